From an optimization exercise on the open Yosys and OpenROAD flow, aimed at small area, a short achievable clock period and few clock cycles; shortcuts taken in it are not production practice. RTL that was checked went through simulation tests only; none was proved equivalent to the original. The runs stand in the order in which they began. Some may have run side by side, so a run need not build on the results above it, and the first need not be the original design. The series may have gaps, and a smaller design here may also do less where the tests do not look. Function not checked in runs 11, 19 and 21: the RTL went through the layout flow alone. No driver is modelled on the clock port, so clocking that relies on it looks cheaper here than on a real chip. No activity file was given, so power comes from the tool's default toggle rates.

===== flow/config.mk =====
export PLATFORM = sky130hd
export DESIGN_NAME = btmp3_sensor_core
export DESIGN_NICKNAME = btmp3_sensor_core
export VERILOG_FILES = /design/flow/design.v
export SDC_FILE = /design/flow/constraint.sdc
export NUM_CORES = 4
export LEC_CHECK = 0
export CAP_MARGIN = 20
export CORE_MARGIN = 2
export CORE_UTILIZATION = 40
export SLEW_MARGIN = 20

===== flow/constraint.sdc =====
create_clock -name core_clock -period 30.0 [get_ports {clk}]
set_input_delay 6.0000 -clock core_clock [delete_from_list [all_inputs] [get_ports {clk}]]
set_output_delay 6.0000 -clock core_clock [all_outputs]
set_load 0.01 [all_outputs]

===== flow/design.v =====
module touch_channel #(
    parameter WIN_N = 10
) (
    input  wire        clk,
    input  wire        clr,         
    input  wire        edge_en,     
    input  wire [31:0] now,         
    output wire [31:0] avg_out      
);
    reg [31:0] win [0:WIN_N-1];
    reg [35:0] sum;
    reg [31:0] avg;
    reg [3:0]  idx;
    reg [31:0] prev_ts;
    reg        first;
    wire [31:0] delta    = now - prev_ts;
    wire [35:0] sum_next = sum - {4'd0, win[idx]} + {4'd0, delta};
    wire [35:0] avg_next = sum_next / WIN_N;
    integer i;
    always @(posedge clk) begin
        if (clr) begin
            for (i = 0; i < WIN_N; i = i + 1)
                win[i] <= 32'd0;
            sum   <= 36'd0;
            avg   <= 32'd0;
            idx   <= 4'd0;
            first <= 1'b1;
        end else if (edge_en) begin
            prev_ts <= now;
            if (first) begin
                first <= 1'b0;
            end else begin
                win[idx] <= delta;
                sum      <= sum_next;
                idx      <= (idx == WIN_N - 1) ? 4'd0 : idx + 4'd1;
                avg      <= avg_next[31:0];
            end
        end
    end
    assign avg_out = avg;
endmodule
module quad_decoder #(
    parameter ENC_LIMIT = 96
) (
    input  wire       clk,
    input  wire       clr,          
    input  wire [1:0] clr_ab,       
    input  wire       edge_en,      
    input  wire [1:0] ab,           
    input  wire       zero_en,      
    input  wire       press_en,     
    input  wire       btn_rd_en,    
    output wire [7:0] position,     
    output wire       btn           
);
    reg signed [7:0] count;
    reg        [1:0] last_ab;
    reg              btn_latch;
    reg signed [1:0] qdelta;
    always @(*) begin
        case ({last_ab, ab})
            4'b00_01, 4'b01_11, 4'b11_10, 4'b10_00: qdelta = 2'sd1;
            4'b00_10, 4'b10_11, 4'b11_01, 4'b01_00: qdelta = -2'sd1;
            default:                                qdelta = 2'sd0;
        endcase
    end
    wire signed [7:0] count_step = count + {{6{qdelta[1]}}, qdelta};
    wire lap = (count_step >= ENC_LIMIT) || (count_step <= -ENC_LIMIT);
    always @(posedge clk) begin
        if (clr) begin
            count     <= 8'sd0;
            last_ab   <= clr_ab;
            btn_latch <= 1'b0;
        end else begin
            if (edge_en) begin
                count   <= lap ? 8'sd0 : count_step;
                last_ab <= ab;
            end else if (zero_en) begin
                count <= 8'sd0;
            end
            if (press_en)
                btn_latch <= 1'b1;
            else if (btn_rd_en)
                btn_latch <= 1'b0;
        end
    end
    assign position = count / 8'sd4;
    assign btn      = btn_latch;
endmodule
module btmp3_sensor_core (
    input  wire        clk,
    input  wire        rst,         
    input  wire        cmd_valid,
    output wire        cmd_ready,
    input  wire [7:0]  cmd_op,
    input  wire [31:0] cmd_arg,
    input  wire [31:0] thresh0,
    input  wire [31:0] thresh1,
    output reg         rsp_valid,
    output reg  [7:0]  rsp_data
);
    localparam OP_TOUCH_IS_TOUCHED = 7'b0000100;    
    localparam OP_ENC_GET_POSITION = 8'h0C;
    localparam OP_ENC_RESET_POS    = 8'h0D;
    localparam OP_ENC_BUTTON       = 8'h0E;
    localparam OP_EV_TOUCH_EDGE    = 7'b0010100;    
    localparam OP_EV_ENC_EDGE      = 6'b001100;     
    localparam OP_EV_BTN_PRESS     = 8'h34;
    localparam OP_RESET            = 6'b111100;     
    assign cmd_ready = 1'b1;
    wire fire = cmd_valid;
    wire is_poll      = fire && (cmd_op[7:1] == OP_TOUCH_IS_TOUCHED);
    wire is_get_pos   = fire && (cmd_op == OP_ENC_GET_POSITION);
    wire is_reset_pos = fire && (cmd_op == OP_ENC_RESET_POS);
    wire is_btn_rd    = fire && (cmd_op == OP_ENC_BUTTON);
    wire is_touch     = fire && (cmd_op[7:1] == OP_EV_TOUCH_EDGE);
    wire is_enc       = fire && (cmd_op[7:2] == OP_EV_ENC_EDGE);
    wire is_press     = fire && (cmd_op == OP_EV_BTN_PRESS);
    wire is_reset     = fire && (cmd_op[7:2] == OP_RESET);
    wire       clr    = rst || is_reset;
    wire [1:0] clr_ab = rst ? 2'b00 : cmd_op[1:0];
    wire [31:0] avg0, avg1;
    wire [7:0]  position;
    wire        btn;
    touch_channel u_touch0 (
        .clk     (clk),
        .clr     (clr),
        .edge_en (is_touch && !cmd_op[0]),
        .now     (cmd_arg),
        .avg_out (avg0)
    );
    touch_channel u_touch1 (
        .clk     (clk),
        .clr     (clr),
        .edge_en (is_touch && cmd_op[0]),
        .now     (cmd_arg),
        .avg_out (avg1)
    );
    quad_decoder u_enc (
        .clk       (clk),
        .clr       (clr),
        .clr_ab    (clr_ab),
        .edge_en   (is_enc),
        .ab        (cmd_op[1:0]),
        .zero_en   (is_reset_pos),
        .press_en  (is_press),
        .btn_rd_en (is_btn_rd),
        .position  (position),
        .btn       (btn)
    );
    wire touched0 = (avg0 >= thresh0);
    wire touched1 = (avg1 >= thresh1);
    always @(posedge clk) begin
        if (rst) begin
            rsp_valid <= 1'b0;
            rsp_data  <= 8'd0;
        end else begin
            rsp_valid <= is_poll || is_get_pos || is_btn_rd;
            if (is_poll)
                rsp_data <= {7'd0, cmd_op[0] ? touched1 : touched0};
            else if (is_get_pos)
                rsp_data <= position;
            else if (is_btn_rd)
                rsp_data <= {7'd0, btn};
        end
    end
endmodule

===== flow/run.sh =====
#!/bin/bash
# synth_recipe.tcl (not shown) runs the flow's synth.tcl, then flattens the netlist and writes it again
# the make line also repeats each setting of config.mk as NAME=value (left out here)
make -C /OpenROAD-flow-scripts/flow DESIGN_CONFIG=/design/flow/config.mk WORK_HOME=/design/flow/orfs CLKGATE_MAP_FILE= SYNTH_SCRIPT=/design/flow/synth_recipe.tcl finish

==> impl_metrics.py, run 1 <==
metrics = {
    "sta": {
        "final.min_clock_period_ns": 28.48,
        "max-slew-margin-rel": 0.2260,
        "fmax_mhz": 35.12,
        "hold-worst-slack_ns": 0.4526,
        "setup_tns_ns": 0,
        "max_slew.worst_pin.slew_ns": 1.153,
        "skew_ns": 0.03375,
        "setup_viol": 0,
        "drv_slew": 0,
        "final_min_period_over_clock_period": 0.9492,
        "post-route-worst-setup-slack_ns": 1.524,
        "hold_viol_final": 0,
    },
    "drt": {
        "totalWireLength_um": 216900,
        "drtIter0Drc": 6204,
        "drcViolationCount": 0,
        "routedWlPerCell_um": 25.03,
        "first_pass_iters": 6,
        "antenna_left": 0,
        "dr_total_vias": 52090,
        "vias_per_cell": 6.013,
    },
    "clock_tree": {
        "ctsRootBufferMaster": "sky130_fd_sc_hd__clkbuf_16",
        "numCtsBuffers": 136,
        "cts_htree_levels": 4,
        "ctsHoldBuffers": 0,
        "tritoncts_clock_tree": "done",
        "cts_max_path_buffers": 3,
        "cts.clk_slew.worst_paths_ns": 0.06,
        "clock-sinks": 1262,
        "clk_latency_worst_skew_pair_ns": 0.80,
    },
    "global_route": {
        "first_global_vias": 49800,
        "grt_pass1_wl_um": 322900,
        "antenna_violations_before_repair": 16,
        "grt_start_max_net_pins": 67,
        "global_route.overflow_total": 0,
        "global_route.usage.total": 0.2358,
    },
    "placed_design": {
        "place.port_buffers": 115,
        "gp_congestion": 0.9039,
        "pre_cts_slack_ns": 0.6021,
        "post-dp-hpwl_um": 145100,
    },
    "layout": {
        "layout.nets": 6595,
        "register_area_sq_um": 36190,
        "multiInputGateArea_sq_um": 32250,
        "drive_above_1_share": 0.1308,
        "syn2layout_area_growth_pct": 11.77,
        "utilization": 0.4500,
        "fillCellCount": 16070,
    },
    "synth": {
        "synth-edff-count": 1090,
        "ys_dominant_reg_cell": "sky130_fd_sc_hd__edfxtp_1",
        "syn_area_per_cell_sq_um": 11.48,
        "netlist_area_sq_um": 70990,
        "synthDominantAreaCellType": "sky130_fd_sc_hd__edfxtp_1",
        "yosysTopAreaCellShare": 0.4611,
        "ys_warn_count": 3,
        "synth_seq_cells": 1262,
        "synth.distinct_cells": 124,
        "synth.area.top_cells": "sky130_fd_sc_hd__edfxtp_1 (46%), sky130_fd_sc_hd__mux4_2 (10%), sky130_fd_sc_hd__dfxtp_1 (4.9%), sky130_fd_sc_hd__nor2_1 (4.5%), sky130_fd_sc_hd__ha_1 (3.7%)",
        "cell_count_after_synthesis": 6184,
        "synth-seq-area-share": 0.5096,
        "synthArstFlopShare": 0,
    },
    "floorplanning": {
        "row_count": 154,
        "floorplan.die_area_sq_um": 180900,
        "core-area_sq_um": 176300,
        "top_level_ports": 117,
        "chipHeight_um": 425.3,
        "floorplan.die.width_um": 425.3,
        "initial_utilization": 0.4026,
    },
    "setup_path": {
        "delay_of_the_slowest_cell_on_the_worst_path_ns": 0.64,
        "crit_path_top_delay_cell": "sky130_fd_sc_hd__clkdlybuf4s50_1",
        "timing.critical_path.from_type": "primary input",
        "worstPathMaxFanout": 13,
        "crit_path_frequent_cell": "sky130_fd_sc_hd__a21o_1",
        "cp_data_required_time_ns": 30.70,
        "crit_path_end_kind": "flip-flop",
        "worst-r2r-cell-count": 82,
        "cp_data_arrival_time_ns": 29.18,
        "worst-setup-path-type": "in2reg",
    },
    "worst_hold_path": {
        "hold_path_depth": 2,
        "worst_hold_path_type": "reg2reg",
    },
    "run_status": {
        "status": "finished clean",
    },
    "run": {
        "drv_cap": 0,
    },
}
-- sequential cells by signal, indices dropped and copies added, names as in the netlist, 2 cells and up, named ones only --
name              flops
u_touch0.sum         36
u_enc.count           8
u_touch1.sum         36
u_touch0.idx          4
u_touch0.prev_ts     32
u_touch0.avg         32
u_touch0.win        512
u_touch1.avg         32
u_touch1.idx          4
u_touch1.prev_ts     32
u_touch1.win        512
u_enc.last_ab         2
rsp_data              8
-- critical path, delay by kind of cell --
kind	cells	cell delay [ns]
simple gates	19	6.12
xor+xnor	1	0.35
buf+inv	2	0.80
fa+ha+maj	3	1.45
compound gates	57	14.40
-- per-layer routing --
| metal | track usage | share of wire | up-vias |
|---|---|---|---|
| met2 | 0.3584 | 0.45 | 2384 |
| li1 | - | - | 23330 |
| met3 | 0.04762 | 0.087 | 354 |
| met4 | 0.06909 | 0.029 | 14 |
| met5 | 0 | 0.00036 | - |
| met1 | 0.3407 | 0.43 | 26000 |
-- placed cells by master (no fill, tap or decap), drive strengths merged, types with 56 or more instances in the layout --
| master | count |
|---|---|
| a211oi | 60 |
| a21o | 152 |
| a21oi | 308 |
| a31oi | 59 |
| buf | 142 |
| clkbuf | 165 |
| clkdlybuf4s50 | 115 |
| clkinv | 56 |
| dfxtp | 172 |
| edfxtp | 1090 |
| fa | 67 |
| ha | 211 |
| inv | 365 |
| mux4 | 321 |
| nand2 | 516 |
| nand3 | 124 |
| nand4 | 70 |
| nor2 | 864 |
| nor3 | 120 |
| nor4 | 59 |
| o21ai | 221 |
| xnor2 | 152 |
| xor2 | 65 |
-- cell families (layout without fill, tap and decap cells) --
logic type	after synthesis	count (layout)	synth area share
DFF	1262	1262	0.5096
and+or+nand+nor	1998	1999	0.1264
other	1	8	0.00005283
buffers and inverters	729	859	0.04050
muxes	363	363	0.1080
adders and majority gates	284	284	0.05697
xor gates and xnor gates	217	217	0.02677
AOI/OAI and AO/OA	1330	1330	0.1317
-- metrics by stage --
step,instances,cell area [sq um]
2_1_floorplan,6184,70990
3_3_place_gp,8407,74800
3_5_place_dp,8408,74840
4_1_cts,8651,79220
5_1_grt,8662,79340
6_report,8662,79340
-- cell type report --
type	count	share of cell area
Tap cell	2340	0.03690
Sequential cell	1262	0.4562
Antenna cell	7	0.0002208
Multi-Input combinational cell	4194	0.4064
Clock buffer	165	0.04532
Timing Repair Buffer	257	0.02810
Inverter	359	0.01698
Clock inverter	78	0.009856
-- timing repair --
action / 4_1_cts / 5_1_grt
endpoints found under the setup margin: 0 / 6
setup buffers: 0 / 3
gates resized for setup: 0 / 11
endpoints found under the hold margin: 0 / 0
-- Yosys cell counts (20+ instances only) --
cell type	instances
sky130_fd_sc_hd__o22ai_1	27
sky130_fd_sc_hd__and3_1	39
sky130_fd_sc_hd__inv_1	359
sky130_fd_sc_hd__o21a_1	36
sky130_fd_sc_hd__nand4_1	69
sky130_fd_sc_hd__ha_1	211
sky130_fd_sc_hd__buf_1	26
sky130_fd_sc_hd__nor2_1	855
sky130_fd_sc_hd__nand2b_1	49
sky130_fd_sc_hd__nor4_1	53
sky130_fd_sc_hd__a221oi_1	20
sky130_fd_sc_hd__nor2b_1	32
sky130_fd_sc_hd__a22oi_1	28
sky130_fd_sc_hd__a31oi_1	53
sky130_fd_sc_hd__o21ai_1	38
sky130_fd_sc_hd__o211ai_1	48
sky130_fd_sc_hd__edfxtp_1	1090
sky130_fd_sc_hd__xor2_1	65
sky130_fd_sc_hd__mux4_2	321
sky130_fd_sc_hd__and2_1	22
sky130_fd_sc_hd__or3_1	21
sky130_fd_sc_hd__a211oi_1	57
sky130_fd_sc_hd__o221ai_1	23
sky130_fd_sc_hd__buf_2	42
sky130_fd_sc_hd__fa_1	67
sky130_fd_sc_hd__a311oi_1	27
sky130_fd_sc_hd__o21ai_0	180
sky130_fd_sc_hd__clkbuf_1	285
sky130_fd_sc_hd__nor3_1	117
sky130_fd_sc_hd__a21oi_1	306
sky130_fd_sc_hd__dfxtp_1	172
sky130_fd_sc_hd__nand3_1	121
sky130_fd_sc_hd__a21o_1	152
sky130_fd_sc_hd__xnor2_1	152
sky130_fd_sc_hd__o31ai_1	31
sky130_fd_sc_hd__nand2_1	513
sky130_fd_sc_hd__mux2i_1	33
-- final timing paths --
path | from | to | slack [ns]
setup / recovery | cmd_arg[3] | u_touch0.avg[0]$_SDFFE_PP0P_ | 1.52
hold / removal | u_touch0.sum[0]$_SDFFE_PP0P_ | u_touch0.sum[0]$_SDFFE_PP0P_ | 0.45
setup reg to reg | u_touch0.prev_ts[1]$_DFFE_PP_ | u_touch0.avg[0]$_SDFFE_PP0P_ | 6.87
hold reg to reg | u_touch0.sum[0]$_SDFFE_PP0P_ | u_touch0.sum[0]$_SDFFE_PP0P_ | 0.45
Testbench counts, summed over its fixed seeds: cycles 24,008.
Power of run 1 is not shown: default switching activity piles up to over one toggle a cycle in this logic, so the estimate is an artifact.
==> inputs of run 2 (changes only) <==
--- a/flow/design.v
+++ b/flow/design.v
@@ -1,42 +1,48 @@
-module touch_channel #(
-    parameter WIN_N = 10
-) (
+module touch_channel (
     input  wire        clk,
     input  wire        clr,         
     input  wire        edge_en,     
     input  wire [31:0] now,         
-    output wire [31:0] avg_out      
+    output wire [31:0] t_new,       
+    output wire [31:0] t_old,       
+    output wire [3:0]  wraps,       
+    output wire        first_out    
 );
-    reg [31:0] win [0:WIN_N-1];
-    reg [35:0] sum;
-    reg [31:0] avg;
-    reg [3:0]  idx;
-    reg [31:0] prev_ts;
+    reg [31:0] ts [0:9];
+    reg [31:0] t10;
+    reg [9:0]  w;
+    reg [3:0]  cnt;                 
     reg        first;
-    wire [31:0] delta    = now - prev_ts;
-    wire [35:0] sum_next = sum - {4'd0, win[idx]} + {4'd0, delta};
-    wire [35:0] avg_next = sum_next / WIN_N;
+    wire wrap_in = now < ts[0];
     integer i;
     always @(posedge clk) begin
+        if (edge_en) begin
+            ts[0] <= now;
+            for (i = 1; i < 10; i = i + 1)
+                ts[i] <= ts[i-1];
+            if (first)
+                t10 <= now;
+            else if (cnt == 4'd9)
+                t10 <= ts[9];
+            if (first)
+                cnt <= 4'd0;
+            else if (cnt != 4'd9)
+                cnt <= cnt + 4'd1;
+        end
+    end
+    always @(posedge clk) begin
         if (clr) begin
-            for (i = 0; i < WIN_N; i = i + 1)
-                win[i] <= 32'd0;
-            sum   <= 36'd0;
-            avg   <= 32'd0;
-            idx   <= 4'd0;
+            w     <= 10'd0;
             first <= 1'b1;
         end else if (edge_en) begin
-            prev_ts <= now;
-            if (first) begin
-                first <= 1'b0;
-            end else begin
-                win[idx] <= delta;
-                sum      <= sum_next;
-                idx      <= (idx == WIN_N - 1) ? 4'd0 : idx + 4'd1;
-                avg      <= avg_next[31:0];
-            end
-        end
-    end
-    assign avg_out = avg;
+            w     <= {w[8:0], wrap_in & ~first};
+            first <= 1'b0;
+        end
+    end
+    assign t_new     = ts[0];
+    assign t_old     = t10;
+    assign wraps     = w[0] + w[1] + w[2] + w[3] + w[4]
+                     + w[5] + w[6] + w[7] + w[8] + w[9];
+    assign first_out = first;
 endmodule
 module quad_decoder #(
@@ -109,31 +115,52 @@
     localparam OP_RESET            = 6'b111100;     
     assign cmd_ready = 1'b1;
-    wire fire = cmd_valid;
-    wire is_poll      = fire && (cmd_op[7:1] == OP_TOUCH_IS_TOUCHED);
-    wire is_get_pos   = fire && (cmd_op == OP_ENC_GET_POSITION);
-    wire is_reset_pos = fire && (cmd_op == OP_ENC_RESET_POS);
-    wire is_btn_rd    = fire && (cmd_op == OP_ENC_BUTTON);
-    wire is_touch     = fire && (cmd_op[7:1] == OP_EV_TOUCH_EDGE);
-    wire is_enc       = fire && (cmd_op[7:2] == OP_EV_ENC_EDGE);
-    wire is_press     = fire && (cmd_op == OP_EV_BTN_PRESS);
-    wire is_reset     = fire && (cmd_op[7:2] == OP_RESET);
-    wire       clr    = rst || is_reset;
-    wire [1:0] clr_ab = rst ? 2'b00 : cmd_op[1:0];
-    wire [31:0] avg0, avg1;
+    reg        c_valid;
+    reg [7:0]  c_op;
+    reg [31:0] c_arg;
+    reg        c_rst;
+    reg [31:0] th0, th1;
+    always @(posedge clk) begin
+        c_valid <= cmd_valid & ~rst;
+        c_op    <= cmd_op;
+        c_arg   <= cmd_arg;
+        c_rst   <= rst;
+        th0     <= thresh0;
+        th1     <= thresh1;
+    end
+    wire fire = c_valid;
+    wire is_poll      = fire && (c_op[7:1] == OP_TOUCH_IS_TOUCHED);
+    wire is_get_pos   = fire && (c_op == OP_ENC_GET_POSITION);
+    wire is_reset_pos = fire && (c_op == OP_ENC_RESET_POS);
+    wire is_btn_rd    = fire && (c_op == OP_ENC_BUTTON);
+    wire is_touch     = fire && (c_op[7:1] == OP_EV_TOUCH_EDGE);
+    wire is_enc       = fire && (c_op[7:2] == OP_EV_ENC_EDGE);
+    wire is_press     = fire && (c_op == OP_EV_BTN_PRESS);
+    wire is_reset     = fire && (c_op[7:2] == OP_RESET);
+    wire       clr    = c_rst || is_reset;
+    wire [1:0] clr_ab = c_rst ? 2'b00 : c_op[1:0];
+    wire [31:0] tn0, to0, tn1, to1;
+    wire [3:0]  wr0, wr1;
+    wire        f0, f1;
     wire [7:0]  position;
     wire        btn;
     touch_channel u_touch0 (
-        .clk     (clk),
-        .clr     (clr),
-        .edge_en (is_touch && !cmd_op[0]),
-        .now     (cmd_arg),
-        .avg_out (avg0)
+        .clk       (clk),
+        .clr       (clr),
+        .edge_en   (is_touch && !c_op[0]),
+        .now       (c_arg),
+        .t_new     (tn0),
+        .t_old     (to0),
+        .wraps     (wr0),
+        .first_out (f0)
     );
     touch_channel u_touch1 (
-        .clk     (clk),
-        .clr     (clr),
-        .edge_en (is_touch && cmd_op[0]),
-        .now     (cmd_arg),
-        .avg_out (avg1)
+        .clk       (clk),
+        .clr       (clr),
+        .edge_en   (is_touch && c_op[0]),
+        .now       (c_arg),
+        .t_new     (tn1),
+        .t_old     (to1),
+        .wraps     (wr1),
+        .first_out (f1)
     );
     quad_decoder u_enc (
@@ -142,5 +169,5 @@
         .clr_ab    (clr_ab),
         .edge_en   (is_enc),
-        .ab        (cmd_op[1:0]),
+        .ab        (c_op[1:0]),
         .zero_en   (is_reset_pos),
         .press_en  (is_press),
@@ -149,6 +176,12 @@
         .btn       (btn)
     );
-    wire touched0 = (avg0 >= thresh0);
-    wire touched1 = (avg1 >= thresh1);
+    wire        sel   = c_op[0];
+    wire [31:0] tn    = sel ? tn1 : tn0;
+    wire [31:0] to    = sel ? to1 : to0;
+    wire [3:0]  wr    = sel ? wr1 : wr0;
+    wire        fst   = sel ? f1  : f0;
+    wire [31:0] th    = sel ? th1 : th0;
+    wire [37:0] diff  = {2'b00, wr, tn} - {6'd0, to} - {3'd0, th, 3'd0} - {5'd0, th, 1'b0};
+    wire        touched = fst ? (th == 32'd0) : ~diff[37];
     always @(posedge clk) begin
         if (rst) begin
@@ -158,5 +191,5 @@
             rsp_valid <= is_poll || is_get_pos || is_btn_rd;
             if (is_poll)
-                rsp_data <= {7'd0, cmd_op[0] ? touched1 : touched0};
+                rsp_data <= {7'd0, touched};
             else if (is_get_pos)
                 rsp_data <= position;
==> impl_metrics.py, run 2 <==
metrics = {
    "synth": {
        "synthDominantAreaCellType": "sky130_fd_sc_hd__edfxtp_1",
        "synth-edff-count": 714,
        "synthArstFlopShare": 0,
        "synth.distinct_cells": 78,
        "synth-seq-area-share": 0.7316,
        "ys_warn_count": 4,
        "syn_area_per_cell_sq_um": 16.28,
        "ys_dominant_reg_cell": "sky130_fd_sc_hd__edfxtp_1",
        "netlist_area_sq_um": 33300,
        "yosysTopAreaCellShare": 0.6438,
        "synth.area.top_cells": "sky130_fd_sc_hd__edfxtp_1 (64%), sky130_fd_sc_hd__dfxtp_1 (8.8%), sky130_fd_sc_hd__ha_1 (5.9%), sky130_fd_sc_hd__mux2_2 (2.8%), sky130_fd_sc_hd__fa_1 (2.6%)",
        "synthMostInstantiatedCell": "sky130_fd_sc_hd__edfxtp_1",
        "synth_seq_cells": 860,
        "synth.cells.most_frequent": "sky130_fd_sc_hd__edfxtp_1 (714), sky130_fd_sc_hd__inv_1 (185), sky130_fd_sc_hd__ha_1 (157)",
        "cell_count_after_synthesis": 2045,
    },
    "sta": {
        "setup_tns_ns": 0,
        "final.min_clock_period_ns": 7.500,
        "fmax_mhz": 133.3,
        "drv_slew": 0,
        "skew_ns": 0.02201,
        "hold_viol_final": 0,
        "rsz0062_at_grt": "false",
        "max_slew.worst_pin.slew_ns": 0.9874,
        "setup_viol": 0,
        "final_min_period_over_clock_period": 0.2500,
        "max-slew-margin-rel": 0.3247,
    },
    "setup_path": {
        "crit_path_end_kind": "output pin",
        "cp_data_required_time_ns": 24.00,
        "startpoint": "rsp_data[6]$_SDFFE_PP0P_",
        "worst-r2r-cell-count": 20,
        "worstPathMaxFanout": 2,
        "cp_top_family": "buffers and inverters",
        "cp_data_arrival_time_ns": 1.50,
        "critical_path.cell_chain": "clkdlybuf4s50_1",
        "worst-path-stages": 1,
        "worst_r2r_startpoint": "c_op[0]$_DFF_P_",
        "worst-setup-path-type": "reg2out",
        "critical_path.n_buffers_inverters": 1,
        "delay_of_the_slowest_cell_on_the_worst_path_ns": 0.54,
        "timing.critical_path.from_type": "flip-flop",
        "crit_path_top_delay_cell": "sky130_fd_sc_hd__clkdlybuf4s50_1",
    },
    "clock_tree": {
        "tritoncts_clock_tree": "done",
        "cts.clk_slew.worst_paths_ns": 0.06,
        "post_cts_buffers": 0,
        "cts-resized-gates": 0,
        "clk_latency_worst_skew_pair_ns": 0.64,
        "numCtsBuffers": 88,
        "cts_max_path_buffers": 3,
        "clock-sinks": 860,
        "ctsRootBufferMaster": "sky130_fd_sc_hd__clkbuf_16",
        "ctsHoldBuffers": 0,
        "cts_htree_levels": 3,
    },
    "drt": {
        "dr_total_vias": 16810,
        "vias_per_cell": 4.984,
        "antenna_left": 0,
        "drtIter0Drc": 1334,
        "first_pass_iters": 5,
        "totalWireLength_um": 63690,
        "drcViolationCount": 0,
        "routedWlPerCell_um": 18.89,
    },
    "run": {
        "drv_cap": 0,
    },
    "global_route": {
        "grt_pass1_wl_um": 97750,
        "antenna_violations_before_repair": 1,
        "global_route.overflow_total": 0,
        "global_route.usage.total": 0.1486,
        "first_global_vias": 16970,
        "grt_start_max_net_pins": 203,
    },
    "placed_design": {
        "post-dp-hpwl_um": 41840,
        "place.port_buffers": 115,
        "placed_area_sq_um": 35740,
        "gp_congestion": 0.8740,
    },
    "pwr": {
        "power_leakage_uw": 0.01399,
        "p_per_area_nw_per_um2": 64.77,
        "irDropWorstVdd_mv": 0.04245,
    },
    "run_status": {
        "status": "finished clean",
    },
    "layout": {
        "postLayoutCellArea_sq_um": 38660,
        "fillCellCount": 6999,
        "layout_common_cells": "sky130_fd_sc_hd__edfxtp_1 (714), sky130_fd_sc_hd__inv_1 (184), sky130_fd_sc_hd__ha_1 (157)",
        "top_regs": "u_touch0.ts (320), u_touch1.ts (320)",
        "layout.nets": 2534,
        "drive_above_1_share": 0.1121,
        "mostFrequentLayoutCell": "sky130_fd_sc_hd__edfxtp_1",
        "syn2layout_area_growth_pct": 16.10,
    },
    "floorplanning": {
        "floorplan.die.width_um": 292.5,
        "floorplan.die_area_sq_um": 85580,
        "top_level_ports": 117,
        "initial_utilization": 0.4049,
        "chipHeight_um": 292.5,
        "core-area_sq_um": 82240,
        "row_count": 105,
    },
    "worst_hold_path": {
        "hold_path_depth": 0,
        "worst_hold_path_type": "reg2reg",
        "hp-start": "u_touch1.ts[6][17]$_DFFE_PP_",
    },
}
run 2: cell types whose count changed in the layout (fill, tap and decap cells not counted), sizes merged, moves of 128 or more:
cell | before | now
nor2 | 864 | 60
nand2 | 516 | 92
edfxtp | 1090 | 714
mux4 | 321 | 1
a21oi | 308 | 76
inv | 365 | 190
o21ai | 221 | 84
xnor2 | 152 | 23
buf | 142 | 14
run 2: layer usage:
metal  track usage  part of all wire  vias up
li1              -                 -     7969
met1        0.2169              0.49     8337
met2        0.2262              0.44      405
met3       0.03043             0.048       96
met4       0.04040             0.019        0
met5             0                 0        -
run 2: kinds of logic (layout without fill, tap and decap cells):
| logic type | Yosys count | count (layout) | synth area share |
|---|---|---|---|
| compound gates | 295 | 295 | 0.05655 |
| xor+xnor | 42 | 42 | 0.01105 |
| fa+ha+maj | 201 | 201 | 0.08544 |
| buf+inv | 224 | 480 | 0.02675 |
| flops | 860 | 860 | 0.7316 |
| mux | 146 | 146 | 0.04787 |
| other cells | 1 | 2 | 0.0001126 |
| simple gates | 276 | 276 | 0.04062 |
run 2: area by class of cell:
cell class / count / area (sq um) / area share
Antenna cell: 1 / 2.502 / 0.00006472
Clock buffer: 127 / 2527 / 0.06537
Clock inverter: 38 / 354.1 / 0.009159
Inverter: 186 / 705.7 / 0.01825
Multi-Input combinational cell: 961 / 8068 / 0.2087
Sequential cell: 860 / 24370 / 0.6303
Tap cell: 1070 / 1339 / 0.03463
Timing Repair Buffer: 129 / 1296 / 0.03353
run 2: final timing paths:
check	end	slack [ns]
worst min register to register	u_touch1.ts[7][17]$_DFFE_PP_	0.40
worst max-delay path	rsp_data[6]	22.50
worst min-delay path	u_touch1.ts[7][17]$_DFFE_PP_	0.40
worst max register to register	rsp_data[0]$_SDFFE_PP0P_	23.42
run 2: metrics by stage:
| step | setup slack, ns | hold WS (ns) | total power (uW) | std cells | util |
|---|---|---|---|---|---|
| 2_1_floorplan | 19.20 | 0.4003 | 1409 | 2045 | - |
| 3_3_place_gp | 22.99 | 0.4002 | 1455 | 3205 | 0.4346 |
| 3_5_place_dp | 22.91 | 0.4045 | 1460 | 3205 | 0.4346 |
| 4_1_cts | 22.45 | 0.3959 | 2536 | 3370 | 0.4696 |
| 5_1_grt | 22.42 | 0.4053 | 2600 | 3371 | 0.4701 |
| 6_report | 22.50 | 0.4018 | 2504 | 3372 | 0.4701 |
run 2: where the power goes:
part	internal, uW	leakage, uW	switching [uW]	total, uW
Clock	624	0.00141	444	1070
Combinational	65.0	0.00495	76.1	141
Sequential	1290	0.00762	9.50	1300
Testbench counts for the RTL of run 2, summed over its fixed seeds: cycles 24,016.
==> inputs of run 3 (changes only) <==
--- a/flow/config.mk
+++ b/flow/config.mk
@@ -9,3 +9,5 @@
 export CORE_MARGIN = 2
 export CORE_UTILIZATION = 40
+export CTS_BUF_LIST = sky130_fd_sc_hd__clkbuf_4 sky130_fd_sc_hd__clkbuf_8
+export CTS_CLUSTER_SIZE = 30
 export SLEW_MARGIN = 20
==> impl_metrics.py, run 3 <==
metrics = {
    "floorplanning": {
        "floorplan.die_area_sq_um": 85580,
        "chipHeight_um": 292.5,
        "initial_utilization": 0.4049,
        "floorplan.die.width_um": 292.5,
        "core-area_sq_um": 82240,
        "top_level_ports": 117,
        "row_count": 105,
    },
    "clock_tree": {
        "ctsRootBufferMaster": "sky130_fd_sc_hd__clkbuf_8",
        "post_cts_buffers": 0,
        "cts-resized-gates": 0,
        "cts_max_path_buffers": 3,
        "cts_htree_levels": 4,
        "cts.clk_slew.worst_paths_ns": 0.06,
        "numCtsBuffers": 140,
        "clock-sinks": 860,
        "ctsHoldBuffers": 0,
        "tritoncts_clock_tree": "done",
        "clk_latency_worst_skew_pair_ns": 0.78,
    },
    "synth": {
        "post_synth_mux_area_share": 0.04787,
        "synth-edff-count": 714,
        "synthMostInstantiatedCell": "sky130_fd_sc_hd__edfxtp_1",
        "synthDominantAreaCellType": "sky130_fd_sc_hd__edfxtp_1",
        "synth.area.top_cells": "sky130_fd_sc_hd__edfxtp_1 (64%), sky130_fd_sc_hd__dfxtp_1 (8.8%), sky130_fd_sc_hd__ha_1 (5.9%), sky130_fd_sc_hd__mux2_2 (2.8%), sky130_fd_sc_hd__fa_1 (2.6%)",
        "synth.cells.most_frequent": "sky130_fd_sc_hd__edfxtp_1 (714), sky130_fd_sc_hd__inv_1 (185), sky130_fd_sc_hd__ha_1 (157)",
        "syn_area_per_cell_sq_um": 16.28,
        "synth.distinct_cells": 78,
        "yosysTopAreaCellShare": 0.6438,
        "synth-seq-area-share": 0.7316,
        "synth_compound_area_frac": 0.05655,
        "yosys.area_share.xor_xnor": 0.01105,
        "synth_comb_area_leader": "adder cells",
        "ys_dominant_reg_cell": "sky130_fd_sc_hd__edfxtp_1",
        "cell_count_after_synthesis": 2045,
        "netlist_area_sq_um": 33300,
        "ys_warn_count": 4,
        "synthArstFlopShare": 0,
        "yosys.area_share.adder": 0.08544,
        "area_fraction_in_and_or_nand_and_nor_cells_after_synthesis": 0.04062,
        "synth_seq_cells": 860,
    },
    "layout": {
        "mostFrequentLayoutCell": "sky130_fd_sc_hd__edfxtp_1",
        "drive_above_1_share": 0.1530,
        "top_regs": "u_touch0.ts (320), u_touch1.ts (320)",
        "syn2layout_area_growth_pct": 16.09,
        "register_area_sq_um": 24370,
        "layout_common_cells": "sky130_fd_sc_hd__edfxtp_1 (714), sky130_fd_sc_hd__inv_1 (184), sky130_fd_sc_hd__ha_1 (157)",
        "fillCellCount": 7041,
        "layout.nets": 2586,
        "multiInputGateArea_sq_um": 8068,
    },
    "setup_path": {
        "crit_path_end_kind": "output pin",
        "critical_path.n_buffers_inverters": 1,
        "worstPathMaxFanout": 2,
        "worst-r2r-cell-count": 20,
        "worst-path-stages": 1,
        "worst-setup-path-type": "reg2out",
        "delay_of_the_slowest_cell_on_the_worst_path_ns": 0.55,
        "critical_path.cell_chain": "clkdlybuf4s50_1",
        "crit_path_top_delay_cell": "sky130_fd_sc_hd__clkdlybuf4s50_1",
        "cp_top_family": "buffers and inverters",
        "cp_data_required_time_ns": 24.00,
        "timing.critical_path.from_type": "flip-flop",
        "cp_data_arrival_time_ns": 1.64,
    },
    "sta": {
        "drv_slew": 0,
        "max-slew-margin-rel": 0.2954,
        "final.min_clock_period_ns": 7.640,
        "final_min_period_over_clock_period": 0.2547,
        "setup_viol": 0,
        "post-route-worst-setup-slack_ns": 22.36,
        "rsz0062_at_grt": "false",
        "skew_ns": 0.03003,
        "hold_viol_final": 0,
        "setup_tns_ns": 0,
        "fmax_mhz": 130.9,
        "max_slew.worst_pin.slew_ns": 1.030,
    },
    "placed_design": {
        "gp_congestion": 0.8740,
        "pre_cts_slack_ns": 22.91,
        "post-dp-hpwl_um": 41840,
        "place.port_buffers": 115,
    },
    "global_route": {
        "global_route.overflow_total": 0,
        "grt_start_max_net_pins": 203,
        "global_route.usage.total": 0.1526,
        "grt_pass1_wl_um": 99670,
        "first_global_vias": 17550,
        "antenna_violations_before_repair": 2,
    },
    "drt": {
        "routedWlPerCell_um": 18.74,
        "drtIter0Drc": 1207,
        "dr_total_vias": 17160,
        "antenna_left": 0,
        "drcViolationCount": 0,
        "totalWireLength_um": 64840,
        "vias_per_cell": 4.958,
        "first_pass_iters": 5,
    },
    "worst_hold_path": {
        "hold_path_depth": 0,
        "worst_hold_path_type": "reg2reg",
    },
    "run": {
        "drv_cap": 0,
    },
    "pwr": {
        "irDropWorstVdd_mv": 0.03500,
        "power_leakage_uw": 0.01410,
        "power.total_uw": 2462,
        "p_per_area_nw_per_um2": 63.68,
    },
    "run_status": {
        "status": "finished clean",
    },
}
run 3: metal layers:
metal / wire length [um] / up-vias / GRT usage
met5: 0 / - / 0
met4: 1166 / 0 / 0.04928
met3: 3659 / 104 / 0.03680
met2: 28760 / 469 / 0.2313
met1: 31250 / 8489 / 0.2169
li1: - / 8094 / -
run 3: report_power, final:
| part | switching (uW) | internal (uW) |
|---|---|---|
| sequential | 9.51 | 1290 |
| clock | 454 | 570 |
| combinational | 76.2 | 65.0 |
| total | 540 | 1920 |
run 3: per-stage QoR:
stage | util | hold WS [ns] | area (sq um) | cells
2_1_floorplan | - | 0.4003 | 33300 | 2045
3_3_place_gp | 0.4346 | 0.4002 | 35740 | 3205
3_5_place_dp | 0.4346 | 0.4045 | 35740 | 3205
4_1_cts | 0.4695 | 0.3787 | 38610 | 3455
5_1_grt | 0.4701 | 0.4010 | 38660 | 3460
6_report | 0.4701 | 0.3857 | 38660 | 3460
run 3: path summary, 6_finish.rpt:
check / startpoint / end / slack, ns
max: rsp_data[0]$_SDFFE_PP0P_ / rsp_data[0] / 22.36
min reg2reg: u_touch1.ts[3][9]$_DFFE_PP_ / u_touch1.ts[4][9]$_DFFE_PP_ / 0.39
max reg2reg: c_op[0]$_DFF_P_ / rsp_data[0]$_SDFFE_PP0P_ / 23.39
min: u_touch1.ts[3][9]$_DFFE_PP_ / u_touch1.ts[4][9]$_DFFE_PP_ / 0.39
run 3: cell families after synthesis:
family                   count (synthesis)
AND/OR/NAND/NOR                        276
flip-flops                             860
multiplexers                           146
buffers and inverters                  224
XOR/XNOR                                42
other                                    1
AO/OA/AOI/OAI                          295
adder cells (fa/ha/maj)                201
run 3: final cells by class:
cell class / count / share of cell area
clock inverter: 34 / 0.008544
multi-input combinational: 961 / 0.2087
antenna: 4 / 0.0002589
tap: 1070 / 0.03463
clock buffer: 216 / 0.06573
timing repair buffer: 129 / 0.03353
inverter: 186 / 0.01825
sequential: 860 / 0.6304
==> inputs of run 4 (changes only) <==
--- a/flow/config.mk
+++ b/flow/config.mk
@@ -8,6 +8,6 @@
 export CAP_MARGIN = 20
 export CORE_MARGIN = 2
-export CORE_UTILIZATION = 40
-export CTS_BUF_LIST = sky130_fd_sc_hd__clkbuf_4 sky130_fd_sc_hd__clkbuf_8
-export CTS_CLUSTER_SIZE = 30
+export CORE_UTILIZATION = 60
+export CTS_BUF_LIST = sky130_fd_sc_hd__clkbuf_8
+export CTS_CLUSTER_SIZE = 50
 export SLEW_MARGIN = 20
==> impl_metrics.py, run 4 <==
metrics = {
    "global_route": {
        "global_route.usage.total": 0.2199,
        "grt_pass1_wl_um": 93900,
        "antenna_violations_before_repair": 2,
        "grt_start_max_net_pins": 131,
        "first_global_vias": 17320,
        "global_route.overflow_total": 0,
    },
    "synth": {
        "syn_area_per_cell_sq_um": 16.28,
        "ys_dominant_reg_cell": "sky130_fd_sc_hd__edfxtp_1",
        "synth.cells.most_frequent": "sky130_fd_sc_hd__edfxtp_1 (714), sky130_fd_sc_hd__inv_1 (185), sky130_fd_sc_hd__ha_1 (157)",
        "synth_seq_cells": 860,
        "synth.distinct_cells": 78,
        "synth-seq-area-share": 0.7316,
        "cell_count_after_synthesis": 2045,
        "synth.area.top_cells": "sky130_fd_sc_hd__edfxtp_1 (64%), sky130_fd_sc_hd__dfxtp_1 (8.8%), sky130_fd_sc_hd__ha_1 (5.9%), sky130_fd_sc_hd__mux2_2 (2.8%), sky130_fd_sc_hd__fa_1 (2.6%)",
        "netlist_area_sq_um": 33300,
        "synthMostInstantiatedCell": "sky130_fd_sc_hd__edfxtp_1",
        "synthArstFlopShare": 0,
        "synthDominantAreaCellType": "sky130_fd_sc_hd__edfxtp_1",
        "ys_warn_count": 4,
        "yosysTopAreaCellShare": 0.6438,
        "synth-edff-count": 714,
    },
    "drt": {
        "drcViolationCount": 0,
        "totalWireLength_um": 61280,
        "first_pass_iters": 5,
        "antenna_left": 0,
        "routedWlPerCell_um": 19.53,
        "drtIter0Drc": 1334,
        "dr_total_vias": 17170,
        "vias_per_cell": 5.472,
    },
    "sta": {
        "max-slew-margin-rel": 0.3012,
        "setup_viol": 0,
        "final_min_period_over_clock_period": 0.2560,
        "hold_viol_final": 0,
        "drv_slew": 0,
        "final.min_clock_period_ns": 7.679,
        "skew_ns": 0.02713,
        "fmax_mhz": 130.2,
        "setup_tns_ns": 0,
        "max_slew.worst_pin.slew_ns": 1.048,
        "rsz0062_at_grt": "false",
    },
    "setup_path": {
        "worstPathMaxFanout": 2,
        "crit_path_top_delay_cell": "sky130_fd_sc_hd__clkdlybuf4s50_1",
        "delay_of_the_slowest_cell_on_the_worst_path_ns": 0.55,
        "reg2reg_slack_ns": 23.39,
        "cp_top_family": "buffers and inverters",
        "cp_data_arrival_time_ns": 1.68,
        "worst-setup-path-type": "reg2out",
        "critical_path.n_buffers_inverters": 1,
        "timing.critical_path.from_type": "flip-flop",
        "crit_path_end_kind": "output pin",
        "cp_data_required_time_ns": 24.00,
        "critical_path.cell_chain": "clkdlybuf4s50_1",
    },
    "pwr": {
        "irDropWorstVdd_mv": 0.05516,
        "p_per_area_nw_per_um2": 62.37,
        "power_leakage_uw": 0.01411,
        "power.total_uw": 2370,
    },
    "floorplanning": {
        "floorplan.die_area_sq_um": 57400,
        "floorplan.die.width_um": 239.6,
        "initial_utilization": 0.6056,
        "core-area_sq_um": 54990,
        "top_level_ports": 117,
        "chipHeight_um": 239.6,
        "row_count": 86,
    },
    "placed_design": {
        "post-dp-hpwl_um": 39670,
        "place.port_buffers": 115,
        "gp_congestion": 0.8398,
    },
    "clock_tree": {
        "clock-sinks": 860,
        "clk_latency_worst_skew_pair_ns": 0.78,
        "ctsHoldBuffers": 0,
        "cts-resized-gates": 0,
        "numCtsBuffers": 136,
        "cts.clk_slew.worst_paths_ns": 0.06,
        "post_cts_buffers": 0,
        "cts_htree_levels": 4,
        "ctsRootBufferMaster": "sky130_fd_sc_hd__clkbuf_8",
        "tritoncts_clock_tree": "done",
        "cts_max_path_buffers": 3,
    },
    "layout": {
        "register_area_sq_um": 24370,
        "multiInputGateArea_sq_um": 8068,
        "layout_common_cells": "sky130_fd_sc_hd__edfxtp_1 (714), sky130_fd_sc_hd__inv_1 (233), sky130_fd_sc_hd__ha_1 (157)",
        "layout.nets": 2585,
        "mostFrequentLayoutCell": "sky130_fd_sc_hd__edfxtp_1",
        "syn2layout_area_growth_pct": 14.10,
        "drive_above_1_share": 0.1286,
        "fillCellCount": 3737,
        "top_regs": "u_touch0.ts (320), u_touch1.ts (320)",
    },
    "worst_hold_path": {
        "worst_hold_path_type": "reg2reg",
    },
    "run": {
        "drv_cap": 0,
    },
    "run_status": {
        "status": "finished clean",
    },
}
[run 4: cell families after synthesis]
| group | share of synthesized area |
|---|---|
| flip-flops | 0.7316 |
| AO/OA/AOI/OAI | 0.05655 |
| AND/OR/NAND/NOR | 0.04062 |
| buffers and inverters | 0.02675 |
| adder cells (fa/ha/maj) | 0.08544 |
| multiplexers | 0.04787 |
| XOR/XNOR | 0.01105 |
| other | 0.0001126 |
[run 4: report_power, final]
part | switching, uW | internal [uW] | total, uW
clock | 447 | 488 | 935
sequential | 8.77 | 1290 | 1290
combinational | 75.1 | 64.8 | 140
[run 4: cell type report]
| class | instances | area share |
|---|---|---|
| flip-flops and latches | 860 | 0.6414 |
| multi-input cells | 961 | 0.2123 |
| clock buffers | 148 | 0.05361 |
| repair buffers | 132 | 0.03365 |
| well taps | 748 | 0.02463 |
| inverters | 186 | 0.01857 |
| clock inverters | 101 | 0.01571 |
| diodes | 2 | 0.0001317 |
[run 4: through the flow]
stage	cell area [sq um]	worst slack, ns	cells	hold slack (ns)	utilization
final	38000	22.32	3138	0.4051	0.6910
after detailed placement	35360	22.97	2887	0.4045	0.6430
after global placement	35360	23.00	2887	0.4004	0.6430
after global routing	37990	22.23	3137	0.4123	0.6910
after floorplan	33300	19.20	2045	0.4003	-
after CTS	37990	22.22	3136	0.4027	0.6909
[run 4: metal layers]
metal,wire (um),part of all wire,vias to the layer above,global-route usage
met5,0,0,-,0
met4,1557,0.025,0,0.08693
met3,3329,0.054,103,0.04714
met2,27030,0.44,477,0.3253
met1,29360,0.48,8490,0.3216
li1,-,-,8100,-
[run 4: final timing paths]
| check | from | endpoint | cells past startpoint |
|---|---|---|---|
| setup reg to reg | c_op[0]$_DFF_P_ | rsp_data[0]$_SDFFE_PP0P_ | 20 |
| hold reg to reg | u_touch1.ts[3][1]$_DFFE_PP_ | u_touch1.ts[4][1]$_DFFE_PP_ | 0 |
| hold / removal | u_touch1.ts[3][1]$_DFFE_PP_ | u_touch1.ts[4][1]$_DFFE_PP_ | 0 |
| setup / recovery | rsp_data[0]$_SDFFE_PP0P_ | rsp_data[0] | 1 |
==> inputs of run 5 (changes only) <==
--- a/flow/design.v
+++ b/flow/design.v
@@ -14,5 +14,13 @@
     reg [3:0]  cnt;                 
     reg        first;
-    wire wrap_in = now < ts[0];
+    wire [31:0] lt_b = ~now & ts[0];
+    wire [31:0] gt_b = now & ~ts[0];
+    reg         wrap_in;
+    integer j;
+    always @(*) begin
+        wrap_in = 1'b0;
+        for (j = 0; j < 32; j = j + 1)
+            wrap_in = lt_b[j] | (~gt_b[j] & wrap_in);
+    end
     integer i;
     always @(posedge clk) begin
@@ -182,5 +190,13 @@
     wire        fst   = sel ? f1  : f0;
     wire [31:0] th    = sel ? th1 : th0;
-    wire [37:0] diff  = {2'b00, wr, tn} - {6'd0, to} - {3'd0, th, 3'd0} - {5'd0, th, 1'b0};
+    wire [37:0] op_a = {2'b00, wr, tn};
+    wire [37:0] op_b = ~{6'd0, to};
+    wire [37:0] op_c = ~{3'd0, th, 3'd0};
+    wire [37:0] op_d = ~{5'd0, th, 1'b0};
+    wire [37:0] s1   = op_a ^ op_b ^ op_c;
+    wire [37:0] c1   = {(op_a[36:0] & op_b[36:0]) | (op_a[36:0] & op_c[36:0]) | (op_b[36:0] & op_c[36:0]), 1'b1};
+    wire [37:0] s2   = s1 ^ c1 ^ op_d;
+    wire [37:0] c2   = {(s1[36:0] & c1[36:0]) | (s1[36:0] & op_d[36:0]) | (c1[36:0] & op_d[36:0]), 1'b1};
+    wire [37:0] diff = s2 + c2 + 38'd1;
     wire        touched = fst ? (th == 32'd0) : ~diff[37];
     always @(posedge clk) begin
--- a/flow/config.mk
+++ b/flow/config.mk
@@ -9,5 +9,3 @@
 export CORE_MARGIN = 2
 export CORE_UTILIZATION = 60
-export CTS_BUF_LIST = sky130_fd_sc_hd__clkbuf_8
-export CTS_CLUSTER_SIZE = 50
 export SLEW_MARGIN = 20
==> impl_metrics.py, run 5 <==
metrics = {
    "setup_path": {
        "worst-setup-path-type": "reg2out",
        "crit_path_end_kind": "output pin",
        "critical_path.n_buffers_inverters": 1,
        "worstPathMaxFanout": 2,
        "cp_top_family": "buffers and inverters",
        "cp_data_required_time_ns": 24.00,
        "crit_path_top_delay_cell": "sky130_fd_sc_hd__clkdlybuf4s50_1",
        "critical_path.cell_chain": "clkdlybuf4s50_1",
        "delay_of_the_slowest_cell_on_the_worst_path_ns": 0.54,
        "timing.critical_path.from_type": "flip-flop",
        "cp_data_arrival_time_ns": 1.50,
    },
    "pwr": {
        "p_per_area_nw_per_um2": 67.32,
        "power.total_uw": 2444,
        "comb_power_share": 0.045,
        "clock_power_share": 0.425,
        "power_leakage_uw": 0.01254,
        "cellInternalPower_uw": 1945,
        "seqPwrFrac": 0.530,
        "netSwitchingPower_uw": 499.4,
        "irDropWorstVdd_mv": 0.08252,
        "power.share.switching": 0.2043,
    },
    "layout": {
        "stdcell_count": 2641,
        "n_antenna_cell": 0,
        "syn2layout_area_growth_pct": 15.35,
        "drive_above_1_share": 0.1260,
        "postLayoutCellArea_sq_um": 36310,
        "top_regs": "u_touch0.ts (320), u_touch1.ts (320)",
        "layout.nets": 2139,
        "layout_common_cells": "sky130_fd_sc_hd__edfxtp_1 (714), sky130_fd_sc_hd__dfxtp_1 (143), sky130_fd_sc_hd__clkdlybuf4s50_1 (115)",
        "mostFrequentLayoutCell": "sky130_fd_sc_hd__edfxtp_1",
    },
    "sta": {
        "setup_viol": 0,
        "final.min_clock_period_ns": 7.503,
        "setup_tns_ns": 0,
        "max-slew-margin-rel": 0.2699,
        "drv_slew": 0,
        "hold_viol_final": 0,
        "fmax_mhz": 133.3,
        "rsz0062_at_grt": "false",
        "final_min_period_over_clock_period": 0.2501,
        "post-route-worst-setup-slack_ns": 22.50,
        "skew_ns": 0.01415,
        "max_slew.worst_pin.slew_ns": 1.081,
    },
    "clock_tree": {
        "cts-resized-gates": 0,
        "clock-sinks": 860,
        "clk_latency_worst_skew_pair_ns": 0.63,
        "cts_max_path_buffers": 3,
        "cts_htree_levels": 3,
        "ctsHoldBuffers": 0,
        "cts.clk_slew.worst_paths_ns": 0.06,
        "post_cts_buffers": 0,
        "tritoncts_clock_tree": "done",
        "numCtsBuffers": 84,
        "ctsRootBufferMaster": "sky130_fd_sc_hd__clkbuf_16",
    },
    "global_route": {
        "grt_start_max_net_pins": 186,
        "grt_pass1_wl_um": 85960,
        "antenna_violations_before_repair": 2,
        "first_global_vias": 14710,
        "global_route.usage.total": 0.2152,
        "global_route.overflow_total": 0,
    },
    "run": {
        "drv_cap": 0,
    },
    "drt": {
        "routedWlPerCell_um": 21.47,
        "dr_total_vias": 14670,
        "drcViolationCount": 0,
        "totalWireLength_um": 56700,
        "vias_per_cell": 5.555,
        "drtIter0Drc": 1273,
        "antenna_left": 0,
        "first_pass_iters": 7,
    },
    "run_status": {
        "status": "finished clean",
    },
    "placed_design": {
        "dpl.cell_count": 2485,
        "place.port_buffers": 115,
        "post-dp-hpwl_um": 36250,
        "pre_cts_slack_ns": 22.94,
        "placed_area_sq_um": 33520,
        "gp_congestion": 0.8111,
    },
    "synth": {
        "syn_area_per_cell_sq_um": 18.47,
        "synth-edff-count": 714,
        "synthDominantAreaCellType": "sky130_fd_sc_hd__edfxtp_1",
        "synth_seq_cells": 860,
        "ys_warn_count": 4,
        "synth-seq-area-share": 0.7740,
        "yosysTopAreaCellShare": 0.6812,
        "synth.cells.most_frequent": "sky130_fd_sc_hd__edfxtp_1 (714), sky130_fd_sc_hd__dfxtp_1 (146), sky130_fd_sc_hd__inv_1 (97)",
        "synth.distinct_cells": 73,
        "synth.area.top_cells": "sky130_fd_sc_hd__edfxtp_1 (68%), sky130_fd_sc_hd__dfxtp_1 (9.3%), sky130_fd_sc_hd__fa_1 (4.6%), sky130_fd_sc_hd__mux2_2 (3.1%), sky130_fd_sc_hd__ha_1 (2.7%)",
        "netlist_area_sq_um": 31480,
        "ys_dominant_reg_cell": "sky130_fd_sc_hd__edfxtp_1",
        "synthArstFlopShare": 0,
        "synthMostInstantiatedCell": "sky130_fd_sc_hd__edfxtp_1",
        "cell_count_after_synthesis": 1704,
    },
    "worst_hold_path": {
        "worst_hold_path_type": "reg2reg",
    },
    "floorplanning": {
        "floorplan.die.width_um": 233.0,
        "initial_utilization": 0.6099,
        "row_count": 83,
        "chipHeight_um": 233.0,
        "floorplan.die_area_sq_um": 54310,
        "core-area_sq_um": 51610,
        "top_level_ports": 117,
    },
}
run 5: power by group through the flow:
stage / sequential, uW / combinational (uW) / clock, uW
finish: 1300 / 110 / 1040
global placement: 1320 / 107 / 0
CTS: 1300 / 111 / 1060
floorplan: 1320 / 71.6 / 0
global route: 1300 / 124 / 1110
detailed placement: 1320 / 109 / 0
run 5: cell families (layout without fill, tap and decap cells):
group | after synthesis | in the layout | share of synthesized area
DFF | 860 | 860 | 0.7740
and+or+nand+nor | 205 | 205 | 0.03347
AOI/OAI and AO/OA | 174 | 174 | 0.03768
adders and majority gates | 167 | 167 | 0.08197
muxes | 153 | 153 | 0.05255
buffers and inverters | 127 | 384 | 0.01546
xor gates and xnor gates | 17 | 17 | 0.004730
other | 1 | 1 | 0.0001191
run 5: routing by layer:
metal  part of all wire  track usage  wire, um  vias up
li1                   -            -         -     6821
met1               0.47       0.3206     26570     7428
met2               0.46       0.3240     25960      326
met3              0.048      0.03873      2704       95
met4              0.026      0.07464      1471        0
met5                  0            0         0        -
run 5: cell type report:
cell class / count / area [sq um]
flip-flops and latches: 860 / 24370
fillers: 3261 / 15310
multi-input cells: 717 / 6641
clock buffers: 116 / 2377
repair buffers: 131 / 1284
well taps: 680 / 850.8
clock inverters: 40 / 405.4
inverters: 97 / 379.1
run 5: worst paths after layout:
kind	cells after the start	slack, ns	start	to
worst max-delay path	1	22.50	rsp_data[0]$_SDFFE_PP0P_	rsp_data[0]
worst min-delay path	0	0.41	u_touch1.ts[2][5]$_DFFE_PP_	u_touch1.ts[3][5]$_DFFE_PP_
worst max register to register	20	23.74	u_touch1.w[0]$_SDFFE_PP0P_	rsp_data[0]$_SDFFE_PP0P_
worst min register to register	0	0.41	u_touch1.ts[2][5]$_DFFE_PP_	u_touch1.ts[3][5]$_DFFE_PP_
run 5: metrics by stage:
stage | utilization | hold slack, ns
finish | 0.7035 | 0.4068
global route | 0.7035 | 0.4143
CTS | 0.7035 | 0.4090
detailed placement | 0.6495 | 0.4045
global placement | 0.6495 | 0.4002
floorplan | - | 0.4003
Testbench counts for the RTL of run 5, summed over its fixed seeds: cycles 24,016.
==> inputs of run 6 (changes only) <==
--- a/flow/config.mk
+++ b/flow/config.mk
@@ -9,3 +9,6 @@
 export CORE_MARGIN = 2
 export CORE_UTILIZATION = 60
+export CTS_BUF_LIST = sky130_fd_sc_hd__clkbuf_16
+export CTS_CLUSTER_DIAMETER = 70
+export CTS_CLUSTER_SIZE = 22
 export SLEW_MARGIN = 20
==> impl_metrics.py, run 6 <==
metrics = {
    "run": {
        "drv_cap": 0,
    },
    "setup_path": {
        "worst-r2r-cell-count": 20,
        "delay_of_the_slowest_cell_on_the_worst_path_ns": 0.54,
        "critical_path.cell_chain": "clkdlybuf4s50_1",
        "worst-setup-path-type": "reg2out",
        "endpoint_of_the_worst_slack_reg_to_reg_timing_path": "rsp_data[0]$_SDFFE_PP0P_",
        "cp_data_arrival_time_ns": 1.50,
        "crit_path_top_delay_cell": "sky130_fd_sc_hd__clkdlybuf4s50_1",
        "cp_top_family": "buffers and inverters",
        "critical_path.n_buffers_inverters": 1,
        "cp_data_required_time_ns": 24.00,
        "timing.critical_path.from_type": "flip-flop",
        "worst_r2r_startpoint": "u_touch1.w[0]$_SDFFE_PP0P_",
        "reg2reg_slack_ns": 23.72,
        "crit_path_end_kind": "output pin",
        "worstPathMaxFanout": 2,
    },
    "synth": {
        "synth-edff-count": 714,
        "synthMostInstantiatedCell": "sky130_fd_sc_hd__edfxtp_1",
        "synth-seq-area-share": 0.7740,
        "cell_count_after_synthesis": 1704,
        "synthArstFlopShare": 0,
        "netlist_area_sq_um": 31480,
        "synthDominantAreaCellType": "sky130_fd_sc_hd__edfxtp_1",
        "ys_warn_count": 4,
        "ys_dominant_reg_cell": "sky130_fd_sc_hd__edfxtp_1",
        "synth.cells.most_frequent": "sky130_fd_sc_hd__edfxtp_1 (714), sky130_fd_sc_hd__dfxtp_1 (146), sky130_fd_sc_hd__inv_1 (97)",
        "syn_area_per_cell_sq_um": 18.47,
        "synth.area.top_cells": "sky130_fd_sc_hd__edfxtp_1 (68%), sky130_fd_sc_hd__dfxtp_1 (9.3%), sky130_fd_sc_hd__fa_1 (4.6%), sky130_fd_sc_hd__mux2_2 (3.1%), sky130_fd_sc_hd__ha_1 (2.7%)",
        "synth_seq_cells": 860,
        "yosysTopAreaCellShare": 0.6812,
        "synth.distinct_cells": 73,
    },
    "pwr": {
        "power_leakage_uw": 0.01202,
        "p_per_area_nw_per_um2": 59.65,
        "irDropWorstVdd_mv": 0.04684,
    },
    "drt": {
        "dr_total_vias": 14430,
        "antenna_left": 0,
        "met1Wirelength_um": 26270,
        "drtIter0Drc": 1184,
        "met2RoutedLength_um": 25210,
        "totalWireLength_um": 55490,
        "drcViolationCount": 0,
        "first_pass_iters": 5,
        "met3RoutedLength_um": 2716,
        "route.top_layer_used": "met4",
        "vias_per_cell": 5.606,
        "routedWlPerCell_um": 21.56,
    },
    "clock_tree": {
        "cts_max_path_buffers": 3,
        "post_cts_buffers": 0,
        "tritoncts_clock_tree": "done",
        "clock-sinks": 860,
        "clk_latency_worst_skew_pair_ns": 0.61,
        "ctsRootBufferMaster": "sky130_fd_sc_hd__clkbuf_16",
        "numCtsBuffers": 48,
        "cts-resized-gates": 0,
        "cts_htree_levels": 2,
        "ctsHoldBuffers": 0,
        "cts.clk_slew.worst_paths_ns": 0.09,
    },
    "sta": {
        "hold_viol_final": 0,
        "fmax_mhz": 133.4,
        "final_min_period_over_clock_period": 0.2499,
        "final.min_clock_period_ns": 7.496,
        "setup_viol": 0,
        "drv_slew": 0,
        "setup_tns_ns": 0,
        "rsz0062_at_grt": "false",
        "max_slew.worst_pin.slew_ns": 1.116,
        "max-slew-margin-rel": 0.2463,
        "skew_ns": 0.02083,
    },
    "layout": {
        "layout_common_cells": "sky130_fd_sc_hd__edfxtp_1 (714), sky130_fd_sc_hd__dfxtp_1 (143), sky130_fd_sc_hd__inv_1 (121)",
        "utilization": 0.6785,
        "top_regs": "u_touch0.ts (320), u_touch1.ts (320)",
        "n_antenna_cell": 0,
        "drive_above_1_share": 0.09873,
        "layout.nets": 2103,
        "syn2layout_area_growth_pct": 11.26,
        "mostFrequentLayoutCell": "sky130_fd_sc_hd__edfxtp_1",
    },
    "placed_design": {
        "post-dp-hpwl_um": 36250,
        "place.port_buffers": 115,
        "gp_congestion": 0.8111,
    },
    "global_route": {
        "global_route.overflow_total": 0,
        "global_route.usage.total": 0.2087,
        "first_global_vias": 14230,
        "grt_pass1_wl_um": 83810,
        "antenna_violations_before_repair": 2,
        "grt_start_max_net_pins": 186,
    },
    "floorplanning": {
        "core-area_sq_um": 51610,
        "top_level_ports": 117,
        "floorplan.die.width_um": 233.0,
        "row_count": 83,
        "initial_utilization": 0.6099,
        "floorplan.die_area_sq_um": 54310,
        "chipHeight_um": 233.0,
    },
    "worst_hold_path": {
        "hold_path_depth": 0,
        "hp-start": "u_touch0.ts[5][16]$_DFFE_PP_",
        "hold-path-endpoint": "u_touch0.ts[6][16]$_DFFE_PP_",
        "worst_hold_path_type": "reg2reg",
    },
    "run_status": {
        "status": "finished clean",
    },
}
run 6: cell counts after synthesis:
No cell type changed its count.
run 6: worst max path at each step:
stage / end / from / slack [ns] / cells after the start
2_1_floorplan: u_touch1.ts[0][0]$_DFFE_PP_ / c_op[0]$_DFF_P_ / 19.05 / 5
3_3_place_gp: rsp_data[1]$_SDFFE_PP0P_ / rst / 22.97 / 3
3_5_place_dp: rsp_data[4]$_SDFFE_PP0P_ / rst / 22.94 / 3
4_1_cts: rsp_data[0] / rsp_data[0]$_SDFFE_PP0P_ / 22.45 / 1
5_1_grt: rsp_data[0] / rsp_data[0]$_SDFFE_PP0P_ / 22.45 / 1
6_report: rsp_data[0] / rsp_data[0]$_SDFFE_PP0P_ / 22.50 / 1
run 6: stage by stage:
| stage | setup WS (ns) | total power [uW] | hold WS, ns | instance area, sq um | instances |
|---|---|---|---|---|---|
| 2_1_floorplan | 19.05 | 1387 | 0.4003 | 31480 | 1704 |
| 3_3_place_gp | 22.97 | 1429 | 0.4002 | 33520 | 2485 |
| 3_5_place_dp | 22.94 | 1431 | 0.4045 | 33520 | 2485 |
| 4_1_cts | 22.45 | 2111 | 0.4157 | 35020 | 2574 |
| 5_1_grt | 22.45 | 2165 | 0.4146 | 35020 | 2574 |
| 6_report | 22.50 | 2089 | 0.4168 | 35020 | 2574 |
run 6: power breakdown:
part	leakage [uW]	total [uW]	internal (uW)	switching, uW
sequential	0.00762	1290	1280	10.8
combinational	0.00357	110	55.6	53.9
clock	0.000831	685	315	370
total	0.0120	2090	1650	435
run 6: metal layers:
layer  global-route usage  vias up
li1                     -     6714
met1               0.3202     7312
met2               0.3167      334
met3              0.02978       71
met4              0.05951        0
met5                    0        -
run 6: cell type report:
cell class / count / area, sq um
Clock buffer: 51 / 1276
Clock inverter: 38 / 219.0
Fill cell: 3409 / 16590
Inverter: 97 / 379.1
Multi-Input combinational cell: 717 / 6641
Sequential cell: 860 / 24370
Tap cell: 680 / 850.8
Timing Repair Buffer: 131 / 1284
run 6: kinds of logic (layout without fill, tap and decap cells):
kind of cell | count (synthesis) | in the layout | share of synthesized area
AOI/OAI and AO/OA | 174 | 174 | 0.03768
other | 1 | 1 | 0.0001191
DFF | 860 | 860 | 0.7740
buffers and inverters | 127 | 317 | 0.01546
and+or+nand+nor | 205 | 205 | 0.03347
muxes | 153 | 153 | 0.05255
xor gates and xnor gates | 17 | 17 | 0.004730
adders and majority gates | 167 | 167 | 0.08197
==> inputs of run 7 (changes only) <==
--- a/flow/config.mk
+++ b/flow/config.mk
@@ -10,5 +10,5 @@
 export CORE_UTILIZATION = 60
 export CTS_BUF_LIST = sky130_fd_sc_hd__clkbuf_16
-export CTS_CLUSTER_DIAMETER = 70
-export CTS_CLUSTER_SIZE = 22
+export CTS_CLUSTER_DIAMETER = 90
+export CTS_CLUSTER_SIZE = 30
 export SLEW_MARGIN = 20
==> impl_metrics.py, run 7 <==
metrics = {
    "global_route": {
        "antenna_violations_before_repair": 2,
        "global_route.usage.total": 0.2076,
        "first_global_vias": 14130,
        "grt_start_max_net_pins": 186,
        "global_route.overflow_total": 0,
        "grt_pass1_wl_um": 83380,
    },
    "layout": {
        "utilization": 0.6722,
        "drive_above_1_share": 0.09348,
        "top_regs": "u_touch0.ts (320), u_touch1.ts (320)",
        "mostFrequentLayoutCell": "sky130_fd_sc_hd__edfxtp_1",
        "syn2layout_area_growth_pct": 10.22,
        "layout.nets": 2092,
        "layout_common_cells": "sky130_fd_sc_hd__edfxtp_1 (714), sky130_fd_sc_hd__dfxtp_1 (143), sky130_fd_sc_hd__clkdlybuf4s50_1 (115)",
        "stdcell_count": 2552,
        "n_antenna_cell": 0,
    },
    "sta": {
        "final.min_clock_period_ns": 7.475,
        "max-slew-margin-rel": 0.2221,
        "final_min_period_over_clock_period": 0.2492,
        "fmax_mhz": 133.8,
        "skew_ns": 0.02237,
        "rsz0062_at_grt": "false",
        "setup_tns_ns": 0,
        "setup_viol": 0,
        "hold_viol_final": 0,
        "max_slew.worst_pin.slew_ns": 1.152,
        "post-route-worst-setup-slack_ns": 22.53,
        "drv_slew": 0,
    },
    "placed_design": {
        "pre_cts_slack_ns": 22.94,
        "place.port_buffers": 115,
        "gp_congestion": 0.8111,
        "dpl.cell_count": 2485,
        "post-dp-hpwl_um": 36250,
    },
    "setup_path": {
        "cp_top_family": "buffers and inverters",
        "worst-setup-path-type": "reg2out",
        "endpoint_of_the_worst_slack_reg_to_reg_timing_path": "rsp_data[0]$_SDFFE_PP0P_",
        "reg2reg_slack_ns": 23.64,
        "cp-endpoint": "rsp_data[6]",
        "worst_r2r_startpoint": "u_touch1.w[0]$_SDFFE_PP0P_",
        "delay_of_the_slowest_cell_on_the_worst_path_ns": 0.54,
        "critical_path.n_buffers_inverters": 1,
        "worst-r2r-cell-count": 20,
        "cp_data_required_time_ns": 24.00,
        "worst-path-stages": 1,
        "worstPathMaxFanout": 2,
        "crit_path_end_kind": "output pin",
        "cp_data_arrival_time_ns": 1.48,
        "crit_path_top_delay_cell": "sky130_fd_sc_hd__clkdlybuf4s50_1",
        "critical_path.cell_chain": "clkdlybuf4s50_1",
        "timing.critical_path.from_type": "flip-flop",
        "startpoint": "rsp_data[6]$_SDFFE_PP0P_",
    },
    "clock_tree": {
        "clk_latency_worst_skew_pair_ns": 0.60,
        "cts_htree_levels": 2,
        "tritoncts_clock_tree": "done",
        "post_cts_buffers": 0,
        "cts.clk_slew.worst_paths_ns": 0.11,
        "clock-sinks": 860,
        "cts-resized-gates": 0,
        "ctsRootBufferMaster": "sky130_fd_sc_hd__clkbuf_16",
        "cts_max_path_buffers": 3,
        "ctsHoldBuffers": 0,
        "numCtsBuffers": 37,
    },
    "drt": {
        "antenna_left": 0,
        "first_pass_iters": 5,
        "drcViolationCount": 0,
        "drtIter0Drc": 1281,
        "dr_total_vias": 14410,
        "routedWlPerCell_um": 21.64,
        "totalWireLength_um": 55220,
        "vias_per_cell": 5.646,
    },
    "synth": {
        "synth.distinct_cells": 73,
        "synth-seq-area-share": 0.7740,
        "synth-edff-count": 714,
        "synth_seq_cells": 860,
        "cell_count_after_synthesis": 1704,
        "area_fraction_in_and_or_nand_and_nor_cells_after_synthesis": 0.03347,
        "ys_dominant_reg_cell": "sky130_fd_sc_hd__edfxtp_1",
        "synth_comb_area_leader": "adder cells",
        "post_synth_mux_area_share": 0.05255,
        "synth.area.top_cells": "sky130_fd_sc_hd__edfxtp_1 (68%), sky130_fd_sc_hd__dfxtp_1 (9.3%), sky130_fd_sc_hd__fa_1 (4.6%), sky130_fd_sc_hd__mux2_2 (3.1%), sky130_fd_sc_hd__ha_1 (2.7%)",
        "synthMostInstantiatedCell": "sky130_fd_sc_hd__edfxtp_1",
        "yosys.area_share.xor_xnor": 0.004730,
        "synthDominantAreaCellType": "sky130_fd_sc_hd__edfxtp_1",
        "netlist_area_sq_um": 31480,
        "synth_compound_area_frac": 0.03768,
        "ys_warn_count": 4,
        "syn_area_per_cell_sq_um": 18.47,
        "synth.cells.most_frequent": "sky130_fd_sc_hd__edfxtp_1 (714), sky130_fd_sc_hd__dfxtp_1 (146), sky130_fd_sc_hd__inv_1 (97)",
        "yosys.area_share.adder": 0.08197,
        "yosysTopAreaCellShare": 0.6812,
        "synthArstFlopShare": 0,
    },
    "floorplanning": {
        "row_count": 83,
        "top_level_ports": 117,
        "core-area_sq_um": 51610,
        "floorplan.die_area_sq_um": 54310,
        "initial_utilization": 0.6099,
        "floorplan.die.width_um": 233.0,
        "chipHeight_um": 233.0,
    },
    "run": {
        "drv_cap": 0,
    },
    "run_status": {
        "status": "finished clean",
    },
    "pwr": {
        "p_per_area_nw_per_um2": 57.84,
        "power_leakage_uw": 0.01182,
        "irDropWorstVdd_mv": 0.05136,
    },
    "worst_hold_path": {
        "hold_path_depth": 0,
        "worst_hold_path_type": "reg2reg",
    },
}
-- run 7: final cells by class --
type / count / area [sq um]
repair buffers: 131 / 1284
multi-input cells: 717 / 6641
clock buffers: 39 / 975.9
fillers: 3443 / 16920
flip-flops and latches: 860 / 24370
clock inverters: 28 / 191.4
inverters: 97 / 379.1
well taps: 680 / 850.8
-- run 7: layer usage --
layer  share of wire  global-route usage  up-vias
li1                -                   -     6680
met4           0.021             0.05414        0
met3           0.052             0.02843       59
met5               0                   0        -
met2            0.46              0.3157      331
met1            0.47              0.3206     7339
-- run 7: worst min path at each step --
stage / startpoint / end
global route: u_touch0.ts[5][7]$_DFFE_PP_ / u_touch0.ts[6][7]$_DFFE_PP_
floorplan: u_touch0.ts[1][0]$_DFFE_PP_ / u_touch0.ts[2][0]$_DFFE_PP_
global placement: u_touch0.ts[5][8]$_DFFE_PP_ / u_touch0.ts[6][8]$_DFFE_PP_
finish: u_touch1.ts[7][8]$_DFFE_PP_ / u_touch1.ts[8][8]$_DFFE_PP_
CTS: u_touch0.ts[3][15]$_DFFE_PP_ / u_touch0.ts[4][15]$_DFFE_PP_
detailed placement: u_touch0.ts[2][21]$_DFFE_PP_ / u_touch0.ts[3][21]$_DFFE_PP_
-- run 7: logic make-up (layout without fill, tap and decap cells) --
| group | count (synthesis) | count (layout) |
|---|---|---|
| flip-flops | 860 | 860 |
| multiplexers | 153 | 153 |
| AND/OR/NAND/NOR | 205 | 205 |
| adder cells (fa/ha/maj) | 167 | 167 |
| buffers and inverters | 127 | 295 |
| XOR/XNOR | 17 | 17 |
| other | 1 | 1 |
| AO/OA/AOI/OAI | 174 | 174 |
-- run 7: power breakdown --
group | leakage (uW) | internal [uW] | switching [uW]
Combinational | 0.00357 | 55.6 | 53.8
Clock | 0.000636 | 248 | 355
Sequential | 0.00762 | 1280 | 10.8
-- run 7: per-stage QoR --
| stage | cell area [sq um] | hold slack, ns | total power, uW |
|---|---|---|---|
| after floorplan | 31480 | 0.4003 | 1387 |
| after global placement | 33520 | 0.4002 | 1429 |
| after detailed placement | 33520 | 0.4045 | 1431 |
| after CTS | 34690 | 0.4236 | 2027 |
| after global routing | 34690 | 0.4263 | 2081 |
| final | 34690 | 0.4136 | 2007 |
==> inputs of run 8 (changes only) <==
==> flow/flow/run.sh (new file) <==
#!/bin/bash
# The standard layout (standard.sh), with one change: the port buffers that
# global placement inserts are plain sky130_fd_sc_hd__buf_1 cells instead of
# the delay buffers it picks by default. Every port still gets its buffer.
# make's full output goes to layout.log; each ORFS step keeps its own log
# under orfs/logs/.
set -euo pipefail
bash standard.sh "BUFFER_PORTS_ARGS=-buffer_cell sky130_fd_sc_hd__buf_1" finish > layout.log 2>&1
==> flow/standard.sh (new file) <==
#!/bin/bash
# synth_recipe.tcl (not shown) runs the flow's synth.tcl, then flattens the netlist and writes it again
# the make line also repeats each setting of config.mk as NAME=value (left out here)
make -C /OpenROAD-flow-scripts/flow DESIGN_CONFIG=/design/flow/config.mk WORK_HOME=/design/flow/orfs CLKGATE_MAP_FILE= SYNTH_SCRIPT=/design/flow/synth_recipe.tcl "${@:-finish}"
--- a/flow/config.mk
+++ b/flow/config.mk
@@ -10,5 +10,5 @@
 export CORE_UTILIZATION = 60
 export CTS_BUF_LIST = sky130_fd_sc_hd__clkbuf_16
-export CTS_CLUSTER_DIAMETER = 90
-export CTS_CLUSTER_SIZE = 30
+export CTS_CLUSTER_DIAMETER = 70
+export CTS_CLUSTER_SIZE = 22
 export SLEW_MARGIN = 20
removed: flow/run.sh
==> impl_metrics.py, run 8 <==
metrics = {
    "run_status": {
        "status": "finished clean",
    },
    "worst_hold_path": {
        "worst_hold_path_type": "reg2reg",
        "hp-start": "u_touch0.ts[4][23]$_DFFE_PP_",
    },
    "global_route": {
        "grt_start_max_net_pins": 101,
        "grt_pass1_wl_um": 84700,
        "first_global_vias": 14460,
        "global_route.usage.total": 0.2113,
        "antenna_violations_before_repair": 0,
        "global_route.overflow_total": 0,
    },
    "layout": {
        "top_regs": "u_touch0.ts (320), u_touch1.ts (320)",
        "stdcell_count": 2576,
        "fillCellCount": 3473,
        "mostFrequentLayoutCell": "sky130_fd_sc_hd__edfxtp_1",
        "n_antenna_cell": 0,
        "drive_above_1_share": 0.1007,
        "syn2layout_area_growth_pct": 8.936,
        "layout.nets": 2105,
        "multiInputGateArea_sq_um": 6641,
        "register_area_sq_um": 24370,
        "utilization": 0.6643,
        "layout_common_cells": "sky130_fd_sc_hd__edfxtp_1 (714), sky130_fd_sc_hd__dfxtp_1 (143), sky130_fd_sc_hd__inv_1 (120)",
    },
    "clock_tree": {
        "ctsRootBufferMaster": "sky130_fd_sc_hd__clkbuf_16",
        "post_cts_buffers": 0,
        "cts_htree_levels": 2,
        "cts.clk_slew.worst_paths_ns": 0.08,
        "ctsHoldBuffers": 0,
        "clk_latency_worst_skew_pair_ns": 0.62,
        "clock-sinks": 860,
        "numCtsBuffers": 48,
        "cts_max_path_buffers": 3,
        "tritoncts_clock_tree": "done",
        "cts-resized-gates": 0,
    },
    "synth": {
        "netlist_area_sq_um": 31480,
        "syn_area_per_cell_sq_um": 18.47,
        "synthMostInstantiatedCell": "sky130_fd_sc_hd__edfxtp_1",
        "synth.cells.most_frequent": "sky130_fd_sc_hd__edfxtp_1 (714), sky130_fd_sc_hd__dfxtp_1 (146), sky130_fd_sc_hd__inv_1 (97)",
        "ys_dominant_reg_cell": "sky130_fd_sc_hd__edfxtp_1",
        "synth-seq-area-share": 0.7740,
        "synth_seq_cells": 860,
        "synthArstFlopShare": 0,
        "synthDominantAreaCellType": "sky130_fd_sc_hd__edfxtp_1",
        "synth.area.top_cells": "sky130_fd_sc_hd__edfxtp_1 (68%), sky130_fd_sc_hd__dfxtp_1 (9.3%), sky130_fd_sc_hd__fa_1 (4.6%), sky130_fd_sc_hd__mux2_2 (3.1%), sky130_fd_sc_hd__ha_1 (2.7%)",
        "yosysTopAreaCellShare": 0.6812,
        "ys_warn_count": 4,
        "cell_count_after_synthesis": 1704,
        "synth-edff-count": 714,
        "synth.distinct_cells": 73,
    },
    "setup_path": {
        "critical_path.n_buffers_inverters": 1,
        "worstPathMaxFanout": 2,
        "startpoint": "rsp_data[2]$_SDFFE_PP0P_",
        "timing.critical_path.from_type": "flip-flop",
        "crit_path_end_kind": "output pin",
        "cp_top_family": "flip-flops",
        "cp_data_arrival_time_ns": 1.11,
        "crit_path_top_delay_cell": "sky130_fd_sc_hd__dfxtp_1",
        "delay_of_the_slowest_cell_on_the_worst_path_ns": 0.36,
        "worst_r2r_startpoint": "u_touch1.w[0]$_SDFFE_PP0P_",
        "worst-setup-path-type": "reg2out",
        "cp_data_required_time_ns": 24.00,
        "critical_path.cell_chain": "buf_1",
    },
    "sta": {
        "max-slew-margin-rel": 0.3184,
        "fmax_mhz": 140.6,
        "rsz0062_at_grt": "false",
        "hold_viol_final": 0,
        "setup_viol": 0,
        "setup_tns_ns": 0,
        "skew_ns": 0.02537,
        "final_min_period_over_clock_period": 0.2371,
        "final.min_clock_period_ns": 7.112,
        "max_slew.worst_pin.slew_ns": 1.022,
        "hold-worst-slack_ns": 0.4158,
        "drv_slew": 0,
    },
    "run": {
        "drv_cap": 0,
    },
    "drt": {
        "routedWlPerCell_um": 21.69,
        "dr_total_vias": 14460,
        "drcViolationCount": 0,
        "vias_per_cell": 5.615,
        "antenna_left": 0,
        "drtIter0Drc": 1230,
        "totalWireLength_um": 55880,
        "first_pass_iters": 7,
    },
    "placed_design": {
        "post-dp-hpwl_um": 36690,
        "gp_congestion": 0.8372,
        "place.port_buffers": 115,
        "dpl.cell_count": 2487,
    },
    "floorplanning": {
        "core-area_sq_um": 51610,
        "chipHeight_um": 233.0,
        "floorplan.die_area_sq_um": 54310,
        "initial_utilization": 0.6099,
        "row_count": 83,
        "top_level_ports": 117,
        "floorplan.die.width_um": 233.0,
    },
    "pwr": {
        "power.share.switching": 0.2082,
        "irDropWorstVdd_mv": 0.04707,
        "power.total_uw": 2074,
        "clock_power_share": 0.328,
        "netSwitchingPower_uw": 431.9,
        "comb_power_share": 0.049,
        "cellInternalPower_uw": 1642,
        "power_leakage_uw": 0.01170,
        "seqPwrFrac": 0.624,
        "p_per_area_nw_per_um2": 60.50,
    },
}
[run 8: logic make-up (layout without fill, tap and decap cells)]
logic type               after synthesis  after routing  share of synthesized area
flip-flops                           860            860                     0.7740
AND/OR/NAND/NOR                      205            205                    0.03347
AO/OA/AOI/OAI                        174            174                    0.03768
adder cells (fa/ha/maj)              167            167                    0.08197
multiplexers                         153            153                    0.05255
buffers and inverters                127            319                    0.01546
XOR/XNOR                              17             17                   0.004730
other                                  1              1                  0.0001191
[run 8: path summary, 6_finish.rpt]
check,endpoint,slack [ns],cells after the start
setup / recovery,rsp_data[2],22.89,1
hold / removal,u_touch0.ts[5][23]$_DFFE_PP_,0.42,0
setup reg to reg,rsp_data[0]$_SDFFE_PP0P_,23.91,21
hold reg to reg,u_touch0.ts[5][23]$_DFFE_PP_,0.42,0
[run 8: layout make-up]
cell class	count	share of cell area
inverter	97	0.01106
clock buffer	49	0.03576
clock inverter	40	0.007225
timing repair buffer	133	0.01675
tap	680	0.02481
sequential	860	0.7107
multi-input combinational	717	0.1937
[run 8: layer usage]
layer	up-vias	wire length, um	global-route usage
li1	6733	-	-
met1	7290	25910	0.3174
met2	355	25620	0.3195
met3	85	2749	0.03468
met4	0	1611	0.07086
met5	-	0	0
[run 8: power by group through the flow]
stage,Clock [uW],Combinational [uW],Sequential (uW)
final,680,101,1290
after global routing,741,116,1300
after CTS,702,102,1290
after detailed placement,0,101,1320
after global placement,0,98.7,1320
after floorplan,0,71.6,1320
[run 8: through the flow]
step	setup slack [ns]	cell area (sq um)
floorplan	19.05	31480
global placement	23.36	32810
detailed placement	23.30	32810
CTS	22.85	34280
global route	22.82	34290
finish	22.89	34290
==> inputs of run 9 (changes only) <==
--- a/flow/design.v
+++ b/flow/design.v
@@ -5,10 +5,10 @@
     input  wire [31:0] now,         
     output wire [31:0] t_new,       
-    output wire [31:0] t_old,       
+    output wire [31:0] t_old_n,     
     output wire [3:0]  wraps,       
     output wire        first_out    
 );
     reg [31:0] ts [0:9];
-    reg [31:0] t10;
+    reg [31:0] t10n;                
     reg [9:0]  w;
     reg [3:0]  cnt;                 
@@ -30,7 +30,7 @@
                 ts[i] <= ts[i-1];
             if (first)
-                t10 <= now;
+                t10n <= ~now;
             else if (cnt == 4'd9)
-                t10 <= ts[9];
+                t10n <= ~ts[9];
             if (first)
                 cnt <= 4'd0;
@@ -49,5 +49,5 @@
     end
     assign t_new     = ts[0];
-    assign t_old     = t10;
+    assign t_old_n   = t10n;
     assign wraps     = w[0] + w[1] + w[2] + w[3] + w[4]
                      + w[5] + w[6] + w[7] + w[8] + w[9];
@@ -127,5 +127,5 @@
     reg [31:0] c_arg;
     reg        c_rst;
-    reg [31:0] th0, th1;
+    reg [31:0] c_thn;               
     always @(posedge clk) begin
         c_valid <= cmd_valid & ~rst;
@@ -133,6 +133,5 @@
         c_arg   <= cmd_arg;
         c_rst   <= rst;
-        th0     <= thresh0;
-        th1     <= thresh1;
+        c_thn   <= ~(cmd_op[0] ? thresh1 : thresh0);
     end
     wire fire = c_valid;
@@ -147,5 +146,5 @@
     wire       clr    = c_rst || is_reset;
     wire [1:0] clr_ab = c_rst ? 2'b00 : c_op[1:0];
-    wire [31:0] tn0, to0, tn1, to1;
+    wire [31:0] tn0, ton0, tn1, ton1;
     wire [3:0]  wr0, wr1;
     wire        f0, f1;
@@ -158,5 +157,5 @@
         .now       (c_arg),
         .t_new     (tn0),
-        .t_old     (to0),
+        .t_old_n   (ton0),
         .wraps     (wr0),
         .first_out (f0)
@@ -168,5 +167,5 @@
         .now       (c_arg),
         .t_new     (tn1),
-        .t_old     (to1),
+        .t_old_n   (ton1),
         .wraps     (wr1),
         .first_out (f1)
@@ -186,12 +185,11 @@
     wire        sel   = c_op[0];
     wire [31:0] tn    = sel ? tn1 : tn0;
-    wire [31:0] to    = sel ? to1 : to0;
+    wire [31:0] ton   = sel ? ton1 : ton0;
     wire [3:0]  wr    = sel ? wr1 : wr0;
     wire        fst   = sel ? f1  : f0;
-    wire [31:0] th    = sel ? th1 : th0;
     wire [37:0] op_a = {2'b00, wr, tn};
-    wire [37:0] op_b = ~{6'd0, to};
-    wire [37:0] op_c = ~{3'd0, th, 3'd0};
-    wire [37:0] op_d = ~{5'd0, th, 1'b0};
+    wire [37:0] op_b = {6'b111111, ton};
+    wire [37:0] op_c = {3'b111, c_thn, 3'b111};
+    wire [37:0] op_d = {5'b11111, c_thn, 1'b1};
     wire [37:0] s1   = op_a ^ op_b ^ op_c;
     wire [37:0] c1   = {(op_a[36:0] & op_b[36:0]) | (op_a[36:0] & op_c[36:0]) | (op_b[36:0] & op_c[36:0]), 1'b1};
@@ -199,5 +197,5 @@
     wire [37:0] c2   = {(s1[36:0] & c1[36:0]) | (s1[36:0] & op_d[36:0]) | (c1[36:0] & op_d[36:0]), 1'b1};
     wire [37:0] diff = s2 + c2 + 38'd1;
-    wire        touched = fst ? (th == 32'd0) : ~diff[37];
+    wire        touched = fst ? (&c_thn) : ~diff[37];
     always @(posedge clk) begin
         if (rst) begin
--- a/flow/config.mk
+++ b/flow/config.mk
@@ -10,5 +10,5 @@
 export CORE_UTILIZATION = 60
 export CTS_BUF_LIST = sky130_fd_sc_hd__clkbuf_16
-export CTS_CLUSTER_DIAMETER = 70
-export CTS_CLUSTER_SIZE = 22
+export CTS_CLUSTER_DIAMETER = 90
+export CTS_CLUSTER_SIZE = 30
 export SLEW_MARGIN = 20
==> impl_metrics.py, run 9 <==
metrics = {
    "run_status": {
        "status": "finished clean",
    },
    "layout": {
        "postLayoutCellArea_sq_um": 32990,
        "mostFrequentLayoutCell": "sky130_fd_sc_hd__edfxtp_1",
        "fillCellCount": 3430,
        "drive_above_1_share": 0.06887,
        "layout_common_cells": "sky130_fd_sc_hd__edfxtp_1 (714), sky130_fd_sc_hd__inv_1 (117), sky130_fd_sc_hd__buf_1 (114)",
        "top_regs": "u_touch0.ts (320), u_touch1.ts (320)",
        "syn2layout_area_growth_pct": 7.866,
        "n_antenna_cell": 0,
        "layout.nets": 2037,
        "stdcell_count": 2487,
    },
    "pwr": {
        "clock_power_share": 0.302,
        "comb_power_share": 0.050,
        "cellInternalPower_uw": 1530,
        "netSwitchingPower_uw": 406.0,
        "irDropWorstVdd_mv": 0.06335,
        "p_per_area_nw_per_um2": 58.69,
        "power.share.switching": 0.2097,
        "power_leakage_uw": 0.01147,
        "seqPwrFrac": 0.648,
    },
    "clock_tree": {
        "clk_latency_worst_skew_pair_ns": 0.59,
        "cts.clk_slew.worst_paths_ns": 0.11,
        "cts-resized-gates": 0,
        "clock-sinks": 828,
        "ctsRootBufferMaster": "sky130_fd_sc_hd__clkbuf_16",
        "post_cts_buffers": 0,
        "ctsHoldBuffers": 0,
        "tritoncts_clock_tree": "done",
        "cts_max_path_buffers": 3,
        "numCtsBuffers": 36,
        "cts_htree_levels": 2,
    },
    "setup_path": {
        "cp_data_arrival_time_ns": 1.17,
        "worst-setup-path-type": "reg2out",
        "worst-r2r-cell-count": 18,
        "worstPathMaxFanout": 2,
        "timing.critical_path.from_type": "flip-flop",
        "cp_data_required_time_ns": 24.00,
        "reg2reg_slack_ns": 24.64,
        "critical_path.n_buffers_inverters": 1,
        "delay_of_the_slowest_cell_on_the_worst_path_ns": 0.42,
        "critical_path.cell_chain": "buf_1",
        "endpoint_of_the_worst_slack_reg_to_reg_timing_path": "rsp_data[0]$_SDFFE_PP0P_",
        "cp_top_family": "flip-flops",
        "worst_r2r_startpoint": "u_touch1.w[0]$_SDFFE_PP0P_",
        "crit_path_top_delay_cell": "sky130_fd_sc_hd__dfxtp_1",
        "crit_path_end_kind": "output pin",
    },
    "synth": {
        "cell_count_after_synthesis": 1659,
        "synthMostInstantiatedCell": "sky130_fd_sc_hd__edfxtp_1",
        "netlist_area_sq_um": 30590,
        "synth.cells.most_frequent": "sky130_fd_sc_hd__edfxtp_1 (714), sky130_fd_sc_hd__dfxtp_1 (114), sky130_fd_sc_hd__inv_1 (102), sky130_fd_sc_hd__mux2i_1 (102), sky130_fd_sc_hd__nand2_1 (77)",
        "ys_warn_count": 4,
        "synth_seq_cells": 828,
        "synthDominantAreaCellType": "sky130_fd_sc_hd__edfxtp_1",
        "yosysTopAreaCellShare": 0.7009,
        "synth.distinct_cells": 69,
        "synthArstFlopShare": 0,
        "synth-edff-count": 714,
        "ys_dominant_reg_cell": "sky130_fd_sc_hd__edfxtp_1",
        "synth.area.top_cells": "sky130_fd_sc_hd__edfxtp_1 (70%), sky130_fd_sc_hd__dfxtp_1 (7.5%), sky130_fd_sc_hd__fa_1 (4.8%), sky130_fd_sc_hd__mux2i_1 (3.3%), sky130_fd_sc_hd__ha_1 (2.8%)",
        "synth-seq-area-share": 0.7756,
        "syn_area_per_cell_sq_um": 18.44,
    },
    "global_route": {
        "grt_start_max_net_pins": 190,
        "grtUsageMet1": 0.3091,
        "global_route.overflow_total": 0,
        "global_route.peak_usage_layer": "met2",
        "grt_use_met3": 0.02542,
        "grt_pass1_wl_um": 80880,
        "antenna_violations_before_repair": 0,
        "first_global_vias": 14090,
        "grt.met2_usage": 0.3171,
        "global_route.usage.total": 0.2030,
    },
    "drt": {
        "vias_per_cell": 5.616,
        "totalWireLength_um": 52800,
        "antenna_left": 0,
        "dr_total_vias": 13970,
        "routedWlPerCell_um": 21.23,
        "first_pass_iters": 5,
        "drtIter0Drc": 1191,
        "drcViolationCount": 0,
    },
    "run": {
        "drv_cap": 0,
    },
    "sta": {
        "setup_tns_ns": 0,
        "max-slew-margin-rel": 0.2888,
        "max_slew.worst_pin.slew_ns": 1.067,
        "final_min_period_over_clock_period": 0.2389,
        "hold-worst-slack_ns": 0.4079,
        "skew_ns": 0.02560,
        "post-route-worst-setup-slack_ns": 22.83,
        "drv_slew": 0,
        "hold_viol_final": 0,
        "final.min_clock_period_ns": 7.166,
        "fmax_mhz": 139.5,
        "setup_viol": 0,
        "rsz0062_at_grt": "false",
    },
    "worst_hold_path": {
        "hold_path_depth": 0,
        "worst_hold_path_type": "reg2reg",
        "hp-start": "u_touch0.ts[1][10]$_DFFE_PP_",
        "hold-path-endpoint": "u_touch0.ts[2][10]$_DFFE_PP_",
    },
    "placed_design": {
        "placed_area_sq_um": 31850,
        "gp_congestion": 0.8115,
        "dpl.cell_count": 2423,
        "place.port_buffers": 115,
        "pre_cts_slack_ns": 22.99,
        "post-dp-hpwl_um": 33650,
    },
    "floorplanning": {
        "floorplan.die.width_um": 229.8,
        "core-area_sq_um": 50270,
        "floorplan.die_area_sq_um": 52800,
        "chipHeight_um": 229.8,
        "top_level_ports": 117,
        "row_count": 82,
        "initial_utilization": 0.6084,
    },
}
## run 9: final cells by class
class | instances | area, sq um | share of cell area
clock buffers | 37 | 925.9 | 0.02806
clock inverters | 27 | 210.2 | 0.006371
inverters | 103 | 401.6 | 0.01217
multi-input cells | 695 | 6362 | 0.1928
flip-flops and latches | 828 | 23730 | 0.7192
well taps | 672 | 840.8 | 0.02548
repair buffers | 125 | 524.3 | 0.01589
## run 9: cell families (layout without fill, tap and decap cells)
kind of cell    count (synthesis)  after routing  share of synthesized area
buf+inv                       136            292                    0.01693
simple gates                  199            199                    0.03117
flops                         828            828                     0.7756
xor+xnor                       17             17                   0.004868
other cells                     1              1                  0.0001226
mux                           149            149                    0.05105
fa+ha+maj                     167            167                    0.08418
compound gates                162            162                    0.03612
## run 9: routing by layer
metal / vias up / part of all wire
met1: 7161 / 0.48
li1: 6462 / -
met3: 56 / 0.037
met5: - / 0
met4: 0 / 0.021
met2: 289 / 0.47
## run 9: how the worst max path moves through the flow
stage                     cells past startpoint                      from                           to
after floorplan                               6           c_op[6]$_DFF_P_  u_touch0.ts[0][0]$_DFFE_PP_
after global placement                        3                 cmd_op[0]            c_thn[28]$_DFF_P_
after detailed placement                      3                 cmd_op[0]            c_thn[17]$_DFF_P_
after CTS                                     1  rsp_data[0]$_SDFFE_PP0P_                  rsp_data[0]
after global routing                          1  rsp_data[0]$_SDFFE_PP0P_                  rsp_data[0]
final                                         1  rsp_data[0]$_SDFFE_PP0P_                  rsp_data[0]
## run 9: power by group through the flow
| stage | sequential [uW] | clock [uW] | combinational (uW) |
|---|---|---|---|
| global route | 1260 | 643 | 111 |
| CTS | 1260 | 606 | 97.8 |
| detailed placement | 1280 | 0 | 96.5 |
| finish | 1260 | 584 | 96.7 |
| floorplan | 1270 | 0 | 68.8 |
| global placement | 1280 | 0 | 94.0 |
## run 9: per-stage QoR
step,utilization,power [uW]
after floorplan,-,1343
after global placement,0.6336,1376
after detailed placement,0.6336,1379
after CTS,0.6562,1960
after global routing,0.6563,2012
final,0.6563,1936
Testbench counts for the RTL of run 9, summed over its fixed seeds: cycles 24,016.
==> inputs of run 10 (changes only) <==
--- a/flow/config.mk
+++ b/flow/config.mk
@@ -8,5 +8,5 @@
 export CAP_MARGIN = 20
 export CORE_MARGIN = 2
-export CORE_UTILIZATION = 60
+export CORE_UTILIZATION = 75
 export CTS_BUF_LIST = sky130_fd_sc_hd__clkbuf_16
 export CTS_CLUSTER_DIAMETER = 90
==> impl_metrics.py, run 10 <==
metrics = {
    "layout": {
        "syn2layout_area_growth_pct": 6.986,
        "mostFrequentLayoutCell": "sky130_fd_sc_hd__edfxtp_1",
        "postLayoutCellArea_sq_um": 32730,
        "layout.nets": 2038,
        "layout_common_cells": "sky130_fd_sc_hd__edfxtp_1 (714), sky130_fd_sc_hd__inv_1 (122), sky130_fd_sc_hd__buf_1 (114)",
        "drive_above_1_share": 0.06612,
        "stdcell_count": 2342,
        "top_regs": "u_touch0.ts (320), u_touch1.ts (320)",
    },
    "clock_tree": {
        "cts_htree_levels": 2,
        "post_cts_buffers": 0,
        "ctsRootBufferMaster": "sky130_fd_sc_hd__clkbuf_16",
        "cts_max_path_buffers": 3,
        "cts.clk_slew.worst_paths_ns": 0.10,
        "numCtsBuffers": 34,
        "clk_latency_worst_skew_pair_ns": 0.58,
        "ctsHoldBuffers": 0,
        "cts-resized-gates": 0,
        "tritoncts_clock_tree": "done",
        "clock-sinks": 828,
    },
    "global_route": {
        "first_global_vias": 14630,
        "grt_pass1_wl_um": 82420,
        "antenna_violations_before_repair": 3,
        "grt_start_max_net_pins": 129,
        "global_route.usage.total": 0.2663,
        "global_route.overflow_total": 0,
    },
    "synth": {
        "synthDominantAreaCellType": "sky130_fd_sc_hd__edfxtp_1",
        "synth.area.top_cells": "sky130_fd_sc_hd__edfxtp_1 (70%), sky130_fd_sc_hd__dfxtp_1 (7.5%), sky130_fd_sc_hd__fa_1 (4.8%), sky130_fd_sc_hd__mux2i_1 (3.3%), sky130_fd_sc_hd__ha_1 (2.8%)",
        "synthArstFlopShare": 0,
        "ys_dominant_reg_cell": "sky130_fd_sc_hd__edfxtp_1",
        "synth.distinct_cells": 69,
        "syn_area_per_cell_sq_um": 18.44,
        "synth-edff-count": 714,
        "ys_warn_count": 4,
        "synth.cells.most_frequent": "sky130_fd_sc_hd__edfxtp_1 (714), sky130_fd_sc_hd__dfxtp_1 (114), sky130_fd_sc_hd__inv_1 (102), sky130_fd_sc_hd__mux2i_1 (102), sky130_fd_sc_hd__nand2_1 (77)",
        "synth_seq_cells": 828,
        "netlist_area_sq_um": 30590,
        "synthMostInstantiatedCell": "sky130_fd_sc_hd__edfxtp_1",
        "synth-seq-area-share": 0.7756,
        "yosysTopAreaCellShare": 0.7009,
        "cell_count_after_synthesis": 1659,
    },
    "sta": {
        "drv_slew": 0,
        "max-slew-margin-rel": 0.3110,
        "skew_ns": 0.02170,
        "fmax_mhz": 139.8,
        "final_min_period_over_clock_period": 0.2384,
        "final.min_clock_period_ns": 7.152,
        "rsz0062_at_grt": "false",
        "setup_tns_ns": 0,
        "max_slew.worst_pin.slew_ns": 1.034,
        "hold_viol_final": 0,
        "setup_viol": 0,
    },
    "floorplanning": {
        "floorplan.die_area_sq_um": 42420,
        "chipHeight_um": 206.0,
        "floorplan.die.width_um": 206.0,
        "row_count": 73,
        "core-area_sq_um": 40010,
        "initial_utilization": 0.7646,
        "top_level_ports": 117,
    },
    "drt": {
        "drcViolationCount": 0,
        "routedWlPerCell_um": 23.66,
        "vias_per_cell": 6.172,
        "drtIter0Drc": 1750,
        "dr_total_vias": 14460,
        "totalWireLength_um": 55410,
        "first_pass_iters": 9,
        "antenna_left": 0,
    },
    "setup_path": {
        "worst_r2r_startpoint": "u_touch1.w[0]$_SDFFE_PP0P_",
        "crit_path_end_kind": "output pin",
        "cp_data_required_time_ns": 24.00,
        "reg2reg_slack_ns": 24.64,
        "critical_path.n_buffers_inverters": 1,
        "delay_of_the_slowest_cell_on_the_worst_path_ns": 0.41,
        "worst-setup-path-type": "reg2out",
        "worst-r2r-cell-count": 18,
        "endpoint_of_the_worst_slack_reg_to_reg_timing_path": "rsp_data[0]$_SDFFE_PP0P_",
        "critical_path.cell_chain": "buf_1",
        "worstPathMaxFanout": 2,
        "timing.critical_path.from_type": "flip-flop",
        "cp_top_family": "flip-flops",
        "crit_path_top_delay_cell": "sky130_fd_sc_hd__dfxtp_1",
        "cp_data_arrival_time_ns": 1.15,
    },
    "worst_hold_path": {
        "hold-path-endpoint": "u_touch1.ts[3][29]$_DFFE_PP_",
        "hold_path_depth": 0,
        "hp-start": "u_touch1.ts[2][29]$_DFFE_PP_",
        "worst_hold_path_type": "reg2reg",
    },
    "placed_design": {
        "dpl.cell_count": 2278,
        "place.port_buffers": 115,
        "gp_congestion": 0.8667,
        "post-dp-hpwl_um": 35220,
        "placed_area_sq_um": 31670,
    },
    "pwr": {
        "power_leakage_uw": 0.01144,
        "p_per_area_nw_per_um2": 58.01,
        "irDropWorstVdd_mv": 0.05812,
    },
    "run_status": {
        "status": "finished clean",
    },
    "run": {
        "drv_cap": 0,
    },
}
## run 10: cell families after synthesis
family                   count (synthesis)  synth area share
other                                    1         0.0001226
adder cells (fa/ha/maj)                167           0.08418
flip-flops                             828            0.7756
buffers and inverters                  136           0.01693
multiplexers                           149           0.05105
AO/OA/AOI/OAI                          162           0.03612
XOR/XNOR                                17          0.004868
AND/OR/NAND/NOR                        199           0.03117
## run 10: per-stage QoR
step           hold slack [ns]  worst slack (ns)  power [uW]  utilization
3_3_place_gp            0.4000             22.81        1373       0.7917
5_1_grt                 0.4212             22.82        1952       0.8179
2_1_floorplan           0.4003             19.24        1343            -
4_1_cts                 0.4171             22.83        1908       0.8171
3_5_place_dp            0.4045             22.72        1379       0.7917
6_report                0.4172             22.85        1899       0.8180
## run 10: area by class of cell
| cell class | instances | area, sq um |
|---|---|---|
| multi-input combinational | 695 | 6362 |
| antenna | 2 | 5.005 |
| clock inverter | 26 | 140.1 |
| clock buffer | 35 | 875.8 |
| fill | 1933 | 7281 |
| tap | 525 | 656.9 |
| timing repair buffer | 128 | 554.3 |
| inverter | 103 | 401.6 |
| sequential | 828 | 23730 |
## run 10: routing by layer
| metal | part of all wire | GRT usage | wire length (um) |
|---|---|---|---|
| met1 | 0.42 | 0.3839 | 23290 |
| met5 | 0.00072 | 0 | 40 |
| met3 | 0.059 | 0.03374 | 3278 |
| met4 | 0.024 | 0.07959 | 1353 |
| met2 | 0.50 | 0.4386 | 27450 |
## run 10: worst max-delay path by stage
stage	slack (ns)	from	end	depth (start not counted)
after floorplan	19.24	c_op[6]$_DFF_P_	u_touch0.ts[0][0]$_DFFE_PP_	6
after CTS	22.83	rsp_data[0]$_SDFFE_PP0P_	rsp_data[0]	1
final	22.85	rsp_data[0]$_SDFFE_PP0P_	rsp_data[0]	1
after global placement	22.81	cmd_op[0]	c_thn[27]$_DFF_P_	2
after global routing	22.82	rsp_data[0]$_SDFFE_PP0P_	rsp_data[0]	1
after detailed placement	22.72	cmd_op[0]	c_thn[21]$_DFF_P_	2
## run 10: power by group
part	total [uW]	internal, uW	switching (uW)	leakage (uW)
sequential	1250	1240	14.7	0.00735
clock	544	220	325	0.000574
combinational	99.0	46.2	52.8	0.00352
==> inputs of run 11 (changes only) <==
--- a/flow/design.v
+++ b/flow/design.v
@@ -99,5 +99,6 @@
         end
     end
-    assign position = count / 8'sd4;
+    wire [7:0] count_adj = count + {6'd0, count[7], count[7]};
+    assign position = {{2{count_adj[7]}}, count_adj[7:2]};
     assign btn      = btn_latch;
 endmodule
@@ -199,16 +200,11 @@
     wire        touched = fst ? (&c_thn) : ~diff[37];
     always @(posedge clk) begin
-        if (rst) begin
-            rsp_valid <= 1'b0;
-            rsp_data  <= 8'd0;
-        end else begin
-            rsp_valid <= is_poll || is_get_pos || is_btn_rd;
-            if (is_poll)
-                rsp_data <= {7'd0, touched};
-            else if (is_get_pos)
-                rsp_data <= position;
-            else if (is_btn_rd)
-                rsp_data <= {7'd0, btn};
-        end
+        rsp_valid <= ~rst & (is_poll | is_get_pos | is_btn_rd);
+        if (!c_op[2])
+            rsp_data <= {7'd0, touched};
+        else if (!c_op[1])
+            rsp_data <= position;
+        else
+            rsp_data <= {7'd0, btn};
     end
 endmodule
==> flow/flow/run.sh (replaced) <==
#!/bin/bash
# The standard layout (standard.sh) with these changes:
# - the port buffers that global placement inserts are plain
#   sky130_fd_sc_hd__buf_1 cells instead of the delay buffers it picks by
#   default (every port still gets its buffer);
# - the buffers that synthesis's ABC inserted are removed at floorplan, and
#   the placement's repair_design buffers the nets again;
# - clock tree synthesis inserts no dummy loads.
# make's full output goes to layout.log; each ORFS step keeps its own log
# under orfs/logs/.
set -euo pipefail
bash standard.sh \
  "BUFFER_PORTS_ARGS=-buffer_cell sky130_fd_sc_hd__buf_1" \
  "REMOVE_ABC_BUFFERS=1" \
  "CTS_ARGS=-sink_clustering_enable -repair_clock_nets -sink_clustering_size 30 -sink_clustering_max_diameter 90 -buf_list sky130_fd_sc_hd__clkbuf_16 -dont_use_dummy_load" \
  finish > layout.log 2>&1
--- a/flow/config.mk
+++ b/flow/config.mk
@@ -8,5 +8,5 @@
 export CAP_MARGIN = 20
 export CORE_MARGIN = 2
-export CORE_UTILIZATION = 75
+export CORE_UTILIZATION = 70
 export CTS_BUF_LIST = sky130_fd_sc_hd__clkbuf_16
 export CTS_CLUSTER_DIAMETER = 90
==> impl_metrics.py, run 11 <==
metrics = {
    "setup_path": {
        "cp_data_required_time_ns": 24.00,
        "timing.critical_path.from_type": "flip-flop",
        "cp_top_family": "flip-flops",
        "worst_r2r_startpoint": "u_touch1.w[0]$_SDFFE_PP0P_",
        "worstPathMaxFanout": 3,
        "delay_of_the_slowest_cell_on_the_worst_path_ns": 0.35,
        "reg2reg_slack_ns": 24.07,
        "cp_data_arrival_time_ns": 1.07,
        "critical_path.n_buffers_inverters": 1,
        "worst-r2r-cell-count": 21,
        "endpoint_of_the_worst_slack_reg_to_reg_timing_path": "rsp_data[0]$_DFF_P_",
        "crit_path_end_kind": "output pin",
        "crit_path_top_delay_cell": "sky130_fd_sc_hd__dfxtp_1",
        "critical_path.cell_chain": "buf_1",
        "worst-setup-path-type": "reg2out",
    },
    "global_route": {
        "global_route.overflow_total": 0,
        "global_route.usage.total": 0.2280,
        "antenna_violations_before_repair": 0,
        "grt_start_max_net_pins": 111,
        "grt_pass1_wl_um": 76650,
        "first_global_vias": 13860,
    },
    "synth": {
        "synthMostInstantiatedCell": "sky130_fd_sc_hd__edfxtp_1",
        "cell_count_after_synthesis": 1654,
        "synth-edff-count": 714,
        "synth.distinct_cells": 68,
        "synth.area.top_cells": "sky130_fd_sc_hd__edfxtp_1 (70%), sky130_fd_sc_hd__dfxtp_1 (7.3%), sky130_fd_sc_hd__fa_1 (4.8%), sky130_fd_sc_hd__mux2i_1 (3.3%), sky130_fd_sc_hd__ha_1 (2.7%)",
        "synth_seq_cells": 826,
        "ys_dominant_reg_cell": "sky130_fd_sc_hd__edfxtp_1",
        "yosysTopAreaCellShare": 0.7020,
        "synth.cells.most_frequent": "sky130_fd_sc_hd__edfxtp_1 (714), sky130_fd_sc_hd__dfxtp_1 (112), sky130_fd_sc_hd__mux2i_1 (101)",
        "syn_area_per_cell_sq_um": 18.47,
        "netlist_area_sq_um": 30540,
        "synthArstFlopShare": 0,
        "synthDominantAreaCellType": "sky130_fd_sc_hd__edfxtp_1",
        "synth-seq-area-share": 0.7754,
        "ys_warn_count": 4,
    },
    "worst_hold_path": {
        "hold-path-endpoint": "u_touch1.ts[6][10]$_DFFE_PP_",
        "hold_path_depth": 0,
        "hp-start": "u_touch1.ts[5][10]$_DFFE_PP_",
        "worst_hold_path_type": "reg2reg",
    },
    "sta": {
        "hold_viol_final": 0,
        "drv_slew": 0,
        "final_min_period_over_clock_period": 0.2356,
        "max-slew-margin-rel": 0.2308,
        "fmax_mhz": 141.5,
        "final.min_clock_period_ns": 7.069,
        "max_slew.worst_pin.slew_ns": 1.125,
        "setup_viol": 0,
        "hold-worst-slack_ns": 0.3687,
        "setup_tns_ns": 0,
        "skew_ns": 0.05454,
        "rsz0062_at_grt": "false",
    },
    "clock_tree": {
        "cts_max_path_buffers": 3,
        "cts-resized-gates": 0,
        "ctsRootBufferMaster": "sky130_fd_sc_hd__clkbuf_16",
        "clk_latency_worst_skew_pair_ns": 0.59,
        "post_cts_buffers": 0,
        "cts_htree_levels": 2,
        "ctsHoldBuffers": 0,
        "tritoncts_clock_tree": "done",
        "clock-sinks": 826,
        "numCtsBuffers": 34,
        "cts.clk_slew.worst_paths_ns": 0.10,
    },
    "floorplanning": {
        "core-area_sq_um": 43080,
        "floorplan.die_area_sq_um": 45320,
        "row_count": 76,
        "floorplan.die.width_um": 212.9,
        "chipHeight_um": 212.9,
        "top_level_ports": 117,
        "initial_utilization": 0.7090,
    },
    "drt": {
        "routedWlPerCell_um": 21.15,
        "dr_total_vias": 13910,
        "vias_per_cell": 5.872,
        "drcViolationCount": 0,
        "drtIter0Drc": 1388,
        "totalWireLength_um": 50090,
        "antenna_left": 0,
        "first_pass_iters": 7,
    },
    "placed_design": {
        "place.port_buffers": 115,
        "post-dp-hpwl_um": 32040,
        "gp_congestion": 0.8381,
    },
    "layout": {
        "n_antenna_cell": 0,
        "layout_common_cells": "sky130_fd_sc_hd__edfxtp_1 (714), sky130_fd_sc_hd__buf_1 (114), sky130_fd_sc_hd__dfxtp_1 (109)",
        "syn2layout_area_growth_pct": 6.608,
        "mostFrequentLayoutCell": "sky130_fd_sc_hd__edfxtp_1",
        "top_regs": "u_touch0.ts (320), u_touch1.ts (320)",
        "layout.nets": 2032,
        "drive_above_1_share": 0.06618,
    },
    "run": {
        "drv_cap": 0,
    },
    "pwr": {
        "p_per_area_nw_per_um2": 57.08,
        "power_leakage_uw": 0.01123,
        "irDropWorstVdd_mv": 0.06299,
    },
    "run_status": {
        "status": "finished clean",
    },
}
## run 11: cell types whose count changed after synthesis, moves of 6 or more
cell	before	now
sky130_fd_sc_hd__maj3_1	24	17
sky130_fd_sc_hd__a22o_1	3	10
sky130_fd_sc_hd__inv_1	102	96
sky130_fd_sc_hd__a21oi_1	37	44
sky130_fd_sc_hd__o21ai_0	31	25
sky130_fd_sc_hd__clkbuf_1	21	15
sky130_fd_sc_hd__a22oi_1	9	1
sky130_fd_sc_hd__a31oi_1	8	1
## run 11: kinds of logic (layout without fill, tap and decap cells)
| family | Yosys count | in the layout | share of synthesized area |
|---|---|---|---|
| flops | 826 | 826 | 0.7754 |
| simple gates | 207 | 207 | 0.03281 |
| fa+ha+maj | 160 | 160 | 0.08197 |
| compound gates | 160 | 160 | 0.03597 |
| mux | 153 | 153 | 0.05264 |
| buf+inv | 131 | 260 | 0.01647 |
| xor+xnor | 16 | 16 | 0.004588 |
| other cells | 1 | 1 | 0.0001228 |
## run 11: layout make-up
| cell class | instances | area [sq um] |
|---|---|---|
| clock buffer | 34 | 850.8 |
| fill | 2527 | 10520 |
| inverter | 98 | 382.9 |
| multi-input combinational | 697 | 6371 |
| sequential | 826 | 23690 |
| tap | 585 | 732.0 |
| timing repair buffer | 128 | 534.3 |
## run 11: where the power goes
part           total (uW)  internal, uW  switching, uW
sequential           1250          1240           14.8
clock                 510           205            305
combinational        95.7          45.6           50.0
total                1860          1490            370
## run 11: how the worst max path moves through the flow
stage	cells after the start	start	endpoint
final	1	rsp_data[5]$_SDFF_PP0_	rsp_data[7]
after global routing	1	rsp_data[5]$_SDFF_PP0_	rsp_data[5]
after CTS	1	rsp_data[5]$_SDFF_PP0_	rsp_data[7]
after detailed placement	3	cmd_op[0]	c_thn[4]$_DFF_P_
after global placement	3	cmd_op[0]	c_thn[3]$_DFF_P_
after floorplan	3	c_op[0]$_DFF_P_	u_touch0.ts[0][0]$_DFFE_PP_
## run 11: metrics by stage
stage                     setup slack (ns)  std cells  power (uW)  instance area, sq um    util
after floorplan                      18.67       1621        1339                 30410       -
after global placement               23.07       2334        1369                 31710  0.7360
after detailed placement             23.00       2334        1374                 31710  0.7360
after CTS                            22.90       2368        1876                 32560  0.7558
after global routing                 22.84       2368        1923                 32560  0.7559
final                                22.93       2368        1859                 32560  0.7559
## run 11: metal layers
layer,up-vias,track usage,share of wire
li1,6434,-,-
met1,7035,0.3398,0.45
met2,350,0.3581,0.47
met3,86,0.02824,0.043
met4,0,0.07837,0.029
met5,-,0,0
==> inputs of run 12 (changes only) <==
--- a/flow/design.v
+++ b/flow/design.v
@@ -3,4 +3,5 @@
     input  wire        clr,         
     input  wire        edge_en,     
+    input  wire        hold_en,     
     input  wire [31:0] now,         
     output wire [31:0] t_new,       
@@ -24,9 +25,13 @@
     end
     integer i;
+    wire [31:0] sh = {32{edge_en}};
+    wire [31:0] hd = {32{hold_en}};
+    always @(posedge clk) begin
+        ts[0] <= (sh & now) | (hd & ts[0]);
+        for (i = 1; i < 10; i = i + 1)
+            ts[i] <= (sh & ts[i-1]) | (hd & ts[i]);
+    end
     always @(posedge clk) begin
         if (edge_en) begin
-            ts[0] <= now;
-            for (i = 1; i < 10; i = i + 1)
-                ts[i] <= ts[i-1];
             if (first)
                 t10n <= ~now;
@@ -129,4 +134,5 @@
     reg        c_rst;
     reg [31:0] c_thn;               
+    reg [1:0]  c_edge, c_hold;      
     always @(posedge clk) begin
         c_valid <= cmd_valid & ~rst;
@@ -134,4 +140,6 @@
         c_arg   <= cmd_arg;
         c_rst   <= rst;
+        c_edge  <= {2{cmd_valid & (cmd_op[7:1] == OP_EV_TOUCH_EDGE)}} & {cmd_op[0], ~cmd_op[0]};
+        c_hold  <= ~({2{cmd_valid & (cmd_op[7:1] == OP_EV_TOUCH_EDGE)}} & {cmd_op[0], ~cmd_op[0]});
         c_thn   <= ~(cmd_op[0] ? thresh1 : thresh0);
     end
@@ -155,5 +163,6 @@
         .clk       (clk),
         .clr       (clr),
-        .edge_en   (is_touch && !c_op[0]),
+        .edge_en   (c_edge[0]),
+        .hold_en   (c_hold[0]),
         .now       (c_arg),
         .t_new     (tn0),
@@ -165,5 +174,6 @@
         .clk       (clk),
         .clr       (clr),
-        .edge_en   (is_touch && c_op[0]),
+        .edge_en   (c_edge[1]),
+        .hold_en   (c_hold[1]),
         .now       (c_arg),
         .t_new     (tn1),
==> impl_metrics.py, run 12 <==
metrics = {
    "run_status": {
        "status": "finished clean",
    },
    "pwr": {
        "p_per_area_nw_per_um2": 55.47,
        "netSwitchingPower_uw": 392.7,
        "power_leakage_uw": 0.01290,
        "clock_power_share": 0.296,
        "power.share.switching": 0.2213,
        "irDropWorstVdd_mv": 0.05970,
        "cellInternalPower_uw": 1382,
        "seqPwrFrac": 0.647,
        "comb_power_share": 0.057,
    },
    "sta": {
        "setup_viol": 0,
        "fmax_mhz": 141.3,
        "skew_ns": 0.04563,
        "setup_tns_ns": 0,
        "final_min_period_over_clock_period": 0.2359,
        "max_slew.worst_pin.slew_ns": 1.228,
        "hold_viol_final": 0,
        "final.min_clock_period_ns": 7.077,
        "max-slew-margin-rel": 0.1812,
        "rsz0062_at_grt": "false",
        "drv_slew": 0,
    },
    "drt": {
        "vias_per_cell": 6.282,
        "antenna_left": 0,
        "drcViolationCount": 0,
        "first_pass_iters": 5,
        "routedWlPerCell_um": 19.86,
        "drtIter0Drc": 1489,
        "dr_total_vias": 19220,
        "totalWireLength_um": 60780,
    },
    "synth": {
        "ys_dominant_reg_cell": "sky130_fd_sc_hd__dfxtp_1",
        "syn_area_per_cell_sq_um": 12.25,
        "yosysTopAreaCellShare": 0.4965,
        "synth.cells.most_frequent": "sky130_fd_sc_hd__dfxtp_1 (756), sky130_fd_sc_hd__a22o_1 (604), sky130_fd_sc_hd__clkbuf_1 (158)",
        "cell_count_after_synthesis": 2488,
        "ys_warn_count": 4,
        "synth_seq_cells": 830,
        "synth.distinct_cells": 65,
        "synth-seq-area-share": 0.5694,
        "synth.area.top_cells": "sky130_fd_sc_hd__dfxtp_1 (50%), sky130_fd_sc_hd__a22o_1 (17%), sky130_fd_sc_hd__edfxtp_1 (7.3%), sky130_fd_sc_hd__fa_1 (4.8%), sky130_fd_sc_hd__mux2i_1 (3.9%)",
        "synth-edff-count": 74,
        "netlist_area_sq_um": 30480,
        "synthMostInstantiatedCell": "sky130_fd_sc_hd__dfxtp_1",
        "synthDominantAreaCellType": "sky130_fd_sc_hd__dfxtp_1",
        "synthArstFlopShare": 0,
    },
    "setup_path": {
        "cp_top_family": "flip-flops",
        "reg2reg_slack_ns": 23.90,
        "critical_path.cell_chain": "buf_1",
        "worst-r2r-cell-count": 20,
        "worstPathMaxFanout": 3,
        "worst_r2r_startpoint": "u_touch0.w[0]$_SDFFE_PP0P_",
        "timing.critical_path.from_type": "flip-flop",
        "cp_data_required_time_ns": 24.00,
        "delay_of_the_slowest_cell_on_the_worst_path_ns": 0.35,
        "crit_path_top_delay_cell": "sky130_fd_sc_hd__dfxtp_1",
        "worst-setup-path-type": "reg2out",
        "cp_data_arrival_time_ns": 1.08,
        "crit_path_end_kind": "output pin",
        "critical_path.n_buffers_inverters": 1,
        "endpoint_of_the_worst_slack_reg_to_reg_timing_path": "rsp_data[0]$_DFF_P_",
        "worst-path-stages": 1,
    },
    "clock_tree": {
        "clk_latency_worst_skew_pair_ns": 0.59,
        "clock-sinks": 830,
        "ctsRootBufferMaster": "sky130_fd_sc_hd__clkbuf_16",
        "ctsHoldBuffers": 0,
        "cts_htree_levels": 2,
        "tritoncts_clock_tree": "done",
        "numCtsBuffers": 34,
        "post_cts_buffers": 0,
        "cts-resized-gates": 0,
        "cts_max_path_buffers": 3,
        "cts.clk_slew.worst_paths_ns": 0.11,
    },
    "floorplanning": {
        "initial_utilization": 0.7092,
        "floorplan.die_area_sq_um": 45230,
        "row_count": 76,
        "chipHeight_um": 212.7,
        "top_level_ports": 117,
        "floorplan.die.width_um": 212.7,
        "core-area_sq_um": 42980,
    },
    "placed_design": {
        "post-dp-hpwl_um": 38420,
        "place.port_buffers": 115,
        "dpl.cell_count": 3026,
        "gp_congestion": 0.8321,
    },
    "layout": {
        "mostFrequentLayoutCell": "sky130_fd_sc_hd__dfxtp_1",
        "register_area_sq_um": 17380,
        "fillCellCount": 2904,
        "layout.nets": 2724,
        "stdcell_count": 3060,
        "top_regs": "u_touch0.ts (320), u_touch1.ts (320)",
        "syn2layout_area_growth_pct": 4.983,
        "drive_above_1_share": 0.04848,
        "multiInputGateArea_sq_um": 12050,
        "layout_common_cells": "sky130_fd_sc_hd__dfxtp_1 (749), sky130_fd_sc_hd__a22o_1 (604), sky130_fd_sc_hd__mux2i_1 (118)",
        "n_antenna_cell": 0,
    },
    "global_route": {
        "global_route.usage.total": 0.2707,
        "global_route.overflow_total": 0,
        "first_global_vias": 18430,
        "grt_start_max_net_pins": 230,
        "grt_pass1_wl_um": 98280,
        "antenna_violations_before_repair": 0,
    },
    "worst_hold_path": {
        "hold_path_depth": 1,
        "hold-path-endpoint": "u_touch0.ts[6][13]$_DFF_P_",
        "hp-start": "u_touch0.ts[5][13]$_DFF_P_",
        "worst_hold_path_type": "reg2reg",
    },
    "run": {
        "drv_cap": 0,
    },
}
[run 12: area by class of cell]
type / count / share of cell area
sequential: 830 / 0.5430
multi-input combinational: 1373 / 0.3766
clock buffer: 34 / 0.02659
tap: 585 / 0.02287
timing repair buffer: 133 / 0.01853
inverter: 105 / 0.01232
[run 12: cells by family (layout without fill, tap and decap cells)]
group,count (synthesis),count (layout),share of synthesized area
flops,830,830,0.5694
compound gates,790,790,0.2132
buf+inv,285,272,0.03547
simple gates,232,232,0.03567
mux,170,170,0.05833
fa+ha+maj,159,159,0.08177
xor+xnor,21,21,0.006034
other cells,1,1,0.0001230
[run 12: per-layer routing]
metal	wire [um]	track usage	up-vias
met4	1255	0.07306	0
met5	0	0	-
met1	28890	0.3992	9638
met3	2685	0.03133	83
met2	27950	0.4264	383
li1	-	-	9120
[run 12: worst reg2reg max path: stages (launching register included)]
cell and delay, ns:
sky130_fd_sc_hd__dfxtp_1 0.36, sky130_fd_sc_hd__ha_1 0.29, sky130_fd_sc_hd__inv_1 0.07, sky130_fd_sc_hd__fa_1 0.43, sky130_fd_sc_hd__fa_1 0.52, sky130_fd_sc_hd__fa_1 0.44
sky130_fd_sc_hd__fa_1 0.43, sky130_fd_sc_hd__fa_1 0.48, sky130_fd_sc_hd__mux2_2 0.27, sky130_fd_sc_hd__ha_1 0.27, sky130_fd_sc_hd__ha_1 0.28, sky130_fd_sc_hd__inv_1 0.04
sky130_fd_sc_hd__ha_1 0.29, sky130_fd_sc_hd__nand4_1 0.08, sky130_fd_sc_hd__or4_1 0.46, sky130_fd_sc_hd__nor3_1 0.37, sky130_fd_sc_hd__nand2_1 0.12, sky130_fd_sc_hd__o211a_1 0.14
sky130_fd_sc_hd__o21ai_0 0.22, sky130_fd_sc_hd__a2111oi_0 0.13, sky130_fd_sc_hd__nor3_1 0.28
[run 12: worst max-delay path by stage]
| stage | start | endpoint | slack, ns |
|---|---|---|---|
| final | rsp_data[5]$_SDFF_PP0_ | rsp_data[5] | 22.92 |
| after floorplan | c_edge[1]$_DFF_P_ | u_touch1.t10n[0]$_DFFE_PP_ | 20.37 |
| after detailed placement | cmd_op[0] | c_hold[1]$_DFF_P_ | 22.93 |
| after global routing | rsp_data[5]$_SDFF_PP0_ | rsp_data[5] | 22.84 |
| after global placement | cmd_op[0] | c_edge[0]$_DFF_P_ | 22.97 |
| after CTS | rsp_data[5]$_SDFF_PP0_ | rsp_data[5] | 22.89 |
[run 12: metrics by stage]
step | util | total power [uW] | hold WS, ns | setup slack (ns) | instance area (sq um)
floorplan | - | 1235 | 0.4293 | 20.37 | 29790
global placement | 0.7247 | 1266 | 0.4389 | 22.97 | 31150
detailed placement | 0.7247 | 1272 | 0.4482 | 22.93 | 31150
CTS | 0.7445 | 1787 | 0.4682 | 22.89 | 32000
global route | 0.7445 | 1839 | 0.4947 | 22.84 | 32000
finish | 0.7445 | 1775 | 0.4629 | 22.92 | 32000
[run 12: power groups by stage]
stage | registers [uW] | clock network (uW) | logic [uW]
finish | 1150 | 525 | 101
global route | 1150 | 574 | 113
CTS | 1150 | 538 | 100
detailed placement | 1170 | 0 | 97.8
global placement | 1170 | 0 | 92.3
floorplan | 1170 | 0 | 68.6
Testbench counts for the RTL of run 12, summed over its fixed seeds: cycles 24,016.
==> inputs of run 13 (changes only) <==
--- a/flow/design.v
+++ b/flow/design.v
@@ -7,5 +7,5 @@
     output wire [31:0] t_new,       
     output wire [31:0] t_old_n,     
-    output wire [3:0]  wraps,       
+    output wire [9:0]  wrap_flags,  
     output wire        first_out    
 );
@@ -32,10 +32,11 @@
             ts[i] <= (sh & ts[i-1]) | (hd & ts[i]);
     end
+    wire [31:0] ld_now = {32{edge_en & first}};
+    wire [31:0] ld_old = {32{edge_en & ~first & (cnt == 4'd9)}};
+    wire [31:0] ld_hd  = {32{hold_en | (~first & (cnt != 4'd9))}};
+    always @(posedge clk)
+        t10n <= (ld_now & ~now) | (ld_old & ~ts[9]) | (ld_hd & t10n);
     always @(posedge clk) begin
         if (edge_en) begin
-            if (first)
-                t10n <= ~now;
-            else if (cnt == 4'd9)
-                t10n <= ~ts[9];
             if (first)
                 cnt <= 4'd0;
@@ -55,6 +56,5 @@
     assign t_new     = ts[0];
     assign t_old_n   = t10n;
-    assign wraps     = w[0] + w[1] + w[2] + w[3] + w[4]
-                     + w[5] + w[6] + w[7] + w[8] + w[9];
+    assign wrap_flags = w;
     assign first_out = first;
 endmodule
@@ -156,5 +156,5 @@
     wire [1:0] clr_ab = c_rst ? 2'b00 : c_op[1:0];
     wire [31:0] tn0, ton0, tn1, ton1;
-    wire [3:0]  wr0, wr1;
+    wire [9:0]  wf0, wf1;
     wire        f0, f1;
     wire [7:0]  position;
@@ -168,5 +168,5 @@
         .t_new     (tn0),
         .t_old_n   (ton0),
-        .wraps     (wr0),
+        .wrap_flags(wf0),
         .first_out (f0)
     );
@@ -179,5 +179,5 @@
         .t_new     (tn1),
         .t_old_n   (ton1),
-        .wraps     (wr1),
+        .wrap_flags(wf1),
         .first_out (f1)
     );
@@ -197,5 +197,7 @@
     wire [31:0] tn    = sel ? tn1 : tn0;
     wire [31:0] ton   = sel ? ton1 : ton0;
-    wire [3:0]  wr    = sel ? wr1 : wr0;
+    wire [9:0]  wf    = sel ? wf1 : wf0;
+    wire [3:0]  wr    = wf[0] + wf[1] + wf[2] + wf[3] + wf[4]
+                      + wf[5] + wf[6] + wf[7] + wf[8] + wf[9];
     wire        fst   = sel ? f1  : f0;
     wire [37:0] op_a = {2'b00, wr, tn};
@@ -207,6 +209,15 @@
     wire [37:0] s2   = s1 ^ c1 ^ op_d;
     wire [37:0] c2   = {(s1[36:0] & c1[36:0]) | (s1[36:0] & op_d[36:0]) | (c1[36:0] & op_d[36:0]), 1'b1};
-    wire [37:0] diff = s2 + c2 + 38'd1;
-    wire        touched = fst ? (&c_thn) : ~diff[37];
+    wire [36:0] lo_lt = ~s2[36:0] & ~c2[36:0];
+    wire [36:0] lo_gt = s2[36:0] & c2[36:0];
+    reg         lo_less;
+    integer k;
+    always @(*) begin
+        lo_less = 1'b0;
+        for (k = 0; k < 37; k = k + 1)
+            lo_less = lo_lt[k] | (~lo_gt[k] & lo_less);
+    end
+    wire        sign = s2[37] ^ c2[37] ^ ~lo_less;
+    wire        touched = fst ? (&c_thn) : ~sign;
     always @(posedge clk) begin
         rsp_valid <= ~rst & (is_poll | is_get_pos | is_btn_rd);
==> impl_metrics.py, run 13 <==
metrics = {
    "clock_tree": {
        "ctsHoldBuffers": 0,
        "cts-resized-gates": 0,
        "tritoncts_clock_tree": "done",
        "clock-sinks": 830,
        "cts.clk_slew.worst_paths_ns": 0.11,
        "post_cts_buffers": 0,
        "cts_max_path_buffers": 3,
        "clk_latency_worst_skew_pair_ns": 0.58,
        "ctsRootBufferMaster": "sky130_fd_sc_hd__clkbuf_16",
        "cts_htree_levels": 2,
        "numCtsBuffers": 34,
    },
    "setup_path": {
        "cp_data_arrival_time_ns": 1.07,
        "crit_path_top_delay_cell": "sky130_fd_sc_hd__dfxtp_1",
        "cp_data_required_time_ns": 24.00,
        "critical_path.cell_chain": "buf_1",
        "crit_path_end_kind": "output pin",
        "worst-setup-path-type": "reg2out",
        "worstPathMaxFanout": 3,
        "delay_of_the_slowest_cell_on_the_worst_path_ns": 0.35,
        "critical_path.n_buffers_inverters": 1,
        "timing.critical_path.from_type": "flip-flop",
        "cp_top_family": "flip-flops",
    },
    "placed_design": {
        "gp_congestion": 0.8445,
        "place.port_buffers": 115,
        "post-dp-hpwl_um": 40000,
    },
    "worst_hold_path": {
        "worst_hold_path_type": "reg2reg",
    },
    "layout": {
        "top_regs": "u_touch0.ts (320), u_touch1.ts (320)",
        "layout_common_cells": "sky130_fd_sc_hd__dfxtp_1 (815), sky130_fd_sc_hd__a22o_1 (610), sky130_fd_sc_hd__nand2_1 (137)",
        "mostFrequentLayoutCell": "sky130_fd_sc_hd__dfxtp_1",
        "syn2layout_area_growth_pct": 4.717,
        "utilization": 0.7390,
        "layout.nets": 2673,
        "n_antenna_cell": 0,
        "drive_above_1_share": 0.05463,
    },
    "synth": {
        "synth.area.top_cells": "sky130_fd_sc_hd__dfxtp_1 (56%), sky130_fd_sc_hd__a22o_1 (18%), sky130_fd_sc_hd__fa_1 (4.6%), sky130_fd_sc_hd__clkbuf_1 (2.1%), sky130_fd_sc_hd__mux2i_1 (2.1%)",
        "syn_area_per_cell_sq_um": 11.80,
        "cell_count_after_synthesis": 2498,
        "ys_warn_count": 4,
        "synth-edff-count": 10,
        "synthMostInstantiatedCell": "sky130_fd_sc_hd__dfxtp_1",
        "synth-seq-area-share": 0.5672,
        "ys_dominant_reg_cell": "sky130_fd_sc_hd__dfxtp_1",
        "synth_seq_cells": 830,
        "synth.cells.most_frequent": "sky130_fd_sc_hd__dfxtp_1 (820), sky130_fd_sc_hd__a22o_1 (610), sky130_fd_sc_hd__clkbuf_1 (166)",
        "synth.distinct_cells": 70,
        "synthDominantAreaCellType": "sky130_fd_sc_hd__dfxtp_1",
        "yosysTopAreaCellShare": 0.5570,
        "netlist_area_sq_um": 29470,
        "synthArstFlopShare": 0,
    },
    "floorplanning": {
        "floorplan.die_area_sq_um": 43760,
        "initial_utilization": 0.7057,
        "core-area_sq_um": 41760,
        "row_count": 75,
        "floorplan.die.width_um": 209.2,
        "top_level_ports": 117,
        "chipHeight_um": 209.2,
    },
    "run": {
        "drv_cap": 0,
    },
    "sta": {
        "rsz0062_at_grt": "false",
        "setup_tns_ns": 0,
        "max_slew.worst_pin.slew_ns": 1.058,
        "final.min_clock_period_ns": 7.073,
        "drv_slew": 0,
        "setup_viol": 0,
        "final_min_period_over_clock_period": 0.2358,
        "fmax_mhz": 141.4,
        "hold_viol_final": 0,
        "max-slew-margin-rel": 0.2924,
        "skew_ns": 0.03754,
    },
    "global_route": {
        "first_global_vias": 18680,
        "grt_pass1_wl_um": 99710,
        "grt_start_max_net_pins": 218,
        "global_route.peak_usage_layer": "met2",
        "grtUsageMet1": 0.4024,
        "global_route.usage.total": 0.2806,
        "antenna_violations_before_repair": 0,
        "grt.met2_usage": 0.4457,
        "global_route.overflow_total": 0,
        "grt_use_met3": 0.04539,
    },
    "drt": {
        "totalWireLength_um": 62090,
        "drtIter0Drc": 1643,
        "dr_total_vias": 19460,
        "vias_per_cell": 6.463,
        "first_pass_iters": 7,
        "drcViolationCount": 0,
        "antenna_left": 0,
        "routedWlPerCell_um": 20.63,
    },
    "pwr": {
        "irDropWorstVdd_mv": 0.04491,
        "power_leakage_uw": 0.01202,
        "p_per_area_nw_per_um2": 57.45,
        "power.total_uw": 1773,
    },
    "run_status": {
        "status": "finished clean",
    },
}
## run 13: report_power, final
group | internal, uW | switching (uW) | total, uW
Sequential | 1120 | 23.4 | 1140
Combinational | 50.9 | 58.6 | 110
Clock | 206 | 316 | 521
Total | 1380 | 398 | 1770
## run 13: path summary, 6_finish.rpt
kind / from / end / slack, ns / depth (start not counted)
setup / recovery: rsp_data[5]$_SDFF_PP0_ / rsp_data[5] / 22.93 / 1
hold / removal: u_touch1.ts[7][9]$_DFF_P_ / u_touch1.ts[8][9]$_DFF_P_ / 0.46 / 1
setup reg to reg: c_op[0]$_DFF_P_ / rsp_data[0]$_DFF_P_ / 24.57 / 13
hold reg to reg: u_touch1.ts[7][9]$_DFF_P_ / u_touch1.ts[8][9]$_DFF_P_ / 0.46 / 1
## run 13: through the flow
stage	hold slack, ns	cell area (sq um)	worst slack [ns]	cells
floorplan	0.4263	28740	20.81	2307
global placement	0.4362	30010	22.95	2976
detailed placement	0.4409	30010	22.92	2976
CTS	0.4672	30860	22.90	3010
global route	0.4835	30860	22.84	3010
finish	0.4584	30860	22.93	3010
## run 13: cells by family after synthesis
logic type / share of synthesized area
AO/OA/AOI/OAI: 0.2410
flip-flops: 0.5672
AND/OR/NAND/NOR: 0.04382
buffers and inverters: 0.03481
multiplexers: 0.04284
adder cells (fa/ha/maj): 0.06420
XOR/XNOR: 0.005944
other: 0.0001273
## run 13: final cells by class
class	count	area, sq um
sequential	830	16730
timing repair buffer	130	558.0
clock buffer	34	850.8
multi-input combinational	1398	11750
inverter	79	296.5
fill	2935	10900
tap	539	674.4
## run 13: layer usage
| layer | vias up | wire length, um | share of wire |
|---|---|---|---|
| met2 | 457 | 28460 | 0.46 |
| li1 | 9223 | - | - |
| met5 | - | 0 | 0 |
| met1 | 9690 | 29060 | 0.47 |
| met4 | 0 | 1385 | 0.022 |
| met3 | 85 | 3190 | 0.051 |
Testbench counts for the RTL of run 13, summed over its fixed seeds: cycles 24,016.
==> inputs of run 14 (changes only) <==
--- a/flow/config.mk
+++ b/flow/config.mk
@@ -8,5 +8,5 @@
 export CAP_MARGIN = 20
 export CORE_MARGIN = 2
-export CORE_UTILIZATION = 70
+export CORE_UTILIZATION = 80
 export CTS_BUF_LIST = sky130_fd_sc_hd__clkbuf_16
 export CTS_CLUSTER_DIAMETER = 90
==> impl_metrics.py, run 14 <==
metrics = {
    "clock_tree": {
        "post_cts_buffers": 0,
        "clock-sinks": 830,
        "cts.clk_slew.worst_paths_ns": 0.12,
        "ctsHoldBuffers": 0,
        "cts-resized-gates": 0,
        "clk_latency_worst_skew_pair_ns": 0.62,
        "tritoncts_clock_tree": "done",
        "numCtsBuffers": 31,
        "cts_max_path_buffers": 3,
        "cts_htree_levels": 1,
        "ctsRootBufferMaster": "sky130_fd_sc_hd__clkbuf_16",
    },
    "sta": {
        "hold_viol_final": 0,
        "skew_ns": 0.02064,
        "rsz0062_at_grt": "false",
        "setup_tns_ns": 0,
        "max_slew.worst_pin.slew_ns": 1.055,
        "final.min_clock_period_ns": 7.143,
        "drv_slew": 0,
        "hold-worst-slack_ns": 0.4665,
        "post-route-worst-setup-slack_ns": 22.86,
        "setup_viol": 0,
        "max-slew-margin-rel": 0.2969,
        "fmax_mhz": 140.0,
        "final_min_period_over_clock_period": 0.2381,
    },
    "setup_path": {
        "crit_path_top_delay_cell": "sky130_fd_sc_hd__dfxtp_1",
        "worst-setup-path-type": "reg2out",
        "delay_of_the_slowest_cell_on_the_worst_path_ns": 0.36,
        "worstPathMaxFanout": 3,
        "cp_top_family": "flip-flops",
        "critical_path.cell_chain": "buf_1",
        "critical_path.n_buffers_inverters": 1,
        "crit_path_end_kind": "output pin",
        "cp_data_arrival_time_ns": 1.14,
        "cp_data_required_time_ns": 24.00,
        "timing.critical_path.from_type": "flip-flop",
    },
    "drt": {
        "antenna_left": 0,
        "drtIter0Drc": 1890,
        "dr_total_vias": 20110,
        "drcViolationCount": 0,
        "routedWlPerCell_um": 21.72,
        "vias_per_cell": 6.846,
        "totalWireLength_um": 63800,
        "first_pass_iters": 6,
    },
    "layout": {
        "register_area_sq_um": 16730,
        "multiInputGateArea_sq_um": 11750,
        "n_antenna_cell": 0,
        "layout.nets": 2671,
        "top_regs": "u_touch0.ts (320), u_touch1.ts (320)",
        "stdcell_count": 2937,
        "fillCellCount": 2011,
        "syn2layout_area_growth_pct": 4.280,
        "drive_above_1_share": 0.05387,
        "layout_common_cells": "sky130_fd_sc_hd__dfxtp_1 (815), sky130_fd_sc_hd__a22o_1 (610), sky130_fd_sc_hd__nand2_1 (137)",
        "mostFrequentLayoutCell": "sky130_fd_sc_hd__dfxtp_1",
        "utilization": 0.8434,
    },
    "global_route": {
        "first_global_vias": 19470,
        "global_route.overflow_total": 0,
        "grt_start_max_net_pins": 203,
        "global_route.peak_usage_layer": "met2",
        "grt.met2_usage": 0.5284,
        "global_route.usage.total": 0.3277,
        "grt_pass1_wl_um": 102300,
        "grt_use_met3": 0.04160,
        "grtUsageMet1": 0.4692,
        "antenna_violations_before_repair": 0,
    },
    "synth": {
        "ys_warn_count": 4,
        "synth.area.top_cells": "sky130_fd_sc_hd__dfxtp_1 (56%), sky130_fd_sc_hd__a22o_1 (18%), sky130_fd_sc_hd__fa_1 (4.6%), sky130_fd_sc_hd__clkbuf_1 (2.1%), sky130_fd_sc_hd__mux2i_1 (2.1%)",
        "synth.distinct_cells": 70,
        "cell_count_after_synthesis": 2498,
        "synthArstFlopShare": 0,
        "synth-seq-area-share": 0.5672,
        "synthMostInstantiatedCell": "sky130_fd_sc_hd__dfxtp_1",
        "ys_dominant_reg_cell": "sky130_fd_sc_hd__dfxtp_1",
        "synthDominantAreaCellType": "sky130_fd_sc_hd__dfxtp_1",
        "yosysTopAreaCellShare": 0.5570,
        "synth.cells.most_frequent": "sky130_fd_sc_hd__dfxtp_1 (820), sky130_fd_sc_hd__a22o_1 (610), sky130_fd_sc_hd__clkbuf_1 (166)",
        "synth-edff-count": 10,
        "syn_area_per_cell_sq_um": 11.80,
        "netlist_area_sq_um": 29470,
        "synth_seq_cells": 830,
    },
    "pwr": {
        "p_per_area_nw_per_um2": 56.87,
        "power_leakage_uw": 0.01200,
        "irDropWorstVdd_mv": 0.06462,
    },
    "floorplanning": {
        "floorplan.die.width_um": 195.9,
        "initial_utilization": 0.8088,
        "row_count": 70,
        "chipHeight_um": 195.9,
        "top_level_ports": 117,
        "floorplan.die_area_sq_um": 38390,
        "core-area_sq_um": 36430,
    },
    "placed_design": {
        "place.port_buffers": 115,
        "post-dp-hpwl_um": 40750,
        "dpl.cell_count": 2905,
        "gp_congestion": 0.8645,
        "pre_cts_slack_ns": 22.92,
    },
    "worst_hold_path": {
        "worst_hold_path_type": "reg2reg",
    },
    "run": {
        "drv_cap": 0,
    },
    "run_status": {
        "status": "finished clean",
    },
}
-- run 14: cell count changes in the layout (fill, tap and decap cells not counted) --
cell / previous run / this run
sky130_fd_sc_hd__buf_16: 0 / 1
sky130_fd_sc_hd__buf_4: 14 / 12
sky130_fd_sc_hd__clkbuf_16: 34 / 31
sky130_fd_sc_hd__buf_6: 0 / 2
-- run 14: area by class of cell --
cell class | count | area share
repair buffers | 131 | 0.01930
inverters | 79 | 0.009649
well taps | 468 | 0.01905
clock buffers | 31 | 0.02524
multi-input cells | 1398 | 0.3822
flip-flops and latches | 830 | 0.5446
-- run 14: worst paths after layout --
check                                            endpoint  slack, ns                       start  cells past startpoint
worst max-delay path                          rsp_data[6]      22.86      rsp_data[5]$_SDFF_PP0_                      1
worst min-delay path            u_touch0.t10n[11]$_DFF_P_       0.47  u_touch0.ts[9][11]$_DFF_P_                      1
worst max register to register        rsp_data[0]$_DFF_P_      24.49             c_op[0]$_DFF_P_                     13
worst min register to register  u_touch0.t10n[11]$_DFF_P_       0.47  u_touch0.ts[9][11]$_DFF_P_                      1
-- run 14: cells by family (layout without fill, tap and decap cells) --
logic type,Yosys count,after routing,synth area share
fa+ha+maj,115,115,0.06420
compound gates,855,855,0.2410
buf+inv,270,241,0.03481
mux,118,118,0.04284
simple gates,289,289,0.04382
flops,830,830,0.5672
xor+xnor,20,20,0.005944
other cells,1,1,0.0001273
-- run 14: report_power, final --
part	switching [uW]	internal, uW	leakage (uW)
registers	23.4	1120	0.00672
logic	60.9	51.2	0.00490
clock network	308	186	0.000382
total	392	1360	0.0120
-- run 14: through the flow --
| step | power [uW] | area (sq um) |
|---|---|---|
| floorplan | 1235 | 28740 |
| global placement | 1268 | 29920 |
| detailed placement | 1275 | 29920 |
| CTS | 1751 | 30700 |
| global route | 1802 | 30730 |
| finish | 1748 | 30730 |
-- run 14: routing by layer --
metal	part of all wire	wire (um)
met1	0.44	27950
met2	0.47	29960
met3	0.065	4123
met4	0.028	1761
met5	0	0
==> inputs of run 15 (changes only) <==
--- a/flow/flow/run.sh
+++ b/flow/flow/run.sh
@@ -6,5 +6,7 @@
 # - the buffers that synthesis's ABC inserted are removed at floorplan, and
 #   the placement's repair_design buffers the nets again;
-# - clock tree synthesis inserts no dummy loads.
+# - clock tree synthesis inserts no dummy loads;
+# - after global placement, post_gp.tcl gives the response outputs a buf_2
+#   port buffer and a dfxtp_2 flip-flop (drive strength only).
 # make's full output goes to layout.log; each ORFS step keeps its own log
 # under orfs/logs/.
@@ -13,4 +15,5 @@
   "BUFFER_PORTS_ARGS=-buffer_cell sky130_fd_sc_hd__buf_1" \
   "REMOVE_ABC_BUFFERS=1" \
+  "POST_GLOBAL_PLACE_TCL=$PWD/flow/post_gp.tcl" \
   "CTS_ARGS=-sink_clustering_enable -repair_clock_nets -sink_clustering_size 30 -sink_clustering_max_diameter 90 -buf_list sky130_fd_sc_hd__clkbuf_16 -dont_use_dummy_load" \
   finish > layout.log 2>&1
==> flow/flow/post_gp.tcl (new file) <==
# Run after global placement (POST_GLOBAL_PLACE_TCL): faster cells on the
# response outputs. Each output port's buffer becomes buf_2 and the response
# flip-flop that feeds it dfxtp_2 (same functions, more drive); detailed
# placement legalizes them afterwards.
foreach port [get_ports {rsp_valid rsp_data[*]}] {
  set net [get_nets [get_full_name $port]]
  foreach pin [get_pins -of_objects $net -filter "direction==output"] {
    set buf [get_cells -of_objects $pin]
    replace_cell $buf sky130_fd_sc_hd__buf_2
    foreach ipin [get_pins -of_objects $buf -filter "direction==input"] {
      foreach dpin [get_pins -of_objects [get_nets -of_objects $ipin] -filter "direction==output"] {
        set ff [get_cells -of_objects $dpin]
        if {[get_property $ff ref_name] == "sky130_fd_sc_hd__dfxtp_1"} {
          replace_cell $ff sky130_fd_sc_hd__dfxtp_2
        }
      }
    }
  }
}
estimate_parasitics -placement
--- a/flow/config.mk
+++ b/flow/config.mk
@@ -8,5 +8,5 @@
 export CAP_MARGIN = 20
 export CORE_MARGIN = 2
-export CORE_UTILIZATION = 80
+export CORE_UTILIZATION = 70
 export CTS_BUF_LIST = sky130_fd_sc_hd__clkbuf_16
 export CTS_CLUSTER_DIAMETER = 90
==> impl_metrics.py, run 15 <==
metrics = {
    "drt": {
        "totalWireLength_um": 62010,
        "routedWlPerCell_um": 20.60,
        "drcViolationCount": 0,
        "dr_total_vias": 19390,
        "first_pass_iters": 5,
        "antenna_left": 0,
        "drtIter0Drc": 1729,
        "vias_per_cell": 6.441,
    },
    "sta": {
        "hold_viol_final": 0,
        "drv_slew": 0,
        "final_min_period_over_clock_period": 0.2342,
        "setup_tns_ns": 0,
        "skew_ns": 0.04202,
        "setup_viol": 0,
        "fmax_mhz": 142.3,
        "post-route-worst-setup-slack_ns": 22.97,
        "max_slew.worst_pin.slew_ns": 1.099,
        "final.min_clock_period_ns": 7.027,
        "rsz0062_at_grt": "false",
        "max-slew-margin-rel": 0.2646,
    },
    "layout": {
        "syn2layout_area_growth_pct": 4.785,
        "stdcell_count": 3010,
        "drive_above_1_share": 0.06111,
        "mostFrequentLayoutCell": "sky130_fd_sc_hd__dfxtp_1",
        "fillCellCount": 2935,
        "top_regs": "u_touch0.ts (320), u_touch1.ts (320)",
        "layout_common_cells": "sky130_fd_sc_hd__dfxtp_1 (808), sky130_fd_sc_hd__a22o_1 (610), sky130_fd_sc_hd__nand2_1 (137)",
        "utilization": 0.7395,
        "n_antenna_cell": 0,
        "layout.nets": 2673,
    },
    "global_route": {
        "grt.met2_usage": 0.4446,
        "global_route.usage.total": 0.2798,
        "global_route.overflow_total": 0,
        "global_route.peak_usage_layer": "met2",
        "first_global_vias": 18480,
        "grtUsageMet1": 0.4017,
        "grt_use_met3": 0.03802,
        "grt_pass1_wl_um": 99220,
        "grt_start_max_net_pins": 218,
        "antenna_violations_before_repair": 0,
    },
    "synth": {
        "netlist_area_sq_um": 29470,
        "ys_warn_count": 4,
        "syn_area_per_cell_sq_um": 11.80,
        "synth-edff-count": 10,
        "yosysTopAreaCellShare": 0.5570,
        "ys_dominant_reg_cell": "sky130_fd_sc_hd__dfxtp_1",
        "synth_seq_cells": 830,
        "cell_count_after_synthesis": 2498,
        "synth.distinct_cells": 70,
        "synth.area.top_cells": "sky130_fd_sc_hd__dfxtp_1 (56%), sky130_fd_sc_hd__a22o_1 (18%), sky130_fd_sc_hd__fa_1 (4.6%), sky130_fd_sc_hd__clkbuf_1 (2.1%), sky130_fd_sc_hd__mux2i_1 (2.1%)",
        "synth-seq-area-share": 0.5672,
        "synthArstFlopShare": 0,
        "synth.cells.most_frequent": "sky130_fd_sc_hd__dfxtp_1 (820), sky130_fd_sc_hd__a22o_1 (610), sky130_fd_sc_hd__clkbuf_1 (166)",
        "synthDominantAreaCellType": "sky130_fd_sc_hd__dfxtp_1",
        "synthMostInstantiatedCell": "sky130_fd_sc_hd__dfxtp_1",
    },
    "setup_path": {
        "worst-setup-path-type": "reg2out",
        "cp_data_required_time_ns": 24.00,
        "cp_data_arrival_time_ns": 1.03,
        "delay_of_the_slowest_cell_on_the_worst_path_ns": 0.34,
        "worstPathMaxFanout": 3,
        "cp_top_family": "flip-flops",
        "critical_path.n_buffers_inverters": 1,
        "timing.critical_path.from_type": "flip-flop",
        "crit_path_end_kind": "output pin",
        "critical_path.cell_chain": "buf_2",
        "worst-r2r-cell-count": 13,
        "crit_path_top_delay_cell": "sky130_fd_sc_hd__dfxtp_2",
        "worst-path-stages": 1,
    },
    "floorplanning": {
        "row_count": 75,
        "initial_utilization": 0.7057,
        "top_level_ports": 117,
        "chipHeight_um": 209.2,
        "core-area_sq_um": 41760,
        "floorplan.die.width_um": 209.2,
        "floorplan.die_area_sq_um": 43760,
    },
    "clock_tree": {
        "tritoncts_clock_tree": "done",
        "ctsRootBufferMaster": "sky130_fd_sc_hd__clkbuf_16",
        "clk_latency_worst_skew_pair_ns": 0.58,
        "ctsHoldBuffers": 0,
        "cts_max_path_buffers": 3,
        "numCtsBuffers": 34,
        "cts.clk_slew.worst_paths_ns": 0.10,
        "post_cts_buffers": 0,
        "clock-sinks": 830,
        "cts-resized-gates": 0,
        "cts_htree_levels": 2,
    },
    "placed_design": {
        "place.port_buffers": 115,
        "pre_cts_slack_ns": 22.92,
        "dpl.cell_count": 2976,
        "post-dp-hpwl_um": 40090,
    },
    "pwr": {
        "clock_power_share": 0.294,
        "seqPwrFrac": 0.644,
        "power_leakage_uw": 0.01206,
        "irDropWorstVdd_mv": 0.05440,
        "power.share.switching": 0.2239,
        "p_per_area_nw_per_um2": 57.38,
        "netSwitchingPower_uw": 396.7,
        "comb_power_share": 0.062,
        "cellInternalPower_uw": 1375,
    },
    "run": {
        "drv_cap": 0,
    },
    "worst_hold_path": {
        "hold_path_depth": 1,
        "worst_hold_path_type": "reg2reg",
    },
    "run_status": {
        "status": "finished clean",
    },
}
==> run 15: cell counts after synthesis <==
No cell type changed its count.
==> run 15: kinds of logic (layout without fill, tap and decap cells) <==
| logic type | after synthesis | after routing | synth area share |
|---|---|---|---|
| simple gates | 289 | 289 | 0.04382 |
| flops | 830 | 830 | 0.5672 |
| mux | 118 | 118 | 0.04284 |
| compound gates | 855 | 855 | 0.2410 |
| fa+ha+maj | 115 | 115 | 0.06420 |
| buf+inv | 270 | 243 | 0.03481 |
| other cells | 1 | 1 | 0.0001273 |
| xor+xnor | 20 | 20 | 0.005944 |
==> run 15: worst paths after layout <==
kind                                  start                   endpoint  slack, ns
hold reg to reg   u_touch1.ts[4][8]$_DFF_P_  u_touch1.ts[5][8]$_DFF_P_       0.45
setup reg to reg            c_op[0]$_DFF_P_        rsp_data[0]$_DFF_P_      24.53
setup / recovery     rsp_data[5]$_SDFF_PP0_                rsp_data[7]      22.97
hold / removal    u_touch1.ts[4][8]$_DFF_P_  u_touch1.ts[5][8]$_DFF_P_       0.45
==> run 15: per-layer routing <==
| metal | vias to the layer above | routed length, um | share of wire |
|---|---|---|---|
| li1 | 9215 | - | - |
| met1 | 9609 | 28660 | 0.46 |
| met2 | 473 | 28670 | 0.46 |
| met3 | 90 | 3206 | 0.052 |
| met4 | 0 | 1467 | 0.024 |
| met5 | - | 0 | 0 |
==> run 15: power by group through the flow <==
stage	clock, uW	sequential (uW)	combinational, uW
global placement	0	1170	104
CTS	532	1140	109
finish	520	1140	110
detailed placement	0	1170	108
floorplan	0	1160	76.6
global route	566	1140	122
==> run 15: cell type report <==
type	count	area [sq um]	share of cell area
Tap cell	539	674.4	0.02184
Sequential cell	830	16740	0.5422
Clock buffer	34	850.8	0.02755
Timing Repair Buffer	130	569.3	0.01844
Multi-Input combinational cell	1398	11750	0.3803
Inverter	79	296.5	0.009603
==> run 15: stage by stage <==
| step | power (uW) | area (sq um) | hold slack (ns) |
|---|---|---|---|
| after floorplan | 1235 | 28740 | 0.4263 |
| after global placement | 1270 | 30010 | 0.4362 |
| after detailed placement | 1275 | 30030 | 0.4409 |
| after CTS | 1783 | 30880 | 0.4609 |
| after global routing | 1832 | 30880 | 0.4827 |
| final | 1772 | 30880 | 0.4530 |
==> inputs of run 16 (changes only) <==
--- a/flow/design.v
+++ b/flow/design.v
@@ -131,16 +131,14 @@
     reg        c_valid;
     reg [7:0]  c_op;
-    reg [31:0] c_arg;
+    reg [31:0] c_x;
     reg        c_rst;
-    reg [31:0] c_thn;               
     reg [1:0]  c_edge, c_hold;      
     always @(posedge clk) begin
         c_valid <= cmd_valid & ~rst;
         c_op    <= cmd_op;
-        c_arg   <= cmd_arg;
         c_rst   <= rst;
         c_edge  <= {2{cmd_valid & (cmd_op[7:1] == OP_EV_TOUCH_EDGE)}} & {cmd_op[0], ~cmd_op[0]};
         c_hold  <= ~({2{cmd_valid & (cmd_op[7:1] == OP_EV_TOUCH_EDGE)}} & {cmd_op[0], ~cmd_op[0]});
-        c_thn   <= ~(cmd_op[0] ? thresh1 : thresh0);
+        c_x     <= cmd_op[5] ? cmd_arg : ~(cmd_op[0] ? thresh1 : thresh0);
     end
     wire fire = c_valid;
@@ -165,5 +163,5 @@
         .edge_en   (c_edge[0]),
         .hold_en   (c_hold[0]),
-        .now       (c_arg),
+        .now       (c_x),
         .t_new     (tn0),
         .t_old_n   (ton0),
@@ -176,5 +174,5 @@
         .edge_en   (c_edge[1]),
         .hold_en   (c_hold[1]),
-        .now       (c_arg),
+        .now       (c_x),
         .t_new     (tn1),
         .t_old_n   (ton1),
@@ -203,6 +201,6 @@
     wire [37:0] op_a = {2'b00, wr, tn};
     wire [37:0] op_b = {6'b111111, ton};
-    wire [37:0] op_c = {3'b111, c_thn, 3'b111};
-    wire [37:0] op_d = {5'b11111, c_thn, 1'b1};
+    wire [37:0] op_c = {3'b111, c_x, 3'b111};
+    wire [37:0] op_d = {5'b11111, c_x, 1'b1};
     wire [37:0] s1   = op_a ^ op_b ^ op_c;
     wire [37:0] c1   = {(op_a[36:0] & op_b[36:0]) | (op_a[36:0] & op_c[36:0]) | (op_b[36:0] & op_c[36:0]), 1'b1};
@@ -219,5 +217,5 @@
     end
     wire        sign = s2[37] ^ c2[37] ^ ~lo_less;
-    wire        touched = fst ? (&c_thn) : ~sign;
+    wire        touched = fst ? (&c_x) : ~sign;
     always @(posedge clk) begin
         rsp_valid <= ~rst & (is_poll | is_get_pos | is_btn_rd);
==> impl_metrics.py, run 16 <==
metrics = {
    "run_status": {
        "status": "finished clean",
    },
    "setup_path": {
        "cp_data_required_time_ns": 24.00,
        "delay_of_the_slowest_cell_on_the_worst_path_ns": 0.36,
        "crit_path_top_delay_cell": "sky130_fd_sc_hd__dfxtp_2",
        "critical_path.cell_chain": "buf_2",
        "critical_path.n_buffers_inverters": 1,
        "crit_path_end_kind": "output pin",
        "worst-setup-path-type": "reg2out",
        "timing.critical_path.from_type": "flip-flop",
        "cp_top_family": "flip-flops",
        "reg2reg_slack_ns": 24.57,
        "worstPathMaxFanout": 1,
        "cp_data_arrival_time_ns": 1.10,
    },
    "layout": {
        "n_antenna_cell": 0,
        "mostFrequentLayoutCell": "sky130_fd_sc_hd__dfxtp_1",
        "top_regs": "u_touch0.ts (320), u_touch1.ts (320)",
        "stdcell_count": 3014,
        "syn2layout_area_growth_pct": 4.337,
        "drive_above_1_share": 0.06890,
        "layout.nets": 2684,
        "fillCellCount": 2857,
        "layout_common_cells": "sky130_fd_sc_hd__dfxtp_1 (776), sky130_fd_sc_hd__a22o_1 (641), sky130_fd_sc_hd__nand2_1 (136)",
    },
    "synth": {
        "synth.cells.most_frequent": "sky130_fd_sc_hd__dfxtp_1 (788), sky130_fd_sc_hd__a22o_1 (641), sky130_fd_sc_hd__clkbuf_1 (185)",
        "synth.area.top_cells": "sky130_fd_sc_hd__dfxtp_1 (54%), sky130_fd_sc_hd__a22o_1 (19%), sky130_fd_sc_hd__fa_1 (4.6%), sky130_fd_sc_hd__mux2_2 (3.3%), sky130_fd_sc_hd__clkbuf_1 (2.4%)",
        "synthMostInstantiatedCell": "sky130_fd_sc_hd__dfxtp_1",
        "synthArstFlopShare": 0,
        "cell_count_after_synthesis": 2531,
        "netlist_area_sq_um": 29280,
        "ys_dominant_reg_cell": "sky130_fd_sc_hd__dfxtp_1",
        "synth-edff-count": 10,
        "synth-seq-area-share": 0.5489,
        "yosysTopAreaCellShare": 0.5387,
        "synth_seq_cells": 798,
        "synth.distinct_cells": 70,
        "synthDominantAreaCellType": "sky130_fd_sc_hd__dfxtp_1",
        "syn_area_per_cell_sq_um": 11.57,
        "ys_warn_count": 4,
    },
    "sta": {
        "skew_ns": 0.02249,
        "setup_viol": 0,
        "rsz0062_at_grt": "false",
        "drv_slew": 0,
        "final_min_period_over_clock_period": 0.2368,
        "hold_viol_final": 0,
        "fmax_mhz": 140.8,
        "setup_tns_ns": 0,
        "final.min_clock_period_ns": 7.103,
        "max-slew-margin-rel": 0.2366,
        "max_slew.worst_pin.slew_ns": 1.145,
    },
    "floorplanning": {
        "floorplan.die.width_um": 208.5,
        "row_count": 74,
        "chipHeight_um": 208.5,
        "core-area_sq_um": 41020,
        "top_level_ports": 117,
        "floorplan.die_area_sq_um": 43490,
        "initial_utilization": 0.7140,
    },
    "drt": {
        "first_pass_iters": 6,
        "dr_total_vias": 19750,
        "drcViolationCount": 0,
        "vias_per_cell": 6.551,
        "drtIter0Drc": 1758,
        "routedWlPerCell_um": 20.76,
        "antenna_left": 0,
        "totalWireLength_um": 62560,
    },
    "clock_tree": {
        "clock-sinks": 798,
        "cts_htree_levels": 1,
        "numCtsBuffers": 30,
        "cts.clk_slew.worst_paths_ns": 0.11,
        "cts-resized-gates": 0,
        "clk_latency_worst_skew_pair_ns": 0.62,
        "ctsHoldBuffers": 0,
        "tritoncts_clock_tree": "done",
        "post_cts_buffers": 0,
        "cts_max_path_buffers": 3,
        "ctsRootBufferMaster": "sky130_fd_sc_hd__clkbuf_16",
    },
    "placed_design": {
        "place.port_buffers": 115,
        "post-dp-hpwl_um": 40270,
        "dpl.cell_count": 2982,
    },
    "pwr": {
        "power.total_uw": 1699,
        "p_per_area_nw_per_um2": 55.59,
        "irDropWorstVdd_mv": 0.05633,
        "power_leakage_uw": 0.01186,
    },
    "global_route": {
        "global_route.overflow_total": 0,
        "antenna_violations_before_repair": 1,
        "grt_start_max_net_pins": 117,
        "first_global_vias": 18800,
        "grt_pass1_wl_um": 100600,
        "global_route.usage.total": 0.2821,
    },
    "run": {
        "drv_cap": 0,
    },
    "worst_hold_path": {
        "worst_hold_path_type": "reg2reg",
    },
}
==> run 16: area by class of cell <==
class,instances,area [sq um],share of cell area
Clock buffer,30,750.7,0.02457
Inverter,78,292.8,0.009582
Multi-Input combinational cell,1443,12120,0.3967
Sequential cell,798,16100,0.5270
Tap cell,532,665.6,0.02179
Timing Repair Buffer,133,620.6,0.02031
==> run 16: through the flow <==
stage,setup slack (ns),area [sq um],utilization,hold WS (ns)
6_report,22.90,30550,0.7449,0.4765
5_1_grt,22.86,30550,0.7449,0.4943
4_1_cts,22.88,30500,0.7436,0.4745
3_5_place_dp,22.56,29750,0.7253,0.4429
3_3_place_gp,22.65,29730,0.7248,0.4368
2_1_floorplan,20.89,28470,-,0.4269
==> run 16: path summary, 6_finish.rpt <==
path | from | endpoint | cells past startpoint
worst max-delay path | rsp_data[3]$_SDFF_PP0_ | rsp_data[3] | 1
worst max register to register | c_op[0]$_DFF_P_ | rsp_data[0]$_DFF_P_ | 17
worst min register to register | u_touch1.t10n[6]$_DFF_P_ | u_touch1.t10n[6]$_DFF_P_ | 2
worst min-delay path | u_touch1.t10n[6]$_DFF_P_ | u_touch1.t10n[6]$_DFF_P_ | 2
==> run 16: cell families after synthesis <==
group,share of synthesized area
buf+inv,0.03781
simple gates,0.04704
xor+xnor,0.005982
fa+ha+maj,0.06319
compound gates,0.2532
flops,0.5489
mux,0.04375
other cells,0.0001281
==> run 16: power by group <==
group	internal, uW	switching, uW
Combinational	55.3	60.3
Sequential	1070	30.7
Clock	180	298
Total	1310	389
==> run 16: metal layers <==
metal  routed length, um  share of wire  global-route usage  up-vias
met5                  14        0.00022                   0        -
met4                1642          0.026             0.07685        2
met3                3410          0.055             0.04226      109
met2               27740           0.44              0.4295      509
met1               29750           0.48              0.4215     9795
li1                    -              -                   -     9331
Testbench counts for the RTL of run 16, summed over its fixed seeds: cycles 24,016.
==> inputs of run 17 (changes only) <==
--- a/flow/flow/run.sh
+++ b/flow/flow/run.sh
@@ -8,5 +8,6 @@
 # - clock tree synthesis inserts no dummy loads;
 # - after global placement, post_gp.tcl gives the response outputs a buf_2
-#   port buffer and a dfxtp_2 flip-flop (drive strength only).
+#   port buffer and a dfxtp_2 flip-flop, and an input port buffer with a
+#   large fanout a buf_8 (drive strength only).
 # make's full output goes to layout.log; each ORFS step keeps its own log
 # under orfs/logs/.
--- a/flow/flow/post_gp.tcl
+++ b/flow/flow/post_gp.tcl
@@ -1,6 +1,8 @@
-# Run after global placement (POST_GLOBAL_PLACE_TCL): faster cells on the
-# response outputs. Each output port's buffer becomes buf_2 and the response
-# flip-flop that feeds it dfxtp_2 (same functions, more drive); detailed
-# placement legalizes them afterwards.
+# Run after global placement (POST_GLOBAL_PLACE_TCL): faster cells at the
+# ports (drive strength only, same functions; detailed placement legalizes
+# them afterwards).
+# - Each output port's buffer becomes buf_2, and the response flip-flop that
+#   feeds it dfxtp_2.
+# - An input port buffer that drives more than 8 pins becomes buf_8.
 foreach port [get_ports {rsp_valid rsp_data[*]}] {
   set net [get_nets [get_full_name $port]]
@@ -18,3 +20,16 @@
   }
 }
+foreach port [get_ports -filter "direction==input"] {
+  if {[get_full_name $port] == "clk"} { continue }
+  set net [get_nets [get_full_name $port]]
+  foreach pin [get_pins -of_objects $net -filter "direction==input"] {
+    set buf [get_cells -of_objects $pin]
+    set out [get_pins -of_objects $buf -filter "direction==output"]
+    set loads [get_pins -of_objects [get_nets -of_objects $out] -filter "direction==input"]
+    if {[llength $loads] > 8} {
+      puts "post_gp: [get_full_name $port] buffer [get_full_name $buf] drives [llength $loads] pins: buf_8"
+      replace_cell $buf sky130_fd_sc_hd__buf_8
+    }
+  }
+}
 estimate_parasitics -placement
==> impl_metrics.py, run 17 <==
metrics = {
    "run_status": {
        "status": "finished clean",
    },
    "worst_hold_path": {
        "hp-start": "u_touch1.t10n[6]$_DFF_P_",
        "hold_path_depth": 2,
        "hold-path-endpoint": "u_touch1.t10n[6]$_DFF_P_",
        "worst_hold_path_type": "reg2reg",
    },
    "layout": {
        "top_regs": "u_touch0.ts (320), u_touch1.ts (320)",
        "multiInputGateArea_sq_um": 12120,
        "drive_above_1_share": 0.06890,
        "stdcell_count": 3016,
        "fillCellCount": 2871,
        "layout.nets": 2684,
        "syn2layout_area_growth_pct": 4.401,
        "postLayoutCellArea_sq_um": 30570,
        "layout_common_cells": "sky130_fd_sc_hd__dfxtp_1 (776), sky130_fd_sc_hd__a22o_1 (641), sky130_fd_sc_hd__nand2_1 (136)",
        "mostFrequentLayoutCell": "sky130_fd_sc_hd__dfxtp_1",
        "register_area_sq_um": 16100,
    },
    "setup_path": {
        "crit_path_end_kind": "output pin",
        "critical_path.cell_chain": "buf_2",
        "endpoint_of_the_worst_slack_reg_to_reg_timing_path": "rsp_data[0]$_DFF_P_",
        "cp_data_arrival_time_ns": 1.10,
        "reg2reg_slack_ns": 24.55,
        "crit_path_top_delay_cell": "sky130_fd_sc_hd__dfxtp_2",
        "critical_path.n_buffers_inverters": 1,
        "worst-setup-path-type": "reg2out",
        "cp_data_required_time_ns": 24.00,
        "timing.critical_path.from_type": "flip-flop",
        "worst_r2r_startpoint": "c_op[0]$_DFF_P_",
        "worstPathMaxFanout": 1,
        "cp_top_family": "flip-flops",
        "worst-r2r-cell-count": 17,
        "delay_of_the_slowest_cell_on_the_worst_path_ns": 0.36,
    },
    "synth": {
        "ys_dominant_reg_cell": "sky130_fd_sc_hd__dfxtp_1",
        "synthMostInstantiatedCell": "sky130_fd_sc_hd__dfxtp_1",
        "ys_warn_count": 4,
        "synthArstFlopShare": 0,
        "cell_count_after_synthesis": 2531,
        "synthDominantAreaCellType": "sky130_fd_sc_hd__dfxtp_1",
        "synth.cells.most_frequent": "sky130_fd_sc_hd__dfxtp_1 (788), sky130_fd_sc_hd__a22o_1 (641), sky130_fd_sc_hd__clkbuf_1 (185)",
        "netlist_area_sq_um": 29280,
        "syn_area_per_cell_sq_um": 11.57,
        "synth-seq-area-share": 0.5489,
        "synth_seq_cells": 798,
        "yosysTopAreaCellShare": 0.5387,
        "synth-edff-count": 10,
        "synth.area.top_cells": "sky130_fd_sc_hd__dfxtp_1 (54%), sky130_fd_sc_hd__a22o_1 (19%), sky130_fd_sc_hd__fa_1 (4.6%), sky130_fd_sc_hd__mux2_2 (3.3%), sky130_fd_sc_hd__clkbuf_1 (2.4%)",
        "synth.distinct_cells": 70,
    },
    "global_route": {
        "first_global_vias": 18740,
        "grt_start_max_net_pins": 117,
        "grt_pass1_wl_um": 100500,
        "global_route.usage.total": 0.2817,
        "antenna_violations_before_repair": 1,
        "global_route.overflow_total": 0,
    },
    "pwr": {
        "p_per_area_nw_per_um2": 55.54,
        "irDropWorstVdd_mv": 0.05429,
        "power_leakage_uw": 0.01187,
    },
    "clock_tree": {
        "clk_latency_worst_skew_pair_ns": 0.62,
        "post_cts_buffers": 0,
        "cts.clk_slew.worst_paths_ns": 0.11,
        "cts-resized-gates": 0,
        "tritoncts_clock_tree": "done",
        "numCtsBuffers": 30,
        "ctsRootBufferMaster": "sky130_fd_sc_hd__clkbuf_16",
        "ctsHoldBuffers": 0,
        "clock-sinks": 798,
        "cts_max_path_buffers": 3,
        "cts_htree_levels": 1,
    },
    "sta": {
        "skew_ns": 0.02285,
        "setup_viol": 0,
        "max-slew-margin-rel": 0.2690,
        "hold_viol_final": 0,
        "fmax_mhz": 140.8,
        "post-route-worst-setup-slack_ns": 22.90,
        "max_slew.worst_pin.slew_ns": 1.094,
        "final.min_clock_period_ns": 7.104,
        "drv_slew": 0,
        "rsz0062_at_grt": "false",
        "final_min_period_over_clock_period": 0.2368,
        "setup_tns_ns": 0,
    },
    "drt": {
        "drtIter0Drc": 1800,
        "dr_total_vias": 19800,
        "drcViolationCount": 0,
        "routedWlPerCell_um": 20.75,
        "vias_per_cell": 6.565,
        "first_pass_iters": 5,
        "antenna_left": 0,
        "totalWireLength_um": 62570,
    },
    "placed_design": {
        "placed_area_sq_um": 29760,
        "post-dp-hpwl_um": 40250,
        "dpl.cell_count": 2982,
        "place.port_buffers": 115,
        "pre_cts_slack_ns": 22.88,
    },
    "floorplanning": {
        "row_count": 74,
        "core-area_sq_um": 41020,
        "floorplan.die.width_um": 208.5,
        "initial_utilization": 0.7140,
        "chipHeight_um": 208.5,
        "floorplan.die_area_sq_um": 43490,
        "top_level_ports": 117,
    },
    "run": {
        "drv_cap": 0,
    },
}
==> run 17: cell types whose count changed in the layout (fill, tap and decap cells not counted), sizes merged <==
cell	change
buf	+1
clkbuf	-1
diode	+2
==> run 17: worst max-delay path by stage <==
stage                                       from  slack (ns)  depth (start not counted)                  endpoint
after floorplan                c_edge[1]$_DFF_P_       20.89                          2  u_touch1.t10n[0]$_DFF_P_
after global placement                 cmd_op[0]       22.65                          3            c_x[8]$_DFF_P_
after detailed placement               cmd_op[5]       22.88                          3            c_x[8]$_DFF_P_
after CTS                 rsp_data[3]$_SDFF_PP0_       22.88                          1               rsp_data[3]
after global routing      rsp_data[3]$_SDFF_PP0_       22.86                          1               rsp_data[3]
final                     rsp_data[3]$_SDFF_PP0_       22.90                          1               rsp_data[3]
==> run 17: area by class of cell <==
type	instances	share of cell area
inverter	78	0.009576
sequential	798	0.5267
clock buffer	30	0.02455
antenna	2	0.0001637
timing repair buffer	133	0.02075
multi-input combinational	1443	0.3965
tap	532	0.02177
==> run 17: routing by layer <==
metal  up-vias  global-route usage  share of wire
met5         -                   0              0
met4         0             0.07217          0.024
met3        86             0.03864          0.050
met2       470              0.4288           0.44
met1      9900              0.4253           0.48
li1       9344                   -              -
==> run 17: metrics by stage <==
step / power [uW] / utilization / hold slack (ns)
6_report: 1698 / 0.7454 / 0.4768
5_1_grt: 1759 / 0.7453 / 0.4927
4_1_cts: 1705 / 0.7438 / 0.4763
3_5_place_dp: 1243 / 0.7255 / 0.4429
3_3_place_gp: 1237 / 0.7248 / 0.4368
2_1_floorplan: 1199 / - / 0.4269
==> run 17: cell families after synthesis <==
logic type | synth area share
DFF | 0.5489
other | 0.0001281
buffers and inverters | 0.03781
AOI/OAI and AO/OA | 0.2532
muxes | 0.04375
adders and majority gates | 0.06319
xor gates and xnor gates | 0.005982
and+or+nand+nor | 0.04704
==> run 17: where the power goes <==
group | total [uW] | internal, uW | switching [uW] | leakage (uW)
Sequential | 1110 | 1070 | 30.7 | 0.00645
Clock | 477 | 180 | 297 | 0.000370
Combinational | 116 | 55.4 | 60.3 | 0.00505
==> inputs of run 18 (changes only) <==
--- a/flow/design.v
+++ b/flow/design.v
@@ -5,4 +5,5 @@
     input  wire        hold_en,     
     input  wire [31:0] now,         
+    input  wire        wrap_in,     
     output wire [31:0] t_new,       
     output wire [31:0] t_old_n,     
@@ -15,13 +16,4 @@
     reg [3:0]  cnt;                 
     reg        first;
-    wire [31:0] lt_b = ~now & ts[0];
-    wire [31:0] gt_b = now & ~ts[0];
-    reg         wrap_in;
-    integer j;
-    always @(*) begin
-        wrap_in = 1'b0;
-        for (j = 0; j < 32; j = j + 1)
-            wrap_in = lt_b[j] | (~gt_b[j] & wrap_in);
-    end
     integer i;
     wire [31:0] sh = {32{edge_en}};
@@ -154,4 +146,5 @@
     wire [1:0] clr_ab = c_rst ? 2'b00 : c_op[1:0];
     wire [31:0] tn0, ton0, tn1, ton1;
+    wire        wrap_in;
     wire [9:0]  wf0, wf1;
     wire        f0, f1;
@@ -164,4 +157,5 @@
         .hold_en   (c_hold[0]),
         .now       (c_x),
+        .wrap_in   (wrap_in),
         .t_new     (tn0),
         .t_old_n   (ton0),
@@ -175,4 +169,5 @@
         .hold_en   (c_hold[1]),
         .now       (c_x),
+        .wrap_in   (wrap_in),
         .t_new     (tn1),
         .t_old_n   (ton1),
@@ -199,4 +194,14 @@
                       + wf[5] + wf[6] + wf[7] + wf[8] + wf[9];
     wire        fst   = sel ? f1  : f0;
+    wire [31:0] lt_b = ~c_x & tn;
+    wire [31:0] gt_b = c_x & ~tn;
+    reg         lt;
+    integer j;
+    always @(*) begin
+        lt = 1'b0;
+        for (j = 0; j < 32; j = j + 1)
+            lt = lt_b[j] | (~gt_b[j] & lt);
+    end
+    assign wrap_in = lt;
     wire [37:0] op_a = {2'b00, wr, tn};
     wire [37:0] op_b = {6'b111111, ton};
==> impl_metrics.py, run 18 <==
metrics = {
    "sta": {
        "setup_tns_ns": 0,
        "max-slew-margin-rel": 0.2791,
        "final_min_period_over_clock_period": 0.2350,
        "hold-worst-slack_ns": 0.4395,
        "fmax_mhz": 141.9,
        "setup_viol": 0,
        "rsz0062_at_grt": "false",
        "skew_ns": 0.05916,
        "max_slew.worst_pin.slew_ns": 1.077,
        "hold_viol_final": 0,
        "final.min_clock_period_ns": 7.049,
        "drv_slew": 0,
    },
    "pwr": {
        "comb_power_share": 0.070,
        "cellInternalPower_uw": 1310,
        "irDropWorstVdd_mv": 0.05432,
        "netSwitchingPower_uw": 387.8,
        "power.total_uw": 1698,
        "power_leakage_uw": 0.01188,
        "p_per_area_nw_per_um2": 56.25,
        "clock_power_share": 0.281,
        "seqPwrFrac": 0.648,
        "power.share.switching": 0.2283,
    },
    "drt": {
        "drcViolationCount": 0,
        "antenna_left": 0,
        "met3RoutedLength_um": 2574,
        "route.top_layer_used": "met4",
        "met1Wirelength_um": 27740,
        "routedWlPerCell_um": 19.89,
        "drtIter0Drc": 1459,
        "first_pass_iters": 5,
        "met2RoutedLength_um": 27600,
        "totalWireLength_um": 58930,
        "dr_total_vias": 19360,
        "vias_per_cell": 6.534,
    },
    "synth": {
        "yosysTopAreaCellShare": 0.5444,
        "netlist_area_sq_um": 28980,
        "ys_dominant_reg_cell": "sky130_fd_sc_hd__dfxtp_1",
        "synthDominantAreaCellType": "sky130_fd_sc_hd__dfxtp_1",
        "synth_seq_cells": 798,
        "synth-seq-area-share": 0.5547,
        "synth.cells.most_frequent": "sky130_fd_sc_hd__dfxtp_1 (788), sky130_fd_sc_hd__a22o_1 (646), sky130_fd_sc_hd__clkbuf_1 (165)",
        "synthMostInstantiatedCell": "sky130_fd_sc_hd__dfxtp_1",
        "ys_warn_count": 4,
        "synth-edff-count": 10,
        "synth.distinct_cells": 69,
        "synth.area.top_cells": "sky130_fd_sc_hd__dfxtp_1 (54%), sky130_fd_sc_hd__a22o_1 (20%), sky130_fd_sc_hd__fa_1 (4.6%), sky130_fd_sc_hd__mux2_2 (2.6%), sky130_fd_sc_hd__clkbuf_1 (2.1%)",
        "synthArstFlopShare": 0,
        "syn_area_per_cell_sq_um": 11.66,
        "cell_count_after_synthesis": 2485,
    },
    "setup_path": {
        "worst-r2r-cell-count": 17,
        "timing.critical_path.from_type": "flip-flop",
        "crit_path_top_delay_cell": "sky130_fd_sc_hd__dfxtp_2",
        "reg2reg_slack_ns": 24.47,
        "endpoint_of_the_worst_slack_reg_to_reg_timing_path": "rsp_data[0]$_DFF_P_",
        "cp_data_arrival_time_ns": 1.05,
        "worst_r2r_startpoint": "c_op[0]$_DFF_P_",
        "worstPathMaxFanout": 3,
        "critical_path.cell_chain": "buf_2",
        "cp_data_required_time_ns": 24.00,
        "critical_path.n_buffers_inverters": 1,
        "cp_top_family": "flip-flops",
        "worst-setup-path-type": "reg2out",
        "delay_of_the_slowest_cell_on_the_worst_path_ns": 0.33,
        "crit_path_end_kind": "output pin",
    },
    "floorplanning": {
        "row_count": 74,
        "core-area_sq_um": 40830,
        "floorplan.die.width_um": 207.5,
        "initial_utilization": 0.7097,
        "top_level_ports": 117,
        "floorplan.die_area_sq_um": 43040,
        "chipHeight_um": 207.5,
    },
    "global_route": {
        "antenna_violations_before_repair": 0,
        "global_route.usage.total": 0.2682,
        "first_global_vias": 18470,
        "grt_pass1_wl_um": 96660,
        "global_route.overflow_total": 0,
        "grt_start_max_net_pins": 236,
    },
    "placed_design": {
        "post-dp-hpwl_um": 36360,
        "place.port_buffers": 115,
        "placed_area_sq_um": 29440,
    },
    "worst_hold_path": {
        "worst_hold_path_type": "reg2reg",
        "hold-path-endpoint": "u_touch0.t10n[7]$_DFF_P_",
        "hold_path_depth": 1,
        "hp-start": "u_touch0.ts[9][7]$_DFF_P_",
    },
    "clock_tree": {
        "clock-sinks": 798,
        "post_cts_buffers": 0,
        "cts.clk_slew.worst_paths_ns": 0.11,
        "tritoncts_clock_tree": "done",
        "ctsRootBufferMaster": "sky130_fd_sc_hd__clkbuf_16",
        "cts_max_path_buffers": 3,
        "clk_latency_worst_skew_pair_ns": 0.64,
        "cts-resized-gates": 0,
        "numCtsBuffers": 30,
        "cts_htree_levels": 1,
        "ctsHoldBuffers": 0,
    },
    "layout": {
        "top_regs": "u_touch0.ts (320), u_touch1.ts (320)",
        "layout_common_cells": "sky130_fd_sc_hd__dfxtp_1 (776), sky130_fd_sc_hd__a22o_1 (646), sky130_fd_sc_hd__nand2_1 (126)",
        "drive_above_1_share": 0.06294,
        "postLayoutCellArea_sq_um": 30190,
        "mostFrequentLayoutCell": "sky130_fd_sc_hd__dfxtp_1",
        "n_antenna_cell": 0,
        "layout.nets": 2633,
        "syn2layout_area_growth_pct": 4.188,
    },
    "run_status": {
        "status": "finished clean",
    },
    "run": {
        "drv_cap": 0,
    },
}
run 18: cell types whose count changed in the layout (fill, tap and decap cells not counted), moves of 12 or more:
cell / change
sky130_fd_sc_hd__inv_1: -12
sky130_fd_sc_hd__nor2b_1: -17
sky130_fd_sc_hd__mux2i_1: +28
sky130_fd_sc_hd__nand2b_1: -17
sky130_fd_sc_hd__maj3_1: -14
sky130_fd_sc_hd__mux2_2: -19
run 18: how the worst max path moves through the flow:
stage	to	start	cells past startpoint
after floorplan	u_touch1.t10n[0]$_DFF_P_	c_edge[1]$_DFF_P_	2
after detailed placement	c_hold[0]$_DFF_P_	cmd_op[5]	5
after CTS	rsp_data[5]	rsp_data[5]$_SDFF_PP0_	1
after global routing	rsp_data[5]	rsp_data[5]$_SDFF_PP0_	1
final	rsp_data[5]	rsp_data[5]$_SDFF_PP0_	1
after global placement	c_hold[0]$_DFF_P_	cmd_op[5]	5
run 18: layer usage:
metal,vias to the layer above,GRT usage
met5,-,0
met4,0,0.05271
met3,75,0.02950
met2,446,0.4393
met1,9666,0.3894
li1,9173,-
run 18: final cells by class:
cell class,count,area (sq um)
Clock buffer,30,750.7
Timing Repair Buffer,130,580.6
Fill cell,2868,10640
Inverter,66,247.7
Multi-Input combinational cell,1407,11840
Sequential cell,798,16100
Tap cell,532,665.6
run 18: logic make-up after synthesis:
| logic type | after synthesis | synth area share |
|---|---|---|
| AOI/OAI and AO/OA | 894 | 0.2554 |
| and+or+nand+nor | 275 | 0.04283 |
| buffers and inverters | 280 | 0.03713 |
| xor gates and xnor gates | 18 | 0.005440 |
| adders and majority gates | 94 | 0.05786 |
| DFF | 798 | 0.5547 |
| muxes | 125 | 0.04650 |
| other | 1 | 0.0001294 |
run 18: power by group through the flow:
stage          registers [uW]  clock network [uW]  logic, uW
3_3_place_gp             1120                   0        112
3_5_place_dp             1120                   0        118
6_report                 1100                 478        120
4_1_cts                  1100                 488        119
5_1_grt                  1100                 518        135
2_1_floorplan            1120                   0       85.2
run 18: per-stage QoR:
stage | worst slack [ns] | cells | utilization
after global routing | 22.92 | 2963 | 0.7394
after detailed placement | 22.45 | 2933 | 0.7210
final | 22.95 | 2963 | 0.7394
after floorplan | 20.79 | 2271 | -
after global placement | 22.06 | 2933 | 0.7203
after CTS | 22.93 | 2963 | 0.7394
Testbench counts for the RTL of run 18, summed over its fixed seeds: cycles 24,016.
==> inputs of run 19 (changes only) <==
--- a/flow/design.v
+++ b/flow/design.v
@@ -37,12 +37,13 @@
         end
     end
-    always @(posedge clk) begin
-        if (clr) begin
-            w     <= 10'd0;
+    wire [9:0] wsh = {10{edge_en & ~clr}};
+    wire [9:0] whd = {10{hold_en & ~clr}};
+    always @(posedge clk)
+        w <= (wsh & {w[8:0], wrap_in & ~first}) | (whd & w);
+    always @(posedge clk) begin
+        if (clr)
             first <= 1'b1;
-        end else if (edge_en) begin
-            w     <= {w[8:0], wrap_in & ~first};
+        else if (edge_en)
             first <= 1'b0;
-        end
     end
     assign t_new     = ts[0];
@@ -77,5 +78,5 @@
     end
     wire signed [7:0] count_step = count + {{6{qdelta[1]}}, qdelta};
-    wire lap = (count_step >= ENC_LIMIT) || (count_step <= -ENC_LIMIT);
+    wire lap = (count_step == ENC_LIMIT) || (count_step == -ENC_LIMIT);
     always @(posedge clk) begin
         if (clr) begin
@@ -139,5 +140,4 @@
     wire is_reset_pos = fire && (c_op == OP_ENC_RESET_POS);
     wire is_btn_rd    = fire && (c_op == OP_ENC_BUTTON);
-    wire is_touch     = fire && (c_op[7:1] == OP_EV_TOUCH_EDGE);
     wire is_enc       = fire && (c_op[7:2] == OP_EV_ENC_EDGE);
     wire is_press     = fire && (c_op == OP_EV_BTN_PRESS);
==> impl_metrics.py, run 19 <==
metrics = {
    "sta": {
        "hold_viol_final": 0,
        "max-slew-margin-rel": 0.2331,
        "final_min_period_over_clock_period": 0.2364,
        "hold-worst-slack_ns": 0.4657,
        "fmax_mhz": 141.0,
        "post-route-worst-setup-slack_ns": 22.91,
        "skew_ns": 0.02434,
        "final.min_clock_period_ns": 7.092,
        "setup_viol": 0,
        "setup_tns_ns": 0,
        "drv_slew": 0,
        "max_slew.worst_pin.slew_ns": 1.147,
        "rsz0062_at_grt": "false",
    },
    "layout": {
        "n_antenna_cell": 0,
        "layout_common_cells": "sky130_fd_sc_hd__dfxtp_1 (776), sky130_fd_sc_hd__a22o_1 (640), sky130_fd_sc_hd__nand2_1 (132)",
        "syn2layout_area_growth_pct": 4.369,
        "fillCellCount": 2943,
        "top_regs": "u_touch0.ts (320), u_touch1.ts (320)",
        "drive_above_1_share": 0.06766,
        "mostFrequentLayoutCell": "sky130_fd_sc_hd__dfxtp_1",
        "layout.nets": 2626,
        "stdcell_count": 2956,
    },
    "clock_tree": {
        "tritoncts_clock_tree": "done",
        "cts-resized-gates": 0,
        "post_cts_buffers": 0,
        "clock-sinks": 798,
        "cts_htree_levels": 1,
        "cts_max_path_buffers": 3,
        "cts.clk_slew.worst_paths_ns": 0.11,
        "ctsRootBufferMaster": "sky130_fd_sc_hd__clkbuf_16",
        "clk_latency_worst_skew_pair_ns": 0.62,
        "ctsHoldBuffers": 0,
        "numCtsBuffers": 30,
    },
    "pwr": {
        "power_leakage_uw": 0.01194,
        "p_per_area_nw_per_um2": 56.02,
        "irDropWorstVdd_mv": 0.05396,
        "power.total_uw": 1688,
    },
    "drt": {
        "drtIter0Drc": 1489,
        "met2RoutedLength_um": 26800,
        "met3RoutedLength_um": 2795,
        "drcViolationCount": 0,
        "routedWlPerCell_um": 19.76,
        "antenna_left": 0,
        "met1Wirelength_um": 27480,
        "dr_total_vias": 19280,
        "first_pass_iters": 6,
        "route.top_layer_used": "met4",
        "totalWireLength_um": 58410,
        "vias_per_cell": 6.524,
    },
    "synth": {
        "synthMostInstantiatedCell": "sky130_fd_sc_hd__dfxtp_1",
        "yosysTopAreaCellShare": 0.5464,
        "synth.distinct_cells": 73,
        "synth-seq-area-share": 0.5568,
        "synth.area.top_cells": "sky130_fd_sc_hd__dfxtp_1 (55%), sky130_fd_sc_hd__a22o_1 (19%), sky130_fd_sc_hd__fa_1 (4.6%), sky130_fd_sc_hd__mux2_2 (2.8%), sky130_fd_sc_hd__clkbuf_1 (2.5%)",
        "synthArstFlopShare": 0,
        "synth.cells.most_frequent": "sky130_fd_sc_hd__dfxtp_1 (788), sky130_fd_sc_hd__a22o_1 (640), sky130_fd_sc_hd__clkbuf_1 (193)",
        "cell_count_after_synthesis": 2467,
        "ys_warn_count": 4,
        "synth_seq_cells": 798,
        "synth-edff-count": 10,
        "ys_dominant_reg_cell": "sky130_fd_sc_hd__dfxtp_1",
        "synthDominantAreaCellType": "sky130_fd_sc_hd__dfxtp_1",
        "syn_area_per_cell_sq_um": 11.70,
        "netlist_area_sq_um": 28870,
    },
    "floorplanning": {
        "floorplan.die.width_um": 207.1,
        "row_count": 74,
        "top_level_ports": 117,
        "initial_utilization": 0.7087,
        "chipHeight_um": 207.1,
        "core-area_sq_um": 40740,
        "floorplan.die_area_sq_um": 42880,
    },
    "setup_path": {
        "cp_data_required_time_ns": 24.00,
        "cp_data_arrival_time_ns": 1.09,
        "crit_path_end_kind": "output pin",
        "critical_path.n_buffers_inverters": 1,
        "timing.critical_path.from_type": "flip-flop",
        "delay_of_the_slowest_cell_on_the_worst_path_ns": 0.35,
        "crit_path_top_delay_cell": "sky130_fd_sc_hd__dfxtp_2",
        "worst-setup-path-type": "reg2out",
        "worstPathMaxFanout": 3,
        "cp_top_family": "flip-flops",
        "critical_path.cell_chain": "buf_2",
    },
    "run_status": {
        "status": "finished clean",
    },
    "run": {
        "drv_cap": 0,
    },
    "global_route": {
        "antenna_violations_before_repair": 0,
        "first_global_vias": 18750,
        "global_route.usage.total": 0.2647,
        "grt_pass1_wl_um": 95750,
        "global_route.overflow_total": 0,
        "grt_start_max_net_pins": 112,
    },
    "placed_design": {
        "post-dp-hpwl_um": 35970,
        "dpl.cell_count": 2925,
        "pre_cts_slack_ns": 22.42,
        "place.port_buffers": 115,
    },
    "worst_hold_path": {
        "worst_hold_path_type": "reg2reg",
    },
}
## run 19: cell count changes after synthesis, sizes merged, moves of 7 or more
cell / change
a21oi: -10
a22oi: +25
buf: -34
clkbuf: +28
maj3: +9
mux2i: -24
nor2: +12
nor3: -10
o21ai: -13
o22ai: -7
## run 19: path summary, 6_finish.rpt
check / from / slack [ns] / depth (start not counted) / endpoint
hold / removal: u_touch0.ts[3][3]$_DFF_P_ / 0.47 / 1 / u_touch0.ts[4][3]$_DFF_P_
hold reg to reg: u_touch0.ts[3][3]$_DFF_P_ / 0.47 / 1 / u_touch0.ts[4][3]$_DFF_P_
setup reg to reg: c_op[0]$_DFF_P_ / 23.37 / 21 / rsp_data[0]$_DFF_P_
setup / recovery: rsp_data[5]$_SDFF_PP0_ / 22.91 / 1 / rsp_data[6]
## run 19: cells by family (layout without fill, tap and decap cells)
family | count (synthesis) | count (layout) | share of synthesized area
flops | 798 | 798 | 0.5568
compound gates | 888 | 888 | 0.2569
mux | 106 | 106 | 0.04057
buf+inv | 277 | 234 | 0.03705
xor+xnor | 21 | 21 | 0.006371
other cells | 1 | 1 | 0.0001299
simple gates | 273 | 273 | 0.04087
fa+ha+maj | 103 | 103 | 0.06128
## run 19: where the power goes
part / total, uW / internal, uW / switching (uW)
registers: 1100 / 1070 / 25.2
clock network: 478 / 180 / 299
logic: 110 / 52.9 / 56.9
total: 1690 / 1310 / 381
## run 19: area by class of cell
type | count | area (sq um) | share of cell area
well taps | 532 | 665.6 | 0.02209
inverters | 69 | 259.0 | 0.008596
clock buffers | 30 | 750.7 | 0.02491
multi-input cells | 1392 | 11740 | 0.3895
repair buffers | 135 | 615.6 | 0.02043
flip-flops and latches | 798 | 16100 | 0.5344
## run 19: per-stage QoR
| stage | utilization | area [sq um] |
|---|---|---|
| after floorplan | - | 28060 |
| after global placement | 0.7200 | 29330 |
| after detailed placement | 0.7205 | 29350 |
| after CTS | 0.7389 | 30100 |
| after global routing | 0.7396 | 30130 |
| final | 0.7396 | 30130 |
## run 19: routing by layer
| metal | GRT usage | up-vias |
|---|---|---|
| met4 | 0.06429 | 0 |
| met2 | 0.4314 | 417 |
| met3 | 0.03335 | 85 |
| met5 | 0.002225 | - |
| li1 | - | 9123 |
| met1 | 0.3783 | 9659 |
==> inputs of run 20 (changes only) <==
--- a/flow/design.v
+++ b/flow/design.v
@@ -37,13 +37,12 @@
         end
     end
-    wire [9:0] wsh = {10{edge_en & ~clr}};
-    wire [9:0] whd = {10{hold_en & ~clr}};
-    always @(posedge clk)
-        w <= (wsh & {w[8:0], wrap_in & ~first}) | (whd & w);
-    always @(posedge clk) begin
-        if (clr)
+    always @(posedge clk) begin
+        if (clr) begin
+            w     <= 10'd0;
             first <= 1'b1;
-        else if (edge_en)
+        end else if (edge_en) begin
+            w     <= {w[8:0], wrap_in & ~first};
             first <= 1'b0;
+        end
     end
     assign t_new     = ts[0];
@@ -78,5 +77,5 @@
     end
     wire signed [7:0] count_step = count + {{6{qdelta[1]}}, qdelta};
-    wire lap = (count_step == ENC_LIMIT) || (count_step == -ENC_LIMIT);
+    wire lap = (count_step >= ENC_LIMIT) || (count_step <= -ENC_LIMIT);
     always @(posedge clk) begin
         if (clr) begin
@@ -140,4 +139,5 @@
     wire is_reset_pos = fire && (c_op == OP_ENC_RESET_POS);
     wire is_btn_rd    = fire && (c_op == OP_ENC_BUTTON);
+    wire is_touch     = fire && (c_op[7:1] == OP_EV_TOUCH_EDGE);
     wire is_enc       = fire && (c_op[7:2] == OP_EV_ENC_EDGE);
     wire is_press     = fire && (c_op == OP_EV_BTN_PRESS);
--- a/flow/flow/run.sh
+++ b/flow/flow/run.sh
@@ -9,5 +9,7 @@
 # - after global placement, post_gp.tcl gives the response outputs a buf_2
 #   port buffer and a dfxtp_2 flip-flop, and an input port buffer with a
-#   large fanout a buf_8 (drive strength only).
+#   large fanout a buf_8 (drive strength only);
+# - after clock tree synthesis, post_cts.tcl splits each first-level clock
+#   buffer in two (half the leaf buffers each).
 # make's full output goes to layout.log; each ORFS step keeps its own log
 # under orfs/logs/.
@@ -17,4 +19,5 @@
   "REMOVE_ABC_BUFFERS=1" \
   "POST_GLOBAL_PLACE_TCL=$PWD/flow/post_gp.tcl" \
+  "POST_CTS_TCL=$PWD/flow/post_cts.tcl" \
   "CTS_ARGS=-sink_clustering_enable -repair_clock_nets -sink_clustering_size 30 -sink_clustering_max_diameter 90 -buf_list sky130_fd_sc_hd__clkbuf_16 -dont_use_dummy_load" \
   finish > layout.log 2>&1
==> flow/flow/post_cts.tcl (new file) <==
# Run after clock tree synthesis (POST_CTS_TCL): split each first-level
# clock buffer in two, so that the root buffer drives twice as many
# first-level buffers, each with half the leaf buffers (by position).
set block [ord::get_db_block]
set db [ord::get_db]
set master [$db findMaster sky130_fd_sc_hd__clkbuf_16]
set clk [$block findNet clk]
set root ""
foreach it [$clk getITerms] { set root [$it getInst] }
set rnet [[$root findITerm X] getNet]
set l1s {}
foreach it [$rnet getITerms] { if {[$it isInputSignal]} { lappend l1s [$it getInst] } }
set n 0
foreach b $l1s {
  set onet [[$b findITerm X] getNet]
  set loads {}
  foreach it [$onet getITerms] { if {[$it isInputSignal]} { lappend loads $it } }
  set pts {}
  foreach it $loads { set bb [[$it getInst] getBBox]; lappend pts [list $it [expr {([$bb xMin]+[$bb xMax])/2}] [expr {([$bb yMin]+[$bb yMax])/2}]] }
  set xs [lsort -integer [lmap p $pts {lindex $p 1}]]; set ys [lsort -integer [lmap p $pts {lindex $p 2}]]
  set dx [expr {[lindex $xs end] - [lindex $xs 0]}]; set dy [expr {[lindex $ys end] - [lindex $ys 0]}]
  set idx [expr {$dx >= $dy ? 1 : 2}]
  set sorted [lsort -integer -index $idx $pts]
  set half [lrange $sorted [expr {[llength $sorted]/2}] end]
  set cx 0; set cy 0
  foreach p $half { set cx [expr {$cx + [lindex $p 1]}]; set cy [expr {$cy + [lindex $p 2]}] }
  set cx [expr {$cx / [llength $half]}]; set cy [expr {$cy / [llength $half]}]
  set nb [odb::dbInst_create $block $master "[$b getName]_split"]
  $nb setLocation $cx $cy
  $nb setPlacementStatus PLACED
  set nn [odb::dbNet_create $block "[$onet getName]_split"]
  $nn setSigType CLOCK
  [$nb findITerm A] connect $rnet
  [$nb findITerm X] connect $nn
  foreach p $half { set it [lindex $p 0]; $it disconnect; $it connect $nn }
  # move the original buffer to the centroid of the loads it keeps
  set keep [lrange $sorted 0 [expr {[llength $sorted]/2 - 1}]]
  set kx 0; set ky 0
  foreach p $keep { set kx [expr {$kx + [lindex $p 1]}]; set ky [expr {$ky + [lindex $p 2]}] }
  $b setLocation [expr {$kx / [llength $keep]}] [expr {$ky / [llength $keep]}]
  incr n
}
puts "split_l1: split $n first-level clock buffers"
detailed_placement
estimate_parasitics -placement
==> impl_metrics.py, run 20 <==
metrics = {
    "synth": {
        "synthMostInstantiatedCell": "sky130_fd_sc_hd__dfxtp_1",
        "synth_seq_cells": 798,
        "netlist_area_sq_um": 28980,
        "ys_warn_count": 4,
        "synthDominantAreaCellType": "sky130_fd_sc_hd__dfxtp_1",
        "syn_area_per_cell_sq_um": 11.66,
        "synth-seq-area-share": 0.5547,
        "cell_count_after_synthesis": 2485,
        "synthArstFlopShare": 0,
        "synth.distinct_cells": 69,
        "yosysTopAreaCellShare": 0.5444,
        "ys_dominant_reg_cell": "sky130_fd_sc_hd__dfxtp_1",
        "synth.cells.most_frequent": "sky130_fd_sc_hd__dfxtp_1 (788), sky130_fd_sc_hd__a22o_1 (646), sky130_fd_sc_hd__clkbuf_1 (165)",
        "synth.area.top_cells": "sky130_fd_sc_hd__dfxtp_1 (54%), sky130_fd_sc_hd__a22o_1 (20%), sky130_fd_sc_hd__fa_1 (4.6%), sky130_fd_sc_hd__mux2_2 (2.6%), sky130_fd_sc_hd__clkbuf_1 (2.1%)",
        "synth-edff-count": 10,
    },
    "global_route": {
        "grt.met2_usage": 0.4425,
        "first_global_vias": 18490,
        "grt_start_max_net_pins": 236,
        "global_route.usage.total": 0.2713,
        "antenna_violations_before_repair": 1,
        "grt_pass1_wl_um": 97050,
        "grtUsageMet1": 0.3895,
        "global_route.peak_usage_layer": "met2",
        "global_route.overflow_total": 0,
        "grt_use_met3": 0.03374,
    },
    "sta": {
        "fmax_mhz": 142.4,
        "rsz0062_at_grt": "false",
        "drv_slew": 0,
        "max_slew.worst_pin.slew_ns": 1.068,
        "final.min_clock_period_ns": 7.024,
        "max-slew-margin-rel": 0.2857,
        "setup_viol": 0,
        "setup_tns_ns": 0,
        "final_min_period_over_clock_period": 0.2341,
        "skew_ns": 0.04181,
        "hold_viol_final": 0,
        "hold-worst-slack_ns": 0.4662,
    },
    "setup_path": {
        "crit_path_end_kind": "output pin",
        "crit_path_top_delay_cell": "sky130_fd_sc_hd__dfxtp_2",
        "cp_data_arrival_time_ns": 1.02,
        "timing.critical_path.from_type": "flip-flop",
        "cp_data_required_time_ns": 24.00,
        "worst-setup-path-type": "reg2out",
        "critical_path.cell_chain": "buf_2",
        "critical_path.n_buffers_inverters": 1,
        "delay_of_the_slowest_cell_on_the_worst_path_ns": 0.33,
        "cp_top_family": "flip-flops",
        "worstPathMaxFanout": 3,
    },
    "placed_design": {
        "post-dp-hpwl_um": 36360,
        "place.port_buffers": 115,
        "placed_area_sq_um": 29440,
    },
    "drt": {
        "antenna_left": 0,
        "drtIter0Drc": 1496,
        "drcViolationCount": 0,
        "first_pass_iters": 5,
        "totalWireLength_um": 59190,
        "vias_per_cell": 6.534,
        "routedWlPerCell_um": 19.96,
        "dr_total_vias": 19370,
    },
    "clock_tree": {
        "clk_latency_worst_skew_pair_ns": 0.60,
        "tritoncts_clock_tree": "done",
        "cts.clk_slew.worst_paths_ns": 0.11,
        "clock-sinks": 798,
    },
    "run": {
        "drv_cap": 0,
    },
    "worst_hold_path": {
        "worst_hold_path_type": "reg2reg",
    },
    "layout": {
        "syn2layout_area_growth_pct": 4.361,
        "n_antenna_cell": 0,
        "postLayoutCellArea_sq_um": 30240,
        "top_regs": "u_touch0.ts (320), u_touch1.ts (320)",
        "drive_above_1_share": 0.06371,
        "layout_common_cells": "sky130_fd_sc_hd__dfxtp_1 (776), sky130_fd_sc_hd__a22o_1 (646), sky130_fd_sc_hd__nand2_1 (126)",
        "layout.nets": 2635,
        "mostFrequentLayoutCell": "sky130_fd_sc_hd__dfxtp_1",
    },
    "pwr": {
        "p_per_area_nw_per_um2": 56.81,
        "power_leakage_uw": 0.01191,
        "irDropWorstVdd_mv": 0.05455,
    },
    "floorplanning": {
        "chipHeight_um": 207.5,
        "initial_utilization": 0.7097,
        "floorplan.die_area_sq_um": 43040,
        "top_level_ports": 117,
        "floorplan.die.width_um": 207.5,
        "core-area_sq_um": 40830,
        "row_count": 74,
    },
    "run_status": {
        "status": "finished clean",
    },
}
-- run 20: cell types whose count changed after synthesis, sizes merged, moves of 12 or more --
cell,change
buf,+34
nor2,-12
mux2i,+24
o21ai,+13
clkbuf,-28
a22oi,-25
-- run 20: logic make-up (layout without fill, tap and decap cells) --
family | Yosys count | count (layout) | share of synthesized area
AOI/OAI and AO/OA | 894 | 894 | 0.2554
xor gates and xnor gates | 18 | 18 | 0.005440
adders and majority gates | 94 | 94 | 0.05786
buffers and inverters | 280 | 228 | 0.03713
DFF | 798 | 798 | 0.5547
muxes | 125 | 125 | 0.04650
other | 1 | 1 | 0.0001294
and+or+nand+nor | 275 | 275 | 0.04283
-- run 20: worst paths after layout --
kind                                    to  slack (ns)  depth (start not counted)                       from
setup / recovery               rsp_data[5]       22.98                          1     rsp_data[5]$_SDFF_PP0_
hold / removal    u_touch0.t10n[7]$_DFF_P_        0.47                          1  u_touch0.ts[9][7]$_DFF_P_
setup reg to reg       rsp_data[0]$_DFF_P_       24.47                         17            c_op[0]$_DFF_P_
hold reg to reg   u_touch0.t10n[7]$_DFF_P_        0.47                          1  u_touch0.ts[9][7]$_DFF_P_
-- run 20: metal layers --
layer,up-vias,part of all wire
met5,-,0
met4,0,0.016
met3,73,0.047
met2,452,0.47
met1,9677,0.47
li1,9172,-
-- run 20: power breakdown --
part | switching, uW | internal (uW)
Clock | 304 | 194
Sequential | 26.2 | 1070
Combinational | 63.6 | 56.0
Total | 393 | 1320
-- run 20: cell type report, without the clock buffers --
class / count / area [sq um]
Timing Repair Buffer: 130 / 580.6
Tap cell: 532 / 665.6
Multi-Input combinational cell: 1407 / 11840
Buffer: 2 / 50.05
Inverter: 66 / 247.7
Fill cell: 2856 / 10590
Sequential cell: 798 / 16100
-- run 20: stage by stage --
stage | total power (uW) | setup slack [ns] | instances | utilization
after global placement | 1236 | 22.06 | 2933 | 0.7203
after global routing | 1777 | 22.93 | 2965 | 0.7406
after detailed placement | 1242 | 22.45 | 2933 | 0.7210
after floorplan | 1201 | 20.79 | 2271 | -
final | 1718 | 22.98 | 2965 | 0.7406
Testbench counts for the RTL of run 20, summed over its fixed seeds: cycles 24,016.
==> inputs of run 21 (changes only) <==
--- a/flow/design.v
+++ b/flow/design.v
@@ -37,12 +37,13 @@
         end
     end
-    always @(posedge clk) begin
-        if (clr) begin
-            w     <= 10'd0;
+    wire [9:0] wsh = {10{edge_en & ~clr}};
+    wire [9:0] whd = {10{hold_en & ~clr}};
+    always @(posedge clk)
+        w <= (wsh & {w[8:0], wrap_in & ~first}) | (whd & w);
+    always @(posedge clk) begin
+        if (clr)
             first <= 1'b1;
-        end else if (edge_en) begin
-            w     <= {w[8:0], wrap_in & ~first};
+        else if (edge_en)
             first <= 1'b0;
-        end
     end
     assign t_new     = ts[0];
@@ -77,5 +78,5 @@
     end
     wire signed [7:0] count_step = count + {{6{qdelta[1]}}, qdelta};
-    wire lap = (count_step >= ENC_LIMIT) || (count_step <= -ENC_LIMIT);
+    wire lap = (count_step == ENC_LIMIT) || (count_step == -ENC_LIMIT);
     always @(posedge clk) begin
         if (clr) begin
@@ -139,5 +140,4 @@
     wire is_reset_pos = fire && (c_op == OP_ENC_RESET_POS);
     wire is_btn_rd    = fire && (c_op == OP_ENC_BUTTON);
-    wire is_touch     = fire && (c_op[7:1] == OP_EV_TOUCH_EDGE);
     wire is_enc       = fire && (c_op[7:2] == OP_EV_ENC_EDGE);
     wire is_press     = fire && (c_op == OP_EV_BTN_PRESS);
==> impl_metrics.py, run 21 <==
metrics = {
    "floorplanning": {
        "chipHeight_um": 207.1,
        "floorplan.die_area_sq_um": 42880,
        "row_count": 74,
        "core-area_sq_um": 40740,
        "initial_utilization": 0.7087,
        "top_level_ports": 117,
        "floorplan.die.width_um": 207.1,
    },
    "layout": {
        "top_regs": "u_touch0.ts (320), u_touch1.ts (320)",
        "layout_common_cells": "sky130_fd_sc_hd__dfxtp_1 (776), sky130_fd_sc_hd__a22o_1 (640), sky130_fd_sc_hd__nand2_1 (132)",
        "n_antenna_cell": 0,
        "mostFrequentLayoutCell": "sky130_fd_sc_hd__dfxtp_1",
        "syn2layout_area_growth_pct": 4.594,
        "drive_above_1_share": 0.06881,
        "fillCellCount": 2934,
        "register_area_sq_um": 16100,
        "layout.nets": 2629,
        "multiInputGateArea_sq_um": 11740,
    },
    "synth": {
        "synth.cells.most_frequent": "sky130_fd_sc_hd__dfxtp_1 (788), sky130_fd_sc_hd__a22o_1 (640), sky130_fd_sc_hd__clkbuf_1 (193)",
        "synthArstFlopShare": 0,
        "synth_seq_cells": 798,
        "ys_warn_count": 4,
        "cell_count_after_synthesis": 2467,
        "synth-seq-area-share": 0.5568,
        "ys_dominant_reg_cell": "sky130_fd_sc_hd__dfxtp_1",
        "syn_area_per_cell_sq_um": 11.70,
        "synthMostInstantiatedCell": "sky130_fd_sc_hd__dfxtp_1",
        "netlist_area_sq_um": 28870,
        "synth.area.top_cells": "sky130_fd_sc_hd__dfxtp_1 (55%), sky130_fd_sc_hd__a22o_1 (19%), sky130_fd_sc_hd__fa_1 (4.6%), sky130_fd_sc_hd__mux2_2 (2.8%), sky130_fd_sc_hd__clkbuf_1 (2.5%)",
        "synth.distinct_cells": 73,
        "synthDominantAreaCellType": "sky130_fd_sc_hd__dfxtp_1",
        "synth-edff-count": 10,
        "yosysTopAreaCellShare": 0.5464,
    },
    "global_route": {
        "global_route.usage.total": 0.2682,
        "first_global_vias": 18770,
        "grt_start_max_net_pins": 112,
        "antenna_violations_before_repair": 0,
        "global_route.overflow_total": 0,
        "grt_pass1_wl_um": 96170,
    },
    "setup_path": {
        "critical_path.cell_chain": "buf_2",
        "cp_data_arrival_time_ns": 1.05,
        "worst-r2r-cell-count": 21,
        "cp_data_required_time_ns": 24.00,
        "timing.critical_path.from_type": "flip-flop",
        "worst_r2r_startpoint": "c_op[0]$_DFF_P_",
        "worst-setup-path-type": "reg2out",
        "reg2reg_slack_ns": 23.36,
        "cp_top_family": "flip-flops",
        "delay_of_the_slowest_cell_on_the_worst_path_ns": 0.35,
        "crit_path_top_delay_cell": "sky130_fd_sc_hd__dfxtp_2",
        "crit_path_end_kind": "output pin",
        "worstPathMaxFanout": 3,
        "critical_path.n_buffers_inverters": 1,
        "endpoint_of_the_worst_slack_reg_to_reg_timing_path": "rsp_data[0]$_DFF_P_",
    },
    "drt": {
        "first_pass_iters": 6,
        "drcViolationCount": 0,
        "totalWireLength_um": 58700,
        "vias_per_cell": 6.533,
        "dr_total_vias": 19330,
        "antenna_left": 0,
        "drtIter0Drc": 1473,
        "routedWlPerCell_um": 19.84,
    },
    "clock_tree": {
        "clk_latency_worst_skew_pair_ns": 0.58,
        "clock-sinks": 798,
        "tritoncts_clock_tree": "done",
        "cts.clk_slew.worst_paths_ns": 0.11,
    },
    "pwr": {
        "p_per_area_nw_per_um2": 56.54,
        "power_leakage_uw": 0.01197,
        "irDropWorstVdd_mv": 0.05707,
        "power.total_uw": 1707,
    },
    "sta": {
        "hold-worst-slack_ns": 0.4718,
        "skew_ns": 0.01987,
        "final_min_period_over_clock_period": 0.2350,
        "rsz0062_at_grt": "false",
        "setup_tns_ns": 0,
        "fmax_mhz": 141.8,
        "drv_slew": 0,
        "max-slew-margin-rel": 0.2333,
        "final.min_clock_period_ns": 7.050,
        "hold_viol_final": 0,
        "setup_viol": 0,
        "max_slew.worst_pin.slew_ns": 1.149,
    },
    "worst_hold_path": {
        "worst_hold_path_type": "reg2reg",
        "hold_path_depth": 2,
        "hold-path-endpoint": "u_touch1.t10n[19]$_DFF_P_",
        "hp-start": "u_touch1.t10n[19]$_DFF_P_",
    },
    "run": {
        "drv_cap": 0,
    },
    "run_status": {
        "status": "finished clean",
    },
    "placed_design": {
        "place.port_buffers": 115,
        "post-dp-hpwl_um": 35970,
    },
}
-- run 21: cell types whose count changed after synthesis, sizes merged, moves of 10 or more --
cell / before / now
buf: 49 / 15
mux2i: 57 / 33
nor2: 63 / 75
clkbuf: 165 / 193
a22oi: 7 / 32
a21oi: 32 / 22
o21ai: 62 / 49
nor3: 19 / 9
-- run 21: layout make-up, without the clock buffers --
cell class                 instances  area share
multi-input combinational       1392      0.3887
timing repair buffer             136     0.02088
buffer                             2    0.001657
tap                              532     0.02204
inverter                          69    0.008577
sequential                       798      0.5333
-- run 21: cells by family (layout without fill, tap and decap cells) --
kind of cell               Yosys count  after routing  share of synthesized area
AOI/OAI and AO/OA                  888            888                     0.2569
xor gates and xnor gates            21             21                   0.006371
adders and majority gates          103            103                    0.06128
buffers and inverters              277            237                    0.03705
DFF                                798            798                     0.5568
muxes                              106            106                    0.04057
other                                1              1                  0.0001299
and+or+nand+nor                    273            273                    0.04087
-- run 21: tightest hold or removal path: cells and delay by family, from the launching register on --
family,cells,cell delay (ns)
and+or+nand+nor,1,0.05
AOI/OAI and AO/OA,1,0.05
DFF,1,0.34
-- run 21: power by group --
part | total, uW | switching [uW] | internal, uW
clock | 497 | 303 | 194
combinational | 110 | 57.4 | 53.0
sequential | 1100 | 25.3 | 1070
total | 1710 | 385 | 1320
-- run 21: per-stage QoR --
step                      instance area, sq um  std cells  setup slack (ns)    util
final                                    30200       2959             22.95  0.7412
after detailed placement                 29350       2925             22.42  0.7205
after global routing                     30200       2959             22.88  0.7412
after floorplan                          28060       2259             21.28       -
after global placement                   29330       2925             22.46  0.7200
-- run 21: worst max-delay path by stage --
stage	end	startpoint	cells past startpoint	slack, ns
final	rsp_data[6]	rsp_data[5]$_SDFF_PP0_	1	22.95
after global routing	rsp_data[0]$_DFF_P_	c_op[0]$_DFF_P_	21	22.88
after detailed placement	c_hold[0]$_DFF_P_	cmd_op[5]	5	22.42
after global placement	c_hold[0]$_DFF_P_	cmd_op[5]	5	22.46
after floorplan	u_touch1.t10n[0]$_DFF_P_	c_edge[1]$_DFF_P_	2	21.28
-- run 21: metal layers --
layer	wire length (um)	global-route usage
met1	27600	0.3796
met2	27000	0.4321
met3	2910	0.04306
met4	1190	0.07044
met5	0	0
==> inputs of run 22 (changes only) <==
--- a/flow/design.v
+++ b/flow/design.v
@@ -3,5 +3,4 @@
     input  wire        clr,         
     input  wire        edge_en,     
-    input  wire        hold_en,     
     input  wire [31:0] now,         
     input  wire        wrap_in,     
@@ -17,14 +16,14 @@
     reg        first;
     integer i;
-    wire [31:0] sh = {32{edge_en}};
-    wire [31:0] hd = {32{hold_en}};
-    always @(posedge clk) begin
-        ts[0] <= (sh & now) | (hd & ts[0]);
-        for (i = 1; i < 10; i = i + 1)
-            ts[i] <= (sh & ts[i-1]) | (hd & ts[i]);
+    always @(posedge clk) begin
+        if (edge_en) begin
+            ts[0] <= now;
+            for (i = 1; i < 10; i = i + 1)
+                ts[i] <= ts[i-1];
+        end
     end
     wire [31:0] ld_now = {32{edge_en & first}};
     wire [31:0] ld_old = {32{edge_en & ~first & (cnt == 4'd9)}};
-    wire [31:0] ld_hd  = {32{hold_en | (~first & (cnt != 4'd9))}};
+    wire [31:0] ld_hd  = {32{~edge_en | (~first & (cnt != 4'd9))}};
     always @(posedge clk)
         t10n <= (ld_now & ~now) | (ld_old & ~ts[9]) | (ld_hd & t10n);
@@ -37,13 +36,12 @@
         end
     end
-    wire [9:0] wsh = {10{edge_en & ~clr}};
-    wire [9:0] whd = {10{hold_en & ~clr}};
-    always @(posedge clk)
-        w <= (wsh & {w[8:0], wrap_in & ~first}) | (whd & w);
-    always @(posedge clk) begin
-        if (clr)
+    always @(posedge clk) begin
+        if (clr) begin
+            w     <= 10'd0;
             first <= 1'b1;
-        else if (edge_en)
+        end else if (edge_en) begin
+            w     <= {w[8:0], wrap_in & ~first};
             first <= 1'b0;
+        end
     end
     assign t_new     = ts[0];
@@ -78,5 +76,5 @@
     end
     wire signed [7:0] count_step = count + {{6{qdelta[1]}}, qdelta};
-    wire lap = (count_step == ENC_LIMIT) || (count_step == -ENC_LIMIT);
+    wire lap = (count_step >= ENC_LIMIT) || (count_step <= -ENC_LIMIT);
     always @(posedge clk) begin
         if (clr) begin
@@ -126,5 +124,5 @@
     reg [31:0] c_x;
     reg        c_rst;
-    reg [1:0]  c_edge, c_hold;      
+    reg [1:0]  c_edge;              
     always @(posedge clk) begin
         c_valid <= cmd_valid & ~rst;
@@ -132,5 +130,4 @@
         c_rst   <= rst;
         c_edge  <= {2{cmd_valid & (cmd_op[7:1] == OP_EV_TOUCH_EDGE)}} & {cmd_op[0], ~cmd_op[0]};
-        c_hold  <= ~({2{cmd_valid & (cmd_op[7:1] == OP_EV_TOUCH_EDGE)}} & {cmd_op[0], ~cmd_op[0]});
         c_x     <= cmd_op[5] ? cmd_arg : ~(cmd_op[0] ? thresh1 : thresh0);
     end
@@ -140,4 +137,5 @@
     wire is_reset_pos = fire && (c_op == OP_ENC_RESET_POS);
     wire is_btn_rd    = fire && (c_op == OP_ENC_BUTTON);
+    wire is_touch     = fire && (c_op[7:1] == OP_EV_TOUCH_EDGE);
     wire is_enc       = fire && (c_op[7:2] == OP_EV_ENC_EDGE);
     wire is_press     = fire && (c_op == OP_EV_BTN_PRESS);
@@ -155,5 +153,4 @@
         .clr       (clr),
         .edge_en   (c_edge[0]),
-        .hold_en   (c_hold[0]),
         .now       (c_x),
         .wrap_in   (wrap_in),
@@ -167,5 +164,4 @@
         .clr       (clr),
         .edge_en   (c_edge[1]),
-        .hold_en   (c_hold[1]),
         .now       (c_x),
         .wrap_in   (wrap_in),
==> impl_metrics.py, run 22 <==
metrics = {
    "floorplanning": {
        "initial_utilization": 0.7106,
        "chipHeight_um": 210.6,
        "top_level_ports": 117,
        "row_count": 75,
        "core-area_sq_um": 42040,
        "floorplan.die.width_um": 210.6,
        "floorplan.die_area_sq_um": 44350,
    },
    "synth": {
        "synth_seq_cells": 796,
        "synth.cells.most_frequent": "sky130_fd_sc_hd__edfxtp_1 (650), sky130_fd_sc_hd__nand2_1 (197), sky130_fd_sc_hd__dfxtp_1 (146)",
        "synthMostInstantiatedCell": "sky130_fd_sc_hd__edfxtp_1",
        "synth-seq-area-share": 0.7512,
        "synth.area.top_cells": "sky130_fd_sc_hd__edfxtp_1 (65%), sky130_fd_sc_hd__dfxtp_1 (9.8%), sky130_fd_sc_hd__fa_1 (4.5%), sky130_fd_sc_hd__mux2_2 (2.8%), sky130_fd_sc_hd__nand2_1 (2.5%)",
        "yosysTopAreaCellShare": 0.6534,
        "synthDominantAreaCellType": "sky130_fd_sc_hd__edfxtp_1",
        "cell_count_after_synthesis": 1893,
        "netlist_area_sq_um": 29870,
        "synth.distinct_cells": 70,
        "ys_warn_count": 4,
        "ys_dominant_reg_cell": "sky130_fd_sc_hd__edfxtp_1",
        "synthArstFlopShare": 0,
        "syn_area_per_cell_sq_um": 15.78,
        "synth-edff-count": 650,
    },
    "drt": {
        "drcViolationCount": 0,
        "vias_per_cell": 6.097,
        "antenna_left": 0,
        "drtIter0Drc": 1575,
        "totalWireLength_um": 53830,
        "routedWlPerCell_um": 21.25,
        "dr_total_vias": 15440,
        "first_pass_iters": 6,
    },
    "layout": {
        "n_antenna_cell": 0,
        "layout.nets": 2196,
        "syn2layout_area_growth_pct": 6.123,
        "mostFrequentLayoutCell": "sky130_fd_sc_hd__edfxtp_1",
        "layout_common_cells": "sky130_fd_sc_hd__edfxtp_1 (650), sky130_fd_sc_hd__nand2_1 (197), sky130_fd_sc_hd__o21ai_0 (144)",
        "top_regs": "u_touch0.ts (320), u_touch1.ts (320)",
        "drive_above_1_share": 0.08576,
        "utilization": 0.7541,
    },
    "setup_path": {
        "cp_data_arrival_time_ns": 1.03,
        "worstPathMaxFanout": 3,
        "cp_top_family": "flip-flops",
        "timing.critical_path.from_type": "flip-flop",
        "cp_data_required_time_ns": 24.00,
        "crit_path_end_kind": "output pin",
        "crit_path_top_delay_cell": "sky130_fd_sc_hd__dfxtp_2",
        "reg2reg_slack_ns": 23.40,
        "critical_path.cell_chain": "buf_2",
        "critical_path.n_buffers_inverters": 1,
        "worst-setup-path-type": "reg2out",
        "delay_of_the_slowest_cell_on_the_worst_path_ns": 0.34,
    },
    "sta": {
        "setup_tns_ns": 0,
        "final.min_clock_period_ns": 7.031,
        "hold-worst-slack_ns": 0.4172,
        "hold_viol_final": 0,
        "setup_viol": 0,
        "skew_ns": 0.02144,
        "drv_slew": 0,
        "max_slew.worst_pin.slew_ns": 1.110,
        "final_min_period_over_clock_period": 0.2344,
        "fmax_mhz": 142.2,
        "max-slew-margin-rel": 0.2585,
        "rsz0062_at_grt": "false",
        "post-route-worst-setup-slack_ns": 22.97,
    },
    "global_route": {
        "antenna_violations_before_repair": 1,
        "grt_pass1_wl_um": 83260,
        "global_route.peak_usage_layer": "met2",
        "grt_start_max_net_pins": 95,
        "grtUsageMet1": 0.3576,
        "grt_use_met3": 0.03352,
        "global_route.usage.total": 0.2481,
        "global_route.overflow_total": 0,
        "grt.met2_usage": 0.4075,
        "first_global_vias": 15240,
    },
    "pwr": {
        "seqPwrFrac": 0.662,
        "comb_power_share": 0.071,
        "clock_power_share": 0.266,
        "irDropWorstVdd_mv": 0.05430,
        "p_per_area_nw_per_um2": 57.88,
        "power.total_uw": 1835,
        "power.share.switching": 0.2122,
        "power_leakage_uw": 0.01030,
        "netSwitchingPower_uw": 389.3,
        "cellInternalPower_uw": 1446,
    },
    "clock_tree": {
        "clock-sinks": 796,
        "clk_latency_worst_skew_pair_ns": 0.57,
        "cts.clk_slew.worst_paths_ns": 0.11,
        "tritoncts_clock_tree": "done",
    },
    "placed_design": {
        "place.port_buffers": 115,
        "post-dp-hpwl_um": 33630,
        "pre_cts_slack_ns": 22.73,
    },
    "run": {
        "drv_cap": 0,
    },
    "worst_hold_path": {
        "worst_hold_path_type": "reg2reg",
    },
    "run_status": {
        "status": "finished clean",
    },
}
-- run 22: cell types whose count changed after synthesis, sizes merged, moves of 15 or more --
cell,before,now
edfxtp,10,650
a22o,640,2
clkbuf,193,53
nand2,134,197
o221ai,67,2
dfxtp,788,146
mux2i,33,48
o21ai,49,150
nor2,75,111
a22oi,32,10
a21oi,22,87
-- run 22: kinds of logic (layout without fill, tap and decap cells) --
group / count (synthesis) / in the layout / share of synthesized area
xor+xnor: 20 / 20 / 0.005864
compound gates: 331 / 331 / 0.06538
flops: 796 / 796 / 0.7512
simple gates: 387 / 387 / 0.05491
mux: 122 / 122 / 0.04435
other cells: 1 / 1 / 0.0001255
buf+inv: 132 / 233 / 0.01847
fa+ha+maj: 104 / 104 / 0.05968
-- run 22: worst register-to-register path: cells and delay by family (launching register included) --
| family | cells | cell delay (ns) |
|---|---|---|
| AOI/OAI and AO/OA | 8 | 1.74 |
| adders and majority gates | 5 | 2.00 |
| buffers and inverters | 3 | 1.40 |
| DFF | 1 | 0.53 |
| muxes | 1 | 0.61 |
| and+or+nand+nor | 2 | 0.26 |
-- run 22: final cells by class, without the clock buffers --
| class | instances | area (sq um) |
|---|---|---|
| flip-flops and latches | 796 | 22460 |
| repair buffers | 136 | 620.6 |
| fillers | 2541 | 10340 |
| multi-input cells | 965 | 6900 |
| plain buffers | 2 | 50.05 |
| inverters | 65 | 244.0 |
| well taps | 539 | 674.4 |
-- run 22: metrics by stage --
stage	cell area, sq um	instances
6_report	31700	2533
3_5_place_dp	30890	2501
5_1_grt	31700	2533
3_3_place_gp	30860	2501
2_1_floorplan	29570	1826
-- run 22: metal layers --
| layer | vias up | part of all wire |
|---|---|---|
| li1 | 7122 | - |
| met1 | 7751 | 0.43 |
| met2 | 495 | 0.49 |
| met3 | 75 | 0.059 |
| met4 | 0 | 0.020 |
| met5 | - | 0 |
-- run 22: final timing paths --
path,start,endpoint,depth (start not counted)
max,rsp_data[5]$_SDFF_PP0_,rsp_data[7],1
min,u_touch1.ts[8][3]$_DFFE_PP_,u_touch1.ts[9][3]$_DFFE_PP_,0
max reg2reg,c_op[0]$_DFF_P_,rsp_data[0]$_DFF_P_,19
min reg2reg,u_touch1.ts[8][3]$_DFFE_PP_,u_touch1.ts[9][3]$_DFFE_PP_,0
-- run 22: power by group through the flow --
stage          sequential, uW  clock, uW  combinational [uW]
6_report                 1210        489                 131
5_1_grt                  1220        536                 147
3_5_place_dp             1240          0                 130
3_3_place_gp             1240          0                 123
2_1_floorplan            1230          0                93.5
Testbench counts for the RTL of run 22, summed over its fixed seeds: cycles 24,016.

[re-timing with driven ports]
The flow's constraints put no driver on any port. The routed layouts listed below were extracted and timed again, unchanged, in two steps.
Step 1 (the two cells are an assumption about what drives the block):
set clk [get_ports {clk}]
set_driving_cell -lib_cell sky130_fd_sc_hd__clkbuf_16 $clk
set_driving_cell -lib_cell sky130_fd_sc_hd__buf_2 [delete_from_list [all_inputs] $clk]
Step 2, shift: input delay + t, output delay - t, t = (earliest + latest rising clock arrival at the registers) / 2. This alone moves slack from input paths to output paths.
Three values: no drivers, after step 1, after step 2; two values: the first two.
run	shift t [ns]	slack for setup (ns)	worst setup path after step 2	pins driven straight from the clock port
run 1	0.867	1.524 / 1.447 / 0.580	input to register	1
run 2	0.692	22.500 / 22.433 / 22.887	input to register	1
run 3	0.835	22.360 / 22.292 / 22.888	input to register	1
run 4	0.816	22.321 / 22.267 / 22.945	input to register	1
run 5	0.683	22.497 / 22.436 / 22.937	input to register	1
run 6	0.661	22.504 / 22.441 / 22.900	input to register	1
run 7	0.649	22.525 / 22.462 / 22.918	input to register	1
run 8	0.665	22.888 / 22.829 / 23.264	input to register	1
run 9	0.635	22.834 / 22.773 / 23.004	input to register	1
run 10	0.623	22.848 / 22.794 / 22.795	input to register	1
run 11	0.621	22.931 / 22.874 / 22.996	input to register	1
run 12	0.625	22.923 / 22.863 / 22.896	input to register	1
run 13	0.624	22.927 / 22.869 / 22.933	input to register	1
run 14	0.667	22.857 / 22.801 / 22.892	input to register	1
run 15	0.620	22.973 / 22.917 / 22.938	input to register	1
run 16	0.664	22.897 / 22.839 / 22.560	input to register	1
run 17	0.667	22.896 / 22.834 / 22.868	input to register	1
run 18	0.667	22.951 / 22.891 / 22.332	input to register	1
run 19	0.668	22.908 / 22.848 / 22.466	input to register	1
run 20	0.631	22.976 / 22.917 / 22.355	input to register	1
run 21	0.629	22.950 / 22.890 / 22.466	input to register	1
run 22	0.618	22.969 / 22.913 / 22.691	input to register	1
After both steps setup and hold are still met in every run listed. The setup slack of run 1, which loses most, moves by -0.077 ns with the drivers and by -0.944 ns with both steps.
